Context: an optimization exercise on an open-source flow, tuned for small area, a short achievable clock period and few clock cycles per item. The choices shown serve that exercise and are no tape-out recipe. Where RTL was checked, it was by simulation tests only, not by an equivalence proof against the original. The runs stand in the order in which they began. Some may have run side by side, so a run need not build on the results above it, and the first need not be the original design. Not every run is shown, and edits may drop behaviour that the tests do not exercise. No functional check of the RTL was part of run 1.

--- flow/design.v ---
module idfor_enc32 (
    input  wire        clk,
    input  wire        rst,
    input  wire        cmd_valid,
    output wire        cmd_ready,
    input  wire [27:0] cmd_n,
    input  wire [1:0]  cmd_sel,
    input  wire        in_valid,
    output wire        in_ready,
    input  wire [31:0] in_data,
    output wire        out_valid,
    input  wire        out_ready,
    output wire [31:0] out_data,
    output wire        out_last
);
    localparam [3:0] S_IDLE   = 4'd0,
                     S_LOAD   = 4'd1,
                     S_HIST   = 4'd2,
                     S_CINIT  = 4'd3,
                     S_COST   = 4'd4,
                     S_DESC   = 4'd5,
                     S_REF    = 4'd6,
                     S_LOW    = 4'd7,
                     S_POS    = 4'd8,
                     S_HI     = 4'd9,
                     S_BLKEND = 4'd10,
                     S_TAILIN = 4'd11,
                     S_TAILVB = 4'd12,
                     S_FLUSH  = 4'd13;
    reg [3:0]  state;
    reg [3:0]  flush_next;       
    reg        ending;           
    reg        patched;
    reg [20:0] blk_left;         
    reg [27:0] tail_left;        
    reg [31:0] prev;             
    reg [31:0] dbuf [0:127];
    reg [6:0]  idx;
    reg [31:0] refv;             
    reg [7:0]  hist [0:32];      
    reg [5:0]  mb;               
    reg [5:0]  b;                
    reg [7:0]  e;                
    reg [5:0]  c;                
    reg [7:0]  ecnt;             
    reg [8:0]  best;             
    reg [7:0]  erem;             
    reg [31:0] vb;               
    reg [63:0] acc;
    reg [6:0]  cnt;
    wire [31:0] dcur = dbuf[idx];
    wire [31:0] vcur = dcur - refv;
    wire [31:0] vhi  = vcur >> b;
    wire [31:0] bmask = (b == 6'd32) ? 32'hFFFFFFFF : ((32'd1 << b) - 32'd1);
    reg  [5:0]  blen;            
    integer k;
    always @* begin
        blen = 6'd0;
        for (k = 0; k < 32; k = k + 1)
            if (vcur[k]) blen = k[5:0] + 6'd1;
    end
    wire [7:0]  e_c   = ecnt + hist[c + 6'd1];
    wire [5:0]  hib_w = mb - c;                 
    wire [13:0] e_hib = {6'd0, e_c} * {8'd0, hib_w};
    wire [8:0]  cost_c = {1'b0, c, 2'b00}
                       + ((e_c == 8'd0) ? 9'd0
                          : ({3'b0, e_c[7:2]} + {8'd0, |e_c[1:0]}
                             + e_hib[13:5] + {8'd0, |e_hib[4:0]}));
    wire [31:0] din = in_data - prev;
    wire        can_push = (cnt < 7'd32);
    reg         push;
    reg  [31:0] push_val;
    reg  [5:0]  push_w;
    wire        flushing = (state == S_FLUSH);
    assign out_valid = (cnt >= 7'd32) || (flushing && cnt != 7'd0);
    assign out_data  = acc[31:0];
    assign out_last  = ending && (cnt <= 7'd32);
    wire        emit = out_valid && out_ready;
    assign cmd_ready = (state == S_IDLE);
    assign in_ready  = (state == S_LOAD) || (state == S_TAILIN);
    wire        cmd_go = cmd_valid && cmd_ready;
    wire        in_go  = in_valid && in_ready;
    wire [31:0] push_mask = (push_w == 6'd32) ? 32'hFFFFFFFF
                                              : ((32'd1 << push_w) - 32'd1);
    always @* begin
        push     = 1'b0;
        push_val = 32'd0;
        push_w   = 6'd32;
        case (state)
            S_IDLE:   begin
                push     = cmd_go;
                push_val = {2'b00, cmd_sel, cmd_n};
            end
            S_DESC:   begin
                push     = can_push;
                push_val = {8'd0, e, 2'b00, mb, 2'b00, b};
            end
            S_REF:    begin
                push     = can_push;
                push_val = refv;
            end
            S_LOW:    begin
                push     = can_push && (b != 6'd0);
                push_val = vcur & bmask;
                push_w   = b;
            end
            S_POS:    begin
                push     = can_push && (vhi != 32'd0);
                push_val = {25'd0, idx};
                push_w   = 6'd8;
            end
            S_HI:     begin
                push     = can_push && (vhi != 32'd0);
                push_val = vhi;
                push_w   = mb - b;
            end
            S_TAILVB: begin
                push     = can_push;
                push_val = {24'd0, (vb >= 32'd128), vb[6:0]};
                push_w   = 6'd8;
            end
            default: ;
        endcase
    end
    always @(posedge clk) begin
        if (rst) begin
            acc <= 64'd0;
            cnt <= 7'd0;
        end else if (push) begin
            acc <= acc | ({32'd0, push_val & push_mask} << cnt);
            cnt <= cnt + {1'b0, push_w};
        end else if (emit) begin
            acc <= {32'd0, acc[63:32]};
            cnt <= (cnt > 7'd32) ? (cnt - 7'd32) : 7'd0;
        end
    end
    wire [20:0] cmd_nb    = (cmd_sel == 2'd3) ? 21'd0 : cmd_n[27:7];
    wire [27:0] cmd_tail  = (cmd_sel == 2'd3) ? cmd_n
                          : (cmd_sel == 2'd2) ? 28'd0 : {21'd0, cmd_n[6:0]};
    wire [3:0]  after_blocks = (tail_left != 28'd0) ? S_TAILIN : S_FLUSH;
    wire        last_sec = (blk_left == 21'd1) && (tail_left == 28'd0);
    integer h;
    always @(posedge clk) begin
        if (rst) begin
            state      <= S_IDLE;
            flush_next <= S_IDLE;
            ending     <= 1'b0;
            idx        <= 7'd0;
            blk_left   <= 21'd0;
            tail_left  <= 28'd0;
            patched    <= 1'b0;
        end else begin
            case (state)
                S_IDLE: if (cmd_go) begin
                    patched    <= (cmd_sel == 2'd0) || (cmd_sel == 2'd2);
                    blk_left   <= cmd_nb;
                    tail_left  <= cmd_tail;
                    prev       <= 32'd0;
                    ending     <= 1'b0;
                    idx        <= 7'd0;
                    flush_next <= S_IDLE;
                    if (cmd_nb != 21'd0)
                        state <= S_LOAD;
                    else if (cmd_tail != 28'd0)
                        state <= S_TAILIN;
                    else
                        state <= S_FLUSH;
                end
                S_LOAD: if (in_go) begin
                    dbuf[idx] <= din;
                    prev      <= in_data;
                    if (idx == 7'd0 || $signed(din) < $signed(refv))
                        refv <= din;
                    idx <= idx + 7'd1;
                    if (idx == 7'd127) begin
                        state <= S_HIST;
                        mb    <= 6'd0;
                        for (h = 0; h <= 32; h = h + 1)
                            hist[h] <= 8'd0;
                    end
                end
                S_HIST: begin
                    hist[blen] <= hist[blen] + 8'd1;
                    if (blen > mb)
                        mb <= blen;
                    idx <= idx + 7'd1;
                    if (idx == 7'd127)
                        state <= S_CINIT;
                end
                S_CINIT: begin
                    b    <= mb;
                    e    <= 8'd0;
                    ecnt <= 8'd0;
                    best <= {1'b0, mb, 2'b00};
                    c    <= mb - 6'd1;
                    if (patched && mb != 6'd0)
                        state <= S_COST;
                    else
                        state <= S_DESC;
                end
                S_COST: begin
                    ecnt <= e_c;
                    if (cost_c < best) begin
                        best <= cost_c;
                        b    <= c;
                        e    <= e_c;
                    end
                    c <= c - 6'd1;
                    if (c == 6'd0)
                        state <= S_DESC;
                end
                S_DESC: if (can_push)
                    state <= S_REF;
                S_REF: if (can_push) begin
                    idx  <= 7'd0;
                    erem <= e;
                    if (b == 6'd0 && e == 8'd0 && last_sec)
                        ending <= 1'b1;
                    if (b != 6'd0)
                        state <= S_LOW;
                    else if (e != 8'd0)
                        state <= S_POS;
                    else
                        state <= S_BLKEND;
                end
                S_LOW: if (can_push) begin
                    idx <= idx + 7'd1;
                    if (idx == 7'd127 && e == 8'd0 && last_sec)
                        ending <= 1'b1;
                    if (idx == 7'd127)
                        state <= (e != 8'd0) ? S_POS : S_BLKEND;
                end
                S_POS: if (can_push) begin
                    idx <= idx + 7'd1;
                    if (idx == 7'd127) begin
                        state      <= S_FLUSH;
                        flush_next <= S_HI;
                    end
                end
                S_HI: if (can_push) begin
                    idx <= idx + 7'd1;
                    if (push) begin
                        erem <= erem - 8'd1;
                        if (erem == 8'd1 && last_sec)
                            ending <= 1'b1;
                    end
                    if (idx == 7'd127) begin
                        state      <= S_FLUSH;
                        flush_next <= S_BLKEND;
                    end
                end
                S_BLKEND: begin
                    idx      <= 7'd0;
                    blk_left <= blk_left - 21'd1;
                    if (blk_left != 21'd1)
                        state <= S_LOAD;
                    else begin
                        state      <= after_blocks;
                        flush_next <= S_IDLE;
                    end
                end
                S_TAILIN: if (in_go) begin
                    vb    <= din;
                    prev  <= in_data;
                    state <= S_TAILVB;
                end
                S_TAILVB: if (can_push) begin
                    vb <= vb >> 7;
                    if (vb < 32'd128) begin
                        tail_left <= tail_left - 28'd1;
                        if (tail_left == 28'd1) begin
                            ending     <= 1'b1;
                            state      <= S_FLUSH;
                            flush_next <= S_IDLE;
                        end else
                            state <= S_TAILIN;
                    end
                end
                S_FLUSH: if (cnt == 7'd0 || (emit && cnt <= 7'd32))
                    state <= flush_next;
                default: state <= S_IDLE;
            endcase
        end
    end
endmodule
--- flow/run.sh ---
#!/bin/bash
# synth_recipe.tcl (not shown) runs the flow's synth.tcl, then flattens the netlist and writes it again
# the make line also repeats each setting of config.mk as NAME=value (left out here)
make -C /OpenROAD-flow-scripts/flow DESIGN_CONFIG=/design/flow/config.mk WORK_HOME=/design/flow/orfs CLKGATE_MAP_FILE= SYNTH_SCRIPT=/design/flow/synth_recipe.tcl finish
--- flow/config.mk ---
export PLATFORM = sky130hd
export DESIGN_NAME = idfor_enc32
export DESIGN_NICKNAME = idfor_enc32
export VERILOG_FILES = /design/flow/design.v
export SDC_FILE = /design/flow/constraint.sdc
export NUM_CORES = 4
export LEC_CHECK = 0
export CAP_MARGIN = 20
export CORE_MARGIN = 2
export CORE_UTILIZATION = 40
export SLEW_MARGIN = 20
export SYNTH_MEMORY_MAX_BITS = 8192
--- flow/constraint.sdc ---
create_clock -name core_clock -period 12.0 [get_ports {clk}]
set_input_delay 2.4000 -clock core_clock [delete_from_list [all_inputs] [get_ports {clk}]]
set_output_delay 2.4000 -clock core_clock [all_outputs]
set_load 0.01 [all_outputs]
==> flow_metrics.env, run 1 <==
export IMPL_drc_errors=0
export IMPL_wl_mm=646
export IMPL_detailedRoute_firstPassIterationCount=9
export IMPL_required_ns=12.76
export IMPL_syn_avg_cell_area_um2=18.7
export IMPL_cts_buffer_depth=4
export IMPL_via_per_inst=6.12
export IMPL_cts_clk_slew_worst_paths_ns=0.06
export IMPL_hold_buffers=0
export IMPL_synth_edf_count=4755
export IMPL_io_buffer_count=102
export IMPL_clock_latency_ns=1.10
export IMPL_dominantRegCellSynth="edfxtp_1"
export IMPL_status="timing/DRC/antenna clean"
export IMPL_worstPathArrival_ns=12.26
export IMPL_syn_area_mm2=0.208
export IMPL_ant_nets=0
export IMPL_finalCriticalPeriod_ns=11.50
export IMPL_wl_per_cell_um=33.5
export IMPL_tightest_slew_ns=1.13
export IMPL_fin_skew_ns=0.114
export IMPL_coreArea_mm2=0.518
export IMPL_fillerInstances=43240
export IMPL_die_area_mm2=0.526
export IMPL_track_usage=0.240
export IMPL_max_cap_violations=0
export IMPL_slew_headroom=0.226
export IMPL_synth_cell_type_count=121
export IMPL_drt_met1_wl_mm=265
export IMPL_grt_pass1_vias=116030
export IMPL_grt_max_degree=131
export IMPL_cts_num_sinks=4898
export IMPL_slew_violations=0
export IMPL_timing_final_crit_share=0.959
export IMPL_postCtsSetupBuffers=0
export IMPL_grt_setup_unrepaired="no"
export IMPL_async_flop_share=0
export IMPL_ys_seq_area_frac=0.700
export IMPL_ioPinCount=103
export IMPL_maxUsedRoutingLayer="met5"
export IMPL_gp_congestion=0.943
export IMPL_antenna_found_initial=84
export IMPL_area_growth_pct=15.1
export IMPL_end_kind="flop"
export IMPL_yosysWarningCount=1
export IMPL_dr_total_vias=117824
export IMPL_cts_buffers=526
export IMPL_die_h_um=725
export IMPL_ctsResizeCount=0
export IMPL_grt_pass1_wl_mm=902
export IMPL_die_w_um=725
export IMPL_cp_max_fo=32
export IMPL_drt_iter0_drc=16935
export IMPL_initial_utilization=0.402
export IMPL_hold_viol=0
export IMPL_hold_path_class="flop to flop"
export IMPL_crit_type="flop to flop"
export IMPL_cts_tree="done"
export IMPL_overflow=0
export IMPL_ys_ff_latch=4898
export IMPL_cts_root_buf="clkbuf_16"
export IMPL_wl_met3_mm=61.2
export IMPL_dp_hpwl_mm=399
export IMPL_layout_common_cells="4755 x edfxtp_1, 1542 x mux4_2, 593 x nor2_1"
export IMPL_syn_inst=11148
export IMPL_worst_setup_path_start_kind="flop"
export IMPL_fmax_mhz=86.9
export IMPL_route_met2_wl_mm=294
export IMPL_tns_ns=0
export IMPL_drive_gt1_frac=0.260
export IMPL_final_common_cell="edfxtp_1"
export IMPL_row_count=264
export IMPL_htree_levels=6
export IMPL_setup_viol_count_final=0
export IMPL_fin_nets=12182
==> worst paths after layout <==
check                                     startpoint  slack [ns]  cells past startpoint                        end
worst max-delay path                            flop        0.50                     27  hist[11][7]$_SDFFCE_PN0P_
worst min register to register  acc[59]$_SDFFE_PP0P_        0.44                      2       acc[59]$_SDFFE_PP0P_
worst min-delay path            acc[59]$_SDFFE_PP0P_        0.44                      2       acc[59]$_SDFFE_PP0P_
worst max register to register                  flop        0.50                     27  hist[11][7]$_SDFFCE_PN0P_
==> logic make-up after synthesis <==
family | Yosys count | synth area share
adder cells (fa/ha/maj) | 218 | 0.0143
AND/OR/NAND/NOR | 1932 | 0.0424
AO/OA/AOI/OAI | 1392 | 0.0470
XOR/XNOR | 115 | 0.00484
buffers and inverters | 918 | 0.0179
flip-flops | 4898 | 0.700
other | 1 | 0.0000180
multiplexers | 1674 | 0.174
==> flip-flops by register name, indices dropped and copies added (netlist names), 7 cells and up, named ones only <==
signal,count
cnt,7
vb,32
best,9
refv,32
prev,32
e,8
tail_left,28
idx,7
acc,64
erem,8
blk_left,21
ecnt,8
dbuf,4096
hist,512
==> synth_stat cells (33+ instances only) <==
cell type,n,share of area
and2_1,64,0.0019
a31oi_1,63,0.0019
a211oi_1,74,0.0027
a21oi_1,339,0.0082
nor4_1,39,0.0012
clkbuf_1,431,0.0078
o21ai_0,202,0.0049
buf_2,55,0.0013
fa_1,34,0.0033
ha_1,184,0.011
dfxtp_1,143,0.014
xor2_1,36,0.0015
a222oi_1,33,0.0016
edfxtp_1,4755,0.69
mux2i_1,58,0.0028
nor3_1,217,0.0052
mux2_2,74,0.0040
nand2_1,482,0.0087
inv_1,222,0.0040
mux4_2,1542,0.17
xnor2_1,79,0.0033
and3_1,34,0.0010
nand4_1,36,0.0011
nand3_1,141,0.0034
a22oi_1,57,0.0021
buf_1,143,0.0026
o22ai_1,45,0.0014
o21a_1,38,0.0014
nand2b_1,33,0.00099
a221oi_1,37,0.0016
nor2_1,729,0.013
o211ai_1,38,0.0014
buf_4,45,0.0016
a21o_1,65,0.0023
==> worst max-delay path, cell delays in order (launching register included) <==
cell      delay [ns]
dfxtp_4         0.96
buf_12          0.29
buf_12          0.29
mux4_2          0.56
mux4_2          0.59
mux4_2          0.65
mux2i_1         0.21
ha_1            0.20
inv_1           0.06
fa_1            0.47
a211oi_1        0.35
o31a_1          0.34
o221ai_4        0.21
o311a_1         0.35
or3_1           0.43
and2_1          0.26
nor3_2          0.30
o31ai_2         0.26
a21boi_1        0.86
nand2_1         0.58
nor2_1          0.42
buf_4           0.25
a221oi_1        0.10
a311oi_1        0.65
o31ai_1         0.27
nor4b_4         0.67
buf_4           0.35
nor3_1          0.09
==> stage by stage <==
| stage | setup slack, ns | cell area (um2) | cells | hold slack (ns) | util |
|---|---|---|---|---|---|
| after floorplan | 0.00727 | 209000 | 11395 | 0.415 | - |
| after global routing | 0.154 | 240000 | 19247 | 0.459 | 0.463 |
| after CTS | 0.621 | 239000 | 19226 | 0.440 | 0.463 |
| after detailed placement | 0.758 | 223000 | 18285 | 0.431 | 0.430 |
| after global placement | 0.929 | 223000 | 18284 | 0.428 | 0.430 |
| final | 0.495 | 240000 | 19262 | 0.438 | 0.463 |
==> cell type report <==
cell class	instances	area (um2)	share of cell area
Antenna cell	36	90.1	0.000376
Clock buffer	640	13800	0.0576
Clock inverter	301	3120	0.0130
Inverter	239	900	0.00375
Multi-Input combinational cell	5579	61400	0.256
Sequential cell	4898	146000	0.608
Tap cell	6916	8650	0.0361
Timing Repair Buffer	653	5980	0.0249
==> layer usage <==
layer  global-route usage  vias to the layer above
li1                     -                    47419
met1                0.348                    63023
met2                0.366                     6320
met3               0.0445                     1040
met4               0.0828                       22
met5                    0                        -
Power of run 1 is not shown: the default activity estimate is doubtful for this run.
==> inputs of run 2 (changes only) <==
==> flow/design.v (replaced) <==
module idfor_enc32 (
    input  wire        clk,
    input  wire        rst,
    input  wire        cmd_valid,
    output wire        cmd_ready,
    input  wire [27:0] cmd_n,
    input  wire [1:0]  cmd_sel,
    input  wire        in_valid,
    output wire        in_ready,
    input  wire [31:0] in_data,
    output wire        out_valid,
    input  wire        out_ready,
    output wire [31:0] out_data,
    output wire        out_last
);
    localparam integer R     = 160;      
    localparam integer GRES  = 3;        
    localparam [6:0]   ATAIL = 7'd64;    
    reg        f_act;
    reg [27:0] f_left;
    reg        cmd_rdy_r, in_rdy_r;
    reg        xv0, xv1;
    reg [32:0] xd0, xd1;            
    assign cmd_ready = cmd_rdy_r;
    assign in_ready  = in_rdy_r;
    wire        cmd_go = cmd_valid & cmd_rdy_r;
    wire        in_go  = in_valid & in_rdy_r;
    wire        x_push = cmd_go | in_go;
    wire [32:0] x_new  = cmd_go ? {1'b1, 2'b00, cmd_sel, cmd_n} : {1'b0, in_data};
    wire        x_pop;
    wire [1:0]  xcnt   = {1'b0, xv0} + {1'b0, xv1};
    wire [1:0]  xcnt_n = xcnt + {1'b0, x_push} - {1'b0, x_pop};
    wire        f_act_n = cmd_go ? 1'b1 : ((in_go && f_left == 28'd1) ? 1'b0 : f_act);
    always @(posedge clk) begin
        if (rst) begin
            f_act     <= 1'b0;
            f_left    <= 28'd0;
            cmd_rdy_r <= 1'b0;
            in_rdy_r  <= 1'b0;
            xv0       <= 1'b0;
            xv1       <= 1'b0;
        end else begin
            f_act <= f_act_n;
            if (cmd_go)
                f_left <= cmd_n;
            else if (in_go)
                f_left <= f_left - 28'd1;
            cmd_rdy_r <= ~f_act_n & (xcnt_n != 2'd2);
            in_rdy_r  <=  f_act_n & (xcnt_n != 2'd2);
            if (x_pop) begin
                if (xv1) begin
                    xd0 <= xd1;
                    xv1 <= x_push;
                    if (x_push) xd1 <= x_new;
                end else begin
                    xv0 <= x_push;
                    if (x_push) xd0 <= x_new;
                end
            end else if (x_push) begin
                if (!xv0) begin
                    xv0 <= 1'b1;
                    xd0 <= x_new;
                end else begin
                    xv1 <= 1'b1;
                    xd1 <= x_new;
                end
            end
        end
    end
    reg        dv, dh;
    reg [31:0] dd, prev;
    wire       d_take;
    assign x_pop = xv0 & (~dv | d_take);
    always @(posedge clk) begin
        if (rst)
            dv <= 1'b0;
        else if (x_pop) begin
            dv <= 1'b1;
            dh <= xd0[32];
            if (xd0[32]) begin
                dd   <= xd0[31:0];
                prev <= 32'd0;
            end else begin
                dd   <= xd0[31:0] - prev;
                prev <= xd0[31:0];
            end
        end else if (d_take)
            dv <= 1'b0;
    end
    reg  [33*R-1:0] ring;                        
    wire [32:0]     r_out = ring[33*R-1 -: 33];  
    reg [7:0] ph;            
    reg [7:0] wp;            
    reg [7:0] fp;            
    reg [7:0] cp;            
    reg [8:0] occ;           
    reg [8:0] cav;           
    wire [7:0] ph_n = (ph == R - 1) ? 8'd0 : ph + 8'd1;
    reg [20:0] w_nblk;
    reg [27:0] w_ntail;
    reg [6:0]  w_idx;
    reg        w_pat;
    reg [3:0]  w_holes;
    reg [6:0]  w_A;
    reg [31:0] ref_w;
    reg        c_free;       
    wire       w_inblk = (w_idx != 7'd0);
    wire       w_slot  = (ph == wp) || (occ == 9'd0);
    wire       w_room  = (occ != R) || c_free;
    wire       d_blk   = ~dh & (w_nblk != 21'd0);
    wire [2:0] d_nb    = 3'd1 + {2'b0, |dd[31:7]} + {2'b0, |dd[31:14]}
                       + {2'b0, |dd[31:21]} + {2'b0, |dd[31:28]};
    wire [6:0] d_bits  = dh ? 7'd32 : {1'b0, d_nb, 3'b000};
    wire [6:0] A_e     = (w_A >= 7'd32) ? (w_A - 7'd32) : w_A;
    wire [7:0] A_sum   = {1'b0, A_e} + {1'b0, d_bits};
    wire       credit_ok = (A_sum <= 8'd64);
    wire [7:0] A_up    = (A_sum + 8'd31) & 8'hE0;
    reg w_adv, w_wr;
    always @* begin
        w_adv = 1'b0;
        w_wr  = 1'b0;
        if (w_slot && w_room) begin
            if (w_holes != 4'd0)
                w_adv = 1'b1;
            else if (dv) begin
                w_adv = 1'b1;
                w_wr  = d_blk ? 1'b1 : credit_ok;
            end else if (!w_inblk && occ != 9'd0)
                w_adv = 1'b1;
        end
    end
    assign d_take = w_wr;
    wire [1:0] dsel = dd[29:28];
    wire       hist_go = w_wr & d_blk & (w_idx == 7'd127);
    always @(posedge clk) begin
        if (rst) begin
            w_nblk  <= 21'd0;
            w_ntail <= 28'd0;
            w_idx   <= 7'd0;
            w_holes <= 4'd0;
            w_A     <= 7'd0;
            w_pat   <= 1'b0;
        end else if (w_adv) begin
            if (w_holes != 4'd0) begin
                w_holes <= w_holes - 4'd1;
                w_A     <= A_e;
            end else if (w_wr) begin
                if (dh) begin
                    w_nblk  <= (dsel == 2'd3) ? 21'd0 : dd[27:7];
                    w_ntail <= (dsel == 2'd3) ? dd[27:0]
                             : (dsel == 2'd2) ? 28'd0 : {21'd0, dd[6:0]};
                    w_pat   <= (dsel == 2'd0) || (dsel == 2'd2);
                    w_holes <= ((dsel != 2'd3) && (dd[27:7] != 21'd0)) ? 4'd2 : 4'd0;
                    w_A     <= A_sum[6:0];
                    w_idx   <= 7'd0;
                end else if (d_blk) begin
                    w_idx <= w_idx + 7'd1;
                    if (w_idx == 7'd0 || $signed(dd) < $signed(ref_w))
                        ref_w <= dd;
                    if (w_idx == 7'd127) begin
                        w_nblk  <= w_nblk - 21'd1;
                        w_holes <= GRES + ((w_nblk != 21'd1) ? 4'd2 : 4'd0);
                        w_A     <= ATAIL;
                    end
                end else begin
                    w_ntail <= w_ntail - 28'd1;
                    w_A     <= (w_ntail == 28'd1) ? A_up[6:0] : A_sum[6:0];
                end
            end else
                w_A <= A_e;
        end
    end
    reg         hs1, h_run, tvv, tvv_d, h_pat;
    reg [3:0]   h_k;
    reg [31:0]  ref_h;
    reg [255:0] tv;              
    reg [223:0] cntr;            
    reg [31:0]  M;               
    integer j, c, j2, c2, c3, j4;
    reg [31:0] tdiff;
    reg [31:0] tth;
    reg [255:0] tv_n;
    always @* begin
        for (j = 0; j < 8; j = j + 1) begin
            tdiff = ring[33 * (128 - 16 * j) +: 32] - ref_h;
            tth[31] = tdiff[31];
            for (c = 30; c >= 0; c = c - 1)
                tth[c] = tth[c + 1] | tdiff[c];
            tv_n[32 * j +: 32] = tth;
        end
    end
    reg [223:0] cntr_n;
    reg [31:0]  M_n;
    reg [3:0]   pc;
    always @* begin
        M_n = M;
        for (c2 = 0; c2 < 32; c2 = c2 + 1) begin
            pc = 4'd0;
            for (j2 = 0; j2 < 8; j2 = j2 + 1)
                pc = pc + {3'd0, tv[32 * j2 + c2]};
            cntr_n[7 * c2 +: 7] = cntr[7 * c2 +: 7] + {3'd0, pc};
            M_n[c2] = M[c2] | (pc != 4'd0);
        end
    end
    always @(posedge clk) begin
        if (rst) begin
            hs1   <= 1'b0;
            h_run <= 1'b0;
            tvv   <= 1'b0;
            tvv_d <= 1'b0;
        end else begin
            hs1   <= hist_go;
            tvv   <= h_run;
            tvv_d <= tvv;
            if (hs1) begin
                ref_h <= ref_w;
                h_pat <= w_pat;
                h_run <= 1'b1;
                h_k   <= 4'd0;
                cntr  <= 224'd0;
                M     <= 32'd0;
            end else begin
                if (h_run) begin
                    h_k <= h_k + 4'd1;
                    if (h_k == 4'd15) h_run <= 1'b0;
                end
                if (tvv) begin
                    cntr <= cntr_n;
                    M    <= M_n;
                end
            end
            if (h_run) tv <= tv_n;
        end
    end
    wire h_fin = tvv_d & ~tvv;
    function [8:0] costf;
        input [5:0] cc;
        input [6:0] ee;
        input [5:0] mbv;
        reg   [5:0]  k;
        reg   [12:0] p;
        begin
            k = mbv - cc;
            p = {6'd0, ee} * {7'd0, k};
            costf = {1'b0, cc, 2'b00}
                  + ((ee == 7'd0) ? 9'd0
                     : ({4'd0, ee[6:2]} + {8'd0, |ee[1:0]} + {1'b0, p[12:5]} + {8'd0, |p[4:0]}));
        end
    endfunction
    reg  [2:0]  cs;
    localparam [2:0] CS_IDLE = 3'd0, CS_MB = 3'd1, CS_SCAN = 3'd2, CS_DRAIN = 3'd3, CS_DONE = 3'd4;
    reg  [5:0]  mbr;
    reg  [2:0]  g;
    reg  [8:0]  best;
    reg  [5:0]  bsel;
    reg  [6:0]  ebest;
    reg         av;
    reg  [35:0] cost_r;          
    reg  [27:0] e_r;             
    reg  [23:0] c_r;             
    reg  [5:0]  mb_M;
    always @* begin
        mb_M = 6'd0;
        for (c3 = 0; c3 < 32; c3 = c3 + 1)
            if (M[c3]) mb_M = c3[5:0] + 6'd1;
    end
    reg [35:0] cost_n;
    reg [27:0] e_n;
    reg [23:0] c_n;
    reg [5:0]  cand;
    reg [6:0]  ecand;
    always @* begin
        for (j4 = 0; j4 < 4; j4 = j4 + 1) begin
            cand  = {1'b0, g, 2'b00} + (6'd3 - j4[5:0]);
            ecand = cntr[7 * cand +: 7];
            c_n[6 * j4 +: 6]    = cand;
            e_n[7 * j4 +: 7]    = ecand;
            cost_n[9 * j4 +: 9] = costf(cand, ecand, mbr);
        end
    end
    wire        w01  = cost_r[17:9] < cost_r[8:0];
    wire        w23  = cost_r[35:27] < cost_r[26:18];
    wire [8:0]  k01  = w01 ? cost_r[17:9] : cost_r[8:0];
    wire [6:0]  e01  = w01 ? e_r[13:7] : e_r[6:0];
    wire [5:0]  c01  = w01 ? c_r[11:6] : c_r[5:0];
    wire [8:0]  k23  = w23 ? cost_r[35:27] : cost_r[26:18];
    wire [6:0]  e23  = w23 ? e_r[27:21] : e_r[20:14];
    wire [5:0]  c23  = w23 ? c_r[23:18] : c_r[17:12];
    wire        wq   = k23 < k01;
    wire [8:0]  kq   = wq ? k23 : k01;
    wire [6:0]  eq   = wq ? e23 : e01;
    wire [5:0]  cq   = wq ? c23 : c01;
    reg         res_v, res_fast;
    reg  [5:0]  res_b, res_mb;
    reg  [6:0]  res_e;
    reg  [31:0] res_ref;
    reg         res_take;        
    wire [5:0]  hiw_r  = mbr - bsel;
    wire [9:0]  ehi_r  = {6'd0, ebest[3:0]} * {4'd0, hiw_r};
    always @(posedge clk) begin
        if (rst) begin
            cs    <= CS_IDLE;
            av    <= 1'b0;
            res_v <= 1'b0;
        end else begin
            if (res_take) res_v <= 1'b0;
            if (av && kq < best) begin
                best  <= kq;
                bsel  <= cq;
                ebest <= eq;
            end
            case (cs)
                CS_IDLE: if (h_fin) begin
                    mbr <= mb_M;
                    cs  <= CS_MB;
                end
                CS_MB: begin
                    best  <= {1'b0, mbr, 2'b00};
                    bsel  <= mbr;
                    ebest <= 7'd0;
                    g     <= (mbr - 6'd1) >> 2;
                    av    <= 1'b0;
                    cs    <= (h_pat && mbr != 6'd0) ? CS_SCAN : CS_DONE;
                end
                CS_SCAN: begin
                    cost_r <= cost_n;
                    e_r    <= e_n;
                    c_r    <= c_n;
                    av     <= 1'b1;
                    g      <= g - 3'd1;
                    if (g == 3'd0) cs <= CS_DRAIN;
                end
                CS_DRAIN: begin
                    av <= 1'b0;
                    cs <= CS_DONE;
                end
                CS_DONE: begin
                    res_v    <= 1'b1;
                    res_b    <= bsel;
                    res_mb   <= mbr;
                    res_e    <= ebest;
                    res_ref  <= ref_h;
                    res_fast <= (ebest <= 7'd8) && (ehi_r <= 10'd32);
                    cs       <= CS_IDLE;
                end
                default: cs <= CS_IDLE;
            endcase
        end
    end
    reg  [63:0] acc;
    reg  [6:0]  cnt;
    reg  [6:0]  lastpos;
    reg         ov, sv;              
    reg  [31:0] od, sd;
    reg         ol, sl;
    assign out_valid = ov;
    assign out_data  = od;
    assign out_last  = ol;
    wire        emit_i = (cnt >= 7'd32) && !(ov && sv);
    wire [6:0]  cnt_e  = emit_i ? (cnt - 7'd32) : cnt;
    wire [63:0] acc_e  = emit_i ? {32'd0, acc[63:32]} : acc;
    wire        w_last = (lastpos == 7'd32);
    wire [6:0]  lastpos_e = (emit_i && lastpos != 7'd0) ? (lastpos - 7'd32) : lastpos;
    localparam [2:0] EK_RAW = 3'd0, EK_LOW = 3'd1, EK_POSP = 3'd2, EK_HIP = 3'd3,
                     EK_POS0 = 3'd4, EK_POS1 = 3'd5, EK_HIW = 3'd6;
    reg         ev;
    reg  [2:0]  ek;
    reg  [39:0] eval;
    reg  [5:0]  ew;
    reg         ealign, elast;
    reg  [6:0]  eidx;
    reg  [5:0]  cb, cmb;
    reg  [6:0]  ce;
    reg  [31:0] cref;
    reg         c_slow, c_lastsec;
    reg  [63:0] posbuf;
    reg  [31:0] hiacc;
    reg  [5:0]  hcnt;
    reg  [6:0]  xc;                  
    wire [31:0] ev32   = eval[31:0];
    wire [31:0] mask_b = (cb >= 6'd32) ? 32'hFFFFFFFF : ((32'd1 << cb) - 32'd1);
    wire [5:0]  whi    = cmb - cb;
    wire [31:0] hv     = (cb >= 6'd32) ? 32'd0 : (ev32 >> cb);
    wire        exc    = (hv != 32'd0);
    wire        xlast  = exc && (xc == ce - 7'd1);
    reg  [39:0] p_val;
    reg  [6:0]  p_w;
    reg  [6:0]  p_fit;
    reg         p_align, p_last;
    always @* begin
        p_val   = 40'd0;
        p_w     = 7'd0;
        p_fit   = 7'd0;
        p_align = 1'b0;
        p_last  = 1'b0;
        case (ek)
            EK_RAW: begin
                p_val = eval; p_w = {1'b0, ew}; p_fit = {1'b0, ew};
                p_align = ealign; p_last = elast;
            end
            EK_LOW: begin
                p_val = {8'd0, ev32 & mask_b}; p_w = {1'b0, cb}; p_fit = {1'b0, cb};
                p_last = elast;
            end
            EK_POSP: begin
                p_val = exc ? {33'd0, eidx} : 40'd0; p_w = exc ? 7'd8 : 7'd0; p_fit = 7'd8;
                p_align = xlast;
            end
            EK_HIP: begin
                p_val = {8'd0, hv}; p_w = exc ? {1'b0, whi} : 7'd0; p_fit = {1'b0, whi};
                p_align = xlast; p_last = xlast & c_lastsec;
            end
            EK_POS0: begin
                p_val = {8'd0, posbuf[31:0]}; p_w = 7'd32; p_fit = 7'd32;
            end
            EK_POS1: begin
                p_val = {8'd0, posbuf[63:32]}; p_w = 7'd32; p_fit = 7'd32;
            end
            default: begin
                p_val = {8'd0, hiacc}; p_w = 7'd32; p_fit = 7'd32; p_last = elast;
            end
        endcase
    end
    wire [7:0]  fit_sum = {1'b0, cnt_e} + {1'b0, p_fit};
    wire        e_fits  = (fit_sum <= 8'd64);
    wire        push    = ev & e_fits;
    wire        e_free  = ~ev | e_fits;
    wire [7:0]  cnt_p   = {1'b0, cnt_e} + {1'b0, p_w};
    wire [7:0]  cnt_pa  = p_align ? ((cnt_p + 8'd31) & 8'hE0) : cnt_p;
    wire [63:0] p_sh    = {24'd0, p_val} << cnt_e;
    wire        e_elem  = (ek == EK_LOW) || (ek == EK_POSP) || (ek == EK_HIP);
    always @(posedge clk) begin
        if (rst) begin
            acc     <= 64'd0;
            cnt     <= 7'd0;
            lastpos <= 7'd0;
            ov      <= 1'b0;
            sv      <= 1'b0;
        end else begin
            if (push) begin
                acc <= acc_e | p_sh;
                cnt <= cnt_pa[6:0];
                lastpos <= p_last ? cnt_pa[6:0] : lastpos_e;
            end else begin
                acc <= acc_e;
                cnt <= cnt_e;
                lastpos <= lastpos_e;
            end
            if (ov && out_ready) begin
                if (sv) begin
                    od <= sd;
                    ol <= sl;
                    sv <= 1'b0;
                end else if (emit_i) begin
                    od <= acc[31:0];
                    ol <= w_last;
                end else
                    ov <= 1'b0;
            end else if (emit_i) begin
                if (!ov) begin
                    ov <= 1'b1;
                    od <= acc[31:0];
                    ol <= w_last;
                end else begin
                    sv <= 1'b1;
                    sd <= acc[31:0];
                    sl <= w_last;
                end
            end
        end
    end
    localparam [1:0] CX_HDR = 2'd0, CX_BLK = 2'd1, CX_TAIL = 2'd2;
    localparam [1:0] PS_LOW = 2'd0, PS_POS = 2'd1, PS_HI = 2'd2;
    localparam [2:0] SQ_IDLE = 3'd0, SQ_REF = 3'd1, SQ_POS0 = 3'd2, SQ_POS1 = 3'd3, SQ_HIW = 3'd4;
    reg  [1:0]  c_exp;
    reg  [1:0]  c_pass;
    reg  [20:0] c_nblk;
    reg  [27:0] c_ntail;
    reg  [6:0]  c_idx;
    reg         c_descdone;
    reg  [7:0]  c_base;
    reg  [2:0]  sq;
    wire        c_at  = (ph == cp) && (cav != 9'd0);
    wire        c_vld = r_out[32];
    wire [31:0] c_d   = r_out[31:0];
    wire        c_holdblk = c_slow && (c_pass != PS_HI);
    wire        desc_go = (sq == SQ_IDLE) && (c_exp == CX_BLK) && (c_pass == PS_LOW)
                        && (c_idx == 7'd0) && !c_descdone && res_v && e_free;
    always @* res_take = desc_go;
    reg c_adv, c_take, c_jump;
    always @* begin
        c_adv  = 1'b0;
        c_take = 1'b0;
        c_jump = 1'b0;
        c_free = 1'b0;
        if (c_at) begin
            if (!c_vld) begin
                c_adv  = 1'b1;
                c_free = 1'b1;
            end else if (e_free && sq == SQ_IDLE) begin
                case (c_exp)
                    CX_BLK: if (c_descdone) begin
                        c_take = 1'b1;
                        c_adv  = 1'b1;
                        c_free = ~c_holdblk;
                        c_jump = c_holdblk && (c_idx == 7'd127);
                    end
                    default: begin
                        c_take = 1'b1;
                        c_adv  = 1'b1;
                        c_free = 1'b1;
                    end
                endcase
            end
        end
    end
    wire        m0 = |c_d[31:7];
    wire        m1 = |c_d[31:14];
    wire        m2 = |c_d[31:21];
    wire        m3 = |c_d[31:28];
    wire [39:0] c_vb  = {4'd0, c_d[31:28], m3, c_d[27:21], m2, c_d[20:14],
                         m1, c_d[13:7], m0, c_d[6:0]};
    wire [2:0]  c_nb  = 3'd1 + {2'b0, m0} + {2'b0, m1} + {2'b0, m2} + {2'b0, m3};
    wire [1:0]  h_sel = c_d[29:28];
    wire [20:0] h_nblk  = (h_sel == 2'd3) ? 21'd0 : c_d[27:7];
    wire [27:0] h_ntail = (h_sel == 2'd3) ? c_d[27:0]
                        : (h_sel == 2'd2) ? 28'd0 : {21'd0, c_d[6:0]};
    wire        blk_end = c_take && (c_exp == CX_BLK) && (c_idx == 7'd127)
                        && (!c_slow || c_pass == PS_HI);
    wire [1:0]  exp_after_blk = (c_nblk != 21'd1) ? CX_BLK
                              : ((c_ntail != 28'd0) ? CX_TAIL : CX_HDR);
    always @(posedge clk) begin
        if (rst) begin
            c_exp      <= CX_HDR;
            c_pass     <= PS_LOW;
            c_nblk     <= 21'd0;
            c_ntail    <= 28'd0;
            c_idx      <= 7'd0;
            c_descdone <= 1'b0;
            sq         <= SQ_IDLE;
            ev         <= 1'b0;
            c_slow     <= 1'b0;
            xc         <= 7'd0;
        end else begin
            if (push && e_elem) begin
                if (ek == EK_LOW && exc && !c_slow) begin
                    posbuf[8 * xc[2:0] +: 8] <= {1'b0, eidx};
                    hiacc <= hiacc | (hv << hcnt);
                    hcnt  <= hcnt + whi;
                end
                if (eidx == 7'd127)
                    xc <= 7'd0;
                else if (exc)
                    xc <= xc + 7'd1;
            end
            if (e_free) ev <= 1'b0;
            if (desc_go) begin
                ev     <= 1'b1;
                ek     <= EK_RAW;
                eval   <= {8'd0, 9'd0, res_e, 2'b00, res_mb, 2'b00, res_b};
                ew     <= 6'd32;
                ealign <= 1'b0;
                elast  <= 1'b0;
                cb     <= res_b;
                cmb    <= res_mb;
                ce     <= res_e;
                cref   <= res_ref;
                c_slow <= ~res_fast;
                c_lastsec <= (c_nblk == 21'd1) && (c_ntail == 28'd0);
                posbuf <= 64'd0;
                hiacc  <= 32'd0;
                hcnt   <= 6'd0;
                xc     <= 7'd0;
                sq     <= SQ_REF;
            end else if (sq != SQ_IDLE && e_free) begin
                ev     <= 1'b1;
                ew     <= 6'd32;
                ealign <= 1'b0;
                case (sq)
                    SQ_REF: begin
                        ek    <= EK_RAW;
                        eval  <= {8'd0, cref};
                        elast <= c_lastsec && (cb == 6'd0) && (ce == 7'd0);
                        c_descdone <= 1'b1;
                        sq    <= SQ_IDLE;
                    end
                    SQ_POS0: begin
                        ek    <= EK_POS0;
                        elast <= 1'b0;
                        sq    <= (ce > 7'd4) ? SQ_POS1 : SQ_HIW;
                    end
                    SQ_POS1: begin
                        ek    <= EK_POS1;
                        elast <= 1'b0;
                        sq    <= SQ_HIW;
                    end
                    default: begin
                        ek    <= EK_HIW;
                        elast <= c_lastsec;
                        sq    <= SQ_IDLE;
                    end
                endcase
            end else if (c_take) begin
                ev <= 1'b1;
                case (c_exp)
                    CX_HDR: begin
                        ek     <= EK_RAW;
                        eval   <= {8'd0, c_d};
                        ew     <= 6'd32;
                        ealign <= 1'b0;
                        elast  <= 1'b0;
                        c_nblk  <= h_nblk;
                        c_ntail <= h_ntail;
                        c_exp   <= (h_nblk != 21'd0) ? CX_BLK : CX_TAIL;
                        c_idx   <= 7'd0;
                        c_pass  <= PS_LOW;
                        c_descdone <= 1'b0;
                    end
                    CX_TAIL: begin
                        ek     <= EK_RAW;
                        eval   <= c_vb;
                        ew     <= {c_nb, 3'b000};
                        ealign <= (c_ntail == 28'd1);
                        elast  <= (c_ntail == 28'd1);
                        c_ntail <= c_ntail - 28'd1;
                        if (c_ntail == 28'd1) c_exp <= CX_HDR;
                    end
                    default: begin
                        ek    <= (c_pass == PS_LOW) ? EK_LOW : (c_pass == PS_POS) ? EK_POSP : EK_HIP;
                        eval  <= {8'd0, c_d - cref};
                        eidx  <= c_idx;
                        elast <= c_lastsec && (ce == 7'd0) && (cb != 6'd0) && (c_idx == 7'd127);
                        ealign <= 1'b0;
                        c_idx <= c_idx + 7'd1;
                        if (c_idx == 7'd0 && c_pass == PS_LOW)
                            c_base <= cp;
                        if (c_idx == 7'd127) begin
                            if (blk_end) begin
                                c_pass     <= PS_LOW;
                                c_descdone <= 1'b0;
                                c_nblk     <= c_nblk - 21'd1;
                                c_exp      <= exp_after_blk;
                                if (!c_slow && ce != 7'd0) sq <= SQ_POS0;
                            end else
                                c_pass <= (c_pass == PS_LOW) ? PS_POS : PS_HI;
                        end
                    end
                endcase
            end
        end
    end
    wire [32:0] port_in = w_adv ? {w_wr, w_wr ? dd : r_out[31:0]}
                                : {r_out[32] & ~c_free, r_out[31:0]};
    always @(posedge clk)
        ring <= {ring[33 * (R - 1) - 1:0], port_in};
    always @(posedge clk) begin
        if (rst) begin
            ph  <= 8'd0;
            wp  <= 8'd0;
            fp  <= 8'd0;
            cp  <= 8'd0;
            occ <= 9'd0;
            cav <= 9'd0;
        end else begin
            ph <= ph_n;
            if (occ == 9'd0) begin
                wp  <= ph_n;
                fp  <= w_adv ? ph : ph_n;
                cp  <= w_adv ? ph : ph_n;
                occ <= {8'd0, w_adv};
                cav <= {8'd0, w_adv};
            end else begin
                if (w_adv) wp <= ph_n;
                if (c_free) fp <= ph_n;
                if (c_jump)
                    cp <= c_base;
                else if (c_adv)
                    cp <= ph_n;
                occ <= occ + {8'd0, w_adv} - {8'd0, c_free};
                cav <= cav + {8'd0, w_adv} - {8'd0, c_adv} + (c_jump ? 9'd128 : 9'd0);
            end
        end
    end
endmodule
==> flow_metrics.env, run 2 <==
export IMPL_ys_ff_latch=6724
export IMPL_syn_avg_cell_area_um2=12.9
export IMPL_crit_slowest_cell="mux2i_1"
export IMPL_yosysWarningCount=1
export IMPL_synth_edf_count=1141
export IMPL_required_ns=12.86
export IMPL_initial_utilization=0.401
export IMPL_ioPinCount=103
export IMPL_synth_most_common_cell="dfxtp_1"
export IMPL_final_common_cell="dfxtp_1"
export IMPL_grt_pass1_wl_mm=751
export IMPL_layout_common_cells="5580 x dfxtp_1, 1141 x edfxtp_1, 987 x nor2_1"
export IMPL_ant_nets=0
export IMPL_yosys_top_cells_count="5583 x dfxtp_1, 1141 x edfxtp_1, 993 x nor2_1"
export IMPL_worst_setup_path_start_kind="flop"
export IMPL_postCtsSetupBuffers=0
export IMPL_regArea_mm2=0.146
export IMPL_slew_violations=0
export IMPL_cp_max_fo=56
export IMPL_finalCriticalPeriod_ns=8.30
export IMPL_ctsResizeCount=0
export IMPL_end_kind="flop"
export IMPL_tns_ns=0
export IMPL_cts_num_sinks=6724
export IMPL_yosys_area_top_type="dfxtp_1"
export IMPL_setup_viol_count_final=0
export IMPL_antenna_found_initial=46
export IMPL_slowest_delay_ns=0.85
export IMPL_cts_buffers=646
export IMPL_htree_levels=6
export IMPL_die_h_um=735
export IMPL_dp_cells=23404
export IMPL_detailedRoute_firstPassIterationCount=7
export IMPL_dominantRegCellSynth="dfxtp_1"
export IMPL_drive_gt1_frac=0.0935
export IMPL_row_count=268
export IMPL_crit_type="flop to flop"
export IMPL_crit_family="adder cells"
export IMPL_cts_clk_slew_worst_paths_ns=0.06
export IMPL_cts_root_buf="clkbuf_16"
export IMPL_cp_num_buf_inv=4
export IMPL_dp_hpwl_mm=367
export IMPL_wl_per_cell_um=20.6
export IMPL_via_per_inst=4.93
export IMPL_cp_startpoint="g[1]$_DFFE_PP_"
export IMPL_fin_nets=18232
export IMPL_grt_pass1_vias=116519
export IMPL_ys_seq_area_frac=0.684
export IMPL_cts_buffer_depth=4
export IMPL_fin_cells=24615
export IMPL_fillerInstances=47377
export IMPL_syn_area_mm2=0.214
export IMPL_timing_hold_ws_ns=0.228
export IMPL_grt_setup_unrepaired="no"
export IMPL_worstPathArrival_ns=9.16
export IMPL_coreArea_mm2=0.532
export IMPL_die_w_um=735
export IMPL_io_buffer_count=102
export IMPL_overflow=0
export IMPL_slew_headroom=0.256
export IMPL_hold_buffers=0
export IMPL_worstHoldStart="ring[568]$_DFF_P_"
export IMPL_max_cap_violations=0
export IMPL_drc_errors=0
export IMPL_regMostFlops="ring"
export IMPL_track_usage=0.183
export IMPL_area_growth_pct=15.0
export IMPL_dr_total_vias=121374
export IMPL_clock_latency_ns=1.12
export IMPL_tightest_slew_ns=1.08
export IMPL_async_flop_share=0
export IMPL_fmax_mhz=121
export IMPL_synth_cell_type_count=100
export IMPL_syn_inst=16563
export IMPL_synth_top_area_frac=0.523
export IMPL_status="timing/DRC/antenna clean"
export IMPL_wl_mm=508
export IMPL_hold_path_class="flop to flop"
export IMPL_top_regs="ring: 5280 flops, tv: 256 flops, cntr: 224 flops"
export IMPL_largest_register_ffs=5280
export IMPL_timing_final_crit_share=0.692
export IMPL_drt_iter0_drc=9271
export IMPL_hold_viol=0
export IMPL_fin_skew_ns=0.125
export IMPL_reg2reg_from="g[1]$_DFFE_PP_"
export IMPL_utilization=0.462
export IMPL_die_area_mm2=0.540
export IMPL_grt_max_degree=138
export IMPL_cts_tree="done"
export IMPL_gp_congestion=0.957
export IMPL_multi_input_area_mm2=0.0629
export IMPL_synth_area_leaders="dfxtp_1 52%, edfxtp_1 16%, ha_1 5.0%"
[run 2: worst paths after layout]
check	to	slack [ns]	cells after the start
setup / recovery	cost_r[26]$_DFFE_PP_	3.70	29
hold / removal	ring[601]$_DFF_P_	0.23	0
setup reg to reg	cost_r[26]$_DFFE_PP_	3.70	29
hold reg to reg	ring[601]$_DFF_P_	0.23	0
[run 2: metal layers]
metal  up-vias  track usage  share of wire
met5         -            0       0.000053
met4         4       0.0598          0.033
met3       811       0.0260          0.055
met2      3432        0.286           0.44
met1     58805        0.261           0.47
li1      58322            -              -
[run 2: kinds of logic after synthesis]
kind of cell | after synthesis | synth area share
AND/OR/NAND/NOR | 3588 | 0.0814
AO/OA/AOI/OAI | 2768 | 0.0836
multiplexers | 437 | 0.0272
adder cells (fa/ha/maj) | 1133 | 0.0764
flip-flops | 6724 | 0.684
buffers and inverters | 1310 | 0.0231
XOR/XNOR | 603 | 0.0247
[run 2: through the flow]
stage,worst slack (ns),instance area [um2]
global route,3.14,246000
CTS,3.70,246000
detailed placement,3.73,223000
finish,3.70,246000
global placement,3.70,223000
floorplan,2.06,214000
[run 2: area by class of cell]
cell class              count  share of cell area
well taps                7020              0.0357
clock inverters           275              0.0146
clock buffers             914              0.0764
multi-input cells        8529               0.256
diodes                     21            0.000214
inverters                 849              0.0130
repair buffers            283             0.00980
flip-flops and latches   6724               0.594
Testbench counts for the RTL of run 2, summed over its fixed seeds: cycles 45,346, elements 35,051.
Power of run 2 is not shown: the default activity estimate is doubtful for this run.
==> inputs of run 3 (changes only) <==
--- a/flow/design.v
+++ b/flow/design.v
@@ -13,7 +13,8 @@
     output wire [31:0] out_data,
     output wire        out_last
 );
-    localparam integer R     = 160;      
+    localparam integer R     = 162;      
+    localparam integer K     = 2;        
     localparam integer GRES  = 3;        
     localparam [6:0]   ATAIL = 7'd64;    
     reg        f_act;
@@ -103,10 +104,9 @@
     reg [3:0]  w_holes;
     reg [6:0]  w_A;
     reg [31:0] ref_w;
-    reg        c_free;       
     wire       w_inblk = (w_idx != 7'd0);
     wire       w_slot  = (ph == wp) || (occ == 9'd0);
-    wire       w_room  = (occ != R) || c_free;
+    wire       w_room  = (occ != R);
     wire       d_blk   = ~dh & (w_nblk != 21'd0);
     wire [2:0] d_nb    = 3'd1 + {2'b0, |dd[31:7]} + {2'b0, |dd[31:14]}
                        + {2'b0, |dd[31:21]} + {2'b0, |dd[31:28]};
@@ -170,48 +170,48 @@
                 w_A <= A_e;
         end
     end
-    reg         hs1, h_run, tvv, tvv_d, h_pat;
+    reg         hs1, h_run, vv, vv_d, h_pat;
     reg [3:0]   h_k;
     reg [31:0]  ref_h;
-    reg [255:0] tv;              
+    reg [255:0] hv8;             
     reg [223:0] cntr;            
     reg [31:0]  M;               
-    integer j, c, j2, c2, c3, j4;
-    reg [31:0] tdiff;
-    reg [31:0] tth;
-    reg [255:0] tv_n;
+    integer j, c2, j2, c3, j4;
+    reg [255:0] hv8_n;
     always @* begin
-        for (j = 0; j < 8; j = j + 1) begin
-            tdiff = ring[33 * (128 - 16 * j) +: 32] - ref_h;
-            tth[31] = tdiff[31];
-            for (c = 30; c >= 0; c = c - 1)
-                tth[c] = tth[c + 1] | tdiff[c];
-            tv_n[32 * j +: 32] = tth;
-        end
+        for (j = 0; j < 8; j = j + 1)
+            hv8_n[32 * j +: 32] = ring[33 * (128 - 16 * j) +: 32] - ref_h;
     end
+    reg [31:0]  th [0:7];
     reg [223:0] cntr_n;
     reg [31:0]  M_n;
     reg [3:0]   pc;
     always @* begin
+        for (j2 = 0; j2 < 8; j2 = j2 + 1) begin
+            th[j2][31] = hv8[32 * j2 + 31];
+            for (c2 = 30; c2 >= 0; c2 = c2 - 1)
+                th[j2][c2] = th[j2][c2 + 1] | hv8[32 * j2 + c2];
+        end
         M_n = M;
         for (c2 = 0; c2 < 32; c2 = c2 + 1) begin
             pc = 4'd0;
             for (j2 = 0; j2 < 8; j2 = j2 + 1)
-                pc = pc + {3'd0, tv[32 * j2 + c2]};
+                pc = pc + {3'd0, th[j2][c2]};
             cntr_n[7 * c2 +: 7] = cntr[7 * c2 +: 7] + {3'd0, pc};
             M_n[c2] = M[c2] | (pc != 4'd0);
         end
     end
     always @(posedge clk) begin
+        hv8 <= hv8_n;
         if (rst) begin
             hs1   <= 1'b0;
             h_run <= 1'b0;
-            tvv   <= 1'b0;
-            tvv_d <= 1'b0;
+            vv    <= 1'b0;
+            vv_d  <= 1'b0;
         end else begin
-            hs1   <= hist_go;
-            tvv   <= h_run;
-            tvv_d <= tvv;
+            hs1  <= hist_go;
+            vv   <= h_run;
+            vv_d <= vv;
             if (hs1) begin
                 ref_h <= ref_w;
                 h_pat <= w_pat;
@@ -224,126 +224,118 @@
                     h_k <= h_k + 4'd1;
                     if (h_k == 4'd15) h_run <= 1'b0;
                 end
-                if (tvv) begin
+                if (vv) begin
                     cntr <= cntr_n;
                     M    <= M_n;
                 end
             end
-            if (h_run) tv <= tv_n;
         end
     end
-    wire h_fin = tvv_d & ~tvv;
-    function [8:0] costf;
-        input [5:0] cc;
-        input [6:0] ee;
-        input [5:0] mbv;
-        reg   [5:0]  k;
-        reg   [12:0] p;
-        begin
-            k = mbv - cc;
-            p = {6'd0, ee} * {7'd0, k};
-            costf = {1'b0, cc, 2'b00}
-                  + ((ee == 7'd0) ? 9'd0
-                     : ({4'd0, ee[6:2]} + {8'd0, |ee[1:0]} + {1'b0, p[12:5]} + {8'd0, |p[4:0]}));
-        end
-    endfunction
-    reg  [2:0]  cs;
-    localparam [2:0] CS_IDLE = 3'd0, CS_MB = 3'd1, CS_SCAN = 3'd2, CS_DRAIN = 3'd3, CS_DONE = 3'd4;
-    reg  [5:0]  mbr;
-    reg  [2:0]  g;
-    reg  [8:0]  best;
-    reg  [5:0]  bsel;
-    reg  [6:0]  ebest;
-    reg         av;
-    reg  [35:0] cost_r;          
-    reg  [27:0] e_r;             
-    reg  [23:0] c_r;             
+    wire h_fin = vv_d & ~vv;
     reg  [5:0]  mb_M;
     always @* begin
         mb_M = 6'd0;
         for (c3 = 0; c3 < 32; c3 = c3 + 1)
             if (M[c3]) mb_M = c3[5:0] + 6'd1;
     end
-    reg [35:0] cost_n;
-    reg [27:0] e_n;
-    reg [23:0] c_n;
-    reg [5:0]  cand;
+    localparam [1:0] CS_IDLE = 2'd0, CS_SCAN = 2'd1, CS_D1 = 2'd2, CS_D2 = 2'd3;
+    reg  [1:0]  cs;
+    reg  [5:0]  mbr;
+    reg  [2:0]  g;
+    reg  [8:0]  best;
+    reg  [5:0]  bsel;
+    reg  [6:0]  ebest;
+    reg         s1v, s2v;
+    reg  [23:0] s1c;             
+    reg  [27:0] s1e;             
+    reg  [51:0] s1p;             
+    reg  [35:0] s2k;             
+    reg  [27:0] s2e;
+    reg  [23:0] s2c;
+    reg         res_v;
+    reg [23:0] s1c_n;
+    reg [27:0] s1e_n;
+    reg [51:0] s1p_n;
+    reg [5:0]  cand, kk;
     reg [6:0]  ecand;
     always @* begin
         for (j4 = 0; j4 < 4; j4 = j4 + 1) begin
             cand  = {1'b0, g, 2'b00} + (6'd3 - j4[5:0]);
             ecand = cntr[7 * cand +: 7];
-            c_n[6 * j4 +: 6]    = cand;
-            e_n[7 * j4 +: 7]    = ecand;
-            cost_n[9 * j4 +: 9] = costf(cand, ecand, mbr);
+            kk    = mbr - cand;
+            s1c_n[6 * j4 +: 6]  = cand;
+            s1e_n[7 * j4 +: 7]  = ecand;
+            s1p_n[13 * j4 +: 13] = {6'd0, ecand} * {7'd0, kk};
+        end
+    end
+    reg [35:0] s2k_n;
+    reg [6:0]  e2;
+    reg [12:0] p2;
+    always @* begin
+        for (j4 = 0; j4 < 4; j4 = j4 + 1) begin
+            e2 = s1e[7 * j4 +: 7];
+            p2 = s1p[13 * j4 +: 13];
+            s2k_n[9 * j4 +: 9] = {1'b0, s1c[6 * j4 +: 6], 2'b00}
+                + ((e2 == 7'd0) ? 9'd0
+                   : ({4'd0, e2[6:2]} + {8'd0, |e2[1:0]} + {1'b0, p2[12:5]} + {8'd0, |p2[4:0]}));
         end
     end
-    wire        w01  = cost_r[17:9] < cost_r[8:0];
-    wire        w23  = cost_r[35:27] < cost_r[26:18];
-    wire [8:0]  k01  = w01 ? cost_r[17:9] : cost_r[8:0];
-    wire [6:0]  e01  = w01 ? e_r[13:7] : e_r[6:0];
-    wire [5:0]  c01  = w01 ? c_r[11:6] : c_r[5:0];
-    wire [8:0]  k23  = w23 ? cost_r[35:27] : cost_r[26:18];
-    wire [6:0]  e23  = w23 ? e_r[27:21] : e_r[20:14];
-    wire [5:0]  c23  = w23 ? c_r[23:18] : c_r[17:12];
+    wire        w01  = s2k[17:9] < s2k[8:0];
+    wire        w23  = s2k[35:27] < s2k[26:18];
+    wire [8:0]  k01  = w01 ? s2k[17:9] : s2k[8:0];
+    wire [6:0]  e01  = w01 ? s2e[13:7] : s2e[6:0];
+    wire [5:0]  c01  = w01 ? s2c[11:6] : s2c[5:0];
+    wire [8:0]  k23  = w23 ? s2k[35:27] : s2k[26:18];
+    wire [6:0]  e23  = w23 ? s2e[27:21] : s2e[20:14];
+    wire [5:0]  c23  = w23 ? s2c[23:18] : s2c[17:12];
     wire        wq   = k23 < k01;
     wire [8:0]  kq   = wq ? k23 : k01;
     wire [6:0]  eq   = wq ? e23 : e01;
     wire [5:0]  cq   = wq ? c23 : c01;
-    reg         res_v, res_fast;
-    reg  [5:0]  res_b, res_mb;
-    reg  [6:0]  res_e;
-    reg  [31:0] res_ref;
-    reg         res_take;        
-    wire [5:0]  hiw_r  = mbr - bsel;
-    wire [9:0]  ehi_r  = {6'd0, ebest[3:0]} * {4'd0, hiw_r};
+    wire        res_take;        
     always @(posedge clk) begin
         if (rst) begin
             cs    <= CS_IDLE;
-            av    <= 1'b0;
+            s1v   <= 1'b0;
+            s2v   <= 1'b0;
             res_v <= 1'b0;
         end else begin
             if (res_take) res_v <= 1'b0;
-            if (av && kq < best) begin
+            s2v <= s1v;
+            s2k <= s2k_n;
+            s2e <= s1e;
+            s2c <= s1c;
+            if (s2v && kq < best) begin
                 best  <= kq;
                 bsel  <= cq;
                 ebest <= eq;
             end
+            s1v <= 1'b0;
             case (cs)
                 CS_IDLE: if (h_fin) begin
-                    mbr <= mb_M;
-                    cs  <= CS_MB;
-                end
-                CS_MB: begin
-                    best  <= {1'b0, mbr, 2'b00};
-                    bsel  <= mbr;
+                    mbr   <= mb_M;
+                    best  <= {1'b0, mb_M, 2'b00};
+                    bsel  <= mb_M;
                     ebest <= 7'd0;
-                    g     <= (mbr - 6'd1) >> 2;
-                    av    <= 1'b0;
-                    cs    <= (h_pat && mbr != 6'd0) ? CS_SCAN : CS_DONE;
+                    g     <= (mb_M - 6'd1) >> 2;
+                    if (h_pat && mb_M != 6'd0)
+                        cs <= CS_SCAN;
+                    else
+                        res_v <= 1'b1;
                 end
                 CS_SCAN: begin
-                    cost_r <= cost_n;
-                    e_r    <= e_n;
-                    c_r    <= c_n;
-                    av     <= 1'b1;
-                    g      <= g - 3'd1;
-                    if (g == 3'd0) cs <= CS_DRAIN;
+                    s1c <= s1c_n;
+                    s1e <= s1e_n;
+                    s1p <= s1p_n;
+                    s1v <= 1'b1;
+                    g   <= g - 3'd1;
+                    if (g == 3'd0) cs <= CS_D1;
+                end
+                CS_D1: cs <= CS_D2;
+                default: begin
+                    res_v <= 1'b1;
+                    cs    <= CS_IDLE;
                 end
-                CS_DRAIN: begin
-                    av <= 1'b0;
-                    cs <= CS_DONE;
-                end
-                CS_DONE: begin
-                    res_v    <= 1'b1;
-                    res_b    <= bsel;
-                    res_mb   <= mbr;
-                    res_e    <= ebest;
-                    res_ref  <= ref_h;
-                    res_fast <= (ebest <= 7'd8) && (ehi_r <= 10'd32);
-                    cs       <= CS_IDLE;
-                end
-                default: cs <= CS_IDLE;
             endcase
         end
     end
@@ -361,7 +353,7 @@
     wire [63:0] acc_e  = emit_i ? {32'd0, acc[63:32]} : acc;
     wire        w_last = (lastpos == 7'd32);
     wire [6:0]  lastpos_e = (emit_i && lastpos != 7'd0) ? (lastpos - 7'd32) : lastpos;
-    localparam [2:0] EK_RAW = 3'd0, EK_LOW = 3'd1, EK_POSP = 3'd2, EK_HIP = 3'd3,
+    localparam [2:0] EK_RAW = 3'd0, EK_LOW = 3'd1, EK_HIP = 3'd3,
                      EK_POS0 = 3'd4, EK_POS1 = 3'd5, EK_HIW = 3'd6;
     reg         ev;
     reg  [2:0]  ek;
@@ -369,6 +361,7 @@
     reg  [5:0]  ew;
     reg         ealign, elast;
     reg  [6:0]  eidx;
+    reg  [6:0]  elim, elim32;        
     reg  [5:0]  cb, cmb;
     reg  [6:0]  ce;
     reg  [31:0] cref;
@@ -377,6 +370,8 @@
     reg  [31:0] hiacc;
     reg  [5:0]  hcnt;
     reg  [6:0]  xc;                  
+    reg  [127:0] flags;              
+    reg  [6:0]  pcnt;
     wire [31:0] ev32   = eval[31:0];
     wire [31:0] mask_b = (cb >= 6'd32) ? 32'hFFFFFFFF : ((32'd1 << cb) - 32'd1);
     wire [5:0]  whi    = cmb - cb;
@@ -385,50 +380,43 @@
     wire        xlast  = exc && (xc == ce - 7'd1);
     reg  [39:0] p_val;
     reg  [6:0]  p_w;
-    reg  [6:0]  p_fit;
     reg         p_align, p_last;
     always @* begin
         p_val   = 40'd0;
         p_w     = 7'd0;
-        p_fit   = 7'd0;
         p_align = 1'b0;
         p_last  = 1'b0;
         case (ek)
             EK_RAW: begin
-                p_val = eval; p_w = {1'b0, ew}; p_fit = {1'b0, ew};
+                p_val = eval; p_w = {1'b0, ew};
                 p_align = ealign; p_last = elast;
             end
             EK_LOW: begin
-                p_val = {8'd0, ev32 & mask_b}; p_w = {1'b0, cb}; p_fit = {1'b0, cb};
+                p_val = {8'd0, ev32 & mask_b}; p_w = {1'b0, cb};
                 p_last = elast;
             end
-            EK_POSP: begin
-                p_val = exc ? {33'd0, eidx} : 40'd0; p_w = exc ? 7'd8 : 7'd0; p_fit = 7'd8;
-                p_align = xlast;
-            end
             EK_HIP: begin
-                p_val = {8'd0, hv}; p_w = exc ? {1'b0, whi} : 7'd0; p_fit = {1'b0, whi};
+                p_val = {8'd0, hv}; p_w = exc ? {1'b0, whi} : 7'd0;
                 p_align = xlast; p_last = xlast & c_lastsec;
             end
             EK_POS0: begin
-                p_val = {8'd0, posbuf[31:0]}; p_w = 7'd32; p_fit = 7'd32;
+                p_val = {8'd0, posbuf[31:0]}; p_w = 7'd32;
             end
             EK_POS1: begin
-                p_val = {8'd0, posbuf[63:32]}; p_w = 7'd32; p_fit = 7'd32;
+                p_val = {8'd0, posbuf[63:32]}; p_w = 7'd32;
             end
             default: begin
-                p_val = {8'd0, hiacc}; p_w = 7'd32; p_fit = 7'd32; p_last = elast;
+                p_val = {8'd0, hiacc}; p_w = 7'd32; p_last = elast;
             end
         endcase
     end
-    wire [7:0]  fit_sum = {1'b0, cnt_e} + {1'b0, p_fit};
-    wire        e_fits  = (fit_sum <= 8'd64);
+    wire        e_fits  = emit_i ? (cnt <= elim32) : (cnt <= elim);
     wire        push    = ev & e_fits;
     wire        e_free  = ~ev | e_fits;
     wire [7:0]  cnt_p   = {1'b0, cnt_e} + {1'b0, p_w};
     wire [7:0]  cnt_pa  = p_align ? ((cnt_p + 8'd31) & 8'hE0) : cnt_p;
     wire [63:0] p_sh    = {24'd0, p_val} << cnt_e;
-    wire        e_elem  = (ek == EK_LOW) || (ek == EK_POSP) || (ek == EK_HIP);
+    wire        e_elem  = (ek == EK_LOW) || (ek == EK_HIP);
     always @(posedge clk) begin
         if (rst) begin
             acc     <= 64'd0;
@@ -470,8 +458,10 @@
         end
     end
     localparam [1:0] CX_HDR = 2'd0, CX_BLK = 2'd1, CX_TAIL = 2'd2;
-    localparam [1:0] PS_LOW = 2'd0, PS_POS = 2'd1, PS_HI = 2'd2;
-    localparam [2:0] SQ_IDLE = 3'd0, SQ_REF = 3'd1, SQ_POS0 = 3'd2, SQ_POS1 = 3'd3, SQ_HIW = 3'd4;
+    localparam [1:0] PS_LOW = 2'd0, PS_HI = 2'd2;
+    localparam [2:0] SQ_IDLE = 3'd0, SQ_REF = 3'd1, SQ_POS0 = 3'd2, SQ_POS1 = 3'd3,
+                     SQ_HIW = 3'd4, SQ_PWAIT = 3'd5, SQ_PF = 3'd6;
+    reg  [7:0]  phc;             
     reg  [1:0]  c_exp;
     reg  [1:0]  c_pass;
     reg  [20:0] c_nblk;
@@ -480,14 +470,15 @@
     reg         c_descdone;
     reg  [7:0]  c_base;
     reg  [2:0]  sq;
-    wire        c_at  = (ph == cp) && (cav != 9'd0);
-    wire        c_vld = r_out[32];
-    wire [31:0] c_d   = r_out[31:0];
-    wire        c_holdblk = c_slow && (c_pass != PS_HI);
+    wire [32:0] r_c   = ring[33 * (R - 1 - K) +: 33];
+    wire        c_at  = (phc == cp) && (cav != 9'd0);
+    wire        c_vld = r_c[32];
+    wire [31:0] c_d   = r_c[31:0];
+    wire        c_holdblk = c_slow && (c_pass == PS_LOW);
     wire        desc_go = (sq == SQ_IDLE) && (c_exp == CX_BLK) && (c_pass == PS_LOW)
                         && (c_idx == 7'd0) && !c_descdone && res_v && e_free;
-    always @* res_take = desc_go;
-    reg c_adv, c_take, c_jump;
+    assign res_take = desc_go;
+    reg c_adv, c_take, c_jump, c_free;
     always @* begin
         c_adv  = 1'b0;
         c_take = 1'b0;
@@ -529,8 +520,19 @@
                         && (!c_slow || c_pass == PS_HI);
     wire [1:0]  exp_after_blk = (c_nblk != 21'd1) ? CX_BLK
                               : ((c_ntail != 28'd0) ? CX_TAIL : CX_HDR);
+    reg [6:0] pf_idx;
+    integer q;
+    always @* begin
+        pf_idx = 7'd0;
+        for (q = 127; q >= 0; q = q - 1)
+            if (flags[q]) pf_idx = q[6:0];
+    end
+    wire [5:0]  d_whi  = mbr - bsel;
+    wire [9:0]  d_ehi  = {6'd0, ebest[3:0]} * {4'd0, d_whi};
+    wire        d_fast = (ebest <= 7'd8) && (d_ehi <= 10'd32);
     always @(posedge clk) begin
         if (rst) begin
+            phc        <= K;
             c_exp      <= CX_HDR;
             c_pass     <= PS_LOW;
             c_nblk     <= 21'd0;
@@ -542,11 +544,15 @@
             c_slow     <= 1'b0;
             xc         <= 7'd0;
         end else begin
+            phc <= (phc == R - 1) ? 8'd0 : phc + 8'd1;
             if (push && e_elem) begin
-                if (ek == EK_LOW && exc && !c_slow) begin
-                    posbuf[8 * xc[2:0] +: 8] <= {1'b0, eidx};
-                    hiacc <= hiacc | (hv << hcnt);
-                    hcnt  <= hcnt + whi;
+                if (ek == EK_LOW) begin
+                    flags[eidx] <= exc;
+                    if (exc && !c_slow) begin
+                        posbuf[8 * xc[2:0] +: 8] <= {1'b0, eidx};
+                        hiacc <= hiacc | (hv << hcnt);
+                        hcnt  <= hcnt + whi;
+                    end
                 end
                 if (eidx == 7'd127)
                     xc <= 7'd0;
@@ -557,25 +563,33 @@
             if (desc_go) begin
                 ev     <= 1'b1;
                 ek     <= EK_RAW;
-                eval   <= {8'd0, 9'd0, res_e, 2'b00, res_mb, 2'b00, res_b};
+                eval   <= {8'd0, 9'd0, ebest, 2'b00, mbr, 2'b00, bsel};
                 ew     <= 6'd32;
+                elim   <= 7'd32;
+                elim32 <= 7'd64;
                 ealign <= 1'b0;
                 elast  <= 1'b0;
-                cb     <= res_b;
-                cmb    <= res_mb;
-                ce     <= res_e;
-                cref   <= res_ref;
-                c_slow <= ~res_fast;
+                cb     <= bsel;
+                cmb    <= mbr;
+                ce     <= ebest;
+                cref   <= ref_h;
+                c_slow <= ~d_fast;
                 c_lastsec <= (c_nblk == 21'd1) && (c_ntail == 28'd0);
                 posbuf <= 64'd0;
                 hiacc  <= 32'd0;
                 hcnt   <= 6'd0;
                 xc     <= 7'd0;
                 sq     <= SQ_REF;
+            end else if (sq == SQ_PWAIT) begin
+                pcnt <= 7'd0;
+                if (!ev) sq <= SQ_PF;
             end else if (sq != SQ_IDLE && e_free) begin
                 ev     <= 1'b1;
                 ew     <= 6'd32;
+                elim   <= 7'd32;
+                elim32 <= 7'd64;
                 ealign <= 1'b0;
+                elast  <= 1'b0;
                 case (sq)
                     SQ_REF: begin
                         ek    <= EK_RAW;
@@ -586,19 +600,28 @@
                     end
                     SQ_POS0: begin
                         ek    <= EK_POS0;
-                        elast <= 1'b0;
                         sq    <= (ce > 7'd4) ? SQ_POS1 : SQ_HIW;
                     end
                     SQ_POS1: begin
                         ek    <= EK_POS1;
-                        elast <= 1'b0;
                         sq    <= SQ_HIW;
                     end
-                    default: begin
+                    SQ_HIW: begin
                         ek    <= EK_HIW;
                         elast <= c_lastsec;
                         sq    <= SQ_IDLE;
                     end
+                    default: begin   
+                        ek     <= EK_RAW;
+                        eval   <= {33'd0, pf_idx};
+                        ew     <= 6'd8;
+                        elim   <= 7'd56;
+                        elim32 <= 7'd88;
+                        ealign <= (pcnt == ce - 7'd1);
+                        flags[pf_idx] <= 1'b0;
+                        pcnt   <= pcnt + 7'd1;
+                        if (pcnt == ce - 7'd1) sq <= SQ_IDLE;
+                    end
                 endcase
             end else if (c_take) begin
                 ev <= 1'b1;
@@ -607,6 +630,8 @@
                         ek     <= EK_RAW;
                         eval   <= {8'd0, c_d};
                         ew     <= 6'd32;
+                        elim   <= 7'd32;
+                        elim32 <= 7'd64;
                         ealign <= 1'b0;
                         elast  <= 1'b0;
                         c_nblk  <= h_nblk;
@@ -620,18 +645,22 @@
                         ek     <= EK_RAW;
                         eval   <= c_vb;
                         ew     <= {c_nb, 3'b000};
+                        elim   <= 7'd64 - {1'b0, c_nb, 3'b000};
+                        elim32 <= 7'd96 - {1'b0, c_nb, 3'b000};
                         ealign <= (c_ntail == 28'd1);
                         elast  <= (c_ntail == 28'd1);
                         c_ntail <= c_ntail - 28'd1;
                         if (c_ntail == 28'd1) c_exp <= CX_HDR;
                     end
                     default: begin
-                        ek    <= (c_pass == PS_LOW) ? EK_LOW : (c_pass == PS_POS) ? EK_POSP : EK_HIP;
-                        eval  <= {8'd0, c_d - cref};
-                        eidx  <= c_idx;
-                        elast <= c_lastsec && (ce == 7'd0) && (cb != 6'd0) && (c_idx == 7'd127);
+                        ek     <= (c_pass == PS_LOW) ? EK_LOW : EK_HIP;
+                        eval   <= {8'd0, c_d - cref};
+                        eidx   <= c_idx;
+                        elim   <= 7'd64 - {1'b0, (c_pass == PS_LOW) ? cb : whi};
+                        elim32 <= 7'd96 - {1'b0, (c_pass == PS_LOW) ? cb : whi};
+                        elast  <= c_lastsec && (ce == 7'd0) && (cb != 6'd0) && (c_idx == 7'd127);
                         ealign <= 1'b0;
-                        c_idx <= c_idx + 7'd1;
+                        c_idx  <= c_idx + 7'd1;
                         if (c_idx == 7'd0 && c_pass == PS_LOW)
                             c_base <= cp;
                         if (c_idx == 7'd127) begin
@@ -641,16 +670,17 @@
                                 c_nblk     <= c_nblk - 21'd1;
                                 c_exp      <= exp_after_blk;
                                 if (!c_slow && ce != 7'd0) sq <= SQ_POS0;
-                            end else
-                                c_pass <= (c_pass == PS_LOW) ? PS_POS : PS_HI;
+                            end else begin
+                                c_pass <= PS_HI;
+                                sq     <= SQ_PWAIT;
+                            end
                         end
                     end
                 endcase
             end
         end
     end
-    wire [32:0] port_in = w_adv ? {w_wr, w_wr ? dd : r_out[31:0]}
-                                : {r_out[32] & ~c_free, r_out[31:0]};
+    wire [32:0] port_in = w_adv ? {w_wr, w_wr ? dd : r_out[31:0]} : r_out;
     always @(posedge clk)
         ring <= {ring[33 * (R - 1) - 1:0], port_in};
     always @(posedge clk) begin
@@ -671,11 +701,11 @@
                 cav <= {8'd0, w_adv};
             end else begin
                 if (w_adv) wp <= ph_n;
-                if (c_free) fp <= ph_n;
+                if (c_free) fp <= (fp == R - 1) ? 8'd0 : fp + 8'd1;
                 if (c_jump)
                     cp <= c_base;
                 else if (c_adv)
-                    cp <= ph_n;
+                    cp <= (cp == R - 1) ? 8'd0 : cp + 8'd1;
                 occ <= occ + {8'd0, w_adv} - {8'd0, c_free};
                 cav <= cav + {8'd0, w_adv} - {8'd0, c_adv} + (c_jump ? 9'd128 : 9'd0);
             end
--- a/flow/config.mk
+++ b/flow/config.mk
@@ -5,8 +5,9 @@
 export SDC_FILE = /design/flow/constraint.sdc
 export NUM_CORES = 4
 export LEC_CHECK = 0
+export ABC_CLOCK_PERIOD_IN_PS = 4000
 export CAP_MARGIN = 20
 export CORE_MARGIN = 2
-export CORE_UTILIZATION = 40
+export CORE_UTILIZATION = 55
 export SLEW_MARGIN = 20
 export SYNTH_MEMORY_MAX_BITS = 8192
==> flow_metrics.env, run 3 <==
export IMPL_status="timing/DRC/antenna clean"
export IMPL_htree_levels=6
export IMPL_min_to="ring[341]$_DFF_P_"
export IMPL_worst_setup_path_start_kind="flop"
export IMPL_met3_usage=0.0369
export IMPL_drc_errors=0
export IMPL_setup_viol_count_final=0
export IMPL_synth_top_area_frac=0.535
export IMPL_max_cap_violations=0
export IMPL_clock_latency_ns=1.05
export IMPL_area_growth_pct=13.4
export IMPL_ys_ff_latch=6972
export IMPL_initial_utilization=0.553
export IMPL_cts_root_buf="clkbuf_16"
export IMPL_fillerInstances=30747
export IMPL_hold_buffers=0
export IMPL_slew_headroom=0.180
export IMPL_hold_path_class="flop to flop"
export IMPL_worst_hold_path_num_cells=0
export IMPL_cts_clk_slew_worst_paths_ns=0.06
export IMPL_busiest_layer="met1"
export IMPL_dp_hpwl_mm=373
export IMPL_fmax_mhz=113
export IMPL_grt_setup_unrepaired="no"
export IMPL_synth_most_common_cell="dfxtp_1"
export IMPL_fin_skew_ns=0.0873
export IMPL_yosys_area_top_type="dfxtp_1"
export IMPL_syn_avg_cell_area_um2=12.9
export IMPL_syn_area_mm2=0.221
export IMPL_required_ns=12.72
export IMPL_antenna_found_initial=60
export IMPL_row_count=232
export IMPL_worstHoldStart="ring[308]$_DFF_P_"
export IMPL_die_area_mm2=0.407
export IMPL_cts_tree="done"
export IMPL_reg2reg_from="hv8[127]$_DFF_P_"
export IMPL_yosys_top_cells_count="5912 x dfxtp_1, 1134 x nor2_1, 1060 x edfxtp_1"
export IMPL_synth_cell_type_count=90
export IMPL_dr_total_vias=127048
export IMPL_end_kind="flop"
export IMPL_gr_usage_met1=0.380
export IMPL_drt_iter0_drc=12057
export IMPL_cts_buffer_depth=4
export IMPL_ctsResizeCount=0
export IMPL_hold_viol=0
export IMPL_slew_violations=0
export IMPL_coreArea_mm2=0.400
export IMPL_multi_input_area_mm2=0.0672
export IMPL_detailedRoute_firstPassIterationCount=9
export IMPL_regMostFlops="ring"
export IMPL_use_met2=0.371
export IMPL_ys_seq_area_frac=0.679
export IMPL_grt_pass1_wl_mm=775
export IMPL_cp_max_fo=5
export IMPL_layout_common_cells="5910 x dfxtp_1, 1122 x nor2_1, 1060 x edfxtp_1"
export IMPL_finalCriticalPeriod_ns=8.83
export IMPL_track_usage=0.252
export IMPL_grt_max_degree=90
export IMPL_r2r_cells=23
export IMPL_drive_gt1_frac=0.0988
export IMPL_fin_nets=18847
export IMPL_ant_nets=0
export IMPL_async_flop_share=0
export IMPL_dominantRegCellSynth="dfxtp_1"
export IMPL_wl_mm=522
export IMPL_largest_register_ffs=5346
export IMPL_top_regs="ring: 5346 flops, hv8: 256 flops, cntr: 224 flops"
export IMPL_cp_startpoint="hv8[127]$_DFF_P_"
export IMPL_tightest_slew_ns=1.22
export IMPL_r2r_end="cntr[12]$_SDFFCE_PP0P_"
export IMPL_wl_per_cell_um=22.3
export IMPL_grt_pass1_vias=121047
export IMPL_cts_buffers=647
export IMPL_postCtsSetupBuffers=0
export IMPL_synth_edf_count=1060
export IMPL_io_buffer_count=102
export IMPL_synth_area_leaders="dfxtp_1 54%, edfxtp_1 14%, ha_1 4.9%"
export IMPL_worstPathArrival_ns=9.55
export IMPL_overflow=0
export IMPL_gp_congestion=0.946
export IMPL_die_h_um=638
export IMPL_timing_final_crit_share=0.736
export IMPL_yosysWarningCount=2
export IMPL_tns_ns=0
export IMPL_via_per_inst=5.42
export IMPL_die_w_um=638
export IMPL_syn_inst=17154
export IMPL_rrSetupSlack_ns=3.17
export IMPL_final_common_cell="dfxtp_1"
export IMPL_regArea_mm2=0.150
export IMPL_ioPinCount=103
export IMPL_crit_type="flop to flop"
export IMPL_cts_num_sinks=6972
[run 3: layout make-up]
cell class / count / share of cell area
sequential: 6972 / 0.599
multi-input combinational: 9103 / 0.268
clock buffer: 933 / 0.0755
tap: 5265 / 0.0263
clock inverter: 245 / 0.0120
timing repair buffer: 280 / 0.00952
inverter: 625 / 0.00939
antenna: 12 / 0.000120
[run 3: per-layer routing]
layer	part of all wire	vias up
met4	0.035	8
met5	0.000092	-
met1	0.47	61484
li1	-	60621
met3	0.067	891
met2	0.42	4044
[run 3: critical path, stage by stage, from the launching register on]
cell     delay, ns
dfxtp_1       0.33
or4_4         0.55
or4_4         0.45
or3_4         0.38
or3_4         0.38
or4_4         0.47
or4_4         0.47
or3_4         0.39
or2_4         0.27
or3_4         0.43
or3_4         0.43
or4_1         0.45
fa_1          0.52
fa_1          0.52
fa_1          0.50
ha_1          0.25
fa_1          0.62
ha_1          0.25
a21o_1        0.18
a21oi_1       0.17
nor2b_1       0.08
o21ai_0       0.19
xor2_1        0.18
nor2_1        0.05
[run 3: stage by stage]
stage / setup slack (ns) / cell area, um2 / utilization / hold slack [ns] / instances
floorplan: 2.18 / 221000 / - / 0.310 / 17154
global placement: 3.24 / 229000 / 0.572 / 0.309 / 22243
detailed placement: 3.21 / 229000 / 0.572 / 0.312 / 22244
CTS: 3.19 / 251000 / 0.627 / 0.213 / 23422
global route: 2.90 / 251000 / 0.627 / 0.235 / 23425
finish: 3.17 / 251000 / 0.627 / 0.240 / 23435
[run 3: cell families (layout without fill, tap and decap cells)]
kind of cell | count (synthesis) | after routing | synth area share
AO/OA/AOI/OAI | 2702 | 2702 | 0.0782
AND/OR/NAND/NOR | 3982 | 3982 | 0.0893
adder cells (fa/ha/maj) | 1152 | 1152 | 0.0748
multiplexers | 598 | 598 | 0.0337
other | 0 | 12 | 0
flip-flops | 6972 | 6972 | 0.679
buffers and inverters | 1079 | 2083 | 0.0183
XOR/XNOR | 669 | 669 | 0.0265
[run 3: how the worst max path moves through the flow]
stage                                         to  slack (ns)  cells after the start
after floorplan            c_exp[0]$_SDFFE_PP0P_        2.18                      4
after global placement    cntr[12]$_SDFFCE_PP0P_        3.24                     23
final                     cntr[12]$_SDFFCE_PP0P_        3.17                     23
after detailed placement  cntr[12]$_SDFFCE_PP0P_        3.21                     23
after CTS                 cntr[12]$_SDFFCE_PP0P_        3.19                     23
after global routing      cntr[12]$_SDFFCE_PP0P_        2.90                     23
Testbench counts for the RTL of run 3, summed over its fixed seeds: cycles 43,332, elements 35,051.
Power of run 3 is not shown: the default activity estimate is doubtful for this run.
==> inputs of run 4 (changes only) <==
--- a/flow/design.v
+++ b/flow/design.v
@@ -13,7 +13,7 @@
     output wire [31:0] out_data,
     output wire        out_last
 );
-    localparam integer R     = 162;      
+    localparam integer R     = 163;      
     localparam integer K     = 2;        
     localparam integer GRES  = 3;        
     localparam [6:0]   ATAIL = 7'd64;    
@@ -70,6 +70,8 @@
     end
     reg        dv, dh;
     reg [31:0] dd, prev;
+    reg [2:0]  dnb;              
+    wire [31:0] x_d = xd0[31:0] - prev;
     wire       d_take;
     assign x_pop = xv0 & (~dv | d_take);
     always @(posedge clk) begin
@@ -82,8 +84,10 @@
                 dd   <= xd0[31:0];
                 prev <= 32'd0;
             end else begin
-                dd   <= xd0[31:0] - prev;
+                dd   <= x_d;
                 prev <= xd0[31:0];
+                dnb  <= 3'd1 + {2'b0, |x_d[31:7]} + {2'b0, |x_d[31:14]}
+                      + {2'b0, |x_d[31:21]} + {2'b0, |x_d[31:28]};
             end
         end else if (d_take)
             dv <= 1'b0;
@@ -108,9 +112,7 @@
     wire       w_slot  = (ph == wp) || (occ == 9'd0);
     wire       w_room  = (occ != R);
     wire       d_blk   = ~dh & (w_nblk != 21'd0);
-    wire [2:0] d_nb    = 3'd1 + {2'b0, |dd[31:7]} + {2'b0, |dd[31:14]}
-                       + {2'b0, |dd[31:21]} + {2'b0, |dd[31:28]};
-    wire [6:0] d_bits  = dh ? 7'd32 : {1'b0, d_nb, 3'b000};
+    wire [6:0] d_bits  = dh ? 7'd32 : {1'b0, dnb, 3'b000};
     wire [6:0] A_e     = (w_A >= 7'd32) ? (w_A - 7'd32) : w_A;
     wire [7:0] A_sum   = {1'b0, A_e} + {1'b0, d_bits};
     wire       credit_ok = (A_sum <= 8'd64);
@@ -182,23 +184,44 @@
         for (j = 0; j < 8; j = j + 1)
             hv8_n[32 * j +: 32] = ring[33 * (128 - 16 * j) +: 32] - ref_h;
     end
+    function [31:0] sor;
+        input [31:0] v;
+        input integer d;
+        integer i;
+        begin
+            sor = v;
+            for (i = 0; i + d < 32; i = i + 1) sor[i] = v[i] | v[i + d];
+        end
+    endfunction
+    function [31:0] therm_fast;
+        input [31:0] v;
+        begin
+            therm_fast = sor(sor(sor(sor(sor(v, 1), 2), 4), 8), 16);
+        end
+    endfunction
     reg [31:0]  th [0:7];
     reg [223:0] cntr_n;
     reg [31:0]  M_n;
+    reg [31:0]  vor;
+    reg [1:0]   pa, pb, pc2, pd;
+    reg [2:0]   pab, pcd;
     reg [3:0]   pc;
     always @* begin
+        vor = 32'd0;
         for (j2 = 0; j2 < 8; j2 = j2 + 1) begin
-            th[j2][31] = hv8[32 * j2 + 31];
-            for (c2 = 30; c2 >= 0; c2 = c2 - 1)
-                th[j2][c2] = th[j2][c2 + 1] | hv8[32 * j2 + c2];
+            th[j2] = therm_fast(hv8[32 * j2 +: 32]);
+            vor = vor | hv8[32 * j2 +: 32];
         end
-        M_n = M;
+        M_n = M | therm_fast(vor);
         for (c2 = 0; c2 < 32; c2 = c2 + 1) begin
-            pc = 4'd0;
-            for (j2 = 0; j2 < 8; j2 = j2 + 1)
-                pc = pc + {3'd0, th[j2][c2]};
+            pa  = {1'b0, th[0][c2]} + {1'b0, th[1][c2]};
+            pb  = {1'b0, th[2][c2]} + {1'b0, th[3][c2]};
+            pc2 = {1'b0, th[4][c2]} + {1'b0, th[5][c2]};
+            pd  = {1'b0, th[6][c2]} + {1'b0, th[7][c2]};
+            pab = {1'b0, pa} + {1'b0, pb};
+            pcd = {1'b0, pc2} + {1'b0, pd};
+            pc  = {1'b0, pab} + {1'b0, pcd};
             cntr_n[7 * c2 +: 7] = cntr[7 * c2 +: 7] + {3'd0, pc};
-            M_n[c2] = M[c2] | (pc != 4'd0);
         end
     end
     always @(posedge clk) begin
@@ -238,79 +261,83 @@
         for (c3 = 0; c3 < 32; c3 = c3 + 1)
             if (M[c3]) mb_M = c3[5:0] + 6'd1;
     end
-    localparam [1:0] CS_IDLE = 2'd0, CS_SCAN = 2'd1, CS_D1 = 2'd2, CS_D2 = 2'd3;
-    reg  [1:0]  cs;
+    localparam [2:0] CS_IDLE = 3'd0, CS_SCAN = 3'd1, CS_D1 = 3'd2, CS_D2 = 3'd3, CS_D3 = 3'd4;
+    reg  [2:0]  cs;
     reg  [5:0]  mbr;
     reg  [2:0]  g;
     reg  [8:0]  best;
     reg  [5:0]  bsel;
     reg  [6:0]  ebest;
-    reg         s1v, s2v;
-    reg  [23:0] s1c;             
-    reg  [27:0] s1e;             
+    reg         s0v, s1v, s2v;
+    reg  [23:0] s0c, s1c;        
+    reg  [27:0] s0e, s1e;        
+    reg  [23:0] s0k;             
     reg  [51:0] s1p;             
-    reg  [35:0] s2k;             
-    reg  [27:0] s2e;
-    reg  [23:0] s2c;
+    reg  [8:0]  s2k0, s2k1;      
+    reg  [6:0]  s2e0, s2e1;
+    reg  [5:0]  s2c0, s2c1;
     reg         res_v;
-    reg [23:0] s1c_n;
-    reg [27:0] s1e_n;
-    reg [51:0] s1p_n;
-    reg [5:0]  cand, kk;
-    reg [6:0]  ecand;
+    reg [23:0] s0c_n, s0k_n;
+    reg [27:0] s0e_n;
+    reg [5:0]  cand;
     always @* begin
         for (j4 = 0; j4 < 4; j4 = j4 + 1) begin
-            cand  = {1'b0, g, 2'b00} + (6'd3 - j4[5:0]);
-            ecand = cntr[7 * cand +: 7];
-            kk    = mbr - cand;
-            s1c_n[6 * j4 +: 6]  = cand;
-            s1e_n[7 * j4 +: 7]  = ecand;
-            s1p_n[13 * j4 +: 13] = {6'd0, ecand} * {7'd0, kk};
+            cand = {1'b0, g, 2'b00} + (6'd3 - j4[5:0]);
+            s0c_n[6 * j4 +: 6] = cand;
+            s0e_n[7 * j4 +: 7] = cntr[7 * cand +: 7];
+            s0k_n[6 * j4 +: 6] = mbr - cand;
         end
     end
-    reg [35:0] s2k_n;
+    reg [51:0] s1p_n;
+    always @* begin
+        for (j4 = 0; j4 < 4; j4 = j4 + 1)
+            s1p_n[13 * j4 +: 13] = {6'd0, s0e[7 * j4 +: 7]} * {7'd0, s0k[6 * j4 +: 6]};
+    end
+    reg [35:0] k2;
     reg [6:0]  e2;
     reg [12:0] p2;
     always @* begin
         for (j4 = 0; j4 < 4; j4 = j4 + 1) begin
             e2 = s1e[7 * j4 +: 7];
             p2 = s1p[13 * j4 +: 13];
-            s2k_n[9 * j4 +: 9] = {1'b0, s1c[6 * j4 +: 6], 2'b00}
+            k2[9 * j4 +: 9] = {1'b0, s1c[6 * j4 +: 6], 2'b00}
                 + ((e2 == 7'd0) ? 9'd0
                    : ({4'd0, e2[6:2]} + {8'd0, |e2[1:0]} + {1'b0, p2[12:5]} + {8'd0, |p2[4:0]}));
         end
     end
-    wire        w01  = s2k[17:9] < s2k[8:0];
-    wire        w23  = s2k[35:27] < s2k[26:18];
-    wire [8:0]  k01  = w01 ? s2k[17:9] : s2k[8:0];
-    wire [6:0]  e01  = w01 ? s2e[13:7] : s2e[6:0];
-    wire [5:0]  c01  = w01 ? s2c[11:6] : s2c[5:0];
-    wire [8:0]  k23  = w23 ? s2k[35:27] : s2k[26:18];
-    wire [6:0]  e23  = w23 ? s2e[27:21] : s2e[20:14];
-    wire [5:0]  c23  = w23 ? s2c[23:18] : s2c[17:12];
-    wire        wq   = k23 < k01;
-    wire [8:0]  kq   = wq ? k23 : k01;
-    wire [6:0]  eq   = wq ? e23 : e01;
-    wire [5:0]  cq   = wq ? c23 : c01;
+    wire        w01  = k2[17:9] < k2[8:0];
+    wire        w23  = k2[35:27] < k2[26:18];
+    wire        wq   = s2k1 < s2k0;
+    wire [8:0]  kq   = wq ? s2k1 : s2k0;
+    wire [6:0]  eq   = wq ? s2e1 : s2e0;
+    wire [5:0]  cq   = wq ? s2c1 : s2c0;
     wire        res_take;        
     always @(posedge clk) begin
         if (rst) begin
             cs    <= CS_IDLE;
+            s0v   <= 1'b0;
             s1v   <= 1'b0;
             s2v   <= 1'b0;
             res_v <= 1'b0;
         end else begin
             if (res_take) res_v <= 1'b0;
-            s2v <= s1v;
-            s2k <= s2k_n;
-            s2e <= s1e;
-            s2c <= s1c;
+            s1v  <= s0v;
+            s2v  <= s1v;
+            s1c  <= s0c;
+            s1e  <= s0e;
+            s1p  <= s1p_n;
+            s2k0 <= w01 ? k2[17:9] : k2[8:0];
+            s2e0 <= w01 ? s1e[13:7] : s1e[6:0];
+            s2c0 <= w01 ? s1c[11:6] : s1c[5:0];
+            s2k1 <= w23 ? k2[35:27] : k2[26:18];
+            s2e1 <= w23 ? s1e[27:21] : s1e[20:14];
+            s2c1 <= w23 ? s1c[23:18] : s1c[17:12];
             if (s2v && kq < best) begin
                 best  <= kq;
                 bsel  <= cq;
                 ebest <= eq;
             end
-            s1v <= 1'b0;
+            s0v <= 1'b0;
             case (cs)
                 CS_IDLE: if (h_fin) begin
                     mbr   <= mb_M;
@@ -324,14 +351,15 @@
                         res_v <= 1'b1;
                 end
                 CS_SCAN: begin
-                    s1c <= s1c_n;
-                    s1e <= s1e_n;
-                    s1p <= s1p_n;
-                    s1v <= 1'b1;
+                    s0c <= s0c_n;
+                    s0e <= s0e_n;
+                    s0k <= s0k_n;
+                    s0v <= 1'b1;
                     g   <= g - 3'd1;
                     if (g == 3'd0) cs <= CS_D1;
                 end
                 CS_D1: cs <= CS_D2;
+                CS_D2: cs <= CS_D3;
                 default: begin
                     res_v <= 1'b1;
                     cs    <= CS_IDLE;
@@ -361,6 +389,7 @@
     reg  [5:0]  ew;
     reg         ealign, elast;
     reg  [6:0]  eidx;
+    reg         eexc;                
     reg  [6:0]  elim, elim32;        
     reg  [5:0]  cb, cmb;
     reg  [6:0]  ce;
@@ -372,12 +401,13 @@
     reg  [6:0]  xc;                  
     reg  [127:0] flags;              
     reg  [6:0]  pcnt;
+    reg  [6:0]  pnext;               
     wire [31:0] ev32   = eval[31:0];
     wire [31:0] mask_b = (cb >= 6'd32) ? 32'hFFFFFFFF : ((32'd1 << cb) - 32'd1);
     wire [5:0]  whi    = cmb - cb;
     wire [31:0] hv     = (cb >= 6'd32) ? 32'd0 : (ev32 >> cb);
     wire        exc    = (hv != 32'd0);
-    wire        xlast  = exc && (xc == ce - 7'd1);
+    wire        hlast  = eexc && (xc == ce - 7'd1);
     reg  [39:0] p_val;
     reg  [6:0]  p_w;
     reg         p_align, p_last;
@@ -396,8 +426,8 @@
                 p_last = elast;
             end
             EK_HIP: begin
-                p_val = {8'd0, hv}; p_w = exc ? {1'b0, whi} : 7'd0;
-                p_align = xlast; p_last = xlast & c_lastsec;
+                p_val = {8'd0, hv}; p_w = eexc ? {1'b0, whi} : 7'd0;
+                p_align = hlast; p_last = hlast & c_lastsec;
             end
             EK_POS0: begin
                 p_val = {8'd0, posbuf[31:0]}; p_w = 7'd32;
@@ -525,7 +555,7 @@
     always @* begin
         pf_idx = 7'd0;
         for (q = 127; q >= 0; q = q - 1)
-            if (flags[q]) pf_idx = q[6:0];
+            if (flags[q] && q[6:0] >= pnext) pf_idx = q[6:0];
     end
     wire [5:0]  d_whi  = mbr - bsel;
     wire [9:0]  d_ehi  = {6'd0, ebest[3:0]} * {4'd0, d_whi};
@@ -556,7 +586,7 @@
                 end
                 if (eidx == 7'd127)
                     xc <= 7'd0;
-                else if (exc)
+                else if ((ek == EK_LOW) ? exc : eexc)
                     xc <= xc + 7'd1;
             end
             if (e_free) ev <= 1'b0;
@@ -581,7 +611,8 @@
                 xc     <= 7'd0;
                 sq     <= SQ_REF;
             end else if (sq == SQ_PWAIT) begin
-                pcnt <= 7'd0;
+                pcnt  <= 7'd0;
+                pnext <= 7'd0;
                 if (!ev) sq <= SQ_PF;
             end else if (sq != SQ_IDLE && e_free) begin
                 ev     <= 1'b1;
@@ -618,7 +649,7 @@
                         elim   <= 7'd56;
                         elim32 <= 7'd88;
                         ealign <= (pcnt == ce - 7'd1);
-                        flags[pf_idx] <= 1'b0;
+                        pnext  <= pf_idx + 7'd1;
                         pcnt   <= pcnt + 7'd1;
                         if (pcnt == ce - 7'd1) sq <= SQ_IDLE;
                     end
@@ -656,6 +687,7 @@
                         ek     <= (c_pass == PS_LOW) ? EK_LOW : EK_HIP;
                         eval   <= {8'd0, c_d - cref};
                         eidx   <= c_idx;
+                        eexc   <= flags[c_idx];
                         elim   <= 7'd64 - {1'b0, (c_pass == PS_LOW) ? cb : whi};
                         elim32 <= 7'd96 - {1'b0, (c_pass == PS_LOW) ? cb : whi};
                         elast  <= c_lastsec && (ce == 7'd0) && (cb != 6'd0) && (c_idx == 7'd127);
--- a/flow/config.mk
+++ b/flow/config.mk
@@ -8,6 +8,6 @@
 export ABC_CLOCK_PERIOD_IN_PS = 4000
 export CAP_MARGIN = 20
 export CORE_MARGIN = 2
-export CORE_UTILIZATION = 55
+export CORE_UTILIZATION = 60
 export SLEW_MARGIN = 20
 export SYNTH_MEMORY_MAX_BITS = 8192
==> flow_metrics.env, run 4 <==
export IMPL_syn_inst=17580
export IMPL_postCtsSetupBuffers=0
export IMPL_slowest_delay_ns=0.56
export IMPL_slew_headroom=0.213
export IMPL_fin_skew_ns=0.0952
export IMPL_ant_nets=0
export IMPL_grt_pass1_wl_mm=815
export IMPL_cts_clk_slew_worst_paths_ns=0.06
export IMPL_coreArea_mm2=0.372
export IMPL_layout_common_cells="5944 x dfxtp_1, 1218 x nor2_1, 1097 x edfxtp_1"
export IMPL_synth_top_area_frac=0.530
export IMPL_dominantRegCellSynth="dfxtp_1"
export IMPL_crit_type="flop to flop"
export IMPL_end_kind="flop"
export IMPL_drc_errors=0
export IMPL_cts_tree="done"
export IMPL_detailedRoute_firstPassIterationCount=9
export IMPL_cp_max_fo=5
export IMPL_syn_area_mm2=0.225
export IMPL_timing_final_crit_share=0.711
export IMPL_die_h_um=616
export IMPL_worstHoldStart="ring[1036]$_DFF_P_"
export IMPL_fin_nets=19179
export IMPL_crit_slowest_cell="or4_4"
export IMPL_dp_hpwl_mm=380
export IMPL_fmax_mhz=117
export IMPL_overflow=0
export IMPL_finalCriticalPeriod_ns=8.53
export IMPL_cts_num_sinks=7044
export IMPL_drive_gt1_frac=0.0999
export IMPL_area_growth_pct=13.0
export IMPL_status="timing/DRC/antenna clean"
export IMPL_grt_setup_unrepaired="no"
export IMPL_top_regs="ring: 5379 flops, hv8: 256 flops, cntr: 224 flops"
export IMPL_regMostFlops="ring"
export IMPL_wl_per_cell_um=23.2
export IMPL_required_ns=12.71
export IMPL_clock_latency_ns=1.08
export IMPL_cp_cell_sequence="or4_4, or3_4, or4_4, or4_4, or4_4, or4_4, or3_4, or3_4, or4_4, or2_4, or3_1, fa_1, inv_1, fa_1, fa_1, inv_1, fa_1, fa_1, a21o_1, a21oi_1, or3_1, a21oi_1"
export IMPL_largest_register_ffs=5379
export IMPL_yosys_area_top_type="dfxtp_1"
export IMPL_final_common_cell="dfxtp_1"
export IMPL_grt_pass1_vias=128908
export IMPL_ys_ff_latch=7044
export IMPL_ioPinCount=103
export IMPL_async_flop_share=0
export IMPL_hold_path_class="flop to flop"
export IMPL_reg2reg_from="hv8[92]$_DFF_P_"
export IMPL_wl_mm=546
export IMPL_track_usage=0.284
export IMPL_synth_cell_type_count=91
export IMPL_antenna_found_initial=53
export IMPL_dr_total_vias=131253
export IMPL_row_count=224
export IMPL_ys_seq_area_frac=0.677
export IMPL_syn_avg_cell_area_um2=12.8
export IMPL_cts_buffers=641
export IMPL_yosys_top_cells_count="5947 x dfxtp_1, 1229 x nor2_1, 1097 x edfxtp_1"
export IMPL_via_per_inst=5.58
export IMPL_synth_most_common_cell="dfxtp_1"
export IMPL_hold_viol=0
export IMPL_cts_root_buf="clkbuf_16"
export IMPL_die_w_um=616
export IMPL_die_area_mm2=0.379
export IMPL_initial_utilization=0.603
export IMPL_cpMostUsedCell="or4_4"
export IMPL_drt_iter0_drc=12006
export IMPL_ctsResizeCount=0
export IMPL_synth_area_leaders="dfxtp_1 53%, edfxtp_1 15%, ha_1 4.6%"
export IMPL_tightest_slew_ns=1.17
export IMPL_yosysWarningCount=2
export IMPL_worstPathArrival_ns=9.24
export IMPL_gp_congestion=1.01
export IMPL_io_buffer_count=102
export IMPL_grt_max_degree=183
export IMPL_setup_viol_count_final=0
export IMPL_cts_buffer_depth=4
export IMPL_worst_setup_path_start_kind="flop"
export IMPL_synth_edf_count=1097
export IMPL_htree_levels=6
export IMPL_hold_buffers=0
export IMPL_slew_violations=0
export IMPL_tns_ns=0
export IMPL_max_cap_violations=0
export IMPL_cp_startpoint="hv8[92]$_DFF_P_"
==> run 4: logic make-up (layout without fill, tap and decap cells) <==
family                   Yosys count  after routing  share of synthesized area
flip-flops                      7044           7044                      0.677
AND/OR/NAND/NOR                 4158           4158                     0.0889
AO/OA/AOI/OAI                   2824           2824                     0.0812
buffers and inverters           1212           2157                     0.0203
adder cells (fa/ha/maj)         1118           1118                     0.0718
XOR/XNOR                         631            631                     0.0246
multiplexers                     593            593                     0.0362
other                              0             17                          0
==> run 4: metrics by stage <==
| stage | hold WS [ns] | std cells | utilization | setup slack, ns | area [um2] |
|---|---|---|---|---|---|
| floorplan | 0.310 | 17580 | - | 3.07 | 225000 |
| global placement | 0.309 | 22322 | 0.622 | 3.54 | 232000 |
| detailed placement | 0.312 | 22322 | 0.622 | 3.54 | 232000 |
| CTS | 0.263 | 23495 | 0.681 | 3.46 | 254000 |
| global route | 0.276 | 23499 | 0.681 | 3.26 | 254000 |
| finish | 0.272 | 23514 | 0.681 | 3.47 | 254000 |
==> run 4: area by class of cell <==
cell class / instances / area [um2]
fill: 26187 / 119000
antenna: 17 / 42.5
clock inverter: 212 / 3030
inverter: 685 / 2580
multi-input combinational: 9324 / 68200
clock buffer: 961 / 19100
sequential: 7044 / 152000
timing repair buffer: 299 / 2560
tap: 4972 / 6220
==> run 4: path summary, 6_finish.rpt <==
path	end	slack, ns	depth (start not counted)
worst max register to register	cntr[13]$_SDFFCE_PP0P_	3.47	22
worst max-delay path	cntr[13]$_SDFFCE_PP0P_	3.47	22
worst min register to register	ring[1069]$_DFF_P_	0.27	0
worst min-delay path	ring[1069]$_DFF_P_	0.27	0
==> run 4: layer usage <==
layer	global-route usage	vias up	part of all wire
met4	0.126	8	0.048
met3	0.0378	1184	0.060
met1	0.397	63632	0.44
met2	0.445	4456	0.45
li1	-	61973	-
met5	0	-	0.00010
==> run 4: critical path: cells and delay by family, from the launching register on <==
| family | cells | cell delay, ns |
|---|---|---|
| flops | 1 | 0.32 |
| simple gates | 12 | 4.84 |
| fa+ha+maj | 5 | 2.43 |
| compound gates | 3 | 0.49 |
| buf+inv | 2 | 0.11 |
Testbench counts for the RTL of run 4, summed over its fixed seeds: cycles 43,373, elements 35,051.
Power of run 4 is not shown: the default activity estimate is doubtful for this run.
==> inputs of run 5 (changes only) <==
--- a/flow/design.v
+++ b/flow/design.v
@@ -184,19 +184,26 @@
         for (j = 0; j < 8; j = j + 1)
             hv8_n[32 * j +: 32] = ring[33 * (128 - 16 * j) +: 32] - ref_h;
     end
-    function [31:0] sor;
+    function [31:0] thermg;
         input [31:0] v;
-        input integer d;
-        integer i;
+        input [7:0]  gr;
+        reg   [7:0]  gs;             
+        integer k, i;
         begin
-            sor = v;
-            for (i = 0; i + d < 32; i = i + 1) sor[i] = v[i] | v[i + d];
-        end
-    endfunction
-    function [31:0] therm_fast;
-        input [31:0] v;
-        begin
-            therm_fast = sor(sor(sor(sor(sor(v, 1), 2), 4), 8), 16);
+            gs[7] = 1'b0;
+            gs[6] = gr[7];
+            gs[5] = gr[7] | gr[6];
+            gs[4] = gr[7] | gr[6] | gr[5];
+            gs[3] = (gr[7] | gr[6]) | (gr[5] | gr[4]);
+            gs[2] = (gr[7] | gr[6]) | (gr[5] | gr[4] | gr[3]);
+            gs[1] = (gr[7] | gr[6] | gr[5]) | (gr[4] | gr[3] | gr[2]);
+            gs[0] = (gr[7] | gr[6] | gr[5] | gr[4]) | (gr[3] | gr[2] | gr[1]);
+            for (k = 0; k < 8; k = k + 1) begin
+                thermg[4 * k + 3] = gs[k] | v[4 * k + 3];
+                thermg[4 * k + 2] = gs[k] | v[4 * k + 3] | v[4 * k + 2];
+                thermg[4 * k + 1] = gs[k] | v[4 * k + 3] | v[4 * k + 2] | v[4 * k + 1];
+                thermg[4 * k]     = gs[k] | gr[k];
+            end
         end
     endfunction
     reg [31:0]  th [0:7];
@@ -209,10 +216,10 @@
     always @* begin
         vor = 32'd0;
         for (j2 = 0; j2 < 8; j2 = j2 + 1) begin
-            th[j2] = therm_fast(hv8[32 * j2 +: 32]);
-            vor = vor | hv8[32 * j2 +: 32];
+            th[j2] = thermg(hv8[32 * j2 +: 32], hg8[8 * j2 +: 8]);
+            vor = vor | th[j2];
         end
-        M_n = M | therm_fast(vor);
+        M_n = M | vor;
         for (c2 = 0; c2 < 32; c2 = c2 + 1) begin
             pa  = {1'b0, th[0][c2]} + {1'b0, th[1][c2]};
             pb  = {1'b0, th[2][c2]} + {1'b0, th[3][c2]};
@@ -224,8 +231,11 @@
             cntr_n[7 * c2 +: 7] = cntr[7 * c2 +: 7] + {3'd0, pc};
         end
     end
+    reg [63:0] hg8;              
     always @(posedge clk) begin
         hv8 <= hv8_n;
+        for (j = 0; j < 64; j = j + 1)
+            hg8[j] <= |hv8_n[4 * j +: 4];
         if (rst) begin
             hs1   <= 1'b0;
             h_run <= 1'b0;
@@ -390,6 +400,13 @@
     reg         ealign, elast;
     reg  [6:0]  eidx;
     reg         eexc;                
+    reg  [31:0] maskb;               
+    reg         tq_v;                
+    reg  [2:0]  tq_k;
+    reg  [39:0] tq_val;
+    reg  [5:0]  tq_w;
+    reg         tq_align, tq_last, tq_exc;
+    reg  [6:0]  tq_idx, tq_lim, tq_lim32;
     reg  [6:0]  elim, elim32;        
     reg  [5:0]  cb, cmb;
     reg  [6:0]  ce;
@@ -403,10 +420,9 @@
     reg  [6:0]  pcnt;
     reg  [6:0]  pnext;               
     wire [31:0] ev32   = eval[31:0];
-    wire [31:0] mask_b = (cb >= 6'd32) ? 32'hFFFFFFFF : ((32'd1 << cb) - 32'd1);
+    wire [31:0] mask_b = maskb;
     wire [5:0]  whi    = cmb - cb;
     wire [31:0] hv     = (cb >= 6'd32) ? 32'd0 : (ev32 >> cb);
-    wire        exc    = (hv != 32'd0);
     wire        hlast  = eexc && (xc == ce - 7'd1);
     reg  [39:0] p_val;
     reg  [6:0]  p_w;
@@ -442,7 +458,7 @@
     end
     wire        e_fits  = emit_i ? (cnt <= elim32) : (cnt <= elim);
     wire        push    = ev & e_fits;
-    wire        e_free  = ~ev | e_fits;
+    wire        e_acc   = ~tq_v;
     wire [7:0]  cnt_p   = {1'b0, cnt_e} + {1'b0, p_w};
     wire [7:0]  cnt_pa  = p_align ? ((cnt_p + 8'd31) & 8'hE0) : cnt_p;
     wire [63:0] p_sh    = {24'd0, p_val} << cnt_e;
@@ -506,7 +522,7 @@
     wire [31:0] c_d   = r_c[31:0];
     wire        c_holdblk = c_slow && (c_pass == PS_LOW);
     wire        desc_go = (sq == SQ_IDLE) && (c_exp == CX_BLK) && (c_pass == PS_LOW)
-                        && (c_idx == 7'd0) && !c_descdone && res_v && e_free;
+                        && (c_idx == 7'd0) && !c_descdone && res_v && (!ev || push) && !tq_v;
     assign res_take = desc_go;
     reg c_adv, c_take, c_jump, c_free;
     always @* begin
@@ -518,7 +534,7 @@
             if (!c_vld) begin
                 c_adv  = 1'b1;
                 c_free = 1'b1;
-            end else if (e_free && sq == SQ_IDLE) begin
+            end else if (e_acc && sq == SQ_IDLE) begin
                 case (c_exp)
                     CX_BLK: if (c_descdone) begin
                         c_take = 1'b1;
@@ -570,15 +586,14 @@
             c_idx      <= 7'd0;
             c_descdone <= 1'b0;
             sq         <= SQ_IDLE;
-            ev         <= 1'b0;
             c_slow     <= 1'b0;
             xc         <= 7'd0;
         end else begin
             phc <= (phc == R - 1) ? 8'd0 : phc + 8'd1;
             if (push && e_elem) begin
                 if (ek == EK_LOW) begin
-                    flags[eidx] <= exc;
-                    if (exc && !c_slow) begin
+                    flags[eidx] <= eexc;
+                    if (eexc && !c_slow) begin
                         posbuf[8 * xc[2:0] +: 8] <= {1'b0, eidx};
                         hiacc <= hiacc | (hv << hcnt);
                         hcnt  <= hcnt + whi;
@@ -586,23 +601,15 @@
                 end
                 if (eidx == 7'd127)
                     xc <= 7'd0;
-                else if ((ek == EK_LOW) ? exc : eexc)
+                else if (eexc)
                     xc <= xc + 7'd1;
             end
-            if (e_free) ev <= 1'b0;
             if (desc_go) begin
-                ev     <= 1'b1;
-                ek     <= EK_RAW;
-                eval   <= {8'd0, 9'd0, ebest, 2'b00, mbr, 2'b00, bsel};
-                ew     <= 6'd32;
-                elim   <= 7'd32;
-                elim32 <= 7'd64;
-                ealign <= 1'b0;
-                elast  <= 1'b0;
                 cb     <= bsel;
                 cmb    <= mbr;
                 ce     <= ebest;
                 cref   <= ref_h;
+                maskb  <= (bsel >= 6'd32) ? 32'hFFFFFFFF : ((32'd1 << bsel) - 32'd1);
                 c_slow <= ~d_fast;
                 c_lastsec <= (c_nblk == 21'd1) && (c_ntail == 28'd0);
                 posbuf <= 64'd0;
@@ -613,58 +620,25 @@
             end else if (sq == SQ_PWAIT) begin
                 pcnt  <= 7'd0;
                 pnext <= 7'd0;
-                if (!ev) sq <= SQ_PF;
-            end else if (sq != SQ_IDLE && e_free) begin
-                ev     <= 1'b1;
-                ew     <= 6'd32;
-                elim   <= 7'd32;
-                elim32 <= 7'd64;
-                ealign <= 1'b0;
-                elast  <= 1'b0;
+                if (!ev && !tq_v) sq <= SQ_PF;
+            end else if (sq != SQ_IDLE && e_acc) begin
                 case (sq)
                     SQ_REF: begin
-                        ek    <= EK_RAW;
-                        eval  <= {8'd0, cref};
-                        elast <= c_lastsec && (cb == 6'd0) && (ce == 7'd0);
                         c_descdone <= 1'b1;
                         sq    <= SQ_IDLE;
                     end
-                    SQ_POS0: begin
-                        ek    <= EK_POS0;
-                        sq    <= (ce > 7'd4) ? SQ_POS1 : SQ_HIW;
-                    end
-                    SQ_POS1: begin
-                        ek    <= EK_POS1;
-                        sq    <= SQ_HIW;
-                    end
-                    SQ_HIW: begin
-                        ek    <= EK_HIW;
-                        elast <= c_lastsec;
-                        sq    <= SQ_IDLE;
-                    end
+                    SQ_POS0: sq <= (ce > 7'd4) ? SQ_POS1 : SQ_HIW;
+                    SQ_POS1: sq <= SQ_HIW;
+                    SQ_HIW:  sq <= SQ_IDLE;
                     default: begin   
-                        ek     <= EK_RAW;
-                        eval   <= {33'd0, pf_idx};
-                        ew     <= 6'd8;
-                        elim   <= 7'd56;
-                        elim32 <= 7'd88;
-                        ealign <= (pcnt == ce - 7'd1);
                         pnext  <= pf_idx + 7'd1;
                         pcnt   <= pcnt + 7'd1;
                         if (pcnt == ce - 7'd1) sq <= SQ_IDLE;
                     end
                 endcase
             end else if (c_take) begin
-                ev <= 1'b1;
                 case (c_exp)
                     CX_HDR: begin
-                        ek     <= EK_RAW;
-                        eval   <= {8'd0, c_d};
-                        ew     <= 6'd32;
-                        elim   <= 7'd32;
-                        elim32 <= 7'd64;
-                        ealign <= 1'b0;
-                        elast  <= 1'b0;
                         c_nblk  <= h_nblk;
                         c_ntail <= h_ntail;
                         c_exp   <= (h_nblk != 21'd0) ? CX_BLK : CX_TAIL;
@@ -673,25 +647,10 @@
                         c_descdone <= 1'b0;
                     end
                     CX_TAIL: begin
-                        ek     <= EK_RAW;
-                        eval   <= c_vb;
-                        ew     <= {c_nb, 3'b000};
-                        elim   <= 7'd64 - {1'b0, c_nb, 3'b000};
-                        elim32 <= 7'd96 - {1'b0, c_nb, 3'b000};
-                        ealign <= (c_ntail == 28'd1);
-                        elast  <= (c_ntail == 28'd1);
                         c_ntail <= c_ntail - 28'd1;
                         if (c_ntail == 28'd1) c_exp <= CX_HDR;
                     end
                     default: begin
-                        ek     <= (c_pass == PS_LOW) ? EK_LOW : EK_HIP;
-                        eval   <= {8'd0, c_d - cref};
-                        eidx   <= c_idx;
-                        eexc   <= flags[c_idx];
-                        elim   <= 7'd64 - {1'b0, (c_pass == PS_LOW) ? cb : whi};
-                        elim32 <= 7'd96 - {1'b0, (c_pass == PS_LOW) ? cb : whi};
-                        elast  <= c_lastsec && (ce == 7'd0) && (cb != 6'd0) && (c_idx == 7'd127);
-                        ealign <= 1'b0;
                         c_idx  <= c_idx + 7'd1;
                         if (c_idx == 7'd0 && c_pass == PS_LOW)
                             c_base <= cp;
@@ -712,6 +671,100 @@
             end
         end
     end
+    wire [31:0] c_v   = c_d - cref;
+    reg         n_load;
+    reg  [2:0]  n_k;
+    reg  [39:0] n_val;
+    reg  [5:0]  n_w;
+    reg         n_align, n_last, n_exc;
+    reg  [6:0]  n_lim, n_lim32;
+    always @* begin
+        n_load  = 1'b0;
+        n_k     = EK_RAW;
+        n_val   = {8'd0, c_d};
+        n_w     = 6'd32;
+        n_lim   = 7'd32;
+        n_lim32 = 7'd64;
+        n_align = 1'b0;
+        n_last  = 1'b0;
+        n_exc   = 1'b0;
+        if (desc_go) begin
+            n_load = 1'b1;
+            n_val  = {8'd0, 9'd0, ebest, 2'b00, mbr, 2'b00, bsel};
+        end else if (sq == SQ_PWAIT) begin
+        end else if (sq != SQ_IDLE && e_acc) begin
+            n_load = 1'b1;
+            case (sq)
+                SQ_REF: begin
+                    n_val  = {8'd0, cref};
+                    n_last = c_lastsec && (cb == 6'd0) && (ce == 7'd0);
+                end
+                SQ_POS0: n_k = EK_POS0;
+                SQ_POS1: n_k = EK_POS1;
+                SQ_HIW: begin
+                    n_k    = EK_HIW;
+                    n_last = c_lastsec;
+                end
+                default: begin
+                    n_val   = {33'd0, pf_idx};
+                    n_w     = 6'd8;
+                    n_lim   = 7'd56;
+                    n_lim32 = 7'd88;
+                    n_align = (pcnt == ce - 7'd1);
+                end
+            endcase
+        end else if (c_take) begin
+            n_load = 1'b1;
+            case (c_exp)
+                CX_HDR: ;
+                CX_TAIL: begin
+                    n_val   = c_vb;
+                    n_w     = {c_nb, 3'b000};
+                    n_lim   = 7'd64 - {1'b0, c_nb, 3'b000};
+                    n_lim32 = 7'd96 - {1'b0, c_nb, 3'b000};
+                    n_align = (c_ntail == 28'd1);
+                    n_last  = (c_ntail == 28'd1);
+                end
+                default: begin
+                    n_k     = (c_pass == PS_LOW) ? EK_LOW : EK_HIP;
+                    n_val   = {8'd0, c_v};
+                    n_exc   = (c_pass == PS_LOW) ? ((c_v & ~maskb) != 32'd0) : flags[c_idx];
+                    n_lim   = 7'd64 - {1'b0, (c_pass == PS_LOW) ? cb : whi};
+                    n_lim32 = 7'd96 - {1'b0, (c_pass == PS_LOW) ? cb : whi};
+                    n_last  = c_lastsec && (ce == 7'd0) && (cb != 6'd0) && (c_idx == 7'd127);
+                end
+            endcase
+        end
+    end
+    always @(posedge clk) begin
+        if (rst) begin
+            ev   <= 1'b0;
+            tq_v <= 1'b0;
+        end else begin
+            if (!ev || push) begin
+                if (tq_v) begin
+                    ev <= 1'b1;
+                    ek <= tq_k; eval <= tq_val; ew <= tq_w; ealign <= tq_align;
+                    elast <= tq_last; eidx <= tq_idx; eexc <= tq_exc;
+                    elim <= tq_lim; elim32 <= tq_lim32;
+                    tq_v <= n_load;
+                end else begin
+                    ev <= n_load;
+                end
+                if (!tq_v && n_load) begin
+                    ek <= n_k; eval <= n_val; ew <= n_w; ealign <= n_align;
+                    elast <= n_last; eidx <= c_idx; eexc <= n_exc;
+                    elim <= n_lim; elim32 <= n_lim32;
+                end
+            end else if (n_load)
+                tq_v <= 1'b1;
+            if (n_load && (tq_v || (ev && !push))) begin
+                tq_k <= n_k; tq_val <= n_val; tq_w <= n_w; tq_align <= n_align;
+                tq_last <= n_last; tq_idx <= c_idx; tq_exc <= n_exc;
+                tq_lim <= n_lim; tq_lim32 <= n_lim32;
+            end
+        end
+    end
     wire [32:0] port_in = w_adv ? {w_wr, w_wr ? dd : r_out[31:0]} : r_out;
     always @(posedge clk)
         ring <= {ring[33 * (R - 1) - 1:0], port_in};
--- a/flow/config.mk
+++ b/flow/config.mk
@@ -9,5 +9,6 @@
 export CAP_MARGIN = 20
 export CORE_MARGIN = 2
 export CORE_UTILIZATION = 60
+export CTS_BUF_LIST = sky130_fd_sc_hd__clkbuf_8
 export SLEW_MARGIN = 20
 export SYNTH_MEMORY_MAX_BITS = 8192
==> flow_metrics.env, run 5 <==
export IMPL_status="timing/DRC/antenna clean"
export IMPL_die_area_mm2=0.387
export IMPL_cts_root_buf="clkbuf_8"
export IMPL_regArea_mm2=0.155
export IMPL_row_count=227
export IMPL_cp_max_fo=9
export IMPL_synth_top_area_frac=0.519
export IMPL_ys_seq_area_frac=0.675
export IMPL_cts_tree="done"
export IMPL_fin_nets=20160
export IMPL_cts_clk_slew_worst_paths_ns=0.06
export IMPL_hold_path_class="flop to flop"
export IMPL_largest_register_ffs=5379
export IMPL_syn_avg_cell_area_um2=12.7
export IMPL_antenna_found_initial=68
export IMPL_multi_input_area_mm2=0.0700
export IMPL_worst_setup_path_start_kind="flop"
export IMPL_initial_utilization=0.601
export IMPL_detailedRoute_firstPassIterationCount=10
export IMPL_hold_buffers=0
export IMPL_synth_edf_count=1190
export IMPL_clock_latency_ns=1.35
export IMPL_gp_congestion=0.996
export IMPL_wl_per_cell_um=22.7
export IMPL_wl_mm=561
export IMPL_yosys_top_cells_count="5948 x dfxtp_1, 1293 x nor2_1, 1190 x edfxtp_1"
export IMPL_worstPathArrival_ns=7.16
export IMPL_regMostFlops="ring"
export IMPL_yosysWarningCount=2
export IMPL_cts_buffer_depth=5
export IMPL_overflow=0
export IMPL_required_ns=12.95
export IMPL_finalCriticalPeriod_ns=6.20
export IMPL_timing_final_crit_share=0.517
export IMPL_grt_pass1_vias=133392
export IMPL_fillerInstances=27643
export IMPL_synth_most_common_cell="dfxtp_1"
export IMPL_final_common_cell="dfxtp_1"
export IMPL_dr_total_vias=138636
export IMPL_top_regs="ring: 5379 flops, cntr: 224 flops, hv8: 192 flops"
export IMPL_coreArea_mm2=0.381
export IMPL_ioPinCount=103
export IMPL_tightest_slew_ns=1.20
export IMPL_grt_max_degree=168
export IMPL_tns_ns=0
export IMPL_dominantRegCellSynth="dfxtp_1"
export IMPL_via_per_inst=5.59
export IMPL_syn_inst=18101
export IMPL_ctsResizeCount=0
export IMPL_max_cap_violations=0
export IMPL_track_usage=0.288
export IMPL_ant_nets=0
export IMPL_end_kind="flop"
export IMPL_ys_ff_latch=7138
export IMPL_dp_hpwl_mm=399
export IMPL_hold_viol=0
export IMPL_grt_pass1_wl_mm=833
export IMPL_async_flop_share=0
export IMPL_die_h_um=622
export IMPL_slew_headroom=0.201
export IMPL_area_growth_pct=12.5
export IMPL_slew_violations=0
export IMPL_synth_area_leaders="dfxtp_1 52%, edfxtp_1 16%, ha_1 4.5%"
export IMPL_setup_viol_count_final=0
export IMPL_crit_type="flop to flop"
export IMPL_die_w_um=622
export IMPL_syn_area_mm2=0.229
export IMPL_htree_levels=7
export IMPL_fin_skew_ns=0.164
export IMPL_synth_cell_type_count=101
export IMPL_cts_buffers=1134
export IMPL_drt_iter0_drc=13533
export IMPL_yosys_area_top_type="dfxtp_1"
export IMPL_layout_common_cells="5944 x dfxtp_1, 1354 x clkbuf_8, 1283 x nor2_1"
export IMPL_fmax_mhz=161
export IMPL_grt_setup_unrepaired="no"
export IMPL_drive_gt1_frac=0.113
export IMPL_drc_errors=0
export IMPL_utilization=0.677
export IMPL_cts_num_sinks=7138
export IMPL_postCtsSetupBuffers=0
export IMPL_io_buffer_count=102
run 5: cell types whose count changed after synthesis, moves of 45 or more:
cell / change
a21oi_1: +101
xor2_1: +55
a22o_1: +93
xnor2_1: -51
a21o_1: +45
nand2_1: +98
nor2_1: +64
mux2_2: -86
edfxtp_1: +93
run 5: cells by family after synthesis:
logic type      after synthesis  synth area share
mux                         524            0.0324
xor+xnor                    636            0.0243
compound gates             3133            0.0887
simple gates               4294            0.0886
buf+inv                    1258            0.0209
fa+ha+maj                  1118            0.0703
flops                      7138             0.675
run 5: through the flow:
step	hold WS (ns)	cells	cell area, um2	worst slack [ns]
6_report	0.224	24783	258000	5.80
5_1_grt	0.224	24771	258000	5.50
4_1_cts	0.207	24762	258000	5.79
3_5_place_dp	0.312	22876	236000	5.52
3_3_place_gp	0.310	22876	236000	5.55
2_1_floorplan	0.310	18101	229000	1.38
run 5: layout make-up:
cell class	count	area share
multi-input combinational	9705	0.271
timing repair buffer	286	0.00955
antenna	20	0.000194
sequential	7138	0.600
clock inverter	532	0.0119
tap	5038	0.0244
clock buffer	1354	0.0722
inverter	710	0.0103
run 5: critical path, cell delays in order, from the launching register on:
cell	delay [ns]
dfxtp_1	0.43
or3_1	0.54
or3_1	0.57
nor3_1	0.48
nand2b_1	0.21
or2_2	0.36
nor2_1	0.20
fa_1	0.45
inv_1	0.11
fa_1	0.44
fa_1	0.52
fa_1	0.50
fa_1	0.43
a21o_1	0.17
a21oi_1	0.24
xor2_1	0.20
nor2_1	0.06
run 5: path summary, 6_finish.rpt:
| path | startpoint | slack (ns) | to | depth (start not counted) |
|---|---|---|---|---|
| setup / recovery | hg8[7]$_DFF_P_ | 5.80 | cntr[11]$_SDFFCE_PP0P_ | 16 |
| hold / removal | ring[3925]$_DFF_P_ | 0.22 | ring[3958]$_DFF_P_ | 0 |
| setup reg to reg | hg8[7]$_DFF_P_ | 5.80 | cntr[11]$_SDFFCE_PP0P_ | 16 |
| hold reg to reg | ring[3925]$_DFF_P_ | 0.22 | ring[3958]$_DFF_P_ | 0 |
run 5: routing by layer:
metal	vias up	part of all wire	global-route usage
met4	16	0.045	0.137
met2	5433	0.43	0.421
met5	-	0.00021	0
li1	64967	-	-
met3	1291	0.080	0.0623
met1	66929	0.44	0.410
Testbench counts for the RTL of run 5, summed over its fixed seeds: cycles 43,373, elements 35,051.
Power of run 5 is not shown: the default activity estimate is doubtful for this run.
==> inputs of run 6 (changes only) <==
--- a/flow/design.v
+++ b/flow/design.v
@@ -13,7 +13,7 @@
     output wire [31:0] out_data,
     output wire        out_last
 );
-    localparam integer R     = 163;      
+    localparam integer R     = 164;      
     localparam integer K     = 2;        
     localparam integer GRES  = 3;        
     localparam [6:0]   ATAIL = 7'd64;    
@@ -172,7 +172,8 @@
                 w_A <= A_e;
         end
     end
-    reg         hs1, h_run, vv, vv_d, h_pat;
+    reg         hs1, h_run, vv, pcv, pcv_d, h_pat;
+    reg [127:0] pcr;             
     reg [3:0]   h_k;
     reg [31:0]  ref_h;
     reg [255:0] hv8;             
@@ -208,6 +209,7 @@
     endfunction
     reg [31:0]  th [0:7];
     reg [223:0] cntr_n;
+    reg [127:0] pc_n;
     reg [31:0]  M_n;
     reg [31:0]  vor;
     reg [1:0]   pa, pb, pc2, pd;
@@ -228,23 +230,27 @@
             pab = {1'b0, pa} + {1'b0, pb};
             pcd = {1'b0, pc2} + {1'b0, pd};
             pc  = {1'b0, pab} + {1'b0, pcd};
-            cntr_n[7 * c2 +: 7] = cntr[7 * c2 +: 7] + {3'd0, pc};
+            pc_n[4 * c2 +: 4] = pc;
+            cntr_n[7 * c2 +: 7] = cntr[7 * c2 +: 7] + {3'd0, pcr[4 * c2 +: 4]};
         end
     end
     reg [63:0] hg8;              
     always @(posedge clk) begin
         hv8 <= hv8_n;
+        pcr <= pc_n;
         for (j = 0; j < 64; j = j + 1)
             hg8[j] <= |hv8_n[4 * j +: 4];
         if (rst) begin
             hs1   <= 1'b0;
             h_run <= 1'b0;
             vv    <= 1'b0;
-            vv_d  <= 1'b0;
+            pcv   <= 1'b0;
+            pcv_d <= 1'b0;
         end else begin
             hs1  <= hist_go;
             vv   <= h_run;
-            vv_d <= vv;
+            pcv   <= vv;
+            pcv_d <= pcv;
             if (hs1) begin
                 ref_h <= ref_w;
                 h_pat <= w_pat;
@@ -257,14 +263,14 @@
                     h_k <= h_k + 4'd1;
                     if (h_k == 4'd15) h_run <= 1'b0;
                 end
-                if (vv) begin
-                    cntr <= cntr_n;
+                if (vv)
                     M    <= M_n;
-                end
+                if (pcv)
+                    cntr <= cntr_n;
             end
         end
     end
-    wire h_fin = vv_d & ~vv;
+    wire h_fin = pcv_d & ~pcv;
     reg  [5:0]  mb_M;
     always @* begin
         mb_M = 6'd0;
@@ -574,8 +580,19 @@
             if (flags[q] && q[6:0] >= pnext) pf_idx = q[6:0];
     end
     wire [5:0]  d_whi  = mbr - bsel;
-    wire [9:0]  d_ehi  = {6'd0, ebest[3:0]} * {4'd0, d_whi};
-    wire        d_fast = (ebest <= 7'd8) && (d_ehi <= 10'd32);
+    reg  [5:0]  d_wmax;              
+    always @* begin
+        case (ebest[3:0])
+            4'd0, 4'd1: d_wmax = 6'd32;
+            4'd2:       d_wmax = 6'd16;
+            4'd3:       d_wmax = 6'd10;
+            4'd4:       d_wmax = 6'd8;
+            4'd5:       d_wmax = 6'd6;
+            4'd6:       d_wmax = 6'd5;
+            default:    d_wmax = 6'd4;
+        endcase
+    end
+    wire        d_fast = (ebest <= 7'd8) && (d_whi <= d_wmax);
     always @(posedge clk) begin
         if (rst) begin
             phc        <= K;
==> flow_metrics.env, run 6 <==
export IMPL_ioPinCount=103
export IMPL_hold_path_class="flop to flop"
export IMPL_gr_usage_met1=0.401
export IMPL_status="timing/DRC/antenna clean"
export IMPL_via_per_inst=5.55
export IMPL_setup_viol_count_final=0
export IMPL_synth_cell_type_count=99
export IMPL_die_h_um=629
export IMPL_cts_num_sinks=7300
export IMPL_synth_edf_count=1190
export IMPL_wl_per_cell_um=22.8
export IMPL_fin_skew_ns=0.123
export IMPL_reg2reg_from="ref_h[2]$_DFFE_PP_"
export IMPL_min_to="ring[4772]$_DFF_P_"
export IMPL_grt_setup_unrepaired="no"
export IMPL_required_ns=13.14
export IMPL_dominantRegCellSynth="dfxtp_1"
export IMPL_yosys_top_cells_count="6110 x dfxtp_1, 1195 x nor2_1, 1190 x edfxtp_1"
export IMPL_drt_iter0_drc=12964
export IMPL_htree_levels=7
export IMPL_ys_ff_latch=7300
export IMPL_fin_nets=20658
export IMPL_yosys_area_top_type="dfxtp_1"
export IMPL_synth_most_common_cell="dfxtp_1"
export IMPL_largest_register_ffs=5412
export IMPL_worst_hold_path_num_cells=0
export IMPL_ant_nets=0
export IMPL_layout_common_cells="6107 x dfxtp_1, 1410 x clkbuf_8, 1190 x edfxtp_1"
export IMPL_overflow=0
export IMPL_grt_pass1_vias=138127
export IMPL_io_buffer_count=102
export IMPL_grt_pass1_wl_mm=863
export IMPL_cts_buffer_depth=5
export IMPL_postCtsSetupBuffers=0
export IMPL_slew_headroom=0.190
export IMPL_tightest_slew_ns=1.21
export IMPL_end_kind="flop"
export IMPL_cts_clk_slew_worst_paths_ns=0.06
export IMPL_syn_inst=18524
export IMPL_regMostFlops="ring"
export IMPL_finalCriticalPeriod_ns=5.62
export IMPL_fillerInstances=28201
export IMPL_max_cap_violations=0
export IMPL_die_w_um=629
export IMPL_use_met2=0.437
export IMPL_coreArea_mm2=0.389
export IMPL_worstPathArrival_ns=6.76
export IMPL_cts_root_buf="clkbuf_8"
export IMPL_hold_buffers=0
export IMPL_r2r_cells=13
export IMPL_row_count=229
export IMPL_ctsResizeCount=0
export IMPL_wl_mm=579
export IMPL_slew_violations=0
export IMPL_top_regs="ring: 5412 flops, cntr: 224 flops, hv8: 192 flops"
export IMPL_busiest_layer="met2"
export IMPL_yosysWarningCount=2
export IMPL_dp_hpwl_mm=411
export IMPL_r2r_end="hv8[158]$_DFF_P_"
export IMPL_cp_max_fo=8
export IMPL_die_area_mm2=0.396
export IMPL_track_usage=0.292
export IMPL_final_common_cell="dfxtp_1"
export IMPL_area_growth_pct=12.8
export IMPL_clock_latency_ns=1.29
export IMPL_cts_buffers=1159
export IMPL_syn_area_mm2=0.235
export IMPL_initial_utilization=0.603
export IMPL_drc_errors=0
export IMPL_worst_setup_path_start_kind="flop"
export IMPL_hold_viol=0
export IMPL_gp_congestion=0.985
export IMPL_worstHoldStart="ring[4739]$_DFF_P_"
export IMPL_drive_gt1_frac=0.120
export IMPL_antenna_found_initial=60
export IMPL_async_flop_share=0
export IMPL_fmax_mhz=178
export IMPL_syn_avg_cell_area_um2=12.7
export IMPL_met3_usage=0.0544
export IMPL_crit_type="flop to flop"
export IMPL_timing_final_crit_share=0.468
export IMPL_tns_ns=0
export IMPL_ys_seq_area_frac=0.674
export IMPL_synth_top_area_frac=0.521
export IMPL_grt_max_degree=147
export IMPL_cts_tree="done"
export IMPL_detailedRoute_firstPassIterationCount=7
export IMPL_dr_total_vias=141118
export IMPL_rrSetupSlack_ns=6.38
export IMPL_synth_area_leaders="dfxtp_1 52%, edfxtp_1 15%, ha_1 4.7%"
## run 6: cell count changes after synthesis, sizes merged, moves of 36 or more
cell,previous run,this run
a21o,256,204
a22o,121,31
dfxtp,5948,6110
ha,834,884
inv,701,822
mux2,184,254
nand2,1181,1047
nand2b,150,186
nand3,178,236
nor2,1294,1196
nor2b,256,326
nor3,348,398
o21ai,643,745
xnor2,360,413
## run 6: layout make-up
| type | instances | area [um2] | area share |
|---|---|---|---|
| flip-flops and latches | 7300 | 158000 | 0.597 |
| multi-input cells | 9840 | 71500 | 0.270 |
| clock buffers | 1410 | 19400 | 0.0733 |
| well taps | 5197 | 6500 | 0.0246 |
| clock inverters | 546 | 3330 | 0.0126 |
| inverters | 830 | 3120 | 0.0118 |
| repair buffers | 300 | 2560 | 0.00969 |
| diodes | 23 | 57.6 | 0.000218 |
## run 6: how the worst max path moves through the flow
stage / slack (ns) / to / depth (start not counted) / start
floorplan: 1.02 / flags[0]$_DFFE_PP_ / 5 / rst
global placement: 5.55 / hv8[159]$_DFF_P_ / 14 / ref_h[5]$_DFFE_PP_
detailed placement: 6.46 / s2k1[7]$_DFFE_PN_ / 21 / s1p[40]$_DFFE_PN_
CTS: 6.41 / s2e1[1]$_DFFE_PN_ / 21 / s1p[40]$_DFFE_PN_
global route: 6.02 / s2e1[1]$_DFFE_PN_ / 21 / s1p[40]$_DFFE_PN_
finish: 6.38 / hv8[158]$_DFF_P_ / 13 / ref_h[2]$_DFFE_PP_
## run 6: critical path, stage by stage, from the launching register on
cell       delay (ns)
edfxtp_1         0.39
inv_1            0.41
ha_1             0.37
nor2b_1          0.17
o31a_1           0.29
o21ai_0          0.33
nand3_1          0.32
o31ai_1          0.82
a2bb2oi_1        0.63
a21boi_0         0.45
a2111oi_0        0.82
o21bai_1         0.18
a21oi_1          0.20
xnor2_1          0.13
## run 6: cells by family after synthesis
| family | share of synthesized area |
|---|---|
| mux | 0.0332 |
| fa+ha+maj | 0.0711 |
| compound gates | 0.0851 |
| flops | 0.674 |
| xor+xnor | 0.0252 |
| buf+inv | 0.0224 |
| simple gates | 0.0892 |
## run 6: layer usage
layer / routed length, um / part of all wire
met1: 254000 / 0.44
met2: 253000 / 0.44
met3: 40000 / 0.069
met4: 32000 / 0.055
met5: 29 / 0.000050
## run 6: stage by stage
step                instances  hold slack, ns  utilization  area, um2  worst slack [ns]
finish                  25446           0.202        0.680     265000              6.38
global placement        23463           0.309        0.621     242000              5.55
detailed placement      23465           0.312        0.621     242000              6.46
global route            25427           0.243        0.680     265000              6.02
floorplan               18524           0.310            -     235000              1.02
CTS                     25421           0.225        0.680     264000              6.41
Testbench counts for the RTL of run 6, summed over its fixed seeds: cycles 43,414, elements 35,051.
Power of run 6 is not shown: the default activity estimate is doubtful for this run.
==> inputs of run 7 (changes only) <==
--- a/flow/design.v
+++ b/flow/design.v
@@ -230,7 +230,7 @@
             pab = {1'b0, pa} + {1'b0, pb};
             pcd = {1'b0, pc2} + {1'b0, pd};
             pc  = {1'b0, pab} + {1'b0, pcd};
-            pc_n[4 * c2 +: 4] = pc;
+            pc_n[4 * c2 +: 4] = vv ? pc : 4'd0;
             cntr_n[7 * c2 +: 7] = cntr[7 * c2 +: 7] + {3'd0, pcr[4 * c2 +: 4]};
         end
     end
@@ -265,8 +265,7 @@
                 end
                 if (vv)
                     M    <= M_n;
-                if (pcv)
-                    cntr <= cntr_n;
+                cntr <= cntr_n;
             end
         end
     end
@@ -289,6 +288,7 @@
     reg  [27:0] s0e, s1e;        
     reg  [23:0] s0k;             
     reg  [51:0] s1p;             
+    reg  [35:0] s1a;             
     reg  [8:0]  s2k0, s2k1;      
     reg  [6:0]  s2e0, s2e1;
     reg  [5:0]  s2c0, s2c1;
@@ -305,9 +305,15 @@
         end
     end
     reg [51:0] s1p_n;
+    reg [35:0] s1a_n;
+    reg [6:0]  e1;
     always @* begin
-        for (j4 = 0; j4 < 4; j4 = j4 + 1)
-            s1p_n[13 * j4 +: 13] = {6'd0, s0e[7 * j4 +: 7]} * {7'd0, s0k[6 * j4 +: 6]};
+        for (j4 = 0; j4 < 4; j4 = j4 + 1) begin
+            e1 = s0e[7 * j4 +: 7];
+            s1p_n[13 * j4 +: 13] = {6'd0, e1} * {7'd0, s0k[6 * j4 +: 6]};
+            s1a_n[9 * j4 +: 9]   = {1'b0, s0c[6 * j4 +: 6], 2'b00}
+                                 + {4'd0, e1[6:2]} + {8'd0, |e1[1:0]};
+        end
     end
     reg [35:0] k2;
     reg [6:0]  e2;
@@ -316,9 +322,7 @@
         for (j4 = 0; j4 < 4; j4 = j4 + 1) begin
             e2 = s1e[7 * j4 +: 7];
             p2 = s1p[13 * j4 +: 13];
-            k2[9 * j4 +: 9] = {1'b0, s1c[6 * j4 +: 6], 2'b00}
-                + ((e2 == 7'd0) ? 9'd0
-                   : ({4'd0, e2[6:2]} + {8'd0, |e2[1:0]} + {1'b0, p2[12:5]} + {8'd0, |p2[4:0]}));
+            k2[9 * j4 +: 9] = s1a[9 * j4 +: 9] + {1'b0, p2[12:5]} + {8'd0, |p2[4:0]};
         end
     end
     wire        w01  = k2[17:9] < k2[8:0];
@@ -342,6 +346,7 @@
             s1c  <= s0c;
             s1e  <= s0e;
             s1p  <= s1p_n;
+            s1a  <= s1a_n;
             s2k0 <= w01 ? k2[17:9] : k2[8:0];
             s2e0 <= w01 ? s1e[13:7] : s1e[6:0];
             s2c0 <= w01 ? s1c[11:6] : s1c[5:0];
--- a/flow/config.mk
+++ b/flow/config.mk
@@ -9,6 +9,7 @@
 export CAP_MARGIN = 20
 export CORE_MARGIN = 2
 export CORE_UTILIZATION = 60
-export CTS_BUF_LIST = sky130_fd_sc_hd__clkbuf_8
+export CTS_CLUSTER_DIAMETER = 100
+export CTS_CLUSTER_SIZE = 30
 export SLEW_MARGIN = 20
 export SYNTH_MEMORY_MAX_BITS = 8192
==> flow_metrics.env, run 7 <==
export IMPL_status="timing/DRC/antenna clean"
export IMPL_tightest_slew_ns=1.35
export IMPL_crit_type="flop to flop"
export IMPL_cts_num_sinks=7332
export IMPL_wl_met3_mm=35.2
export IMPL_r2r_end="hiacc[13]$_SDFFCE_PP0P_"
export IMPL_final_common_cell="dfxtp_1"
export IMPL_fmax_mhz=166
export IMPL_yosysWarningCount=2
export IMPL_ant_nets=0
export IMPL_drt_iter0_drc=12402
export IMPL_min_to="ring[2135]$_DFF_P_"
export IMPL_ys_seq_area_frac=0.677
export IMPL_slew_headroom=0.0824
export IMPL_dp_hpwl_mm=410
export IMPL_synthSimpleGateAreaFrac=0.0895
export IMPL_place_area_mm2=0.242
export IMPL_grt_setup_unrepaired="no"
export IMPL_synth_edf_count=1222
export IMPL_clock_latency_ns=0.99
export IMPL_r2r_cells=13
export IMPL_initial_utilization=0.603
export IMPL_wl_mm=564
export IMPL_worst_setup_path_start_kind="flop"
export IMPL_die_area_mm2=0.397
export IMPL_hold_viol=0
export IMPL_dp_cells=23491
export IMPL_row_count=229
export IMPL_worstHoldStart="ring[2102]$_DFF_P_"
export IMPL_reg2reg_from="cnt[3]$_SDFFE_PP0P_"
export IMPL_drive_gt1_frac=0.0638
export IMPL_syn_avg_cell_area_um2=12.7
export IMPL_cts_clk_slew_worst_paths_ns=0.12
export IMPL_wl_per_cell_um=23.6
export IMPL_dr_total_vias=134756
export IMPL_htree_levels=5
export IMPL_fin_cells=23917
export IMPL_synth_area_mux_share=0.0323
export IMPL_synth_fa_ha_area_frac=0.0698
export IMPL_worstPathArrival_ns=6.62
export IMPL_yosys_area_top_type="dfxtp_1"
export IMPL_grt_pass1_wl_mm=829
export IMPL_yosys_top_cells_count="6110 x dfxtp_1, 1253 x nor2_1, 1222 x edfxtp_1"
export IMPL_design_area_mm2=0.251
export IMPL_end_kind="flop"
export IMPL_setup_viol_count_final=0
export IMPL_route_met2_wl_mm=250
export IMPL_async_flop_share=0
export IMPL_die_h_um=630
export IMPL_grt_pass1_vias=128178
export IMPL_antenna_found_initial=50
export IMPL_cts_tree="done"
export IMPL_gp_congestion=0.978
export IMPL_postCtsSetupBuffers=0
export IMPL_syn_area_mm2=0.235
export IMPL_ctsResizeCount=0
export IMPL_ioPinCount=103
export IMPL_syn_inst=18547
export IMPL_timing_hold_ws_ns=0.290
export IMPL_cp_max_fo=69
export IMPL_synth_cell_type_count=91
export IMPL_required_ns=12.59
export IMPL_io_buffer_count=102
export IMPL_die_w_um=630
export IMPL_hold_path_class="flop to flop"
export IMPL_area_growth_pct=6.77
export IMPL_detailedRoute_firstPassIterationCount=9
export IMPL_synth_comb_area_leader="simple AND/OR/NAND/NOR gates"
export IMPL_layout_common_cells="6103 x dfxtp_1, 1247 x nor2_1, 1222 x edfxtp_1"
export IMPL_timing_final_crit_share=0.502
export IMPL_top_regs="ring: 5412 flops, cntr: 224 flops, hv8: 192 flops"
export IMPL_synth_most_common_cell="dfxtp_1"
export IMPL_regMostFlops="ring"
export IMPL_drc_errors=0
export IMPL_ys_ff_latch=7332
export IMPL_tns_ns=0
export IMPL_cts_buffers=293
export IMPL_finalCriticalPeriod_ns=6.03
export IMPL_rrSetupSlack_ns=5.97
export IMPL_cts_buffer_depth=4
export IMPL_hold_buffers=0
export IMPL_fillerInstances=29527
export IMPL_fin_nets=19801
export IMPL_track_usage=0.278
export IMPL_fin_skew_ns=0.0831
export IMPL_dominantRegCellSynth="dfxtp_1"
export IMPL_overflow=0
export IMPL_coreArea_mm2=0.389
export IMPL_largest_register_ffs=5412
export IMPL_synth_xor_area_frac=0.0254
export IMPL_max_cap_violations=0
export IMPL_grt_max_degree=152
export IMPL_synth_top_area_frac=0.521
export IMPL_drt_met1_wl_mm=250
export IMPL_worst_hold_path_num_cells=0
export IMPL_cts_root_buf="clkbuf_16"
export IMPL_slew_violations=0
export IMPL_maxUsedRoutingLayer="met5"
export IMPL_via_per_inst=5.63
export IMPL_synth_compound_area_frac=0.0840
export IMPL_synth_area_leaders="dfxtp_1 52%, edfxtp_1 16%, ha_1 4.6%"
-- run 7: cell count changes after synthesis, moves of 44 or more --
cell,delta
a211oi_1,-49
and2_1,+56
clkbuf_1,+44
nand2_1,+54
nor2_1,+58
nor3_1,-46
-- run 7: how the worst max path moves through the flow --
| stage | start | to | slack [ns] |
|---|---|---|---|
| 6_report | cnt[3]$_SDFFE_PP0P_ | hiacc[13]$_SDFFCE_PP0P_ | 5.97 |
| 5_1_grt | cnt[3]$_SDFFE_PP0P_ | posbuf[2]$_SDFFCE_PP0P_ | 5.56 |
| 4_1_cts | cnt[3]$_SDFFE_PP0P_ | posbuf[7]$_SDFFCE_PP0P_ | 6.11 |
| 3_5_place_dp | xd0[2]$_DFFE_PP_ | dnb[1]$_DFFE_PP_ | 6.14 |
| 3_3_place_gp | cnt[3]$_SDFFE_PP0P_ | hiacc[4]$_SDFFCE_PP0P_ | 6.21 |
| 2_1_floorplan | rst | flags[0]$_DFFE_PP_ | 1.55 |
-- run 7: worst max-delay path: stages (launching register included) --
cell,delay (ns)
dfxtp_2,0.33
inv_1,0.75
nand2_1,0.46
o41a_1,0.61
a21oi_4,0.17
a31oi_1,0.08
a22oi_1,0.22
nor2_1,0.17
nor2_1,0.28
nand4_1,0.50
buf_4,0.51
a21oi_4,0.20
buf_4,0.43
buf_4,0.81
-- run 7: cell type report --
| class | instances | area [um2] | share of cell area |
|---|---|---|---|
| antenna | 14 | 35.0 | 0.000140 |
| clock buffer | 353 | 7750 | 0.0309 |
| clock inverter | 58 | 830 | 0.00331 |
| inverter | 806 | 3030 | 0.0121 |
| multi-input combinational | 9835 | 71000 | 0.283 |
| sequential | 7332 | 159000 | 0.634 |
| tap | 5197 | 6500 | 0.0259 |
| timing repair buffer | 322 | 2690 | 0.0107 |
-- run 7: metrics by stage --
| stage | util | setup slack [ns] |
|---|---|---|
| after floorplan | - | 1.55 |
| after global placement | 0.622 | 6.21 |
| after detailed placement | 0.622 | 6.14 |
| after CTS | 0.644 | 6.11 |
| after global routing | 0.644 | 5.56 |
| final | 0.644 | 5.97 |
-- run 7: kinds of logic after synthesis --
group	count (synthesis)
AOI/OAI and AO/OA	3092
xor gates and xnor gates	681
adders and majority gates	1147
buffers and inverters	1380
DFF	7332
muxes	549
and+or+nand+nor	4366
-- run 7: per-layer routing --
metal / vias up / global-route usage
met5: - / 0
met4: 6 / 0.122
met3: 1048 / 0.0338
met2: 4603 / 0.434
met1: 65277 / 0.394
li1: 63822 / -
Testbench counts for the RTL of run 7, summed over its fixed seeds: cycles 43,414, elements 35,051.
Power of run 7 is not shown: the default activity estimate is doubtful for this run.
==> inputs of run 8 (changes only) <==
--- a/flow/design.v
+++ b/flow/design.v
@@ -70,7 +70,7 @@
     end
     reg        dv, dh;
     reg [31:0] dd, prev;
-    reg [2:0]  dnb;              
+    reg [3:0]  dm;               
     wire [31:0] x_d = xd0[31:0] - prev;
     wire       d_take;
     assign x_pop = xv0 & (~dv | d_take);
@@ -86,8 +86,7 @@
             end else begin
                 dd   <= x_d;
                 prev <= xd0[31:0];
-                dnb  <= 3'd1 + {2'b0, |x_d[31:7]} + {2'b0, |x_d[31:14]}
-                      + {2'b0, |x_d[31:21]} + {2'b0, |x_d[31:28]};
+                dm   <= {|x_d[31:28], |x_d[31:21], |x_d[31:14], |x_d[31:7]};
             end
         end else if (d_take)
             dv <= 1'b0;
@@ -112,7 +111,7 @@
     wire       w_slot  = (ph == wp) || (occ == 9'd0);
     wire       w_room  = (occ != R);
     wire       d_blk   = ~dh & (w_nblk != 21'd0);
-    wire [6:0] d_bits  = dh ? 7'd32 : {1'b0, dnb, 3'b000};
+    wire [6:0] d_bits  = dh ? 7'd32 : dm[3] ? 7'd40 : dm[2] ? 7'd32 : dm[1] ? 7'd24 : dm[0] ? 7'd16 : 7'd8;
     wire [6:0] A_e     = (w_A >= 7'd32) ? (w_A - 7'd32) : w_A;
     wire [7:0] A_sum   = {1'b0, A_e} + {1'b0, d_bits};
     wire       credit_ok = (A_sum <= 8'd64);
@@ -429,12 +428,11 @@
     reg  [6:0]  xc;                  
     reg  [127:0] flags;              
     reg  [6:0]  pcnt;
-    reg  [6:0]  pnext;               
+    reg  [4:0]  pnext;               
     wire [31:0] ev32   = eval[31:0];
     wire [31:0] mask_b = maskb;
     wire [5:0]  whi    = cmb - cb;
     wire [31:0] hv     = (cb >= 6'd32) ? 32'd0 : (ev32 >> cb);
-    wire        hlast  = eexc && (xc == ce - 7'd1);
     reg  [39:0] p_val;
     reg  [6:0]  p_w;
     reg         p_align, p_last;
@@ -454,7 +452,7 @@
             end
             EK_HIP: begin
                 p_val = {8'd0, hv}; p_w = eexc ? {1'b0, whi} : 7'd0;
-                p_align = hlast; p_last = hlast & c_lastsec;
+                p_align = ealign; p_last = elast;
             end
             EK_POS0: begin
                 p_val = {8'd0, posbuf[31:0]}; p_w = 7'd32;
@@ -532,8 +530,14 @@
     wire        c_vld = r_c[32];
     wire [31:0] c_d   = r_c[31:0];
     wire        c_holdblk = c_slow && (c_pass == PS_LOW);
+    wire        r_lastsec = (c_nblk == 21'd1) && (c_ntail == 28'd0);
+    wire [31:0] c_v   = c_d - cref;
+    reg         sa_v;                
+    reg  [31:0] sa_val;
+    wire        sa_exc = ((sa_val & ~maskb) != 32'd0);
+    reg  [6:0]  sa_idx;
     wire        desc_go = (sq == SQ_IDLE) && (c_exp == CX_BLK) && (c_pass == PS_LOW)
-                        && (c_idx == 7'd0) && !c_descdone && res_v && (!ev || push) && !tq_v;
+                        && (c_idx == 7'd0) && !c_descdone && res_v && e_acc;
     assign res_take = desc_go;
     reg c_adv, c_take, c_jump, c_free;
     always @* begin
@@ -577,13 +581,32 @@
                         && (!c_slow || c_pass == PS_HI);
     wire [1:0]  exp_after_blk = (c_nblk != 21'd1) ? CX_BLK
                               : ((c_ntail != 28'd0) ? CX_TAIL : CX_HDR);
-    reg [6:0] pf_idx;
+    reg [4:0]  pf_g;
+    reg        pf_any;
+    reg [31:0] pf_val;
+    reg [2:0]  pf_n;
+    reg        pr_v;                 
+    reg [4:0]  pr_g;
+    reg [3:0]  pr_f;
     integer q;
     always @* begin
-        pf_idx = 7'd0;
-        for (q = 127; q >= 0; q = q - 1)
-            if (flags[q] && q[6:0] >= pnext) pf_idx = q[6:0];
+        pf_g   = 5'd0;
+        pf_any = 1'b0;
+        for (q = 31; q >= 0; q = q - 1)
+            if ((|flags[4 * q +: 4]) && q[4:0] >= pnext) begin
+                pf_g   = q[4:0];
+                pf_any = 1'b1;
+            end
+        pf_val = 32'd0;
+        pf_n   = 3'd0;
+        for (q = 0; q < 4; q = q + 1)
+            if (pr_f[q]) begin
+                pf_val = pf_val | ({24'd0, 1'b0, pr_g, q[1:0]} << {pf_n, 3'b000});
+                pf_n   = pf_n + 3'd1;
+            end
     end
+    wire        pf_scan = (sq == SQ_PF) && (!pr_v || (e_acc && !desc_go));
+    wire [6:0]  pf_cnt = pcnt + {4'd0, pf_n};
     wire [5:0]  d_whi  = mbr - bsel;
     reg  [5:0]  d_wmax;              
     always @* begin
@@ -610,52 +633,70 @@
             sq         <= SQ_IDLE;
             c_slow     <= 1'b0;
             xc         <= 7'd0;
+            sa_v       <= 1'b0;
         end else begin
             phc <= (phc == R - 1) ? 8'd0 : phc + 8'd1;
-            if (push && e_elem) begin
-                if (ek == EK_LOW) begin
-                    flags[eidx] <= eexc;
-                    if (eexc && !c_slow) begin
-                        posbuf[8 * xc[2:0] +: 8] <= {1'b0, eidx};
-                        hiacc <= hiacc | (hv << hcnt);
-                        hcnt  <= hcnt + whi;
-                    end
+            sa_v <= 1'b0;
+            if (c_take && c_exp == CX_BLK) begin
+                if (c_pass == PS_LOW) begin
+                    sa_v   <= 1'b1;
+                    sa_val <= c_v;
+                    sa_idx <= c_idx;
+                end else begin
+                    if (c_idx == 7'd127)
+                        xc <= 7'd0;
+                    else if (n_exc)
+                        xc <= xc + 7'd1;
                 end
-                if (eidx == 7'd127)
+            end
+            if (sa_v) begin
+                flags[sa_idx] <= sa_exc;
+                if (sa_exc && !c_slow) begin
+                    posbuf[8 * xc[2:0] +: 8] <= {1'b0, sa_idx};
+                    hiacc <= hiacc | (((cb >= 6'd32) ? 32'd0 : (sa_val >> cb)) << hcnt);
+                    hcnt  <= hcnt + whi;
+                end
+                if (sa_idx == 7'd127)
                     xc <= 7'd0;
-                else if (eexc)
+                else if (sa_exc)
                     xc <= xc + 7'd1;
             end
+            if (pf_scan) begin
+                pr_v  <= pf_any;
+                pr_g  <= pf_g;
+                pr_f  <= flags[4 * pf_g +: 4];
+                pnext <= pf_g + 5'd1;
+            end
             if (desc_go) begin
-                cb     <= bsel;
-                cmb    <= mbr;
-                ce     <= ebest;
-                cref   <= ref_h;
-                maskb  <= (bsel >= 6'd32) ? 32'hFFFFFFFF : ((32'd1 << bsel) - 32'd1);
-                c_slow <= ~d_fast;
-                c_lastsec <= (c_nblk == 21'd1) && (c_ntail == 28'd0);
-                posbuf <= 64'd0;
-                hiacc  <= 32'd0;
-                hcnt   <= 6'd0;
-                xc     <= 7'd0;
                 sq     <= SQ_REF;
             end else if (sq == SQ_PWAIT) begin
                 pcnt  <= 7'd0;
-                pnext <= 7'd0;
+                pnext <= 5'd0;
+                pr_v  <= 1'b0;
                 if (!ev && !tq_v) sq <= SQ_PF;
             end else if (sq != SQ_IDLE && e_acc) begin
                 case (sq)
                     SQ_REF: begin
+                        cb     <= bsel;
+                        cmb    <= mbr;
+                        ce     <= ebest;
+                        cref   <= ref_h;
+                        maskb  <= (bsel >= 6'd32) ? 32'hFFFFFFFF : ((32'd1 << bsel) - 32'd1);
+                        c_slow <= ~d_fast;
+                        c_lastsec <= r_lastsec;
+                        posbuf <= 64'd0;
+                        hiacc  <= 32'd0;
+                        hcnt   <= 6'd0;
+                        xc     <= 7'd0;
                         c_descdone <= 1'b1;
                         sq    <= SQ_IDLE;
                     end
                     SQ_POS0: sq <= (ce > 7'd4) ? SQ_POS1 : SQ_HIW;
                     SQ_POS1: sq <= SQ_HIW;
                     SQ_HIW:  sq <= SQ_IDLE;
-                    default: begin   
-                        pnext  <= pf_idx + 7'd1;
-                        pcnt   <= pcnt + 7'd1;
-                        if (pcnt == ce - 7'd1) sq <= SQ_IDLE;
+                    default: if (pr_v) begin   
+                        pcnt   <= pf_cnt;
+                        if (pf_cnt == ce) sq <= SQ_IDLE;
                     end
                 endcase
             end else if (c_take) begin
@@ -693,7 +734,6 @@
             end
         end
     end
-    wire [31:0] c_v   = c_d - cref;
     reg         n_load;
     reg  [2:0]  n_k;
     reg  [39:0] n_val;
@@ -718,8 +758,8 @@
             n_load = 1'b1;
             case (sq)
                 SQ_REF: begin
-                    n_val  = {8'd0, cref};
-                    n_last = c_lastsec && (cb == 6'd0) && (ce == 7'd0);
+                    n_val  = {8'd0, ref_h};
+                    n_last = r_lastsec && (bsel == 6'd0) && (ebest == 7'd0);
                 end
                 SQ_POS0: n_k = EK_POS0;
                 SQ_POS1: n_k = EK_POS1;
@@ -728,11 +768,12 @@
                     n_last = c_lastsec;
                 end
                 default: begin
-                    n_val   = {33'd0, pf_idx};
-                    n_w     = 6'd8;
-                    n_lim   = 7'd56;
-                    n_lim32 = 7'd88;
-                    n_align = (pcnt == ce - 7'd1);
+                    n_load  = pr_v;
+                    n_val   = {8'd0, pf_val};
+                    n_w     = {pf_n, 3'b000};
+                    n_lim   = 7'd64 - {1'b0, pf_n, 3'b000};
+                    n_lim32 = 7'd96 - {1'b0, pf_n, 3'b000};
+                    n_align = (pf_cnt == ce);
                 end
             endcase
         end else if (c_take) begin
@@ -750,10 +791,13 @@
                 default: begin
                     n_k     = (c_pass == PS_LOW) ? EK_LOW : EK_HIP;
                     n_val   = {8'd0, c_v};
-                    n_exc   = (c_pass == PS_LOW) ? ((c_v & ~maskb) != 32'd0) : flags[c_idx];
+                    n_exc   = (c_pass == PS_HI) && flags[c_idx];
+                    n_align = (c_pass == PS_HI) && n_exc && (xc == ce - 7'd1);
                     n_lim   = 7'd64 - {1'b0, (c_pass == PS_LOW) ? cb : whi};
                     n_lim32 = 7'd96 - {1'b0, (c_pass == PS_LOW) ? cb : whi};
-                    n_last  = c_lastsec && (ce == 7'd0) && (cb != 6'd0) && (c_idx == 7'd127);
+                    n_last  = (c_pass == PS_LOW)
+                            ? (c_lastsec && (ce == 7'd0) && (cb != 6'd0) && (c_idx == 7'd127))
+                            : (c_lastsec && n_exc && (xc == ce - 7'd1));
                 end
             endcase
         end
--- a/flow/config.mk
+++ b/flow/config.mk
@@ -9,7 +9,7 @@
 export CAP_MARGIN = 20
 export CORE_MARGIN = 2
 export CORE_UTILIZATION = 60
-export CTS_CLUSTER_DIAMETER = 100
-export CTS_CLUSTER_SIZE = 30
+export CTS_CLUSTER_DIAMETER = 80
+export CTS_CLUSTER_SIZE = 20
 export SLEW_MARGIN = 20
 export SYNTH_MEMORY_MAX_BITS = 8192
==> flow_metrics.env, run 8 <==
export IMPL_drive_gt1_frac=0.0706
export IMPL_synth_cell_type_count=97
export IMPL_yosys_top_cells_count="6111 x dfxtp_1, 1277 x nor2_1, 1256 x edfxtp_1"
export IMPL_largest_register_ffs=5412
export IMPL_syn_avg_cell_area_um2=12.8
export IMPL_final_common_cell="dfxtp_1"
export IMPL_grt_max_degree=150
export IMPL_ys_seq_area_frac=0.676
export IMPL_cp_cell_sequence="inv_1, fa_1, inv_1, ha_1, inv_1, ha_1, a21oi_1, inv_1, ha_1, nor2b_1, o21ai_0, xor2_1, xnor2_1, or4_1, nor4_1, a211oi_1, a21oi_1, nand4_1, o2111a_1"
export IMPL_slew_violations=0
export IMPL_synth_area_leaders="dfxtp_1 52%, edfxtp_1 16%, ha_1 4.7%"
export IMPL_setup_viol_count_final=0
export IMPL_end_kind="flop"
export IMPL_hold_buffers=0
export IMPL_ctsResizeCount=0
export IMPL_required_ns=12.86
export IMPL_yosys_area_top_type="dfxtp_1"
export IMPL_hold_path_class="flop to flop"
export IMPL_crit_family="adder cells"
export IMPL_crit_slowest_cell="edfxtp_1"
export IMPL_drt_iter0_drc=13131
export IMPL_fin_nets=19898
export IMPL_slew_headroom=0.206
export IMPL_fin_skew_ns=0.0726
export IMPL_overflow=0
export IMPL_async_flop_share=0
export IMPL_synth_most_common_cell="dfxtp_1"
export IMPL_die_area_mm2=0.399
export IMPL_hold_viol=0
export IMPL_top_regs="ring: 5412 flops, cntr: 224 flops, hv8: 192 flops"
export IMPL_worst_setup_path_start_kind="flop"
export IMPL_track_usage=0.277
export IMPL_cpMostUsedCell="inv_1"
export IMPL_status="timing/DRC/antenna clean"
export IMPL_via_per_inst=5.61
export IMPL_detailedRoute_firstPassIterationCount=8
export IMPL_fmax_mhz=172
export IMPL_io_buffer_count=102
export IMPL_postCtsSetupBuffers=0
export IMPL_syn_inst=18528
export IMPL_antenna_found_initial=81
export IMPL_tightest_slew_ns=1.17
export IMPL_grt_pass1_vias=128128
export IMPL_yosysWarningCount=2
export IMPL_syn_area_mm2=0.237
export IMPL_wl_per_cell_um=23.3
export IMPL_row_count=230
export IMPL_place_area_mm2=0.244
export IMPL_finalCriticalPeriod_ns=5.80
export IMPL_synth_top_area_frac=0.517
export IMPL_cp_num_buf_inv=4
export IMPL_slowest_delay_ns=0.73
export IMPL_tns_ns=0
export IMPL_fillerInstances=29432
export IMPL_multi_input_area_mm2=0.0714
export IMPL_cts_root_buf="clkbuf_16"
export IMPL_initial_utilization=0.603
export IMPL_drc_errors=0
export IMPL_grt_pass1_wl_mm=828
export IMPL_cts_num_sinks=7367
export IMPL_layout_common_cells="6106 x dfxtp_1, 1272 x nor2_1, 1256 x edfxtp_1"
export IMPL_ys_ff_latch=7367
export IMPL_cts_tree="done"
export IMPL_area_growth_pct=8.07
export IMPL_cp_max_fo=9
export IMPL_cts_buffer_depth=4
export IMPL_coreArea_mm2=0.393
export IMPL_design_area_mm2=0.256
export IMPL_worstPathArrival_ns=6.66
export IMPL_die_h_um=632
export IMPL_cts_clk_slew_worst_paths_ns=0.09
export IMPL_dr_total_vias=135173
export IMPL_synth_edf_count=1256
export IMPL_timing_final_crit_share=0.483
export IMPL_regArea_mm2=0.160
export IMPL_regMostFlops="ring"
export IMPL_dominantRegCellSynth="dfxtp_1"
export IMPL_dp_hpwl_mm=408
export IMPL_ant_nets=0
export IMPL_max_cap_violations=0
export IMPL_cts_buffers=418
export IMPL_crit_type="flop to flop"
export IMPL_clock_latency_ns=1.01
export IMPL_wl_mm=562
export IMPL_ioPinCount=103
export IMPL_die_w_um=632
export IMPL_htree_levels=5
export IMPL_gp_congestion=0.966
export IMPL_grt_setup_unrepaired="no"
[run 8: changes by cell type in the layout (fill, tap and decap cells not counted), moves of 47 or more]
cell and delta:
o21ai_0 -160, clkbuf_16 +127, mux2i_1 +111, nand2_1 +75, a21oi_1 -51, clkbuf_1 +50, inv_1 +47
[run 8: final cells by class]
type / instances / share of cell area
flip-flops and latches: 7367 / 0.626
multi-input cells: 9737 / 0.279
clock buffers: 532 / 0.0436
well taps: 5220 / 0.0255
inverters: 854 / 0.0126
repair buffers: 298 / 0.00996
clock inverters: 53 / 0.00307
diodes: 18 / 0.000176
[run 8: stage by stage]
stage | instances | hold WS, ns | util | setup WS, ns
6_report | 24079 | 0.298 | 0.651 | 6.20
5_1_grt | 24062 | 0.292 | 0.651 | 5.96
4_1_cts | 24060 | 0.292 | 0.651 | 6.39
3_5_place_dp | 23475 | 0.312 | 0.621 | 6.47
3_3_place_gp | 23474 | 0.309 | 0.621 | 6.55
2_1_floorplan | 18528 | 0.310 | - | 1.60
[run 8: routing by layer]
metal  part of all wire  wire length (um)  GRT usage  vias up
met5           0.000082                46          0        -
met3              0.068             38100     0.0356      912
met2               0.44            247000      0.424     4659
met1               0.46            259000      0.414    65677
met4              0.031             17600     0.0797        8
li1                   -                 -          -    63917
[run 8: worst paths after layout]
path / endpoint / slack, ns / startpoint / depth (start not counted)
setup / recovery: sq[1]$_SDFFE_PN0P_ / 6.20 / pr_f[2]$_DFFE_PP_ / 19
hold / removal: ring[3923]$_DFF_P_ / 0.30 / ring[3890]$_DFF_P_ / 0
setup reg to reg: sq[1]$_SDFFE_PN0P_ / 6.20 / pr_f[2]$_DFFE_PP_ / 19
hold reg to reg: ring[3923]$_DFF_P_ / 0.30 / ring[3890]$_DFF_P_ / 0
[run 8: cell families (layout without fill, tap and decap cells)]
logic type,after synthesis,after routing,share of synthesized area
AOI/OAI and AO/OA,2792,2792,0.0754
adders and majority gates,1155,1155,0.0698
DFF,7367,7367,0.676
muxes,729,729,0.0420
buffers and inverters,1424,1737,0.0231
other,0,18,0
and+or+nand+nor,4391,4391,0.0884
xor gates and xnor gates,670,670,0.0248
Testbench counts for the RTL of run 8, summed over its fixed seeds: cycles 41,774, elements 35,051.
Power of run 8 is not shown: the default activity estimate is doubtful for this run.
==> inputs of run 9 (changes only) <==
--- a/flow/design.v
+++ b/flow/design.v
@@ -427,7 +427,6 @@
     reg  [5:0]  hcnt;
     reg  [6:0]  xc;                  
     reg  [127:0] flags;              
-    reg  [6:0]  pcnt;
     reg  [4:0]  pnext;               
     wire [31:0] ev32   = eval[31:0];
     wire [31:0] mask_b = maskb;
@@ -588,6 +587,9 @@
     reg        pr_v;                 
     reg [4:0]  pr_g;
     reg [3:0]  pr_f;
+    reg [2:0]  pr_n;                 
+    reg [6:0]  prem;                 
+    reg [2:0]  sc_n;
     integer q;
     always @* begin
         pf_g   = 5'd0;
@@ -597,6 +599,8 @@
                 pf_g   = q[4:0];
                 pf_any = 1'b1;
             end
+        sc_n   = {2'b0, flags[4 * pf_g]} + {2'b0, flags[4 * pf_g + 1]}
+               + {2'b0, flags[4 * pf_g + 2]} + {2'b0, flags[4 * pf_g + 3]};
         pf_val = 32'd0;
         pf_n   = 3'd0;
         for (q = 0; q < 4; q = q + 1)
@@ -606,7 +610,7 @@
             end
     end
     wire        pf_scan = (sq == SQ_PF) && (!pr_v || (e_acc && !desc_go));
-    wire [6:0]  pf_cnt = pcnt + {4'd0, pf_n};
+    wire        pf_last = ({4'd0, pr_n} == prem);
     wire [5:0]  d_whi  = mbr - bsel;
     reg  [5:0]  d_wmax;              
     always @* begin
@@ -665,12 +669,13 @@
                 pr_v  <= pf_any;
                 pr_g  <= pf_g;
                 pr_f  <= flags[4 * pf_g +: 4];
+                pr_n  <= sc_n;
                 pnext <= pf_g + 5'd1;
             end
             if (desc_go) begin
                 sq     <= SQ_REF;
             end else if (sq == SQ_PWAIT) begin
-                pcnt  <= 7'd0;
+                prem  <= ce;
                 pnext <= 5'd0;
                 pr_v  <= 1'b0;
                 if (!ev && !tq_v) sq <= SQ_PF;
@@ -695,8 +700,8 @@
                     SQ_POS1: sq <= SQ_HIW;
                     SQ_HIW:  sq <= SQ_IDLE;
                     default: if (pr_v) begin   
-                        pcnt   <= pf_cnt;
-                        if (pf_cnt == ce) sq <= SQ_IDLE;
+                        prem   <= prem - {4'd0, pr_n};
+                        if (pf_last) sq <= SQ_IDLE;
                     end
                 endcase
             end else if (c_take) begin
@@ -770,10 +775,10 @@
                 default: begin
                     n_load  = pr_v;
                     n_val   = {8'd0, pf_val};
-                    n_w     = {pf_n, 3'b000};
-                    n_lim   = 7'd64 - {1'b0, pf_n, 3'b000};
-                    n_lim32 = 7'd96 - {1'b0, pf_n, 3'b000};
-                    n_align = (pf_cnt == ce);
+                    n_w     = {pr_n, 3'b000};
+                    n_lim   = 7'd64 - {1'b0, pr_n, 3'b000};
+                    n_lim32 = 7'd96 - {1'b0, pr_n, 3'b000};
+                    n_align = pf_last;
                 end
             endcase
         end else if (c_take) begin
==> flow_metrics.env, run 9 <==
export IMPL_worstPathArrival_ns=7.17
export IMPL_drive_gt1_frac=0.0739
export IMPL_wl_mm=567
export IMPL_end_kind="flop"
export IMPL_ys_seq_area_frac=0.674
export IMPL_ioPinCount=103
export IMPL_crit_family="compound AO/OA/AOI/OAI gates"
export IMPL_layout_common_cells="6106 x dfxtp_1, 1261 x nor2_1, 1259 x edfxtp_1"
export IMPL_dp_hpwl_mm=405
export IMPL_fin_skew_ns=0.0647
export IMPL_tns_ns=0
export IMPL_die_h_um=633
export IMPL_finalCriticalPeriod_ns=6.45
export IMPL_initial_utilization=0.602
export IMPL_tightest_slew_ns=1.21
export IMPL_cp_cell_sequence="nand3_1, a21oi_1, o21ai_0, a211oi_1, o211ai_1, a32oi_4, buf_4, mux2_2, nor3_1, a221o_1, a311oi_1, or4b_1, fa_1, ha_1, ha_1"
export IMPL_grt_max_degree=99
export IMPL_grt_pass1_wl_mm=836
export IMPL_postCtsSetupBuffers=0
export IMPL_via_per_inst=5.62
export IMPL_row_count=231
export IMPL_synth_edf_count=1259
export IMPL_final_common_cell="dfxtp_1"
export IMPL_status="timing/DRC/antenna clean"
export IMPL_cp_num_buf_inv=1
export IMPL_wl_per_cell_um=23.4
export IMPL_syn_area_mm2=0.238
export IMPL_syn_avg_cell_area_um2=12.7
export IMPL_ant_nets=0
export IMPL_die_area_mm2=0.401
export IMPL_yosys_area_top_type="dfxtp_1"
export IMPL_hold_path_class="flop to flop"
export IMPL_cts_root_buf="clkbuf_16"
export IMPL_crit_slowest_cell="edfxtp_1"
export IMPL_synth_cell_type_count=107
export IMPL_timing_final_crit_share=0.538
export IMPL_ys_ff_latch=7370
export IMPL_coreArea_mm2=0.395
export IMPL_cts_tree="done"
export IMPL_drc_errors=0
export IMPL_dr_total_vias=136418
export IMPL_setup_viol_count_final=0
export IMPL_io_buffer_count=102
export IMPL_timing_hold_ws_ns=0.282
export IMPL_reg2reg_from="pnext[1]$_DFFE_PN_"
export IMPL_worst_setup_path_start_kind="flop"
export IMPL_cp_startpoint="pnext[1]$_DFFE_PN_"
export IMPL_area_growth_pct=8.11
export IMPL_cpMostUsedCell="ha_1"
export IMPL_largest_register_ffs=5412
export IMPL_cts_clk_slew_worst_paths_ns=0.08
export IMPL_syn_inst=18679
export IMPL_slew_headroom=0.185
export IMPL_ctsResizeCount=0
export IMPL_gp_congestion=0.953
export IMPL_htree_levels=5
export IMPL_synth_area_leaders="dfxtp_1 51%, edfxtp_1 16%, ha_1 4.6%"
export IMPL_top_regs="ring: 5412 flops, cntr: 224 flops, hv8: 192 flops"
export IMPL_grt_pass1_vias=130136
export IMPL_regMostFlops="ring"
export IMPL_cts_num_sinks=7370
export IMPL_synth_top_area_frac=0.515
export IMPL_crit_type="flop to flop"
export IMPL_drt_iter0_drc=13457
export IMPL_cts_buffer_depth=4
export IMPL_grt_setup_unrepaired="no"
export IMPL_required_ns=12.72
export IMPL_cts_buffers=417
export IMPL_max_cap_violations=0
export IMPL_slowest_delay_ns=1.01
export IMPL_hold_viol=0
export IMPL_yosysWarningCount=2
export IMPL_utilization=0.650
export IMPL_overflow=0
export IMPL_detailedRoute_firstPassIterationCount=9
export IMPL_async_flop_share=0
export IMPL_yosys_top_cells_count="6111 x dfxtp_1, 1272 x nor2_1, 1259 x edfxtp_1"
export IMPL_antenna_found_initial=53
export IMPL_worstHoldStart="ring[1330]$_DFF_P_"
export IMPL_dominantRegCellSynth="dfxtp_1"
export IMPL_fin_nets=20068
export IMPL_fmax_mhz=155
export IMPL_slew_violations=0
export IMPL_die_w_um=633
export IMPL_dp_cells=23669
export IMPL_track_usage=0.279
export IMPL_clock_latency_ns=1.01
export IMPL_hold_buffers=0
export IMPL_cp_max_fo=48
export IMPL_synth_most_common_cell="dfxtp_1"
export IMPL_fin_cells=24263
## run 9: changes by cell type in the layout (fill, tap and decap cells not counted), sizes merged, moves of 20 or more
cell	previous run	this run
mux2i	281	218
nand2b	154	174
xnor2	414	379
a32oi	19	68
a211oi	127	101
o21a	100	128
inv	863	912
a31oi	124	147
a22oi	129	81
or3	138	166
buf	197	238
mux2	263	302
nand2	1175	1220
nor3	323	349
## run 9: logic make-up after synthesis
| logic type | synth area share |
|---|---|
| DFF | 0.674 |
| muxes | 0.0418 |
| AOI/OAI and AO/OA | 0.0762 |
| xor gates and xnor gates | 0.0238 |
| buffers and inverters | 0.0242 |
| and+or+nand+nor | 0.0907 |
| adders and majority gates | 0.0695 |
## run 9: through the flow
| stage | cell area (um2) | setup WS (ns) |
|---|---|---|
| after floorplan | 238000 | 1.33 |
| after global placement | 245000 | 5.63 |
| after detailed placement | 245000 | 5.62 |
| after CTS | 257000 | 5.69 |
| after global routing | 257000 | 5.32 |
| final | 257000 | 5.55 |
## run 9: layout make-up
class,count,area (um2)
multi-input combinational,9825,72100
sequential,7370,160000
antenna,20,50.0
tap,5242,6560
clock buffer,519,11000
fill,29377,138000
timing repair buffer,339,2820
clock inverter,54,936
inverter,894,3360
## run 9: worst paths after layout
check / slack (ns) / end / depth (start not counted)
max: 5.55 / pr_n[1]$_DFFE_PP_ / 15
min: 0.28 / ring[1363]$_DFF_P_ / 0
max reg2reg: 5.55 / pr_n[1]$_DFFE_PP_ / 15
min reg2reg: 0.28 / ring[1363]$_DFF_P_ / 0
## run 9: layer usage
layer	share of wire	up-vias	routed length [um]	GRT usage
li1	-	64534	-	-
met1	0.44	66087	249000	0.391
met2	0.45	4661	252000	0.435
met3	0.065	1128	36900	0.0375
met4	0.050	8	28200	0.121
met5	0.000090	-	51	0
Testbench counts for the RTL of run 9, summed over its fixed seeds: cycles 41,774, elements 35,051.
Power of run 9 is not shown: the default activity estimate is doubtful for this run.
==> inputs of run 10 (changes only) <==
--- a/flow/design.v
+++ b/flow/design.v
@@ -587,9 +587,8 @@
     reg        pr_v;                 
     reg [4:0]  pr_g;
     reg [3:0]  pr_f;
-    reg [2:0]  pr_n;                 
+    wire [2:0] pr_n = {2'b0, pr_f[0]} + {2'b0, pr_f[1]} + {2'b0, pr_f[2]} + {2'b0, pr_f[3]};
     reg [6:0]  prem;                 
-    reg [2:0]  sc_n;
     integer q;
     always @* begin
         pf_g   = 5'd0;
@@ -599,8 +598,6 @@
                 pf_g   = q[4:0];
                 pf_any = 1'b1;
             end
-        sc_n   = {2'b0, flags[4 * pf_g]} + {2'b0, flags[4 * pf_g + 1]}
-               + {2'b0, flags[4 * pf_g + 2]} + {2'b0, flags[4 * pf_g + 3]};
         pf_val = 32'd0;
         pf_n   = 3'd0;
         for (q = 0; q < 4; q = q + 1)
@@ -669,7 +666,6 @@
                 pr_v  <= pf_any;
                 pr_g  <= pf_g;
                 pr_f  <= flags[4 * pf_g +: 4];
-                pr_n  <= sc_n;
                 pnext <= pf_g + 5'd1;
             end
             if (desc_go) begin
==> flow_metrics.env, run 10 <==
export IMPL_status="timing/DRC/antenna clean"
export IMPL_gp_congestion=0.971
export IMPL_synth_xor_area_frac=0.0244
export IMPL_antenna_found_initial=46
export IMPL_timing_final_crit_share=0.473
export IMPL_ioPinCount=103
export IMPL_yosys_area_top_type="dfxtp_1"
export IMPL_die_area_mm2=0.398
export IMPL_worst_setup_path_start_kind="flop"
export IMPL_dr_total_vias=135005
export IMPL_htree_levels=5
export IMPL_synth_fa_ha_area_frac=0.0702
export IMPL_slew_headroom=0.202
export IMPL_drc_errors=0
export IMPL_synth_comb_area_leader="simple AND/OR/NAND/NOR gates"
export IMPL_synth_most_common_cell="dfxtp_1"
export IMPL_via_per_inst=5.60
export IMPL_ys_ff_latch=7367
export IMPL_place_area_mm2=0.243
export IMPL_synth_edf_count=1256
export IMPL_tightest_slew_ns=1.19
export IMPL_cts_root_buf="clkbuf_16"
export IMPL_syn_area_mm2=0.236
export IMPL_final_common_cell="dfxtp_1"
export IMPL_coreArea_mm2=0.392
export IMPL_synthSimpleGateAreaFrac=0.0908
export IMPL_async_flop_share=0
export IMPL_top_regs="ring: 5412 flops, cntr: 224 flops, hv8: 192 flops"
export IMPL_cp_cell_sequence="buf_4, inv_1, ha_1, nor2b_1, o31a_1, o311ai_1, nand3_1, a21oi_1, o31a_1, o211ai_1, a31oi_1, o21bai_1, a2111oi_0, nor3_1, xnor2_1, or4_1"
export IMPL_cp_max_fo=9
export IMPL_design_area_mm2=0.255
export IMPL_cp_num_buf_inv=2
export IMPL_ctsResizeCount=0
export IMPL_cts_buffers=418
export IMPL_cts_buffer_depth=4
export IMPL_synth_compound_area_frac=0.0743
export IMPL_ant_nets=0
export IMPL_drt_iter0_drc=12882
export IMPL_syn_inst=18569
export IMPL_crit_family="compound AO/OA/AOI/OAI gates"
export IMPL_area_growth_pct=8.07
export IMPL_dominantRegCellSynth="dfxtp_1"
export IMPL_io_buffer_count=102
export IMPL_layout_common_cells="6104 x dfxtp_1, 1271 x nand2_1, 1256 x edfxtp_1"
export IMPL_worstPathArrival_ns=6.53
export IMPL_synth_cell_type_count=103
export IMPL_max_cap_violations=0
export IMPL_cpMostUsedCell="o31a_1"
export IMPL_end_kind="flop"
export IMPL_finalCriticalPeriod_ns=5.67
export IMPL_clock_latency_ns=1.02
export IMPL_yosysWarningCount=2
export IMPL_grt_pass1_wl_mm=834
export IMPL_synth_area_mux_share=0.0385
export IMPL_dp_hpwl_mm=406
export IMPL_cts_clk_slew_worst_paths_ns=0.09
export IMPL_grt_max_degree=121
export IMPL_hold_path_class="flop to flop"
export IMPL_wl_per_cell_um=23.4
export IMPL_tns_ns=0
export IMPL_hold_buffers=0
export IMPL_track_usage=0.280
export IMPL_dp_cells=23528
export IMPL_grt_pass1_vias=129375
export IMPL_detailedRoute_firstPassIterationCount=8
export IMPL_ys_seq_area_frac=0.679
export IMPL_wl_mm=564
export IMPL_hold_viol=0
export IMPL_syn_avg_cell_area_um2=12.7
export IMPL_setup_viol_count_final=0
export IMPL_largest_register_ffs=5412
export IMPL_slowest_delay_ns=0.61
export IMPL_synth_top_area_frac=0.519
export IMPL_fin_skew_ns=0.0596
export IMPL_row_count=230
export IMPL_required_ns=12.86
export IMPL_postCtsSetupBuffers=0
export IMPL_die_h_um=631
export IMPL_fmax_mhz=176
export IMPL_cts_num_sinks=7367
export IMPL_grt_setup_unrepaired="no"
export IMPL_fin_cells=24113
export IMPL_regMostFlops="ring"
export IMPL_synth_area_leaders="dfxtp_1 52%, edfxtp_1 16%, ha_1 4.7%"
export IMPL_yosys_top_cells_count="6111 x dfxtp_1, 1272 x nand2_1, 1264 x nor2_1"
export IMPL_slew_violations=0
export IMPL_die_w_um=631
export IMPL_crit_type="flop to flop"
export IMPL_drive_gt1_frac=0.0649
export IMPL_initial_utilization=0.602
export IMPL_crit_slowest_cell="o311ai_1"
export IMPL_fin_nets=19951
export IMPL_cts_tree="done"
export IMPL_overflow=0
-- run 10: cell families after synthesis --
kind of cell | Yosys count
adders and majority gates | 1156
and+or+nand+nor | 4524
AOI/OAI and AO/OA | 2790
buffers and inverters | 1402
xor gates and xnor gates | 656
muxes | 674
DFF | 7367
-- run 10: metrics by stage --
step / hold WS [ns] / setup WS, ns / util
after floorplan: 0.310 / 2.48 / -
after global placement: 0.309 / 6.53 / 0.620
after detailed placement: 0.312 / 6.50 / 0.620
after CTS: 0.286 / 6.50 / 0.650
after global routing: 0.292 / 5.85 / 0.650
final: 0.304 / 6.33 / 0.650
-- run 10: layer usage --
metal | routed length [um] | global-route usage
met5 | 27 | 0
met1 | 252000 | 0.398
met4 | 26500 | 0.115
met2 | 251000 | 0.438
met3 | 33700 | 0.0327
-- run 10: worst reg2reg max path: stages, from the launching register on --
cell and delay, ns:
edfxtp_1 0.43, buf_4 0.23, inv_1 0.37, ha_1 0.32, nor2b_1 0.14, o31a_1 0.30
o311ai_1 0.61, nand3_1 0.30, a21oi_1 0.47, o31a_1 0.54, o211ai_1 0.18, a31oi_1 0.29
o21bai_1 0.12, a2111oi_0 0.47, nor3_1 0.13, xnor2_1 0.16, or4_1 0.50
-- run 10: final cells by class --
type	count	area, um2
well taps	5220	6530
repair buffers	300	2520
inverters	841	3160
clock buffers	515	11100
multi-input cells	9800	70500
fillers	29323	137000
diodes	22	55.1
clock inverters	48	820
flip-flops and latches	7367	160000
-- run 10: worst paths after layout --
path                      start                 end  slack [ns]  depth (start not counted)
min          ring[5247]$_DFF_P_  ring[5280]$_DFF_P_        0.30                          0
max reg2reg  ref_h[1]$_DFFE_PP_     hg8[55]$_DFF_P_        6.33                         16
max          ref_h[1]$_DFFE_PP_     hg8[55]$_DFF_P_        6.33                         16
min reg2reg  ring[5247]$_DFF_P_  ring[5280]$_DFF_P_        0.30                          0
Testbench counts for the RTL of run 10, summed over its fixed seeds: cycles 41,774, elements 35,051.
Power of run 10 is not shown: the default activity estimate is doubtful for this run.
==> inputs of run 11 (changes only) <==
--- a/flow/config.mk
+++ b/flow/config.mk
@@ -8,7 +8,7 @@
 export ABC_CLOCK_PERIOD_IN_PS = 4000
 export CAP_MARGIN = 20
 export CORE_MARGIN = 2
-export CORE_UTILIZATION = 60
+export CORE_UTILIZATION = 66
 export CTS_CLUSTER_DIAMETER = 80
 export CTS_CLUSTER_SIZE = 20
 export SLEW_MARGIN = 20
==> flow_metrics.env, run 11 <==
export IMPL_status="timing/DRC/antenna clean"
export IMPL_synth_cell_type_count=103
export IMPL_postCtsSetupBuffers=0
export IMPL_syn_avg_cell_area_um2=12.7
export IMPL_cts_root_buf="clkbuf_16"
export IMPL_ys_seq_area_frac=0.679
export IMPL_htree_levels=5
export IMPL_detailedRoute_firstPassIterationCount=19
export IMPL_reg2reg_from="flags[76]$_DFFE_PP_"
export IMPL_yosys_top_cells_count="6111 x dfxtp_1, 1272 x nand2_1, 1264 x nor2_1"
export IMPL_overflow=0
export IMPL_tightest_slew_ns=1.20
export IMPL_syn_area_mm2=0.236
export IMPL_multi_input_area_mm2=0.0705
export IMPL_setup_viol_count_final=0
export IMPL_worstPathArrival_ns=6.57
export IMPL_cts_clk_slew_worst_paths_ns=0.09
export IMPL_rrSetupSlack_ns=6.14
export IMPL_timing_final_crit_share=0.488
export IMPL_r2r_cells=13
export IMPL_wl_mm=598
export IMPL_synth_area_leaders="dfxtp_1 52%, edfxtp_1 16%, ha_1 4.7%"
export IMPL_cts_buffers=415
export IMPL_async_flop_share=0
export IMPL_synth_top_area_frac=0.519
export IMPL_synth_edf_count=1256
export IMPL_synth_most_common_cell="dfxtp_1"
export IMPL_final_common_cell="dfxtp_1"
export IMPL_grt_pass1_vias=136778
export IMPL_cp_max_fo=34
export IMPL_via_per_inst=5.85
export IMPL_finalCriticalPeriod_ns=5.86
export IMPL_fillerInstances=23713
export IMPL_cts_buffer_depth=4
export IMPL_drt_iter0_drc=14784
export IMPL_grt_max_degree=197
export IMPL_die_w_um=602
export IMPL_fin_nets=19928
export IMPL_crit_type="flop to flop"
export IMPL_layout_setup_ws_ns=6.14
export IMPL_io_buffer_count=102
export IMPL_largest_register_ffs=5412
export IMPL_cts_num_sinks=7367
export IMPL_endpoint="pr_f[3]$_DFFE_PP_"
export IMPL_row_count=219
export IMPL_top_regs="ring: 5412 flops, cntr: 224 flops, hv8: 192 flops"
export IMPL_track_usage=0.324
export IMPL_end_kind="flop"
export IMPL_ant_nets=0
export IMPL_dp_hpwl_mm=404
export IMPL_hold_path_class="flop to flop"
export IMPL_cp_startpoint="flags[76]$_DFFE_PP_"
export IMPL_hold_viol=0
export IMPL_dr_total_vias=138415
export IMPL_fmax_mhz=171
export IMPL_regMostFlops="ring"
export IMPL_tns_ns=0
export IMPL_drc_errors=0
export IMPL_antenna_found_initial=56
export IMPL_coreArea_mm2=0.356
export IMPL_hold_buffers=0
export IMPL_worst_hold_path_num_cells=0
export IMPL_die_h_um=602
export IMPL_syn_inst=18569
export IMPL_fin_skew_ns=0.0870
export IMPL_r2r_end="pr_f[3]$_DFFE_PP_"
export IMPL_clock_latency_ns=1.04
export IMPL_die_area_mm2=0.362
export IMPL_area_growth_pct=7.77
export IMPL_required_ns=12.71
export IMPL_grt_setup_unrepaired="no"
export IMPL_slew_violations=0
export IMPL_max_cap_violations=0
export IMPL_layout_common_cells="6104 x dfxtp_1, 1271 x nand2_1, 1256 x edfxtp_1"
export IMPL_worstHoldStart="ring[2154]$_DFF_P_"
export IMPL_gp_congestion=0.977
export IMPL_regArea_mm2=0.160
export IMPL_yosys_area_top_type="dfxtp_1"
export IMPL_wl_per_cell_um=25.3
export IMPL_dp_slack_ns=6.32
export IMPL_initial_utilization=0.663
export IMPL_yosysWarningCount=2
export IMPL_ctsResizeCount=0
export IMPL_dominantRegCellSynth="dfxtp_1"
export IMPL_grt_pass1_wl_mm=880
export IMPL_drive_gt1_frac=0.0633
export IMPL_timing_hold_ws_ns=0.260
export IMPL_ioPinCount=103
export IMPL_slew_headroom=0.195
export IMPL_cts_tree="done"
export IMPL_ys_ff_latch=7367
export IMPL_worst_setup_path_start_kind="flop"
## run 11: cell counts after synthesis
Identical to the previous run, type by type.
## run 11: cell families after synthesis
logic type / after synthesis / synth area share
AOI/OAI and AO/OA: 2790 / 0.0743
xor gates and xnor gates: 656 / 0.0244
DFF: 7367 / 0.679
buffers and inverters: 1402 / 0.0229
and+or+nand+nor: 4524 / 0.0908
adders and majority gates: 1156 / 0.0702
muxes: 674 / 0.0385
## run 11: how the worst min path moves through the flow
stage	to	slack [ns]
finish	ring[2187]$_DFF_P_	0.26
global placement	ring[3935]$_DFF_P_	0.31
detailed placement	ring[1231]$_DFF_P_	0.31
floorplan	ring[1000]$_DFF_P_	0.31
CTS	ring[3421]$_DFF_P_	0.26
global route	ring[3421]$_DFF_P_	0.26
## run 11: stage by stage
step / std cells / area [um2] / util
floorplan: 18569 / 236000 / -
global placement: 23035 / 242000 / 0.680
detailed placement: 23037 / 242000 / 0.680
CTS: 23604 / 254000 / 0.714
global route: 23619 / 254000 / 0.714
finish: 23641 / 254000 / 0.714
## run 11: final cells by class
cell class / instances / share of cell area
tap: 4751 / 0.0234
timing repair buffer: 280 / 0.00949
multi-input combinational: 9800 / 0.277
clock buffer: 514 / 0.0430
sequential: 7367 / 0.630
antenna: 35 / 0.000345
inverter: 841 / 0.0125
clock inverter: 53 / 0.00382
## run 11: routing by layer
metal  vias up  wire [um]  global-route usage
met5         -        136                   0
met4        18      34400               0.159
met3      1358      44500              0.0451
met2      5725     274000               0.514
met1     67516     246000               0.442
li1      63798          -                   -
## run 11: worst max-delay path, stage by stage (launching register included)
cell	delay, ns
edfxtp_1	0.45
nor4_1	0.87
nand2_1	0.12
nand2_1	0.10
a22oi_1	0.07
or3_1	0.36
a2111oi_0	0.43
a21o_1	0.81
or2_2	0.62
buf_4	0.62
mux2i_1	0.26
mux2i_1	0.10
a2111oi_0	0.66
a21oi_1	0.08
Power of run 11 is not shown: the default activity estimate is doubtful for this run.

separate check: timing with driven ports:
How much do the figures lean on ideal ports? The routed layouts below were timed once more, with nothing changed but the port constraints. Step 1: set_driving_cell puts a clkbuf_16 on clk and a buf_2 on each other input, an assumption about the parent block. Step 2 also shifts input and output timing later by t, the mid clock arrival at the registers, as if the neighbouring blocks saw the same clock. Slacks: ideal ports / drivers / drivers and shift; pairs: ideal ports / drivers.
run | shift t [ns] | slack for setup (ns) | hold WS [ns] | worst setup path at the end | worst register clock-pin slew, ns
run 1 | 1.149 | 0.495 / 0.495 / 0.495 | 0.438 / 0.438 / 0.438 | register to register | 0.07 / 0.07
run 2 | 1.182 | 3.702 / 3.702 / 3.702 | 0.228 / 0.228 / 0.228 | register to register | 0.08 / 0.08
run 3 | 1.117 | 3.170 / 3.170 / 3.170 | 0.240 / 0.240 / 0.240 | register to register | 0.07 / 0.07
run 4 | 1.148 | 3.472 / 3.472 / 3.472 | 0.272 / 0.272 / 0.272 | register to register | 0.07 / 0.07
run 5 | 1.371 | 5.795 / 5.795 / 5.428 | 0.224 / 0.224 / 0.224 | input to register | 0.07 / 0.07
run 6 | 1.351 | 6.385 / 6.385 / 6.385 | 0.202 / 0.202 / 0.202 | register to register | 0.08 / 0.08
run 7 | 1.062 | 5.974 / 5.974 / 5.974 | 0.290 / 0.290 / 0.290 | register to register | 0.12 / 0.12
run 8 | 1.082 | 6.199 / 6.199 / 6.199 | 0.298 / 0.298 / 0.298 | register to register | 0.10 / 0.10
run 9 | 1.090 | 5.546 / 5.546 / 5.380 | 0.282 / 0.282 / 0.282 | input to register | 0.10 / 0.10
run 10 | 1.098 | 6.326 / 6.326 / 6.326 | 0.304 / 0.304 / 0.304 | register to register | 0.10 / 0.10
run 11 | 1.115 | 6.142 / 6.142 / 6.142 | 0.260 / 0.260 / 0.260 | register to register | 0.10 / 0.10
After both steps every run listed still meets setup and hold. For run 5, which loses most, drivers alone change the setup slack by 0.000 ns; drivers and shift together by -0.367 ns.
